This is an optimization exercise on Yosys and OpenROAD, whose aim is small area, a short achievable clock period and few clock cycles, not a production implementation. At most, simulation tests tie the RTL to the original design; equivalence was not proved. Order is by start time. A run may have started before the one above it ended, and the first run may already hold edits. Some runs may be left out. An edit can pass the tests and still lose a function that they never use. No functional check of the RTL was part of run 4. Power and IR drop assume default switching activity.

==> design.v <==
module tm_core (
    input  wire        clk,
    input  wire        rst,           
    input  wire [15:0] img_len,       
    output wire        mem_req,
    output wire        mem_we,
    output wire [15:0] mem_addr,
    output wire [15:0] mem_wdata,
    input  wire        mem_gnt,
    input  wire        mem_rvalid,
    input  wire [15:0] mem_rdata,
    output wire [1:0]  status,        
    output wire [2:0]  fault_kind,
    output wire        fault_write,
    output wire [15:0] fault_addr,
    output wire [15:0] ip_o,
    output wire [15:0] len_o
);
    localparam [2:0] S_START = 3'd0,    
                     S_RREQ  = 3'd1,    
                     S_RWAIT = 3'd2,    
                     S_OPA   = 3'd3,    
                     S_OPB   = 3'd4,    
                     S_EXEC  = 3'd5,    
                     S_WREQ  = 3'd6,    
                     S_HALT  = 3'd7;
    localparam [3:0] P_OP  = 4'd0,
                     P_F1  = 4'd1,
                     P_F2  = 4'd2,
                     P_F3  = 4'd3,
                     P_F4  = 4'd4,
                     P_OPA = 4'd5,
                     P_OPB = 4'd6,
                     P_IND = 4'd7,
                     P_AMT = 4'd8;
    localparam [2:0] F_TRUNC  = 3'd1,
                     F_INVOP  = 3'd2,
                     F_ACCESS = 3'd3,
                     F_DIVZ   = 3'd4,
                     F_MEMEX  = 3'd5,
                     F_ABNORM = 3'd6;
    reg [2:0]  state;
    reg [3:0]  phase;
    reg [15:0] ip;
    reg [15:0] len;
    reg [1:0]  st;
    reg [2:0]  fkind;
    reg        fwrite;
    reg [15:0] faddr;
    reg [15:0] raddr;      
    reg [15:0] wdata;
    reg [3:0]  op;
    reg [15:0] f1, f2, f3, f4;
    reg [15:0] va, vb;
    function [2:0] width;
        input [3:0] o;
        begin
            if (o == 4'd0 || o == 4'd15)
                width = 3'd1;
            else if (o >= 4'd12)
                width = 3'd2;
            else
                width = 3'd5;
        end
    endfunction
    wire is_arith  = (op >= 4'd1) && (op <= 4'd5);
    wire [15:0] raw_a = is_arith ? f3 : f2;
    wire [15:0] raw_b = is_arith ? f4 : f3;
    wire        rd_valid_op = (mem_rdata < 16'd16);
    wire [2:0]  rd_width    = width(mem_rdata[3:0]);
    wire [16:0] rd_end      = {1'b0, ip} + {14'd0, rd_width};
    wire [16:0] new_len = {1'b0, len} + {1'b0, mem_rdata};
    reg [15:0] result;
    always @(*) begin
        case (op)
            4'd1:    result = va + vb;
            4'd2:    result = va - vb;
            4'd3:    result = va * vb;
            4'd4:    result = va / vb;
            4'd5:    result = va % vb;
            default: result = 16'd0;
        endcase
    end
    reg taken;
    always @(*) begin
        case (op)
            4'd6:    taken = va <  vb;
            4'd7:    taken = va <= vb;
            4'd8:    taken = va == vb;
            4'd9:    taken = va != vb;
            4'd10:   taken = va >  vb;
            4'd11:   taken = va >= vb;
            default: taken = 1'b0;
        endcase
    end
    always @(posedge clk) begin
        if (rst) begin
            state  <= S_START;
            phase  <= P_OP;
            ip     <= 16'd0;
            len    <= img_len;
            st     <= 2'd0;
            fkind  <= 3'd0;
            fwrite <= 1'b0;
            faddr  <= 16'd0;
        end else begin
            case (state)
                S_START: begin
                    if (ip >= len) begin
                        st    <= 2'd2;
                        fkind <= F_ABNORM;
                        state <= S_HALT;
                    end else begin
                        raddr <= ip;
                        phase <= P_OP;
                        state <= S_RREQ;
                    end
                end
                S_RREQ: begin
                    if (mem_gnt)
                        state <= S_RWAIT;
                end
                S_RWAIT: begin
                    if (mem_rvalid) begin
                        case (phase)
                            P_OP: begin
                                op <= mem_rdata[3:0];
                                if (!rd_valid_op) begin
                                    st    <= 2'd2;
                                    fkind <= F_INVOP;
                                    state <= S_HALT;
                                end else if (rd_end > {1'b0, len}) begin
                                    st    <= 2'd2;
                                    fkind <= F_TRUNC;
                                    state <= S_HALT;
                                end else if (mem_rdata[3:0] == 4'd0) begin
                                    ip    <= ip + 16'd1;           
                                    state <= S_START;
                                end else if (mem_rdata[3:0] == 4'd15) begin
                                    st    <= 2'd1;                 
                                    state <= S_HALT;
                                end else begin
                                    raddr <= ip + 16'd1;
                                    phase <= P_F1;
                                    state <= S_RREQ;
                                end
                            end
                            P_F1: begin
                                f1 <= mem_rdata;
                                if (op == 4'd12) begin             
                                    ip    <= mem_rdata;
                                    state <= S_START;
                                end else if (op == 4'd13 || op == 4'd14) begin
                                    if (mem_rdata >= len) begin    
                                        st     <= 2'd2;
                                        fkind  <= F_ACCESS;
                                        fwrite <= 1'b0;
                                        faddr  <= mem_rdata;
                                        state  <= S_HALT;
                                    end else begin
                                        raddr <= mem_rdata;
                                        phase <= (op == 4'd13) ? P_IND : P_AMT;
                                        state <= S_RREQ;
                                    end
                                end else begin
                                    raddr <= ip + 16'd2;
                                    phase <= P_F2;
                                    state <= S_RREQ;
                                end
                            end
                            P_F2: begin
                                f2    <= mem_rdata;
                                raddr <= ip + 16'd3;
                                phase <= P_F3;
                                state <= S_RREQ;
                            end
                            P_F3: begin
                                f3    <= mem_rdata;
                                raddr <= ip + 16'd4;
                                phase <= P_F4;
                                state <= S_RREQ;
                            end
                            P_F4: begin
                                f4    <= mem_rdata;
                                state <= S_OPA;
                            end
                            P_OPA: begin
                                va    <= mem_rdata;
                                state <= S_OPB;
                            end
                            P_OPB: begin
                                vb    <= mem_rdata;
                                state <= S_EXEC;
                            end
                            P_IND: begin
                                ip    <= mem_rdata;
                                state <= S_START;
                            end
                            P_AMT: begin
                                if (new_len[16]) begin
                                    st    <= 2'd2;
                                    fkind <= F_MEMEX;
                                    state <= S_HALT;
                                end else begin
                                    len   <= new_len[15:0];
                                    ip    <= ip + 16'd2;
                                    state <= S_START;
                                end
                            end
                            default: state <= S_HALT;
                        endcase
                    end
                end
                S_OPA: begin
                    if (!f1[0]) begin
                        va    <= raw_a;
                        state <= S_OPB;
                    end else if (raw_a >= len) begin
                        st     <= 2'd2;
                        fkind  <= F_ACCESS;
                        fwrite <= 1'b0;
                        faddr  <= raw_a;
                        state  <= S_HALT;
                    end else begin
                        raddr <= raw_a;
                        phase <= P_OPA;
                        state <= S_RREQ;
                    end
                end
                S_OPB: begin
                    if (!f1[1]) begin
                        vb    <= raw_b;
                        state <= S_EXEC;
                    end else if (raw_b >= len) begin
                        st     <= 2'd2;
                        fkind  <= F_ACCESS;
                        fwrite <= 1'b0;
                        faddr  <= raw_b;
                        state  <= S_HALT;
                    end else begin
                        raddr <= raw_b;
                        phase <= P_OPB;
                        state <= S_RREQ;
                    end
                end
                S_EXEC: begin
                    if (is_arith) begin
                        if ((op == 4'd4 || op == 4'd5) && vb == 16'd0) begin
                            st    <= 2'd2;
                            fkind <= F_DIVZ;
                            state <= S_HALT;
                        end else if (f2 >= len) begin
                            st     <= 2'd2;
                            fkind  <= F_ACCESS;
                            fwrite <= 1'b1;
                            faddr  <= f2;
                            state  <= S_HALT;
                        end else begin
                            raddr <= f2;
                            wdata <= result;
                            state <= S_WREQ;
                        end
                    end else begin
                        ip    <= taken ? f4 : ip + 16'd5;
                        state <= S_START;
                    end
                end
                S_WREQ: begin
                    if (mem_gnt) begin
                        ip    <= ip + 16'd5;
                        state <= S_START;
                    end
                end
                default: state <= S_HALT;
            endcase
        end
    end
    assign mem_req     = (state == S_RREQ) || (state == S_WREQ);
    assign mem_we      = (state == S_WREQ);
    assign mem_addr    = raddr;
    assign mem_wdata   = wdata;
    assign status      = st;
    assign fault_kind  = fkind;
    assign fault_write = fwrite;
    assign fault_addr  = faddr;
    assign ip_o        = ip;
    assign len_o       = len;
endmodule
==> run.sh <==
#!/bin/bash
# synth_recipe.tcl (not shown) runs the flow's synth.tcl, then flattens the netlist and writes it again
# the make line also repeats each setting of config.mk as NAME=value (left out here)
make -C /OpenROAD-flow-scripts/flow DESIGN_CONFIG=/design/flow/config.mk WORK_HOME=/design/flow/orfs CLKGATE_MAP_FILE= SYNTH_SCRIPT=/design/flow/synth_recipe.tcl finish
==> config.mk <==
export PLATFORM = sky130hd
export DESIGN_NAME = tm_core
export DESIGN_NICKNAME = tm_core
export VERILOG_FILES = /design/flow/design.v
export SDC_FILE = /design/flow/constraint.sdc
export NUM_CORES = 4
export LEC_CHECK = 0
export CAP_MARGIN = 20
export CORE_MARGIN = 2
export CORE_UTILIZATION = 40
export PLACE_DENSITY = 0.6
export SLEW_MARGIN = 20
==> constraint.sdc <==
create_clock -name core_clock -period 30.0 [get_ports {clk}]
set_input_delay 6.0000 -clock core_clock [delete_from_list [all_inputs] [get_ports {clk}]]
set_output_delay 6.0000 -clock core_clock [all_outputs]
set_load 0.01 [all_outputs]
==> summary.txt, run 1 <==
Placed design
  • GPL Wtd Cong: 1.044
  • Placed insts: 4273
  • Post-DP HPWL: 80060 um
  • PortBufs: 123

Drt
  • DR vias: 26200
  • Detailed Routing Iterations Pass 1: 6
  • Total Wirelength: 104300 um
  • Routed len/inst: 24.15 um
  • DRC Markers: 0
  • Routed Antenna Nets: 0
  • Vias/cell: 6.068
  • Number of DRC markers in iteration 0: 2610

Clock network
  • H-tree depth: 4
  • Clock sinks: 179
  • CTS root buffer: clkbuf_16
  • Max clock buf depth: 2
  • Clk pin slew, worst setup/hold paths: 80 ps
  • Total CTS buffers: 17
  • CTS tree: built
  • Worst skew pair latency: 490 ps

Yosys
  • Post-synth EDFFs: 134
  • Yosys reg bits: 179
  • Ys async rst share: 0
  • Mean Syn Cell Area: 7.906 um^2
  • Post-Syn Area: 26410 um^2
  • Ys flop type: edfxtp_1
  • Syn Nets: 3802
  • Netlist cell types: 86
  • Yosys warnings: 1
  • Sequential area share after synthesis: 0.1865
  • Mapped Cells: 3340

STA
  • Clock Skews: 21.17 ps
  • Final slew viol count: 0
  • Fin. Hold Viols: 0
  • Worst-Margin Slew: 1032 ps
  • Max-slew headroom: 0.3057
  • Tmin final: 28120 ps
  • Max Freq: 0.03557 GHz
  • Tcrit/Tclk final: 0.9372
  • Setup-failing EPs final: 0
  • Fin Setup TNS: 0 ps

Finish
  • Finished Layout Cells: 4318
  • Area Growth Syn to Fin: 13.14%
  • Post-layout util: 0.4560
  • Total Nets Final: 3902
  • Share of cells above drive strength 1: 0.08051

Critical path
  • CP delay by family, top: compound AO/OA/AOI/OAI gates
  • CP Buf/Inv Count: 6
  • CP peak stage delay: 510 ps
  • Arr. time, crit path: 28360 ps
  • Crit Path Category: reg2reg
  • Most used cell, CP: ha_1
  • Crit Path Max Fanout: 11
  • CP Data Required Time: 30250 ps
  • CP startpoint kind: flop
  • CP max-delay cell: or4_1
  • Crit. End Element: flop

Die
  • Die area: 68080 um^2
  • Initial Utilization: 0.4031
  • # rows: 94
  • IO Count: 124
  • Die X: 260.9 um
  • Core box area: 65510 um^2
  • Die Ht: 260.9 um

GRT
  • First-pass GRT wire length: 155300 um
  • Overflow left after global routing: 0
  • Tot GR Track Use: 0.3028
  • Initial antenna violation count: 2
  • Largest net degree at the start of global routing: 78
  • Number of global-route vias before repair: 25050

Pwr
  • Switching Fraction: 0.4884
  • P_leak: 0.01279 uW
  • Sequential Power Share: 0.209
  • PwrDens: 55.63 nW/um^2
  • Logic gate share of total power: 0.638
  • Clock power share: 0.152
  • Int Power: 850.3 uW
  • NetSw: 811.8 uW
  • Peak VDD IR: 0.00005006 V

Min path
  • Min-Delay Path Class: reg2reg

Flow run
  • Number of max-cap violations: 0

Status
  • Status: finished clean
kinds of logic after synthesis:
family	count (synthesis)	share of synthesized area
mux	77	0.03089
buf+inv	409	0.05857
flops	179	0.1865
fa+ha+maj	426	0.2260
simple gates	1082	0.1900
compound gates	968	0.2420
xor+xnor	199	0.06601
tightest hold or removal path, cell delays in order (launching register included):
cell     delay [ps]
dfxtp_1         320
nand2_1          60
a21oi_1          50
metrics by stage:
stage	setup slack, ps	power (uW)	hold WS (ps)	cell area (um^2)
after floorplan	2686	1019	476.1	26410
after global placement	325.8	1389	457.2	29010
after detailed placement	-190.9	1388	458.8	29010
after CTS	13.02	1647	474.1	29650
after global routing	-109.2	1771	502.8	29870
final	1884	1662	468.0	29870
power groups by stage:
| stage | Sequential, uW | Clock [uW] | Combinational, uW |
|---|---|---|---|
| final | 348 | 253 | 1060 |
| after global routing | 352 | 266 | 1150 |
| after CTS | 348 | 257 | 1040 |
| after detailed placement | 353 | 0 | 1030 |
| after global placement | 353 | 0 | 1040 |
| after floorplan | 359 | 0 | 660 |
cell usage after synthesis (40+ instances only):
master      n  area (um^2)
inv_1     237        889.6
mux2i_1    44        440.4
o21a_1     49        367.9
nor2b_1    57        356.6
a211oi_1   46        345.3
xor2_1     75        656.9
xnor2_1   124         1086
clkbuf_1  148        555.5
dfxtp_1    45        900.9
nand2_1   337         1265
o211ai_1   40        300.3
nor3_1     93        465.5
nor2_1    326         1224
a31oi_1    40        250.2
a21o_1     87        653.1
a21oi_1   240         1201
ha_1      341         4267
fa_1       85         1702
nand3_1    56        280.3
edfxtp_1  134         4024
o21ai_0   175        875.8
path summary, 6_finish.rpt:
path | cells past startpoint | to | from | slack, ps
worst min-delay path | 2 | faddr[2]$_SDFFE_PP0P_ | faddr[2]$_SDFFE_PP0P_ | 470
worst max-delay path | 121 | wdata[14]$_DFFE_PP_ | vb[12]$_DFFE_PP_ | 1880
worst min register to register | 2 | faddr[2]$_SDFFE_PP0P_ | faddr[2]$_SDFFE_PP0P_ | 470
worst max register to register | 121 | wdata[14]$_DFFE_PP_ | vb[12]$_DFFE_PP_ | 1880
sequential cells by signal (all words and copies together), names as in the netlist, 3 cells and up:
| name | cells |
|---|---|
| faddr | 16 |
| len | 16 |
| va | 16 |
| f3 | 16 |
| fkind | 3 |
| state | 3 |
| vb | 16 |
| wdata | 16 |
| f4 | 16 |
| op | 4 |
| f2 | 16 |
| phase | 4 |
| raddr | 16 |
| ip | 16 |
area by class of cell:
type / instances / area (um^2)
diodes: 1 / 2.502
clock buffers: 18 / 429.2
clock inverters: 14 / 207.7
fillers: 6561 / 35640
inverters: 241 / 908.4
multi-input cells: 2752 / 20140
flip-flops and latches: 179 / 4925
well taps: 864 / 1081
repair buffers: 249 / 2185
cell usage in the layout (no fill, tap or decap), drive strengths merged, types with 122 or more instances in the layout:
| cell | synthesis | final |
|---|---|---|
| ha | 341 | 341 |
| nand2 | 338 | 338 |
| nor2 | 327 | 327 |
| inv | 237 | 244 |
| a21oi | 241 | 241 |
| o21ai | 190 | 190 |
| edfxtp | 134 | 134 |
| buf | 20 | 127 |
| xnor2 | 124 | 124 |
| clkdlybuf4s50 | 0 | 122 |
per-layer routing:
| layer | wire length [um] | GRT usage |
|---|---|---|
| met5 | 11 | 0 |
| met4 | 8063 | 0.2019 |
| met3 | 7425 | 0.04423 |
| met2 | 47260 | 0.4922 |
| met1 | 41520 | 0.3735 |
repair_timing:
action                     in CTS  in global routing
pin swaps                       0                  7
setup endpoints to repair      14                 16
cloned                          0                  0
setup buffers                   0                 12
gates resized for setup         1                 34
hold buffers                    0                  0
Testbench counts, summed over its fixed seeds: cycles 1,388,764.
==> run 2: changes to the inputs <==
==> design.v (replaced) <==
module tm_core (
    input  wire        clk,
    input  wire        rst,           
    input  wire [15:0] img_len,       
    output wire        mem_req,
    output wire        mem_we,
    output wire [15:0] mem_addr,
    output wire [15:0] mem_wdata,
    input  wire        mem_gnt,
    input  wire        mem_rvalid,
    input  wire [15:0] mem_rdata,
    output wire [1:0]  status,        
    output wire [2:0]  fault_kind,
    output wire        fault_write,
    output wire [15:0] fault_addr,
    output wire [15:0] ip_o,
    output wire [15:0] len_o
);
    localparam [2:0] F_TRUNC  = 3'd1,
                     F_INVOP  = 3'd2,
                     F_ACCESS = 3'd3,
                     F_DIVZ   = 3'd4,
                     F_MEMEX  = 3'd5,
                     F_ABNORM = 3'd6;
    localparam [2:0] K_OA = 3'd5,
                     K_OB = 3'd6,
                     K_X  = 3'd7;
    localparam [1:0] O_NONE = 2'd0,    
                     O_RAW  = 2'd1,    
                     O_RD   = 2'd2,    
                     O_VAL  = 2'd3;    
    localparam [1:0] X_RUN = 2'd0,     
                     X_MD  = 2'd1,     
                     X_WR  = 2'd2,     
                     X_WD  = 2'd3;     
    function [16:0] rca;               
        input [15:0] x;
        input [15:0] y;
        input        ci;
        reg   [16:0] c;
        integer      i;
        begin
            c[0] = ci;
            for (i = 0; i < 16; i = i + 1) begin
                rca[i]  = x[i] ^ y[i] ^ c[i];
                c[i+1]  = (x[i] & y[i]) | (c[i] & (x[i] ^ y[i]));
            end
            rca[16] = c[16];
        end
    endfunction
    function geq;                      
        input [15:0] x;
        input [15:0] y;
        reg   [16:0] c;
        integer      i;
        begin
            c[0] = 1'b1;
            for (i = 0; i < 16; i = i + 1)
                c[i+1] = (x[i] & ~y[i]) | (c[i] & (x[i] | ~y[i]));
            geq = c[16];
        end
    endfunction
    reg [1:0]  st;
    reg [2:0]  fkind;
    reg        fwrite;
    reg [15:0] ip, len;
    reg        req_r, we_r;
    reg [15:0] addr_r;                
    reg [3:0]  kind_r;
    reg [3:0]  q0, q1, q2;            
    reg [1:0]  cnt;
    reg        cs;                    
    reg [3:0]  opr0, opr1;            
    reg [1:0]  opb, opv;
    reg [15:0] f1;                    
    reg [1:0]  f1v;
    reg [4:0]  cim;                   
    reg [1:0]  pn;                    
    reg        h0, h1;                
    reg [15:0] a, b, t, acc;          
    reg [1:0]  as, bs;
    reg        abad, bbad;
    reg        tv;
    reg [1:0]  xs;
    reg [2:0]  icnt;
    reg        chkv, abn_r, hz_r;     
    reg [2:0]  dlo_r;
    wire halted = (st != 2'd0);
    wire [3:0] op    = cs ? opr1 : opr0;
    wire       opbad = cs ? opb[1] : opb[0];
    wire       opvc  = cs ? opv[1] : opv[0];
    wire       f1c   = cs ? f1v[1] : f1v[0];
    wire isA  = (op >= 4'd1) && (op <= 4'd5);
    wire isB  = (op >= 4'd6) && (op <= 4'd11);
    wire is5  = isA | isB;
    wire isP  = (op == 4'd13) | (op == 4'd14);        
    wire [2:0] w = (op == 4'd0 || op == 4'd15) ? 3'd1 : (op >= 4'd12) ? 3'd2 : 3'd5;
    wire [16:0] dl    = rca(len, ~ip, 1'b1);          
    wire        abn   = chkv & abn_r;
    wire        trunc = chkv & hz_r & (dlo_r < w);
    wire        ok    = opvc & chkv & ~abn_r & ~opbad & ~trunc;
    wire a_bad = geq(a, len);
    wire b_bad = geq(b, len);
    wire t_bad = geq(t, len);
    wire a_done = (as == O_VAL);
    wire b_done = (bs == O_VAL);
    wire afault = (as == O_RD) & abad;
    wire a_res  = ((as == O_RD) & ~abad) | a_done;
    wire bfault = (bs == O_RD) & bbad & a_res;
    wire        sub   = (op != 4'd1) & (op != 4'd14);
    wire [15:0] alu_y = (op == 4'd14) ? len : b;
    wire [16:0] alu   = rca(a, alu_y ^ {16{sub}}, sub);
    wire        lt    = ~alu[16];
    wire        eq    = (a == b);
    reg taken;
    always @(*) begin
        case (op)
            4'd6:    taken = lt;
            4'd7:    taken = lt | eq;
            4'd8:    taken = eq;
            4'd9:    taken = ~eq;
            4'd10:   taken = ~(lt | eq);
            4'd11:   taken = ~lt;
            default: taken = 1'b0;
        endcase
    end
    wire divz = ((op == 4'd4) | (op == 4'd5)) & (b == 16'd0);
    wire        first  = (xs == X_RUN);
    wire        dsml   = (a[15:8] == 8'd0);
    wire [15:0] md_a   = (first & dsml & (op != 4'd3)) ? {a[7:0], 8'd0} : a;
    wire [15:0] md_acc = first ? 16'd0 : acc;
    wire [16:0] m1     = rca(md_acc, b[0] ? md_a : 16'd0, 1'b0);
    wire [16:0] m2     = rca(m1[15:0], b[1] ? {md_a[14:0], 1'b0} : 16'd0, 1'b0);
    wire [15:0] mb_n   = {2'b00, b[15:2]};
    wire [16:0] r1d    = rca({md_acc[14:0], md_a[15]}, ~b, 1'b1);
    wire        ge1    = md_acc[15] | r1d[16];
    wire [15:0] r1     = {md_acc[14:0], md_a[15]};
    wire [16:0] r2d1   = rca({r1d[14:0], md_a[14]}, ~b, 1'b1);
    wire        ge21   = r1d[15] | r2d1[16];
    wire [16:0] r2d0   = rca({r1[14:0], md_a[14]}, ~b, 1'b1);
    wire        ge20   = r1[15] | r2d0[16];
    wire        ge2    = ge1 ? ge21 : ge20;
    wire [15:0] r2s    = ge1 ? (ge21 ? r2d1[15:0] : {r1d[14:0], md_a[14]})
                             : (ge20 ? r2d0[15:0] : {r1[14:0], md_a[14]});
    wire [15:0] q_n    = {md_a[13:0], ge1, ge2};
    wire        md_done = (op == 4'd3) ? (mb_n == 16'd0) : (~first & (icnt == 3'd1));
    wire [15:0] md_res  = (op == 4'd3) ? m2[15:0] : ((op == 4'd4) ? q_n : r2s);
    wire wpend = req_r & we_r;
    wire bfree = ~req_r | mem_gnt;
    wire rd_ok = ({1'b0, cnt} + {2'd0, req_r & ~we_r}) <= 3'd2;
    wire x_ok = isA & a_done & b_done & tv & ~divz & ~t_bad;
    reg        h_c;
    reg [1:0]  h_st;
    reg [2:0]  h_k;
    reg        h_w;
    reg [15:0] h_a;
    always @(*) begin
        h_c = 1'b1; h_st = 2'd2; h_k = 3'd0; h_w = 1'b0; h_a = 16'd0;
        if (abn)                              h_k = F_ABNORM;
        else if (opvc & chkv & opbad)         h_k = F_INVOP;
        else if (opvc & trunc)                h_k = F_TRUNC;
        else if (ok & (op == 4'd15))          h_st = 2'd1;
        else if (ok & afault)                 begin h_k = F_ACCESS; h_a = a; end
        else if (ok & bfault)                 begin h_k = F_ACCESS; h_a = b; end
        else if (ok & isA & a_done & b_done & tv & divz)
                                              h_k = F_DIVZ;
        else if (ok & isA & a_done & b_done & tv & t_bad)
                                              begin h_k = F_ACCESS; h_w = 1'b1; h_a = t; end
        else if (ok & (op == 4'd14) & a_done & alu[16])
                                              h_k = F_MEMEX;
        else                                  h_c = 1'b0;
    end
    wire halt_now = ~halted & h_c & ~wpend;
    wire        run    = ok & ~halted;
    wire        r_add  = run & (xs == X_RUN) & x_ok & ((op == 4'd1) | (op == 4'd2));
    wire        r_md   = run & (((xs == X_RUN) & x_ok & (op >= 4'd3)) | (xs == X_MD)) & md_done;
    wire        res_c  = r_add | r_md;
    wire [15:0] res    = r_add ? alu[15:0] : md_res;
    wire        w_go   = (res_c | (run & (xs == X_WR))) & bfree;
    wire br_done = run & isB & a_done & b_done & tv;
    wire go_done = run & (op == 4'd12) & f1c;
    wire ig_done = run & (op == 4'd13) & a_done;
    wire al_done = run & (op == 4'd14) & a_done & ~alu[16];
    wire nop_done= run & (op == 4'd0);
    wire adv5  = (run & (xs == X_WD)) | (br_done & ~taken);
    wire [15:0] ipw = ip + {13'd0, w};
    reg        redir;
    reg [15:0] tgt;
    always @(*) begin
        redir = ~halt_now;
        tgt   = t;
        if (br_done & taken)   tgt = t;
        else if (go_done)      tgt = f1;
        else if (ig_done)      tgt = a;
        else if (al_done | nop_done) tgt = ipw;
        else                   redir = 1'b0;
    end
    wire kill = redir | halt_now;
    wire [4:0] c_need = ~opvc                     ? 5'b11111 :
                        (opbad | (w == 3'd1))     ? 5'b00001 :
                        (w == 3'd2)               ? 5'b00011 : 5'b11111;
    wire [4:0] c_left = c_need & ~cim;
    reg  [2:0] c_k;
    always @(*) begin
        if (c_left[0])                  c_k = 3'd0;
        else if (c_left[1])             c_k = 3'd1;
        else if (opvc & isA) begin
            if (c_left[3])              c_k = 3'd3;
            else if (c_left[4])         c_k = 3'd4;
            else                        c_k = 3'd2;
        end else begin
            if (c_left[2])              c_k = 3'd2;
            else if (c_left[3])         c_k = 3'd3;
            else                        c_k = 3'd4;
        end
    end
    wire f1_free = is5 & f1c & (as[1] | (as == O_VAL)) & (bs[1] | (bs == O_VAL));
    wire n_ok    = opvc & is5 & ~opbad & (isB | tv);
    wire n0_rdy  = n_ok & (pn == 2'd0);
    wire n1_rdy  = n_ok & (pn == 2'd1) & f1_free;
    reg        r_go;
    reg [15:0] r_base;
    reg [2:0]  r_ofs;
    reg        r_fix;                  
    reg [3:0]  r_kind;
    always @(*) begin
        r_go = 1'b1; r_base = a; r_ofs = 3'd0; r_fix = 1'b1; r_kind = {cs, K_X};
        if (redir) begin
            r_base = tgt; r_kind = {cs, 3'd0};
        end else if (adv5) begin
            r_fix = 1'b0; r_ofs = 3'd5 + {1'b0, pn}; r_kind = {~cs, 1'b0, pn};
        end else if (as == O_RAW) begin
            r_base = a; r_kind = {cs, K_OA};
        end else if (bs == O_RAW) begin
            r_base = b; r_kind = {cs, K_OB};
        end else if (|c_left) begin
            r_fix = 1'b0; r_ofs = c_k; r_kind = {cs, c_k};
        end else if (n0_rdy) begin
            r_fix = 1'b0; r_ofs = 3'd5; r_kind = {~cs, 3'd0};
        end else if (n1_rdy) begin
            r_fix = 1'b0; r_ofs = 3'd6; r_kind = {~cs, 3'd1};
        end else begin
            r_go = 1'b0;
        end
    end
    wire [15:0] r_addr = r_fix ? r_base : (ip + {13'd0, r_ofs});
    wire        rd_go  = ~halted & ~halt_now & ~w_go & r_go & rd_ok & bfree;
    wire        r_hit  = (t == r_addr);
    wire       rv    = mem_rvalid & (cnt != 2'd0);
    wire       rs    = q0[3];
    wire [2:0] rk    = (kill | q0[2:0] == K_X) ? K_X : q0[2:0];
    function [3:0] drop;
        input [3:0] tg;
        input       k;
        begin
            drop = k ? {tg[3], K_X} : tg;
        end
    endfunction
    always @(posedge clk) begin
        abn_r <= ~dl[16] | (dl[15:0] == 16'd0);
        hz_r  <= dl[15:3] == 13'd0;
        dlo_r <= dl[2:0];
        if (rst) begin
            st     <= 2'd0;
            fkind  <= 3'd0;
            fwrite <= 1'b0;
            ip     <= 16'd0;
            len    <= img_len;
            req_r  <= 1'b0;
            we_r   <= 1'b0;
            cnt    <= 2'd0;
            cs     <= 1'b0;
            opv    <= 2'b00;
            f1v    <= 2'b00;
            cim    <= 5'd0;
            pn     <= 2'd0;
            h0     <= 1'b0;
            h1     <= 1'b0;
            as     <= O_NONE;
            bs     <= O_NONE;
            abad   <= 1'b0;
            bbad   <= 1'b0;
            tv     <= 1'b0;
            xs     <= X_RUN;
            chkv   <= 1'b0;
        end else begin
            chkv <= ~(kill | adv5);
            begin : tq
                reg [3:0] q [0:2];
                reg [1:0] c;
                q[0] = drop(q0, kill);
                q[1] = drop(q1, kill);
                q[2] = drop(q2, kill);
                c = cnt;
                if (rv) begin
                    q[0] = q[1]; q[1] = q[2];
                    c = c - 2'd1;
                end
                if (req_r && !we_r && mem_gnt) begin
                    case (c)
                        2'd0:    q[0] = drop(kind_r, kill);
                        2'd1:    q[1] = drop(kind_r, kill);
                        default: q[2] = drop(kind_r, kill);
                    endcase
                    c = c + 2'd1;
                end
                q0 <= q[0]; q1 <= q[1]; q2 <= q[2];
                cnt <= c;
            end
            if (halt_now) begin
                req_r  <= 1'b0;
                we_r   <= 1'b0;
                addr_r <= h_a;
            end else if (bfree) begin
                if (w_go) begin
                    req_r  <= 1'b1;
                    we_r   <= 1'b1;
                    addr_r <= t;
                    kind_r <= {cs, K_X};
                end else if (rd_go) begin
                    req_r  <= 1'b1;
                    we_r   <= 1'b0;
                    addr_r <= r_addr;
                    kind_r <= r_kind;
                end else begin
                    req_r  <= 1'b0;
                    we_r   <= 1'b0;
                end
            end else begin
                kind_r <= drop(kind_r, kill);
            end
            if (halt_now) begin
                st     <= h_st;
                fkind  <= h_k;
                fwrite <= h_w;
            end
            begin : ist
                reg [4:0] m;
                reg [1:0] p, ov, fv;
                reg [1:0] sa, sb;
                reg       sv, ba, bb, k0, k1;
                m = cim; p = pn; ov = opv; fv = f1v;
                sa = as; sb = bs; sv = tv; ba = abad; bb = bbad; k0 = h0; k1 = h1;
                if (kill) begin
                    m = 5'd0; p = 2'd0; ov = 2'b00; fv = 2'b00;
                    sa = O_NONE; sb = O_NONE; sv = 1'b0; ba = 1'b0; bb = 1'b0;
                    k0 = 1'b0; k1 = 1'b0;
                    if (redir) ip <= tgt;
                end else if (adv5) begin
                    ip <= ipw;
                    cs <= ~cs;
                    m  = {3'b000, pn[1], pn[1] | pn[0]};
                    p  = 2'd0;
                    ov[cs] = 1'b0; fv[cs] = 1'b0;
                    sa = O_NONE; sb = O_NONE; sv = 1'b0; ba = 1'b0; bb = 1'b0;
                    k0 = 1'b0; k1 = 1'b0;
                end
                if (!kill && !adv5 && opvc && isP && f1c && as == O_NONE) begin
                    a <= f1; sa = O_RAW;
                end
                if (rv) begin
                    case (rk)
                        3'd0: if (!ov[rs]) begin
                            if (rs) opr1 <= mem_rdata[3:0]; else opr0 <= mem_rdata[3:0];
                            opb[rs] <= (mem_rdata[15:4] != 12'd0);
                            ov[rs] = 1'b1;
                        end
                        3'd1: if (!fv[rs]) begin
                            f1 <= mem_rdata; fv[rs] = 1'b1;
                        end
                        3'd2: if (isA) begin
                            t <= mem_rdata; sv = 1'b1;
                        end else if (isB) begin
                            a <= mem_rdata; sa = f1[0] ? O_RAW : O_VAL;
                        end
                        3'd3: if (isA) begin
                            a <= mem_rdata; sa = f1[0] ? O_RAW : O_VAL;
                        end else if (isB) begin
                            b <= mem_rdata; sb = f1[1] ? O_RAW : O_VAL;
                        end
                        3'd4: if (isA) begin
                            b <= mem_rdata; sb = f1[1] ? O_RAW : O_VAL;
                        end else if (isB) begin
                            t <= mem_rdata; sv = 1'b1;
                        end
                        K_OA: if (!abad) begin a <= mem_rdata; sa = O_VAL; end
                        K_OB: if (!bbad) begin b <= mem_rdata; sb = O_VAL; end
                        default: ;
                    endcase
                end
                if (!kill && adv5 && xs == X_WD) begin
                    if (h0) begin
                        if (cs) opr0 <= acc[3:0]; else opr1 <= acc[3:0];
                        opb[~cs] <= (acc[15:4] != 12'd0);
                        ov[~cs] = 1'b1;
                    end
                    if (h1) begin
                        f1 <= acc; fv[~cs] = 1'b1;
                    end
                end
                if (rd_go) begin
                    if (kill || adv5) begin
                        m = m | (5'd1 << r_kind[2:0]);
                    end else if (r_kind[2:0] == K_OA) begin
                        sa = O_RD; ba = a_bad;
                    end else if (r_kind[2:0] == K_OB) begin
                        sb = O_RD; bb = b_bad;
                    end else if (r_kind[3] != cs) begin
                        p = p + 2'd1;
                        if (r_kind[0]) k1 = r_hit & isA; else k0 = r_hit & isA;
                    end else begin
                        m = m | (5'd1 << r_kind[2:0]);
                    end
                end
                cim <= m; pn <= p; opv <= ov; f1v <= fv;
                as <= sa; bs <= sb; tv <= sv; abad <= ba; bbad <= bb;
                h0 <= k0; h1 <= k1;
            end
            if (kill || adv5) begin
                xs <= X_RUN;
            end else if (run) begin
                case (xs)
                    X_RUN: if (x_ok && op >= 4'd3) begin
                        acc  <= (op == 4'd3) ? m2[15:0] : r2s;
                        a    <= (op == 4'd3) ? {md_a[13:0], 2'b00} : q_n;
                        if (op == 4'd3) b <= mb_n;
                        icnt <= dsml ? 3'd3 : 3'd7;
                        xs   <= X_MD;
                    end
                    X_MD: begin
                        acc  <= (op == 4'd3) ? m2[15:0] : r2s;
                        a    <= (op == 4'd3) ? {md_a[13:0], 2'b00} : q_n;
                        if (op == 4'd3) b <= mb_n;
                        icnt <= icnt - 3'd1;
                    end
                    X_WR: ;
                    default: ;
                endcase
                if (res_c) begin
                    acc <= res;
                    xs  <= bfree ? X_WD : X_WR;
                end else if (xs == X_WR && bfree) begin
                    xs  <= X_WD;
                end
            end
            if (al_done) len <= alu[15:0];
        end
    end
    assign mem_req     = req_r;
    assign mem_we      = we_r;
    assign mem_addr    = addr_r;
    assign mem_wdata   = acc;
    assign status      = st;
    assign fault_kind  = fkind;
    assign fault_write = fwrite;
    assign fault_addr  = addr_r;
    assign ip_o        = ip;
    assign len_o       = len;
endmodule
==> run 2 against run 1 <==
  * Sequential share of layout area rose by 9.8 points
  * Synthesized area fell by 32%
  * Flip-flop and latch count is 17 higher
  * Setup slack gained 14000 ps
  * Die area decreased by 31%
  * Still clean
  * Combinational power shrank 56%
==> summary.txt, run 2 <==
Status
  • Status: finished clean

STA
  • Worst-Margin Slew: 1137 ps (+105.2 ps)
  • Fin. Hold Viols: 0 (unchanged)
  • Fin Setup TNS: 0 ps (unchanged)
  • Final slew viol count: 0 (unchanged)
  • Max-slew headroom: 0.2404 (-0.06535)
  • Setup-failing EPs final: 0 (unchanged)
  • Clock Skews: 14.99 ps (-6.173 ps)
  • RSZ-0062 raised after global routing: no
  • Tcrit/Tclk final: 0.4545 (-0.4827)
  • Final WS setup: 16370 ps (+14480 ps)
  • Max Freq: 0.07335 GHz (+110%)
  • Tmin final: 13630 ps (-14480 ps)
  • Hold slack: 458.2 ps (-9.753 ps)

Clock network
  • Clk pin slew, worst setup/hold paths: 80 ps (about the same)
  • Post-CTS Hold Buffers: 0 (unchanged)
  • CTS resizes: 0 (-1)
  • CTS root buffer: clkbuf_16
  • Total CTS buffers: 17 (unchanged)
  • Max clock buf depth: 2 (unchanged)
  • Worst skew pair latency: 490 ps (about the same)
  • H-tree depth: 4 (unchanged)
  • Clock sinks: 196 (+9.5%)
  • CTS tree: built
  • Post-CTS Setup Inserts: 0 (unchanged)

Die
  • # rows: 77 (-18%)
  • IO Count: 124 (unchanged)
  • Die Ht: 216.6 um (-17%)
  • Die area: 46900 um^2 (-31%)
  • Die X: 216.6 um (-17%)
  • Initial Utilization: 0.4070 (+0.003893)
  • Core box area: 44410 um^2 (-32%)

Yosys
  • Ys flop type: edfxtp_1
  • Largest cells by area after synthesis: edfxtp_1 23%, fa_1 12%, nand2_1 6.3%
  • Count leader, synth: nand2_1
  • Mean Syn Cell Area: 8.345 um^2 (+5.6%)
  • Post-synth top area cell: edfxtp_1
  • Post-synth top cells: 302 x nand2_1, 178 x nor2_1, 166 x a21oi_1, 151 x o21ai_0, 141 x edfxtp_1
  • Mapped Cells: 2166 (-35%)
  • Yosys warnings: 2 (+1)
  • Netlist cell types: 96 (+12%)
  • Syn Nets: 2332 (-39%)
  • Top cell type's share of synthesized area: 0.2343 (+0.07267)
  • Ys async rst share: 0 (unchanged)
  • Post-Syn Area: 18070 um^2 (-32%)
  • Sequential area share after synthesis: 0.2952 (+0.1087)
  • Yosys reg bits: 196 (+9.5%)
  • Post-synth EDFFs: 141 (+5.2%)

Drt
  • Vias/cell: 6.396 (+5.4%)
  • Total Wirelength: 77500 um (-26%)
  • DR vias: 17890 (-32%)
  • Detailed Routing Iterations Pass 1: 6 (unchanged)
  • Routed len/inst: 27.71 um (+15%)
  • Routed Antenna Nets: 0 (unchanged)
  • DRC Markers: 0 (unchanged)
  • Number of DRC markers in iteration 0: 2613 (+0.11%)

GRT
  • Largest net degree at the start of global routing: 74 (-5.1%)
  • Overflow left after global routing: 0 (unchanged)
  • First-pass GRT wire length: 113700 um (-27%)
  • Number of global-route vias before repair: 17170 (-31%)
  • Initial antenna violation count: 3 (+1)
  • Tot GR Track Use: 0.3286 (+0.02575)

Critical path
  • CP peak stage delay: 500 ps (about the same)
  • Crit. End Element: flop
  • CP Data Required Time: 30410 ps (+160 ps)
  • CP max-delay cell: or3_1
  • Crit Path Max Fanout: 35 (+24)
  • Most used cell, CP: fa_1
  • Crit Path Category: reg2reg
  • Arr. time, crit path: 14050 ps (-14310 ps)
  • Reg2Reg Setup Slack: 16370 ps (+14480 ps)
  • CP startpoint kind: flop

Placed design
  • GPL Wtd Cong: 1.003 (-3.9%)
  • DP Worst Slack: 16450 ps (+16640 ps)
  • PortBufs: 123 (unchanged)
  • Post-DP HPWL: 59430 um (-26%)

Min path
  • Min-Delay Path Class: reg2reg

Pwr
  • P_leak: 0.007499 uW (-41%)
  • PwrDens: 54.39 nW/um^2 (-2.2%)
  • Peak VDD IR: 0.00004145 V (-17%)
  • Pwr Total: 1104 uW (-34%)

Finish
  • Post-layout util: 0.4571 (+0.001076)
  • Share of cells above drive strength 1: 0.06893 (-0.01158)
  • Number of diodes: 0 (-1)
  • Commonest non-fill, non-tap cell in the layout: nand2_1
  • Most frequent cells in the layout: 302 x nand2_1, 175 x nor2_1, 162 x a21oi_1
  • Total Nets Final: 2358 (-40%)
  • Area Growth Syn to Fin: 12.32%

Flow run
  • Number of max-cap violations: 0 (unchanged)
## run 2: cell families after synthesis
| group | count (synthesis) | share of synthesized area |
|---|---|---|
| AO/OA/AOI/OAI | 608 | 0.2121 |
| XOR/XNOR | 79 | 0.03828 |
| adder cells (fa/ha/maj) | 139 | 0.1382 |
| buffers and inverters | 288 | 0.06659 |
| flip-flops | 196 | 0.2952 |
| multiplexers | 90 | 0.05109 |
| AND/OR/NAND/NOR | 766 | 0.1986 |
## run 2: area by class of cell
| type | instances | area, um^2 |
|---|---|---|
| fill | 4413 | 24110 |
| multi-input combinational | 1682 | 11610 |
| sequential | 196 | 5335 |
| timing repair buffer | 177 | 1632 |
| tap | 592 | 740.7 |
| inverter | 118 | 444.2 |
| clock buffer | 19 | 432.9 |
| clock inverter | 13 | 107.6 |
## run 2: per-layer routing
| layer | track usage | up-vias | routed length (um) |
|---|---|---|---|
| met2 | 0.5018 | 1137 | 34080 |
| met1 | 0.4536 | 8778 | 31790 |
| met4 | 0.1509 | 0 | 3829 |
| met5 | 0 | - | 0 |
| li1 | - | 7796 | - |
| met3 | 0.05726 | 180 | 7802 |
## run 2: worst max-delay path: cells and delay by family, from the launching register on
family	cells	cell delay (ps)
adder cells (fa/ha/maj)	16	6640
AND/OR/NAND/NOR	12	3030
AO/OA/AOI/OAI	8	1820
buffers and inverters	3	700
XOR/XNOR	3	580
multiplexers	2	390
flip-flops	1	340
## run 2: where the power goes
group          switching [uW]  total, uW  internal [uW]
clock                     115        229            114
combinational             285        471            186
sequential               61.9        404            342
## run 2: path summary, 6_finish.rpt
path / start / endpoint / depth (start not counted)
worst max-delay path: cs$_SDFFE_PP0P_ / h0$_SDFF_PP0_ / 44
worst min-delay path: fkind[0]$_SDFFE_PP0N_ / fkind[0]$_SDFFE_PP0N_ / 2
worst max register to register: cs$_SDFFE_PP0P_ / h0$_SDFF_PP0_ / 44
worst min register to register: fkind[0]$_SDFFE_PP0N_ / fkind[0]$_SDFFE_PP0N_ / 2
## run 2: stage by stage
step	cell area, um^2	cells
5_1_grt	20300	2797
6_report	20300	2797
4_1_cts	20290	2796
3_3_place_gp	19750	2764
2_1_floorplan	18070	2166
3_5_place_dp	19750	2764
Testbench counts for the RTL of run 2, summed over its fixed seeds: cycles 690,794.
==> run 3: changes to the inputs <==
--- a/design.v
+++ b/design.v
@@ -77,5 +77,5 @@
     reg [4:0]  cim;                   
     reg [1:0]  pn;                    
-    reg        h0, h1;                
+    reg        h1;                    
     reg [15:0] a, b, t, acc;          
     reg [1:0]  as, bs;
@@ -84,6 +84,6 @@
     reg [1:0]  xs;
     reg [2:0]  icnt;
-    reg        chkv, abn_r, hz_r;     
-    reg [2:0]  dlo_r;
+    reg        chkv, abn_r;           
+    reg [3:0]  dls_r;                 
     wire halted = (st != 2'd0);
     wire [3:0] op    = cs ? opr1 : opr0;
@@ -98,9 +98,9 @@
     wire [16:0] dl    = rca(len, ~ip, 1'b1);          
     wire        abn   = chkv & abn_r;
-    wire        trunc = chkv & hz_r & (dlo_r < w);
+    wire        trunc = chkv & ({1'b0, dls_r} < {2'b00, w});
     wire        ok    = opvc & chkv & ~abn_r & ~opbad & ~trunc;
     wire a_bad = geq(a, len);
     wire b_bad = geq(b, len);
-    wire t_bad = geq(t, len);
+    reg  t_bad, tvr;                  
     wire a_done = (as == O_VAL);
     wire b_done = (bs == O_VAL);
@@ -110,7 +110,24 @@
     wire        sub   = (op != 4'd1) & (op != 4'd14);
     wire [15:0] alu_y = (op == 4'd14) ? len : b;
-    wire [16:0] alu   = rca(a, alu_y ^ {16{sub}}, sub);
-    wire        lt    = ~alu[16];
-    wire        eq    = (a == b);
+    wire [15:0] alu_q = alu_y ^ {16{sub}};
+    wire [16:0] alu_l = rca({8'd0, a[7:0]}, {8'd0, alu_q[7:0]}, sub);
+    wire [16:0] alu_h0 = rca({8'd0, a[15:8]}, {8'd0, alu_q[15:8]}, 1'b0);
+    wire [16:0] alu_h1 = rca({8'd0, a[15:8]}, {8'd0, alu_q[15:8]}, 1'b1);
+    wire [8:0]  alu_h = alu_l[8] ? alu_h1[8:0] : alu_h0[8:0];
+    wire [16:0] alu   = {alu_h, alu_l[7:0]};
+    wire [15:0] ce  = ~(a ^ b);
+    wire [15:0] cg  = a & ~b;
+    wire [3:0]  gg, ge;
+    genvar gi;
+    generate for (gi = 0; gi < 4; gi = gi + 1) begin : cmpg
+        assign ge[gi] = &ce[4*gi+3:4*gi];
+        assign gg[gi] = cg[4*gi+3] | (ce[4*gi+3] & cg[4*gi+2]) |
+                        (ce[4*gi+3] & ce[4*gi+2] & cg[4*gi+1]) |
+                        (ce[4*gi+3] & ce[4*gi+2] & ce[4*gi+1] & cg[4*gi]);
+    end endgenerate
+    wire        eq  = &ge;
+    wire        gt  = gg[3] | (ge[3] & gg[2]) | (ge[3] & ge[2] & gg[1]) |
+                      (ge[3] & ge[2] & ge[1] & gg[0]);
+    wire        lt  = ~gt & ~eq;
     reg taken;
     always @(*) begin
@@ -146,8 +163,16 @@
     wire        md_done = (op == 4'd3) ? (mb_n == 16'd0) : (~first & (icnt == 3'd1));
     wire [15:0] md_res  = (op == 4'd3) ? m2[15:0] : ((op == 4'd4) ? q_n : r2s);
+    wire [3:0] opn   = cs ? opr0 : opr1;
+    wire       opnv  = cs ? opv[0] : opv[1];
+    wire       opnb  = cs ? opb[0] : opb[1];
+    wire       f1nc  = cs ? f1v[0] : f1v[1];
+    wire       nA    = opnv & ~opnb & (opn >= 4'd1) & (opn <= 4'd5);
+    wire       nB    = opnv & ~opnb & (opn >= 4'd6) & (opn <= 4'd11);
+    wire       n1w   = opnv & (opnb | opn == 4'd0 | opn == 4'd15);
+    wire       n2w   = opnv & ~opnb & (opn >= 4'd12) & (opn <= 4'd14);
     wire wpend = req_r & we_r;
     wire bfree = ~req_r | mem_gnt;
     wire rd_ok = ({1'b0, cnt} + {2'd0, req_r & ~we_r}) <= 3'd2;
-    wire x_ok = isA & a_done & b_done & tv & ~divz & ~t_bad;
+    wire x_ok = isA & a_done & b_done & tvr & ~divz & ~t_bad;
     reg        h_c;
     reg [1:0]  h_st;
@@ -163,9 +188,9 @@
         else if (ok & afault)                 begin h_k = F_ACCESS; h_a = a; end
         else if (ok & bfault)                 begin h_k = F_ACCESS; h_a = b; end
-        else if (ok & isA & a_done & b_done & tv & divz)
+        else if (ok & isA & a_done & b_done & tvr & divz)
                                               h_k = F_DIVZ;
-        else if (ok & isA & a_done & b_done & tv & t_bad)
+        else if (ok & isA & a_done & b_done & tvr & t_bad)
                                               begin h_k = F_ACCESS; h_w = 1'b1; h_a = t; end
-        else if (ok & (op == 4'd14) & a_done & alu[16])
+        else if (ok & (op == 4'd14) & al_v & al_c)
                                               h_k = F_MEMEX;
         else                                  h_c = 1'b0;
@@ -181,8 +206,14 @@
     wire go_done = run & (op == 4'd12) & f1c;
     wire ig_done = run & (op == 4'd13) & a_done;
-    wire al_done = run & (op == 4'd14) & a_done & ~alu[16];
+    reg  al_c, al_v;                  
+    wire al_done = run & (op == 4'd14) & al_v & ~al_c;
     wire nop_done= run & (op == 4'd0);
-    wire adv5  = (run & (xs == X_WD)) | (br_done & ~taken);
-    wire [15:0] ipw = ip + {13'd0, w};
+    wire ngo   = (opn == 4'd12) & opnv & ~opnb & f1nc & ~h1 & (dls_r >= 4'd7) &
+                 ~((xs == X_WD) & (pn != 2'd0) & (t == ipw));
+    wire adv_r = (run & (xs == X_WD)) | (br_done & ~taken);
+    wire adv5  = adv_r & ~ngo;
+    wire [11:0] ip_hi1 = ip[15:4] + 12'd1;
+    wire [4:0]  ipw_lo = {1'b0, ip[3:0]} + {2'b00, w};
+    wire [15:0] ipw    = {ipw_lo[4] ? ip_hi1 : ip[15:4], ipw_lo[3:0]};
     reg        redir;
     reg [15:0] tgt;
@@ -191,5 +222,5 @@
         tgt   = t;
         if (br_done & taken)   tgt = t;
-        else if (go_done)      tgt = f1;
+        else if (go_done | (adv_r & ngo)) tgt = f1;
         else if (ig_done)      tgt = a;
         else if (al_done | nop_done) tgt = ipw;
@@ -201,33 +232,41 @@
                         (w == 3'd2)               ? 5'b00011 : 5'b11111;
     wire [4:0] c_left = c_need & ~cim;
-    reg  [2:0] c_k;
-    always @(*) begin
-        if (c_left[0])                  c_k = 3'd0;
-        else if (c_left[1])             c_k = 3'd1;
-        else if (opvc & isA) begin
-            if (c_left[3])              c_k = 3'd3;
-            else if (c_left[4])         c_k = 3'd4;
-            else                        c_k = 3'd2;
-        end else begin
-            if (c_left[2])              c_k = 3'd2;
-            else if (c_left[3])         c_k = 3'd3;
-            else                        c_k = 3'd4;
+    function [2:0] pick;
+        input [4:0] lf;      
+        input       ia;      
+        input       ib;      
+        input [1:0] fl;      
+        input       fk;
+        begin
+            if (lf[0])                          pick = 3'd0;
+            else if (lf[1])                     pick = 3'd1;
+            else if (ia & fk & fl[0] & lf[3])   pick = 3'd3;
+            else if (ia & fk & fl[1] & lf[4])   pick = 3'd4;
+            else if (ia & ~fk & lf[3])          pick = 3'd3;
+            else if (ib & fk & fl[1] & ~fl[0] & lf[3]) pick = 3'd3;
+            else if (lf[2])                     pick = 3'd2;
+            else if (lf[3])                     pick = 3'd3;
+            else                                pick = 3'd4;
         end
-    end
+    endfunction
+    wire [2:0] c_k = pick(c_left, opvc & isA, opvc & isB, f1[1:0], f1c);
+    wire [4:0] n_need = n1w ? 5'b00001 : n2w ? 5'b00011 : 5'b11111;
+    wire [4:0] n_left = n_need & ~{3'b000, pn[1], pn[1] | pn[0]};
+    wire [2:0] n_k    = pick(n_left, nA, nB, f1[1:0], f1nc);
     wire f1_free = is5 & f1c & (as[1] | (as == O_VAL)) & (bs[1] | (bs == O_VAL));
-    wire n_ok    = opvc & is5 & ~opbad & (isB | tv);
+    wire n_ok    = opvc & is5 & ~opbad;
     wire n0_rdy  = n_ok & (pn == 2'd0);
-    wire n1_rdy  = n_ok & (pn == 2'd1) & f1_free;
+    wire n1_rdy  = n_ok & (pn == 2'd1) & f1_free & (isB | tv);
     reg        r_go;
     reg [15:0] r_base;
-    reg [2:0]  r_ofs;
+    reg [3:0]  r_ofs;
     reg        r_fix;                  
     reg [3:0]  r_kind;
     always @(*) begin
-        r_go = 1'b1; r_base = a; r_ofs = 3'd0; r_fix = 1'b1; r_kind = {cs, K_X};
+        r_go = 1'b1; r_base = a; r_ofs = 4'd0; r_fix = 1'b1; r_kind = {cs, K_X};
         if (redir) begin
             r_base = tgt; r_kind = {cs, 3'd0};
         end else if (adv5) begin
-            r_fix = 1'b0; r_ofs = 3'd5 + {1'b0, pn}; r_kind = {~cs, 1'b0, pn};
+            r_go = |n_left; r_fix = 1'b0; r_ofs = 4'd5 + {1'b0, n_k}; r_kind = {~cs, n_k};
         end else if (as == O_RAW) begin
             r_base = a; r_kind = {cs, K_OA};
@@ -235,16 +274,16 @@
             r_base = b; r_kind = {cs, K_OB};
         end else if (|c_left) begin
-            r_fix = 1'b0; r_ofs = c_k; r_kind = {cs, c_k};
+            r_fix = 1'b0; r_ofs = {1'b0, c_k}; r_kind = {cs, c_k};
         end else if (n0_rdy) begin
-            r_fix = 1'b0; r_ofs = 3'd5; r_kind = {~cs, 3'd0};
+            r_fix = 1'b0; r_ofs = 4'd5; r_kind = {~cs, 3'd0};
         end else if (n1_rdy) begin
-            r_fix = 1'b0; r_ofs = 3'd6; r_kind = {~cs, 3'd1};
+            r_fix = 1'b0; r_ofs = 4'd6; r_kind = {~cs, 3'd1};
         end else begin
             r_go = 1'b0;
         end
     end
-    wire [15:0] r_addr = r_fix ? r_base : (ip + {13'd0, r_ofs});
+    wire [4:0]  r_lo   = {1'b0, ip[3:0]} + {1'b0, r_ofs};
+    wire [15:0] r_addr = r_fix ? r_base : {r_lo[4] ? ip_hi1 : ip[15:4], r_lo[3:0]};
     wire        rd_go  = ~halted & ~halt_now & ~w_go & r_go & rd_ok & bfree;
-    wire        r_hit  = (t == r_addr);
     wire       rv    = mem_rvalid & (cnt != 2'd0);
     wire       rs    = q0[3];
@@ -258,7 +297,11 @@
     endfunction
     always @(posedge clk) begin
-        abn_r <= ~dl[16] | (dl[15:0] == 16'd0);
-        hz_r  <= dl[15:3] == 13'd0;
-        dlo_r <= dl[2:0];
+        if (adv5 && !kill) begin
+            abn_r <= (dls_r == 4'd5);
+            dls_r <= dls_r - 4'd5;
+        end else begin
+            abn_r <= ~dl[16] | (dl[15:0] == 16'd0);
+            dls_r <= (dl[15:4] != 12'd0) ? 4'd15 : dl[3:0];
+        end
         if (rst) begin
             st     <= 2'd0;
@@ -275,5 +318,4 @@
             cim    <= 5'd0;
             pn     <= 2'd0;
-            h0     <= 1'b0;
             h1     <= 1'b0;
             as     <= O_NONE;
@@ -285,5 +327,9 @@
             chkv   <= 1'b0;
         end else begin
-            chkv <= ~(kill | adv5);
+            chkv <= ~kill;
+            t_bad <= geq(t, len);
+            al_c  <= alu[16];
+            al_v  <= a_done & ~kill & ~adv5;
+            tvr   <= tv & ~kill & ~adv5;
             begin : tq
                 reg [3:0] q [0:2];
@@ -339,11 +385,11 @@
                 reg [1:0] p, ov, fv;
                 reg [1:0] sa, sb;
-                reg       sv, ba, bb, k0, k1;
+                reg       sv, ba, bb, k1;
                 m = cim; p = pn; ov = opv; fv = f1v;
-                sa = as; sb = bs; sv = tv; ba = abad; bb = bbad; k0 = h0; k1 = h1;
+                sa = as; sb = bs; sv = tv; ba = abad; bb = bbad; k1 = h1;
                 if (kill) begin
                     m = 5'd0; p = 2'd0; ov = 2'b00; fv = 2'b00;
                     sa = O_NONE; sb = O_NONE; sv = 1'b0; ba = 1'b0; bb = 1'b0;
-                    k0 = 1'b0; k1 = 1'b0;
+                    k1 = 1'b0;
                     if (redir) ip <= tgt;
                 end else if (adv5) begin
@@ -354,5 +400,5 @@
                     ov[cs] = 1'b0; fv[cs] = 1'b0;
                     sa = O_NONE; sb = O_NONE; sv = 1'b0; ba = 1'b0; bb = 1'b0;
-                    k0 = 1'b0; k1 = 1'b0;
+                    k1 = 1'b0;
                 end
                 if (!kill && !adv5 && opvc && isP && f1c && as == O_NONE) begin
@@ -390,23 +436,26 @@
                 end
                 if (!kill && adv5 && xs == X_WD) begin
-                    if (h0) begin
+                    if (pn != 2'd0 && t == ipw) begin
                         if (cs) opr0 <= acc[3:0]; else opr1 <= acc[3:0];
                         opb[~cs] <= (acc[15:4] != 12'd0);
                         ov[~cs] = 1'b1;
                     end
-                    if (h1) begin
+                    if (h1 && pn == 2'd2) begin
                         f1 <= acc; fv[~cs] = 1'b1;
                     end
                 end
+                if (!kill && !adv5 && as == O_RAW) ba = a_bad;
+                if (!kill && !adv5 && bs == O_RAW) bb = b_bad;
+                if (!kill && !adv5 && req_r && !we_r && kind_r[3] != cs && kind_r[2:0] == 3'd1)
+                    k1 = (t == addr_r) & isA;
                 if (rd_go) begin
                     if (kill || adv5) begin
                         m = m | (5'd1 << r_kind[2:0]);
                     end else if (r_kind[2:0] == K_OA) begin
-                        sa = O_RD; ba = a_bad;
+                        sa = O_RD;
                     end else if (r_kind[2:0] == K_OB) begin
-                        sb = O_RD; bb = b_bad;
+                        sb = O_RD;
                     end else if (r_kind[3] != cs) begin
                         p = p + 2'd1;
-                        if (r_kind[0]) k1 = r_hit & isA; else k0 = r_hit & isA;
                     end else begin
                         m = m | (5'd1 << r_kind[2:0]);
@@ -415,5 +464,5 @@
                 cim <= m; pn <= p; opv <= ov; f1v <= fv;
                 as <= sa; bs <= sb; tv <= sv; abad <= ba; bbad <= bb;
-                h0 <= k0; h1 <= k1;
+                h1 <= k1;
             end
             if (kill || adv5) begin
==> flow/run.sh (new file) <==
#!/bin/bash
# Standard ORFS layout, with timing repair aiming well below the clock period
# (the constraints are the design's; only repair_timing's setup margin changes).
set -euo pipefail
bash standard.sh SETUP_SLACK_MARGIN=22 finish > layout.log 2>&1
==> standard.sh (new file) <==
#!/bin/bash
# synth_recipe.tcl (not shown) runs the flow's synth.tcl, then flattens the netlist and writes it again
# the make line also repeats each setting of config.mk as NAME=value (left out here)
make -C /OpenROAD-flow-scripts/flow DESIGN_CONFIG=/design/flow/config.mk WORK_HOME=/design/flow/orfs CLKGATE_MAP_FILE= SYNTH_SCRIPT=/design/flow/synth_recipe.tcl "${@:-finish}"
removed: run.sh
==> run 3 against run 2 <==
  * Largest power group unchanged
  * First-iteration DRC count down 6.9%
  * Wire length rose by 2.9%
  * Sequential share of layout area fell by 2.1 points
  * Via count rose by 4.8%
  * Non-clock buffer count increased by 44
  * Still clean
==> summary.txt, run 3 <==
Die
  • Initial Utilization: 0.4034 (-0.003543)
  • Die X: 223.0 um (+3.0%)
  • # rows: 80 (+3.9%)
  • IO Count: 124 (unchanged)
  • Die area: 49720 um^2 (+6.0%)
  • Core box area: 47550 um^2 (+7.1%)
  • Die Ht: 223.0 um (+3.0%)

Finish
  • Commonest non-fill, non-tap cell in the layout: nor2_1
  • Total Nets Final: 2490 (+5.6%)
  • Finished Layout Cells: 2933 (+4.9%)
  • Share of cells above drive strength 1: 0.1498 (+0.08083)
  • Fillers: 4555 (+3.2%)
  • Most frequent cells in the layout: 251 x nor2_1, 200 x a21oi_1, 194 x nand2_1
  • Area Growth Syn to Fin: 17.19%

Drt
  • Routed Antenna Nets: 0 (unchanged)
  • Total Wirelength: 79750 um (+2.9%)
  • Routed len/inst: 27.19 um (-1.9%)
  • Number of DRC markers in iteration 0: 2434 (-6.9%)
  • Detailed Routing Iterations Pass 1: 7 (+1)
  • Vias/cell: 6.391 (about the same)
  • DRC Markers: 0 (unchanged)
  • DR vias: 18750 (+4.8%)

Yosys
  • Post-Syn Area: 19180 um^2 (+6.1%)
  • Ys async rst share: 0 (unchanged)
  • Netlist cell types: 105 (+9.4%)
  • Yosys warnings: 2 (unchanged)
  • Largest cells by area after synthesis: edfxtp_1 23%, fa_1 11%, a21oi_1 5.8%
  • Count leader, synth: nor2_1
  • Top cell type's share of synthesized area: 0.2270 (-0.007246)
  • Sequential area share after synthesis: 0.2834 (-0.01180)
  • Syn Nets: 2425 (+4.0%)
  • Mapped Cells: 2239 (+3.4%)
  • Mean Syn Cell Area: 8.567 um^2 (+2.7%)
  • Ys flop type: edfxtp_1
  • Yosys reg bits: 199 (+1.5%)
  • Post-synth top area cell: edfxtp_1
  • Post-synth EDFFs: 145 (+2.8%)
  • Post-synth top cells: 261 x nor2_1, 224 x a21oi_1, 200 x nand2_1, 145 x edfxtp_1, 113 x inv_1

Clock network
  • Clk pin slew, worst setup/hold paths: 80 ps (about the same)
  • Worst skew pair latency: 520 ps (+30 ps)
  • Max clock buf depth: 2 (unchanged)
  • H-tree depth: 4 (unchanged)
  • Total CTS buffers: 17 (unchanged)
  • CTS tree: built
  • Clock sinks: 199 (+1.5%)
  • CTS root buffer: clkbuf_16
  • Post-CTS Hold Buffers: 0 (unchanged)

Flow run
  • Number of max-cap violations: 0 (unchanged)

Critical path
  • Crit Path Max Fanout: 5 (-86%)
  • CP startpoint kind: flop
  • Arr. time, crit path: 9200 ps (-4850 ps)
  • CP peak stage delay: 460 ps (-40 ps)
  • CP max-delay cell: edfxtp_1
  • Crit Path Category: reg2reg
  • Most used cell, CP: fa_2
  • CP Data Required Time: 30380 ps (-30 ps)
  • Crit. End Element: flop

STA
  • Max Freq: 0.1133 GHz (+55%)
  • Clock Skews: 11.27 ps (-3.725 ps)
  • Max-slew headroom: 0.2384 (-0.002013)
  • Tmin final: 8824 ps (-4809 ps)
  • Tcrit/Tclk final: 0.2941 (-0.1603)
  • Worst-Margin Slew: 1142 ps (+5.359 ps)
  • Setup-failing EPs final: 0 (unchanged)
  • Fin. Hold Viols: 0 (unchanged)
  • Fin Setup TNS: 0 ps (unchanged)
  • Final slew viol count: 0 (unchanged)
  • RSZ-0062 raised after global routing: yes

GRT
  • Largest net degree at the start of global routing: 61 (-18%)
  • Initial antenna violation count: 2 (-1)
  • Tot GR Track Use: 0.3180 (-0.01052)
  • Overflow left after global routing: 0 (unchanged)
  • Number of global-route vias before repair: 17730 (+3.3%)
  • First-pass GRT wire length: 117300 um (+3.2%)

Pwr
  • Peak VDD IR: 0.00004542 V (+9.6%)
  • PwrDens: 49.47 nW/um^2 (-9.0%)
  • P_leak: 0.008672 uW (+16%)

Placed design
  • PortBufs: 123 (unchanged)
  • GPL Wtd Cong: 0.9789 (-2.4%)
  • Post-DP HPWL: 59230 um (-0.34%)
  • Placed insts: 2833 (+2.5%)

Min path
  • Min-Delay Path Class: reg2reg

Status
  • Status: finished clean
[run 3: cell count changes after synthesis, sizes merged, moves of 16 or more]
cell	delta
a31oi	+16
nor3	+29
nor2	+87
ha	+21
o211ai	-19
clkbuf	-24
a21oi	+54
xor2	+17
mux2i	+40
nand2	-98
maj3	+16
o21ai	-69
buf	+31
[run 3: worst max-delay path, delay by kind of cell, from the launching register on]
| kind | cells | cell delay (ps) |
|---|---|---|
| mux | 2 | 420 |
| flops | 1 | 460 |
| fa+ha+maj | 16 | 5710 |
| buf+inv | 4 | 440 |
| compound gates | 5 | 660 |
| simple gates | 6 | 1000 |
[run 3: area by class of cell]
type / instances / area, um^2 / share of cell area
Multi-Input combinational cell: 1751 / 13120 / 0.5839
Sequential cell: 199 / 5440 / 0.2420
Timing Repair Buffer: 221 / 2126 / 0.09457
Tap cell: 615 / 769.5 / 0.03423
Inverter: 114 / 432.9 / 0.01926
Clock buffer: 17 / 425.4 / 0.01893
Clock inverter: 15 / 157.7 / 0.007014
Antenna cell: 1 / 2.502 / 0.0001113
[run 3: per-layer routing]
layer  track usage  wire length, um
met5             0               13
met4        0.1658             4476
met3       0.07415             8261
met2        0.4936            35370
met1        0.4135            31640
[run 3: logic make-up (layout without fill, tap and decap cells)]
kind of cell | Yosys count | in the layout | share of synthesized area
simple gates | 760 | 762 | 0.1889
buf+inv | 291 | 367 | 0.06588
compound gates | 591 | 591 | 0.1960
other cells | 0 | 1 | 0
fa+ha+maj | 175 | 175 | 0.1515
mux | 134 | 134 | 0.07156
xor+xnor | 89 | 89 | 0.04279
flops | 199 | 199 | 0.2834
[run 3: where the power goes]
group	switching (uW)	internal, uW	total, uW
Clock	130	118	248
Combinational	265	194	460
Sequential	62.1	343	405
[run 3: timing repair]
action                     CTS  global route
gates resized for setup     67            39
setup buffers               44            18
gates cloned                 4             1
pin swaps                   23            37
setup endpoints to repair   63            53
[run 3: final timing paths]
path                            start             endpoint  slack [ps]  cells past startpoint
setup / recovery    opr0[1]$_DFFE_PN_    acc[12]$_DFFE_PP_       21180                     33
hold / removal    fwrite$_SDFFE_PP0N_  fwrite$_SDFFE_PP0N_         470                      2
setup reg to reg    opr0[1]$_DFFE_PN_    acc[12]$_DFFE_PP_       21180                     33
hold reg to reg   fwrite$_SDFFE_PP0N_  fwrite$_SDFFE_PP0N_         470                      2
[run 3: metrics by stage]
| step | hold WS, ps | total power, uW | setup slack, ps | instance area, um^2 | util |
|---|---|---|---|---|---|
| floorplan | 477.4 | 658.4 | 21450 | 19540 | - |
| global placement | 452.8 | 816.2 | 20060 | 20890 | 0.4394 |
| detailed placement | 465.0 | 823.6 | 19920 | 20890 | 0.4394 |
| CTS | 476.0 | 1092 | 21270 | 22190 | 0.4666 |
| global route | 492.1 | 1160 | 20910 | 22480 | 0.4727 |
| finish | 472.0 | 1112 | 21180 | 22480 | 0.4728 |
Testbench counts for the RTL of run 3, summed over its fixed seeds: cycles 649,860.
==> run 4: changes to the inputs <==
--- a/design.v
+++ b/design.v
@@ -30,8 +30,9 @@
                      O_RD   = 2'd2,    
                      O_VAL  = 2'd3;    
-    localparam [1:0] X_RUN = 2'd0,     
-                     X_MD  = 2'd1,     
-                     X_WR  = 2'd2,     
-                     X_WD  = 2'd3;     
+    localparam [2:0] X_RUN = 3'd0,     
+                     X_MD  = 3'd1,     
+                     X_WR  = 3'd2,     
+                     X_WD  = 3'd3,     
+                     X_FIX = 3'd4;     
     function [16:0] rca;               
         input [15:0] x;
@@ -61,4 +62,31 @@
         end
     endfunction
+    function [19:0] cla;               
+        input [19:0] x;
+        input [19:0] y;
+        input        ci;
+        reg   [19:0] p, g, c;
+        reg   [4:0]  gp, gg;
+        reg   [5:0]  gc;
+        integer      k, j;
+        begin
+            p = x ^ y;
+            g = x & y;
+            for (k = 0; k < 5; k = k + 1) begin
+                gp[k] = p[4*k] & p[4*k+1] & p[4*k+2] & p[4*k+3];
+                gg[k] = g[4*k+3] | (p[4*k+3] & g[4*k+2]) | (p[4*k+3] & p[4*k+2] & g[4*k+1]) |
+                        (p[4*k+3] & p[4*k+2] & p[4*k+1] & g[4*k]);
+            end
+            gc[0] = ci;
+            for (k = 0; k < 5; k = k + 1)
+                gc[k+1] = gg[k] | (gp[k] & gc[k]);
+            for (k = 0; k < 5; k = k + 1) begin
+                c[4*k] = gc[k];
+                for (j = 1; j < 4; j = j + 1)
+                    c[4*k+j] = g[4*k+j-1] | (p[4*k+j-1] & c[4*k+j-1]);
+            end
+            cla = p ^ c;
+        end
+    endfunction
     reg [1:0]  st;
     reg [2:0]  fkind;
@@ -82,5 +110,6 @@
     reg        abad, bbad;
     reg        tv;
-    reg [1:0]  xs;
+    reg [2:0]  xs;
+    reg        drs;                   
     reg [2:0]  icnt;
     reg        chkv, abn_r;           
@@ -108,12 +137,9 @@
     wire a_res  = ((as == O_RD) & ~abad) | a_done;
     wire bfault = (bs == O_RD) & bbad & a_res;
-    wire        sub   = (op != 4'd1) & (op != 4'd14);
+    wire        sub   = (op != 4'd1) & (op != 4'd14) & (xs != X_FIX);
     wire [15:0] alu_y = (op == 4'd14) ? len : b;
     wire [15:0] alu_q = alu_y ^ {16{sub}};
-    wire [16:0] alu_l = rca({8'd0, a[7:0]}, {8'd0, alu_q[7:0]}, sub);
-    wire [16:0] alu_h0 = rca({8'd0, a[15:8]}, {8'd0, alu_q[15:8]}, 1'b0);
-    wire [16:0] alu_h1 = rca({8'd0, a[15:8]}, {8'd0, alu_q[15:8]}, 1'b1);
-    wire [8:0]  alu_h = alu_l[8] ? alu_h1[8:0] : alu_h0[8:0];
-    wire [16:0] alu   = {alu_h, alu_l[7:0]};
+    wire [19:0] alu_w = cla({4'd0, a}, {4'd0, alu_q}, sub);
+    wire [16:0] alu   = alu_w[16:0];
     wire [15:0] ce  = ~(a ^ b);
     wire [15:0] cg  = a & ~b;
@@ -145,22 +171,30 @@
     wire        first  = (xs == X_RUN);
     wire        dsml   = (a[15:8] == 8'd0);
-    wire [15:0] md_a   = (first & dsml & (op != 4'd3)) ? {a[7:0], 8'd0} : a;
-    wire [15:0] md_acc = first ? 16'd0 : acc;
-    wire [16:0] m1     = rca(md_acc, b[0] ? md_a : 16'd0, 1'b0);
-    wire [16:0] m2     = rca(m1[15:0], b[1] ? {md_a[14:0], 1'b0} : 16'd0, 1'b0);
+    wire [15:0] md_a   = a;
+    wire [15:0] md_acc = acc & {16{~first}};
+    wire        dskip  = first & dsml & (op != 4'd3);    
+    wire [15:0] pp0    = b[0] ? md_a : 16'd0;
+    wire [15:0] pp1    = b[1] ? {md_a[14:0], 1'b0} : 16'd0;
+    wire [15:0] cs_s   = md_acc ^ pp0 ^ pp1;
+    wire [15:0] cs_c   = (md_acc & pp0) | (md_acc & pp1) | (pp0 & pp1);
+    wire [19:0] m2w    = cla({4'd0, cs_s}, {4'd0, cs_c[14:0], 1'b0}, 1'b0);
+    wire [16:0] m2     = {1'b0, m2w[15:0]};
     wire [15:0] mb_n   = {2'b00, b[15:2]};
-    wire [16:0] r1d    = rca({md_acc[14:0], md_a[15]}, ~b, 1'b1);
-    wire        ge1    = md_acc[15] | r1d[16];
-    wire [15:0] r1     = {md_acc[14:0], md_a[15]};
-    wire [16:0] r2d1   = rca({r1d[14:0], md_a[14]}, ~b, 1'b1);
-    wire        ge21   = r1d[15] | r2d1[16];
-    wire [16:0] r2d0   = rca({r1[14:0], md_a[14]}, ~b, 1'b1);
-    wire        ge20   = r1[15] | r2d0[16];
-    wire        ge2    = ge1 ? ge21 : ge20;
-    wire [15:0] r2s    = ge1 ? (ge21 ? r2d1[15:0] : {r1d[14:0], md_a[14]})
-                             : (ge20 ? r2d0[15:0] : {r1[14:0], md_a[14]});
+    wire        md_rs  = drs & ~first;
+    wire [17:0] dx1    = {md_rs, md_acc, md_a[15]};
+    wire [17:0] dy1    = md_rs ? {2'b00, b} : ~{2'b00, b};
+    wire [19:0] ds1w   = cla({2'b00, dx1}, {2'b00, dy1}, ~md_rs);
+    wire [17:0] ds1    = ds1w[17:0];
+    wire [17:0] dx2    = {ds1[16:0], md_a[14]};
+    wire [17:0] dy2    = ds1[17] ? {2'b00, b} : ~{2'b00, b};
+    wire [19:0] ds2w   = cla({2'b00, dx2}, {2'b00, dy2}, ~ds1[17]);
+    wire [17:0] ds2    = ds2w[17:0];
+    wire        ge1    = ~ds1[17];
+    wire        ge2    = ~ds2[17];
+    wire [15:0] r2s    = ds2[15:0];
     wire [15:0] q_n    = {md_a[13:0], ge1, ge2};
     wire        md_done = (op == 4'd3) ? (mb_n == 16'd0) : (~first & (icnt == 3'd1));
     wire [15:0] md_res  = (op == 4'd3) ? m2[15:0] : ((op == 4'd4) ? q_n : r2s);
+    wire        md_fix  = (op == 4'd5);                    
     wire [3:0] opn   = cs ? opr0 : opr1;
     wire       opnv  = cs ? opv[0] : opv[1];
@@ -199,7 +233,8 @@
     wire        run    = ok & ~halted;
     wire        r_add  = run & (xs == X_RUN) & x_ok & ((op == 4'd1) | (op == 4'd2));
-    wire        r_md   = run & (((xs == X_RUN) & x_ok & (op >= 4'd3)) | (xs == X_MD)) & md_done;
-    wire        res_c  = r_add | r_md;
-    wire [15:0] res    = r_add ? alu[15:0] : md_res;
+    wire        r_md   = run & (((xs == X_RUN) & x_ok & (op >= 4'd3) & ~dskip) | (xs == X_MD)) & md_done & ~md_fix;
+    wire        r_fx   = run & (xs == X_FIX);
+    wire        res_c  = r_add | r_md | r_fx;
+    wire [15:0] res    = r_add ? alu[15:0] : r_fx ? (drs ? alu[15:0] : a) : md_res;
     wire        w_go   = (res_c | (run & (xs == X_WR))) & bfree;
     wire br_done = run & isB & a_done & b_done & tv;
@@ -471,8 +506,16 @@
                 case (xs)
                     X_RUN: if (x_ok && op >= 4'd3) begin
-                        acc  <= (op == 4'd3) ? m2[15:0] : r2s;
-                        a    <= (op == 4'd3) ? {md_a[13:0], 2'b00} : q_n;
-                        if (op == 4'd3) b <= mb_n;
-                        icnt <= dsml ? 3'd3 : 3'd7;
+                        if (dskip) begin
+                            acc  <= 16'd0;
+                            a    <= {a[7:0], 8'd0};
+                            icnt <= 3'd4;
+                        end else begin
+                            acc  <= (op == 4'd3) ? m2[15:0] : r2s;
+                            a    <= (op == 4'd3) ? {md_a[13:0], 2'b00} : q_n;
+                            if (op == 4'd3) b <= mb_n;
+                            icnt <= 3'd7;
+                        end
+                        drs  <= 1'b0;
+                        if (!dskip) drs <= ds2[16];
                         xs   <= X_MD;
                     end
@@ -481,5 +524,10 @@
                         a    <= (op == 4'd3) ? {md_a[13:0], 2'b00} : q_n;
                         if (op == 4'd3) b <= mb_n;
+                        drs  <= ds2[16];
                         icnt <= icnt - 3'd1;
+                        if (md_done && md_fix) begin
+                            a  <= r2s;
+                            xs <= X_FIX;
+                        end
                     end
                     X_WR: ;
==> run 4 against run 3 <==
  * Clock-buffer cell count increased by 27
  * Worst hold slack lost 20 ps
  * Critical endpoint is now len_o[4]
  * Critical path type is now reg2out
  * Fmax rose by 10%
  * Combinational power is 13% higher
  * Largest power group unchanged
  * Synthesized area is 12% higher
==> summary.txt, run 4 <==
STA
  • Clock Skews: 26.40 ps (+15.13 ps)
  • Setup-failing EPs final: 0 (unchanged)
  • Final slew viol count: 0 (unchanged)
  • Max Freq: 0.1252 GHz (+10%)
  • Final WS setup: 22010 ps (+835.1 ps)
  • Fin Setup TNS: 0 ps (unchanged)
  • Tcrit/Tclk final: 0.2663 (-0.02784)
  • Tmin final: 7989 ps (-835.1 ps)
  • Worst-Margin Slew: 1186 ps (+43.55 ps)
  • Hold slack: 452.1 ps (-19.87 ps)
  • Fin. Hold Viols: 0 (unchanged)
  • Max-slew headroom: 0.2033 (-0.03512)
  • RSZ-0062 raised after global routing: yes

Die
  • Core box area: 53500 um^2 (+13%)
  • Die X: 236.1 um (+5.9%)
  • Die area: 55750 um^2 (+12%)
  • Die Ht: 236.1 um (+5.9%)
  • # rows: 85 (+6.3%)
  • IO Count: 124 (unchanged)
  • Initial Utilization: 0.4029 (-0.0005676)

Yosys
  • Post-synth EDFFs: 146 (+0.69%)
  • Sequential area share after synthesis: 0.2545 (-0.02884)
  • Yosys reg bits: 201 (+1.0%)
  • Top cell type's share of synthesized area: 0.2034 (-0.02357)
  • Mean Syn Cell Area: 8.327 um^2 (-2.8%)
  • Syn Nets: 2803 (+16%)
  • Post-synth top cells: 236 x nand2_1, 218 x nor2_1, 169 x o21ai_0, 146 x edfxtp_1, 146 x inv_1
  • Ys flop type: edfxtp_1
  • Post-Syn Area: 21550 um^2 (+12%)
  • Ys async rst share: 0 (unchanged)
  • Post-synth top area cell: edfxtp_1
  • Count leader, synth: nand2_1
  • Yosys warnings: 2 (unchanged)
  • Largest cells by area after synthesis: edfxtp_1 20%, fa_1 7.1%, ha_1 6.0%
  • Netlist cell types: 111 (+5.7%)
  • Mapped Cells: 2588 (+16%)

Clock network
  • Total CTS buffers: 28 (+11)
  • Max clock buf depth: 3 (+1)
  • Clk pin slew, worst setup/hold paths: 60 ps (-20 ps)
  • CTS root buffer: clkbuf_16
  • Worst skew pair latency: 590 ps (+70 ps)
  • H-tree depth: 1 (-3)
  • Clock sinks: 201 (+1.0%)
  • CTS tree: built

Drt
  • Routed Antenna Nets: 0 (unchanged)
  • Number of DRC markers in iteration 0: 3131 (+29%)
  • DR vias: 22050 (+18%)
  • Vias/cell: 6.636 (+3.8%)
  • Routed len/inst: 28.96 um (+6.5%)
  • Detailed Routing Iterations Pass 1: 10 (+3)
  • DRC Markers: 0 (unchanged)
  • Total Wirelength: 96230 um (+21%)

Finish
  • Finished Layout Cells: 3323 (+13%)
  • Fillers: 5324 (+17%)
  • Finished Cell Area: 24500 um^2 (+9.0%)
  • Total Nets Final: 2818 (+13%)
  • Commonest non-fill, non-tap cell in the layout: nand2_1
  • Footprint of the multi-input gates: 14790 um^2 (+13%)
  • Most frequent cells in the layout: 235 x nand2_1, 216 x nor2_1, 167 x o21ai_0
  • Share of cells above drive strength 1: 0.08686 (-0.06291)
  • Area Growth Syn to Fin: 13.68%
  • Register area: 5490 um^2 (+0.92%)

Critical path
  • Crit Path Category: reg2out
  • CP Data Required Time: 24000 ps (-6380 ps)
  • Crit Path Max Fanout: 9 (+4)
  • R2R depth: 24 (-27%)
  • Crit. End Element: output pin
  • FF-to-FF Start: len[0]$_DFFE_PP_
  • CP Buf/Inv Count: 1 (-3)
  • CP startpoint kind: flop
  • CP delay by family, top: flip-flops
  • Reg2Reg Setup Slack: 22290 ps (+1110 ps)
  • Crit-path cells: clkdlybuf4s50_1
  • CP peak stage delay: 740 ps (+280 ps)
  • Arr. time, crit path: 1990 ps (-7210 ps)
  • CP max-delay cell: edfxtp_1
  • Reg2reg end: dls_r[1]$_DFF_P_

GRT
  • Largest net degree at the start of global routing: 69 (+13%)
  • Met3 Use GR: 0.05898 (-0.01517)
  • Tot GR Track Use: 0.3345 (+0.01643)
  • First-pass GRT wire length: 140300 um (+20%)
  • Grt met2 use: 0.5166 (+0.02293)
  • Initial antenna violation count: 4 (+2)
  • Routing usage on met1: 0.4572 (+0.04374)
  • Overflow left after global routing: 0 (unchanged)
  • Number of global-route vias before repair: 20700 (+17%)
  • Grt peak-use layer: met2

Placed design
  • Placed insts: 3246 (+15%)
  • PortBufs: 123 (unchanged)
  • GPL Wtd Cong: 1.035 (+5.8%)
  • Post-DP HPWL: 72720 um (+23%)
  • Dpl cell area: 23200 um^2 (+11%)
  • DP Worst Slack: 20960 ps (+1043 ps)

Pwr
  • Int Power: 764.7 uW (+17%)
  • Peak VDD IR: 0.00004837 V (+6.5%)
  • NetSw: 517.7 uW (+13%)
  • Clock power share: 0.269 (+0.046)
  • PwrDens: 52.35 nW/um^2 (+5.8%)
  • Sequential Power Share: 0.328 (-0.036)
  • P_leak: 0.009390 uW (+8.3%)
  • Logic gate share of total power: 0.404 (-0.009)
  • Switching Fraction: 0.4037 (-0.007695)

Min path
  • Hold Startpoint: fkind[0]$_SDFFE_PP0N_
  • Hold Path Sink: fkind[0]$_SDFFE_PP0N_
  • Hold depth: 2 (unchanged)
  • Min-Delay Path Class: reg2reg

Flow run
  • Number of max-cap violations: 0 (unchanged)

Status
  • Status: finished clean
run 4: cell count changes after synthesis, moves of 27 or more:
cell      previous run  this run
ha_1                47       103
nand2_1            200       236
a31oi_1             33        60
fa_1               103        76
and2_1               7        34
a21o_1              10        41
inv_1              113       146
clkbuf_1           108       140
a21oi_1            224       139
xnor2_1             49        78
o21ai_0            110       169
nor2_1             261       218
run 4: metal layers:
layer	part of all wire	vias to the layer above
li1	-	9545
met1	0.40	10770
met2	0.44	1470
met3	0.11	267
met4	0.050	2
met5	0.00011	-
run 4: power by group through the flow:
stage	Clock [uW]	Sequential (uW)	Combinational [uW]
floorplan	0	381	347
global placement	0	422	485
detailed placement	0	423	492
CTS	347	417	503
global route	356	422	562
finish	345	420	518
run 4: worst reg2reg max path, delay by kind of cell (launching register included):
| kind | cells | cell delay, ps |
|---|---|---|
| buffers and inverters | 4 | 380 |
| AOI/OAI and AO/OA | 1 | 40 |
| and+or+nand+nor | 3 | 530 |
| DFF | 1 | 540 |
| adders and majority gates | 16 | 6080 |
run 4: cells by family (layout without fill, tap and decap cells):
group,count (synthesis),in the layout,synth area share
muxes,112,112,0.05336
adders and majority gates,197,197,0.1388
other,0,2,0
and+or+nand+nor,805,805,0.1825
AOI/OAI and AO/OA,775,776,0.2448
buffers and inverters,364,400,0.07025
DFF,201,201,0.2545
xor gates and xnor gates,134,134,0.05574
run 4: worst max path at each step:
stage,start,slack (ps),depth (start not counted),endpoint
global placement,mem_gnt,21030,7,addr_r[10]$_DFFE_PP_
CTS,xs[1]$_SDFFE_PP0P_,21890,35,acc[15]$_DFFE_PP_
floorplan,mem_gnt,22090,7,addr_r[0]$_DFFE_PP_
finish,len[4]$_DFFE_PP_,22010,1,len_o[4]
detailed placement,mem_gnt,20960,7,addr_r[10]$_DFFE_PP_
global route,xs[1]$_SDFFE_PP0P_,21950,35,acc[15]$_DFFE_PP_
run 4: per-stage QoR:
stage,power [uW],util
after global placement,907.6,0.4336
after CTS,1267,0.4538
after detailed placement,915.4,0.4338
after floorplan,728.1,-
after global routing,1340,0.4579
final,1282,0.4580
run 4: cell type report:
| type | instances | area share |
|---|---|---|
| antenna | 2 | 0.0002043 |
| sequential | 201 | 0.2241 |
| timing repair buffer | 200 | 0.07640 |
| clock buffer | 44 | 0.03442 |
| clock inverter | 8 | 0.002911 |
| multi-input combinational | 2024 | 0.6035 |
| inverter | 148 | 0.02288 |
| tap | 696 | 0.03555 |
run 4: timing repair:
item	4_1_cts	5_1_grt
setup buffers	9	12
hold buffers	0	0
hold endpoints to repair	0	0
pin swaps	4	4
gates resized for setup	12	23
endpoints found under the setup margin	139	48
cloned	1	0
==> run 5: changes to the inputs <==
--- a/design.v
+++ b/design.v
@@ -129,6 +129,6 @@
     wire        trunc = chkv & ({1'b0, dls_r} < {2'b00, w});
     wire        ok    = opvc & chkv & ~abn_r & ~opbad & ~trunc;
-    wire a_bad = geq(a, len);
-    wire b_bad = geq(b, len);
+    wire [15:0] chk_x = (as == O_RAW) ? a : (bs == O_RAW) ? b : t;
+    wire        x_bad = geq(chk_x, len);
     reg  t_bad, tvr;                  
     wire a_done = (as == O_VAL);
@@ -363,8 +363,8 @@
         end else begin
             chkv <= ~kill;
-            t_bad <= geq(t, len);
+            t_bad <= x_bad;
             al_c  <= alu[16];
             al_v  <= a_done & ~kill & ~adv5;
-            tvr   <= tv & ~kill & ~adv5;
+            tvr   <= tv & ~kill & ~adv5 & (as != O_RAW) & (bs != O_RAW);
             begin : tq
                 reg [3:0] q [0:2];
@@ -480,6 +480,6 @@
                     end
                 end
-                if (!kill && !adv5 && as == O_RAW) ba = a_bad;
-                if (!kill && !adv5 && bs == O_RAW) bb = b_bad;
+                if (!kill && !adv5 && as == O_RAW) ba = x_bad;
+                if (!kill && !adv5 && as != O_RAW && bs == O_RAW) bb = x_bad;
                 if (!kill && !adv5 && req_r && !we_r && kind_r[3] != cs && kind_r[2:0] == 3'd1)
                     k1 = (t == addr_r) & isA;
==> run 5 against run 4 <==
  * Clock skew shrank 11 ps
  * First-iteration DRC count shrank 10%
  * Highest routed layer unchanged
  * Combinational power shrank 6.9%
  * Largest power group unchanged
  * Fmax hardly changed
  * Non-clock buffer count fell by 6
  * Flip-flop and latch count is the same
  * Still clean
==> summary.txt, run 5 <==
STA
  • Clock Skews: 15.61 ps (-10.80 ps)
  • Fin Setup TNS: 0 ps (unchanged)
  • RSZ-0062 raised after global routing: no
  • Tcrit/Tclk final: 0.2661 (about the same)
  • Final slew viol count: 0 (unchanged)
  • Worst-Margin Slew: 1084 ps (-102.4 ps)
  • Max-slew headroom: 0.2700 (+0.06669)
  • Max Freq: 0.1253 GHz (about the same)
  • Setup-failing EPs final: 0 (unchanged)
  • Tmin final: 7982 ps (-7.200 ps)
  • Fin. Hold Viols: 0 (unchanged)

Yosys
  • Post-synth top area cell: edfxtp_1
  • Yosys warnings: 2 (unchanged)
  • Post-synth top cells: 288 x nand2_1, 235 x nor2_1, 195 x a21oi_1, 159 x o21ai_0, 146 x edfxtp_1
  • Netlist cell types: 107 (-3.6%)
  • Ys async rst share: 0 (unchanged)
  • Syn Nets: 2798 (-0.18%)
  • Largest cells by area after synthesis: edfxtp_1 21%, fa_1 7.1%, ha_1 6.1%
  • Post-synth EDFFs: 146 (unchanged)
  • Mapped Cells: 2583 (-0.19%)
  • Count leader, synth: nand2_1
  • Yosys reg bits: 201 (unchanged)
  • Post-Syn Area: 21290 um^2 (-1.2%)
  • Sequential area share after synthesis: 0.2576 (+0.003066)
  • Top cell type's share of synthesized area: 0.2059 (+0.002450)
  • Mean Syn Cell Area: 8.244 um^2 (-1.0%)
  • Ys flop type: edfxtp_1

Critical path
  • CP delay by family, top: flip-flops
  • CP max-delay cell: dfxtp_1
  • Crit Path Max Fanout: 12 (+3)
  • Crit-path cells: clkdlybuf4s50_1
  • Crit. End Element: output pin
  • Arr. time, crit path: 1980 ps (about the same)
  • CP peak stage delay: 750 ps (about the same)
  • Crit Path Category: reg2out
  • CP Data Required Time: 24000 ps (about the same)
  • CP startpoint kind: flop
  • CP Buf/Inv Count: 1 (unchanged)

Die
  • IO Count: 124 (unchanged)
  • # rows: 84 (-1.2%)
  • Die X: 234.7 um (-0.59%)
  • Core box area: 52550 um^2 (-1.8%)
  • Die area: 55100 um^2 (-1.2%)
  • Initial Utilization: 0.4052 (+0.002361)
  • Die Ht: 234.7 um (-0.59%)

Finish
  • Total Nets Final: 2823 (+0.18%)
  • Share of cells above drive strength 1: 0.09292 (+0.006060)
  • Area Growth Syn to Fin: 13.30%
  • Most frequent cells in the layout: 287 x nand2_1, 233 x nor2_1, 194 x a21oi_1
  • Commonest non-fill, non-tap cell in the layout: nand2_1

Clock network
  • H-tree depth: 1 (unchanged)
  • CTS root buffer: clkbuf_16
  • CTS tree: built
  • Clk pin slew, worst setup/hold paths: 60 ps (about the same)
  • Max clock buf depth: 3 (unchanged)
  • Worst skew pair latency: 560 ps (-30 ps)
  • Total CTS buffers: 25 (-11%)
  • Clock sinks: 201 (unchanged)
  • Post-CTS Hold Buffers: 0 (unchanged)

Drt
  • Routed len/inst: 27.37 um (-5.5%)
  • Total Wirelength: 90740 um (-5.7%)
  • DRC Markers: 0 (unchanged)
  • Number of DRC markers in iteration 0: 2810 (-10%)
  • Detailed Routing Iterations Pass 1: 8 (-2)
  • Routed Antenna Nets: 0 (unchanged)
  • Vias/cell: 6.407 (-3.5%)
  • DR vias: 21240 (-3.7%)

GRT
  • Initial antenna violation count: 3 (-1)
  • First-pass GRT wire length: 133000 um (-5.2%)
  • Largest net degree at the start of global routing: 64 (-7.2%)
  • Number of global-route vias before repair: 20220 (-2.3%)
  • Overflow left after global routing: 0 (unchanged)
  • Tot GR Track Use: 0.3161 (-0.01842)

Pwr
  • P_leak: 0.009166 uW (-2.4%)
  • Sequential Power Share: 0.339 (+0.011)
  • Logic gate share of total power: 0.401 (-0.003)
  • Int Power: 728.8 uW (-4.7%)
  • NetSw: 475.3 uW (-8.2%)
  • PwrDens: 49.91 nW/um^2 (-4.7%)
  • Clock power share: 0.260 (-0.009)
  • Peak VDD IR: 0.00003144 V (-35%)
  • Pwr Total: 1204 uW (-6.1%)
  • Switching Fraction: 0.3948 (-0.008974)

Flow run
  • Number of max-cap violations: 0 (unchanged)

Placed design
  • GPL Wtd Cong: 0.9842 (-4.9%)
  • Post-DP HPWL: 69390 um (-4.6%)
  • PortBufs: 123 (unchanged)

Status
  • Status: finished clean

Min path
  • Min-Delay Path Class: reg2reg
==> run 5: changes by cell type after synthesis, moves of 14 or more <==
| cell | previous run | this run |
|---|---|---|
| a21oi_1 | 139 | 195 |
| nor3_1 | 39 | 61 |
| nand3_1 | 68 | 42 |
| o22ai_1 | 48 | 30 |
| a211oi_1 | 22 | 39 |
| buf_2 | 36 | 14 |
| o211ai_1 | 33 | 47 |
| mux2_2 | 23 | 46 |
| mux2i_1 | 89 | 109 |
| nand2_1 | 236 | 288 |
| nor2_1 | 218 | 235 |
| a31oi_1 | 60 | 26 |
==> run 5: worst paths after layout <==
check / startpoint / endpoint / slack, ps / cells after the start
min reg2reg: fwrite$_SDFFE_PP0N_ / fwrite$_SDFFE_PP0N_ / 480 / 2
max: ip[6]$_SDFFE_PP0P_ / ip_o[6] / 22020 / 1
max reg2reg: a[15]$_DFFE_PN_ / acc[15]$_DFFE_PP_ / 22350 / 33
min: fwrite$_SDFFE_PP0N_ / fwrite$_SDFFE_PP0N_ / 480 / 2
==> run 5: area by class of cell <==
class | instances | area [um^2]
Antenna cell | 1 | 2.502
Clock buffer | 38 | 725.7
Clock inverter | 7 | 87.58
Fill cell | 5096 | 28420
Inverter | 138 | 529.3
Multi-Input combinational cell | 2048 | 14630
Sequential cell | 201 | 5495
Tap cell | 688 | 860.8
Timing Repair Buffer | 194 | 1799
==> run 5: stage by stage <==
stage          hold WS, ps  instances  utilization  setup WS, ps  cell area [um^2]
6_report             484.0       3315       0.4591         22020             24130
5_1_grt              501.5       3314       0.4591         22000             24120
4_1_cts              492.2       3295       0.4542         21970             23870
3_5_place_dp         480.7       3245       0.4368         20950             22950
3_3_place_gp         471.5       3245       0.4367         21040             22950
2_1_floorplan        448.4       2583            -         22020             21310
==> run 5: worst reg2reg max path: cells and delay by family, from the launching register on <==
family	cells	cell delay, ps
flip-flops	1	870
adder cells (fa/ha/maj)	6	2380
AO/OA/AOI/OAI	19	2690
multiplexers	1	190
XOR/XNOR	2	350
buffers and inverters	1	190
AND/OR/NAND/NOR	4	700
==> run 5: what timing repair did <==
| action | CTS | global route |
|---|---|---|
| resized for setup | 17 | 32 |
| pin swaps | 1 | 7 |
| cloned | 0 | 2 |
| setup buffers | 5 | 17 |
| endpoints found under the setup margin | 85 | 69 |
==> run 5: routing by layer <==
metal	track usage	routed length (um)	vias to the layer above
met5	0	8	-
met4	0.1335	4426	2
met3	0.05956	9696	256
met2	0.4949	40100	1356
met1	0.4268	36510	10270
li1	-	-	9357
==> run 5: cell families after synthesis <==
logic type,Yosys count,share of synthesized area
AND/OR/NAND/NOR,856,0.1929
AO/OA/AOI/OAI,715,0.2163
buffers and inverters,336,0.06540
flip-flops,201,0.2576
adder cells (fa/ha/maj),185,0.1348
multiplexers,155,0.07556
XOR/XNOR,135,0.05747
==> run 5: power groups by stage <==
stage          clock network [uW]  registers [uW]  logic, uW
2_1_floorplan                   0             376        323
3_3_place_gp                    0             412        451
3_5_place_dp                    0             412        460
4_1_cts                       314             406        467
5_1_grt                       324             411        524
6_report                      313             409        482
Testbench counts for the RTL of run 5, summed over its fixed seeds: cycles 663,258.
==> run 6: changes to the inputs <==
==> flow/run.sh (replaced) <==
#!/bin/bash
set -euo pipefail
bash standard.sh SETUP_SLACK_MARGIN=23 "BUFFER_PORTS_ARGS=-buffer_cell sky130_fd_sc_hd__buf_4" finish > layout.log 2>&1
==> run 6 against run 5 <==
  * Final area increased by 8.9%
  * Combinational power is 22% higher
  * Clock-buffer cell count shrank 7
  * Largest cell class unchanged
==> summary.txt, run 6 <==
Die
  • Core box area: 52550 um^2 (unchanged)
  • Die Ht: 234.7 um (unchanged)
  • Initial Utilization: 0.4052 (unchanged)
  • Die area: 55100 um^2 (unchanged)
  • Die X: 234.7 um (unchanged)
  • # rows: 84 (unchanged)
  • IO Count: 124 (unchanged)

GRT
  • Initial antenna violation count: 0 (-3)
  • Largest net degree at the start of global routing: 91 (+42%)
  • Met3 Use GR: 0.04981 (-0.009751)
  • Overflow left after global routing: 0 (unchanged)
  • Tot GR Track Use: 0.3355 (+0.01945)
  • Grt peak-use layer: met2
  • Routing usage on met1: 0.4664 (+0.03964)
  • Grt met2 use: 0.5171 (+0.02219)
  • Number of global-route vias before repair: 20590 (+1.9%)
  • First-pass GRT wire length: 139700 um (+5.0%)

Pwr
  • P_leak: 0.01035 uW (+13%)
  • Peak VDD IR: 0.00003698 V (+18%)
  • PwrDens: 49.14 nW/um^2 (-1.5%)

Status
  • Status: finished clean

Critical path
  • Crit Path Category: reg2out
  • Crit-path cells: buf_6
  • CP max-delay cell: edfxtp_1
  • Reg2Reg Setup Slack: 22960 ps (+610 ps)
  • CP startpoint kind: flop
  • Arr. time, crit path: 1290 ps (-690 ps)
  • CP Buf/Inv Count: 1 (unchanged)
  • Reg2reg end: dls_r[1]$_DFF_P_
  • Crit. End Element: output pin
  • CP Data Required Time: 24000 ps (about the same)
  • CP peak stage delay: 540 ps (-210 ps)
  • FF-to-FF Start: len[0]$_DFFE_PP_
  • R2R depth: 27 (-18%)
  • CP delay by family, top: flip-flops
  • Crit Path Max Fanout: 2 (-10)

Yosys
  • Top cell type's share of synthesized area: 0.2059 (unchanged)
  • Ys async rst share: 0 (unchanged)
  • Sequential area share after synthesis: 0.2576 (unchanged)
  • Post-synth top cells: 288 x nand2_1, 235 x nor2_1, 195 x a21oi_1, 159 x o21ai_0, 146 x edfxtp_1
  • Mean Syn Cell Area: 8.244 um^2 (unchanged)
  • Yosys warnings: 2 (unchanged)
  • Largest cells by area after synthesis: edfxtp_1 21%, fa_1 7.1%, ha_1 6.1%
  • Post-Syn Area: 21290 um^2 (unchanged)
  • Yosys reg bits: 201 (unchanged)
  • Syn Nets: 2798 (unchanged)
  • Count leader, synth: nand2_1
  • Mapped Cells: 2583 (unchanged)
  • Post-synth EDFFs: 146 (unchanged)
  • Ys flop type: edfxtp_1
  • Netlist cell types: 107 (unchanged)
  • Post-synth top area cell: edfxtp_1

STA
  • Worst-Margin Slew: 1370 ps (+286.3 ps)
  • Max-slew headroom: 0.08528 (-0.1847)
  • Hold slack: 497.8 ps (+13.84 ps)
  • RSZ-0062 raised after global routing: yes
  • Tmin final: 7294 ps (-688.4 ps)
  • Tcrit/Tclk final: 0.2431 (-0.02295)
  • Final WS setup: 22710 ps (+688.4 ps)
  • Max Freq: 0.1371 GHz (+9.4%)
  • Fin Setup TNS: 0 ps (unchanged)
  • Setup-failing EPs final: 0 (unchanged)
  • Fin. Hold Viols: 0 (unchanged)
  • Clock Skews: 22.61 ps (+7.009 ps)
  • Final slew viol count: 0 (unchanged)

Min path
  • Hold Startpoint: fwrite$_SDFFE_PP0N_
  • Min-Delay Path Class: reg2reg
  • Hold depth: 2 (unchanged)
  • Hold Path Sink: fwrite$_SDFFE_PP0N_

Clock network
  • CTS root buffer: clkbuf_16
  • Clock sinks: 201 (unchanged)
  • Post-CTS Hold Buffers: 0 (unchanged)
  • Worst skew pair latency: 570 ps (about the same)
  • Total CTS buffers: 25 (unchanged)
  • Clk pin slew, worst setup/hold paths: 60 ps (about the same)
  • H-tree depth: 1 (unchanged)
  • CTS tree: built
  • Max clock buf depth: 3 (unchanged)

Drt
  • Total Wirelength: 97270 um (+7.2%)
  • Routed len/inst: 28.06 um (+2.5%)
  • DRC Markers: 0 (unchanged)
  • DR vias: 22130 (+4.2%)
  • Number of DRC markers in iteration 0: 2859 (+1.7%)
  • Vias/cell: 6.384 (-0.36%)
  • Routed Antenna Nets: 0 (unchanged)
  • Detailed Routing Iterations Pass 1: 6 (-2)

Finish
  • Most frequent cells in the layout: 277 x nand2_1, 228 x buf_4, 224 x nor2_1
  • Area Growth Syn to Fin: 23.34%
  • Total Nets Final: 2976 (+5.4%)
  • Number of diodes: 0 (-1)
  • Commonest non-fill, non-tap cell in the layout: nand2_1
  • Share of cells above drive strength 1: 0.2321 (+0.1392)

Placed design
  • DP Worst Slack: 21490 ps (+537.7 ps)
  • PortBufs: 123 (unchanged)
  • GPL Wtd Cong: 0.9997 (+1.6%)
  • Post-DP HPWL: 70680 um (+1.9%)

Flow run
  • Number of max-cap violations: 0 (unchanged)
## run 6: worst max-delay path by stage
stage,to,start,depth (start not counted)
floorplan,q2[0]$_DFFE_PN_,mem_rvalid,9
global placement,acc[15]$_DFFE_PP_,b[0]$_DFFE_PN_,34
detailed placement,acc[15]$_DFFE_PP_,b[0]$_DFFE_PN_,34
CTS,len_o[4],len[4]$_DFFE_PP_,1
global route,len_o[4],len[4]$_DFFE_PP_,1
finish,len_o[2],len[2]$_DFFE_PP_,1
## run 6: final cells by class
type	instances	area, um^2
inverter	138	558.0
clock buffer	31	658.1
clock inverter	14	103.9
timing repair buffer	345	3203
sequential	201	5570
timing repair inverter	1	11.26
multi-input combinational	2049	15300
tap	688	860.8
fill	4990	26290
## run 6: power breakdown
part	internal, uW	switching, uW
registers	345	58.3
clock network	164	135
logic	259	330
total	768	523
## run 6: kinds of logic after synthesis
group,after synthesis,share of synthesized area
simple gates,856,0.1929
compound gates,715,0.2163
buf+inv,336,0.06540
flops,201,0.2576
fa+ha+maj,185,0.1348
mux,155,0.07556
xor+xnor,135,0.05747
## run 6: stage by stage
stage                     instances  utilization  power (uW)  instance area (um^2)
after global placement         3233       0.4350       879.9                 22860
after CTS                      3399       0.4822        1242                 25340
final                          3467       0.4998        1291                 26260
after global routing           3467       0.4998        1345                 26260
after floorplan                2583            -       722.4                 21720
after detailed placement       3233       0.4351       888.4                 22870
## run 6: what timing repair did
item	in CTS	in global routing
setup buffers	118	63
resized for setup	210	81
endpoints found under the setup margin	241	236
gates cloned	3	5
pin swaps	33	60
## run 6: layer usage
| layer | wire (um) | share of wire |
|---|---|---|
| met1 | 39190 | 0.40 |
| met2 | 42810 | 0.44 |
| met3 | 10230 | 0.11 |
| met4 | 5043 | 0.052 |
| met5 | 0 | 0 |
==> run 7: changes to the inputs <==
==> flow/run.sh (replaced) <==
#!/bin/bash
set -euo pipefail
bash standard.sh SETUP_SLACK_MARGIN=22 "BUFFER_PORTS_ARGS=-buffer_cell sky130_fd_sc_hd__buf_4" finish > layout.log 2>&1
--- a/config.mk
+++ b/config.mk
@@ -8,5 +8,5 @@
 export CAP_MARGIN = 20
 export CORE_MARGIN = 2
-export CORE_UTILIZATION = 40
-export PLACE_DENSITY = 0.6
+export CORE_UTILIZATION = 55
+export PLACE_DENSITY = 0.7
 export SLEW_MARGIN = 20
==> run 7 against run 6 <==
  * Still clean
  * Combinational power shrank 19%
  * Critical path depth grew 6
  * Final cell count shrank 9.5%
  * Critical path type is now in2reg
==> summary.txt, run 7 <==
Status
  • Status: finished clean

Drt
  • Detailed Routing Iterations Pass 1: 6 (unchanged)
  • Routed Antenna Nets: 0 (unchanged)
  • Vias/cell: 6.886 (+7.9%)
  • DRC Markers: 0 (unchanged)
  • Routed len/inst: 28.67 um (+2.2%)
  • DR vias: 21610 (-2.3%)
  • Total Wirelength: 90010 um (-7.5%)
  • Number of DRC markers in iteration 0: 3192 (+12%)

Die
  • Initial Utilization: 0.5536 (+0.1484)
  • # rows: 72 (-14%)
  • IO Count: 124 (unchanged)
  • Die Ht: 200.8 um (-14%)
  • Die X: 200.8 um (-14%)
  • Die area: 40310 um^2 (-27%)
  • Core box area: 38470 um^2 (-27%)

Critical path
  • Reg2Reg Setup Slack: 22250 ps (-710 ps)
  • FF-to-FF Start: cs$_SDFFE_PP0P_
  • CP Data Required Time: 30290 ps (+6290 ps)
  • Crit Path Max Fanout: 16 (+14)
  • R2R depth: 27 (unchanged)
  • Arr. time, crit path: 8190 ps (+6900 ps)
  • Reg2reg end: addr_r[14]$_DFFE_PP_
  • Crit. End Element: flop
  • CP startpoint kind: primary input
  • Crit Path Category: in2reg

Clock network
  • Total CTS buffers: 26 (+4.0%)
  • H-tree depth: 1 (unchanged)
  • Max clock buf depth: 3 (unchanged)
  • Clock sinks: 201 (unchanged)
  • Worst skew pair latency: 570 ps (about the same)
  • CTS root buffer: clkbuf_16
  • CTS tree: built
  • Clk pin slew, worst setup/hold paths: 60 ps (about the same)

Yosys
  • Yosys reg bits: 201 (unchanged)
  • Yosys warnings: 2 (unchanged)
  • Ys flop type: edfxtp_1
  • Netlist cell types: 107 (unchanged)
  • Sequential area share after synthesis: 0.2576 (unchanged)
  • Syn Nets: 2798 (unchanged)
  • Ys async rst share: 0 (unchanged)
  • Top cell type's share of synthesized area: 0.2059 (unchanged)
  • Post-synth top cells: 288 x nand2_1, 235 x nor2_1, 195 x a21oi_1, 159 x o21ai_0, 146 x edfxtp_1
  • Post-synth EDFFs: 146 (unchanged)
  • Mapped Cells: 2583 (unchanged)
  • Count leader, synth: nand2_1
  • Largest cells by area after synthesis: edfxtp_1 21%, fa_1 7.1%, ha_1 6.1%
  • Mean Syn Cell Area: 8.244 um^2 (unchanged)
  • Post-Syn Area: 21290 um^2 (unchanged)
  • Post-synth top area cell: edfxtp_1

Pwr
  • Logic gate share of total power: 0.393 (-0.063)
  • Int Power: 726.7 uW (-5.3%)
  • Peak VDD IR: 0.00003189 V (-14%)
  • Sequential Power Share: 0.337 (+0.025)
  • NetSw: 485.0 uW (-7.3%)
  • P_leak: 0.009272 uW (-10%)
  • Switching Fraction: 0.4003 (-0.005006)
  • Clock power share: 0.270 (+0.038)
  • PwrDens: 51.57 nW/um^2 (+4.9%)

Min path
  • Hold Path Sink: fwrite$_SDFFE_PP0N_
  • Min-Delay Path Class: reg2reg
  • Hold depth: 2 (unchanged)
  • Hold Startpoint: fwrite$_SDFFE_PP0N_

STA
  • Tcrit/Tclk final: 0.2633 (+0.02014)
  • Max Freq: 0.1266 GHz (-7.7%)
  • Hold slack: 454.3 ps (-43.55 ps)
  • Worst-Margin Slew: 1182 ps (-188.3 ps)
  • Fin Setup TNS: 0 ps (unchanged)
  • RSZ-0062 raised after global routing: no
  • Max-slew headroom: 0.2104 (+0.1251)
  • Final slew viol count: 0 (unchanged)
  • Fin. Hold Viols: 0 (unchanged)
  • Setup-failing EPs final: 0 (unchanged)
  • Clock Skews: 13.41 ps (-9.202 ps)
  • Tmin final: 7898 ps (+604.3 ps)
  • Final WS setup: 22100 ps (-604.3 ps)

Placed design
  • Post-DP HPWL: 69160 um (-2.1%)
  • PortBufs: 123 (unchanged)
  • GPL Wtd Cong: 1.018 (+1.8%)
  • DP Worst Slack: 21570 ps (+80.90 ps)

Finish
  • Total Nets Final: 2816 (-5.4%)
  • Number of diodes: 0 (unchanged)
  • Register area: 5490 um^2 (-1.4%)
  • Most frequent cells in the layout: 287 x nand2_1, 234 x nor2_1, 195 x a21oi_1
  • Share of cells above drive strength 1: 0.1328 (-0.09932)
  • Area Growth Syn to Fin: 10.34%
  • Post-layout util: 0.6108 (+0.1110)
  • Footprint of the multi-input gates: 14530 um^2 (-5.0%)
  • Fillers: 3501 (-30%)
  • Commonest non-fill, non-tap cell in the layout: nand2_1

Flow run
  • Number of max-cap violations: 0 (unchanged)

GRT
  • Number of global-route vias before repair: 20430 (-0.80%)
  • Tot GR Track Use: 0.4360 (+0.1005)
  • Initial antenna violation count: 2 (+2)
  • Largest net degree at the start of global routing: 65 (-29%)
  • Overflow left after global routing: 0 (unchanged)
  • First-pass GRT wire length: 132800 um (-5.0%)
[run 7: worst max-delay path: stages]
cell,delay [ps]
buf_4,80
nor2b_1,680
nand3_2,370
nor4b_4,330
buf_4,360
mux2i_1,250
a21oi_1,100
[run 7: final cells by class]
cell class                 count  share of cell area
multi-input combinational   2047              0.6185
sequential                   201              0.2337
timing repair buffer         187             0.06087
clock buffer                  36             0.03190
tap                          518             0.02758
inverter                     138             0.02237
clock inverter                12            0.005165
[run 7: cells by family (layout without fill, tap and decap cells)]
| family | count (synthesis) | after routing | share of synthesized area |
|---|---|---|---|
| compound gates | 715 | 715 | 0.2163 |
| xor+xnor | 135 | 135 | 0.05747 |
| fa+ha+maj | 185 | 185 | 0.1348 |
| buf+inv | 336 | 373 | 0.06540 |
| flops | 201 | 201 | 0.2576 |
| mux | 155 | 155 | 0.07556 |
| simple gates | 856 | 857 | 0.1929 |
[run 7: through the flow]
stage               instance area [um^2]  total power, uW  std cells
finish                             23500             1212       3139
global route                       23500             1261       3139
CTS                                23360             1192       3128
detailed placement                 22440            867.3       3076
global placement                   22440            857.9       3076
floorplan                          21310            699.4       2583
[run 7: worst max path at each step]
stage,from,end,slack (ps),cells past startpoint
3_3_place_gp,mem_rvalid,f1[7]$_DFFE_PN_,21690,7
4_1_cts,cs$_SDFFE_PP0P_,addr_r[14]$_DFFE_PP_,22020,27
5_1_grt,mem_rvalid,f1[13]$_DFFE_PN_,22020,7
3_5_place_dp,mem_rvalid,f1[5]$_DFFE_PN_,21570,7
2_1_floorplan,mem_gnt,addr_r[0]$_DFFE_PP_,22020,5
6_report,mem_rvalid,f1[5]$_DFFE_PN_,22100,7
[run 7: power groups by stage]
stage / clock [uW] / combinational [uW] / sequential, uW
final: 328 / 476 / 408
after global routing: 336 / 515 / 410
after CTS: 327 / 462 / 404
after detailed placement: 0 / 457 / 410
after global placement: 0 / 449 / 409
after floorplan: 0 / 323 / 376
[run 7: per-layer routing]
| metal | global-route usage | wire (um) | up-vias |
|---|---|---|---|
| met3 | 0.08377 | 11660 | 361 |
| met1 | 0.5839 | 33700 | 10240 |
| met4 | 0.2511 | 6238 | 4 |
| met2 | 0.6607 | 38380 | 1655 |
| met5 | 0 | 28 | - |
| li1 | - | - | 9353 |
[run 7: what timing repair did]
action / CTS / global route
gates resized for setup: 5 / 16
endpoints found under the setup margin: 12 / 24
gates cloned: 0 / 1
setup buffers: 4 / 10
hold buffers: 0 / 0
pin swaps: 0 / 2
==> run 8: changes to the inputs <==
--- a/config.mk
+++ b/config.mk
@@ -8,5 +8,5 @@
 export CAP_MARGIN = 20
 export CORE_MARGIN = 2
-export CORE_UTILIZATION = 55
-export PLACE_DENSITY = 0.7
+export CORE_UTILIZATION = 40
+export PLACE_DENSITY = 0.6
 export SLEW_MARGIN = 20
==> run 8 against run 7 <==
  * Still clean on timing, DRC and antenna
  * Final cell count rose by 5.2%
  * Final area rose by 0.82%
  * Worst hold slack better by 20 ps
  * Non-clock buffer count fell by 2
  * Synthesized area unchanged
  * Register-to-register slack got worse by 70 ps
  * Synthesized cell count is the same
  * Clock power decreased by 1%
  * Flip-flop and latch count unchanged
  * Critical endpoint is now dls_r[1]$_DFF_P_
==> summary.txt, run 8 <==
Status
  • Status: finished clean

Finish
  • Number of diodes: 0 (unchanged)
  • Most frequent cells in the layout: 288 x nand2_1, 234 x nor2_1, 194 x a21oi_1
  • Total Nets Final: 2812 (-0.14%)
  • Area Growth Syn to Fin: 11.25%
  • Fillers: 5211 (+49%)
  • Share of cells above drive strength 1: 0.1327 (about the same)
  • Post-layout util: 0.4508 (-0.1600)
  • Commonest non-fill, non-tap cell in the layout: nand2_1

Die
  • Die Ht: 234.7 um (+17%)
  • IO Count: 124 (unchanged)
  • # rows: 84 (+17%)
  • Die X: 234.7 um (+17%)
  • Initial Utilization: 0.4052 (-0.1484)
  • Core box area: 52550 um^2 (+37%)
  • Die area: 55100 um^2 (+37%)

Drt
  • Routed len/inst: 27.24 um (-5.0%)
  • DRC Markers: 0 (unchanged)
  • Number of DRC markers in iteration 0: 2837 (-11%)
  • Vias/cell: 6.423 (-6.7%)
  • DR vias: 21220 (-1.8%)
  • Total Wirelength: 89970 um (about the same)
  • Detailed Routing Iterations Pass 1: 5 (-1)
  • Routed Antenna Nets: 0 (unchanged)

Critical path
  • Crit Path Max Fanout: 5 (-11)
  • CP Data Required Time: 30430 ps (+140 ps)
  • CP startpoint: len[0]$_DFFE_PP_
  • Arr. time, crit path: 8250 ps (+60 ps)
  • Crit Path Category: reg2reg
  • CP startpoint kind: flop
  • Reg2reg end: dls_r[1]$_DFF_P_
  • R2R depth: 23 (-15%)
  • FF-to-FF Start: len[0]$_DFFE_PP_
  • Reg2Reg Setup Slack: 22180 ps (-70 ps)
  • CP endpoint: dls_r[1]$_DFF_P_
  • Crit. End Element: flop

Placed design
  • DP Worst Slack: 20990 ps (-580.9 ps)
  • GPL Wtd Cong: 0.9947 (-2.3%)
  • PortBufs: 123 (unchanged)
  • Post-DP HPWL: 69030 um (-0.20%)

Yosys
  • Sequential area share after synthesis: 0.2576 (unchanged)
  • Syn Nets: 2798 (unchanged)
  • Post-synth top area cell: edfxtp_1
  • Largest cells by area after synthesis: edfxtp_1 21%, fa_1 7.1%, ha_1 6.1%
  • Post-Syn Area: 21290 um^2 (unchanged)
  • Netlist cell types: 107 (unchanged)
  • Post-synth EDFFs: 146 (unchanged)
  • Ys flop type: edfxtp_1
  • Top cell type's share of synthesized area: 0.2059 (unchanged)
  • Count leader, synth: nand2_1
  • Post-synth top cells: 288 x nand2_1, 235 x nor2_1, 195 x a21oi_1, 159 x o21ai_0, 146 x edfxtp_1
  • Ys async rst share: 0 (unchanged)
  • Yosys warnings: 2 (unchanged)
  • Yosys reg bits: 201 (unchanged)
  • Mean Syn Cell Area: 8.244 um^2 (unchanged)
  • Mapped Cells: 2583 (unchanged)

STA
  • Final slew viol count: 0 (unchanged)
  • Setup-failing EPs final: 0 (unchanged)
  • Tcrit/Tclk final: 0.2605 (-0.002757)
  • Max Freq: 0.1280 GHz (+1.1%)
  • RSZ-0062 raised after global routing: no
  • Tmin final: 7815 ps (-82.70 ps)
  • Final WS setup: 22180 ps (+82.70 ps)
  • Clock Skews: 15.19 ps (+1.776 ps)
  • Max-slew headroom: 0.2950 (+0.08459)
  • Fin Setup TNS: 0 ps (unchanged)
  • Worst-Margin Slew: 1058 ps (-124.0 ps)
  • Fin. Hold Viols: 0 (unchanged)

Pwr
  • PwrDens: 50.71 nW/um^2 (-1.7%)
  • P_leak: 0.009248 uW (-0.25%)
  • Peak VDD IR: 0.00003574 V (+12%)
  • Pwr Total: 1201 uW (-0.86%)

GRT
  • Initial antenna violation count: 0 (-2)
  • Largest net degree at the start of global routing: 64 (-1.5%)
  • First-pass GRT wire length: 131500 um (-0.98%)
  • Tot GR Track Use: 0.3117 (-0.1243)
  • Number of global-route vias before repair: 19900 (-2.6%)
  • Overflow left after global routing: 0 (unchanged)

Clock network
  • Clock sinks: 201 (unchanged)
  • Clk pin slew, worst setup/hold paths: 60 ps (about the same)
  • CTS root buffer: clkbuf_16
  • CTS tree: built
  • Max clock buf depth: 3 (unchanged)
  • Post-CTS Hold Buffers: 0 (unchanged)
  • Worst skew pair latency: 570 ps (about the same)
  • Total CTS buffers: 24 (-7.7%)
  • H-tree depth: 1 (unchanged)

Min path
  • Min-Delay Path Class: reg2reg

Flow run
  • Number of max-cap violations: 0 (unchanged)
## run 8: cell counts after synthesis
Identical to the previous run, type by type.
## run 8: metal layers
metal,GRT usage,vias to the layer above,routed length (um)
met2,0.4924,1349,39730
met5,0,-,0
li1,-,9336,-
met3,0.04605,244,8924
met1,0.4312,10290,37120
met4,0.1160,0,4197
## run 8: worst max-delay path: stages, from the launching register on
cell and delay (ps):
edfxtp_1 460, inv_1 140, ha_1 220, fa_1 390, fa_1 390, fa_1 360, inv_1 80, fa_1 160
inv_1 100, fa_1 390, fa_1 400, fa_1 380, fa_1 400, fa_1 390, fa_1 390, fa_1 390
fa_1 380, fa_1 400, fa_1 400, fa_1 490, nand4_1 120, nor3_2 560, and3_1 260, a21oi_1 40
## run 8: through the flow
stage | std cells | hold WS (ps) | instance area, um^2
6_report | 3303 | 474.6 | 23690
5_1_grt | 3303 | 489.8 | 23690
4_1_cts | 3297 | 479.1 | 23570
3_5_place_dp | 3248 | 468.9 | 22670
3_3_place_gp | 3248 | 469.3 | 22670
2_1_floorplan | 2583 | 448.4 | 21310
## run 8: power by group
group	total [uW]	switching (uW)	internal (uW)	leakage, uW
sequential	404	57.9	346	0.00184
combinational	474	284	189	0.00699
clock	324	136	188	0.000417
total	1200	478	723	0.00925
## run 8: what timing repair did
item                       in CTS  in global routing
setup buffers                   5                  5
setup endpoints to repair      37                 37
pin swaps                       0                  4
resized for setup               9                 23
gates cloned                    0                  1
## run 8: how the worst min path moves through the flow
stage                         from  depth (start not counted)  slack (ps)                  end
6_report       fwrite$_SDFFE_PP0N_                          2         470  fwrite$_SDFFE_PP0N_
5_1_grt        fwrite$_SDFFE_PP0N_                          2         490  fwrite$_SDFFE_PP0N_
4_1_cts        fwrite$_SDFFE_PP0N_                          2         480  fwrite$_SDFFE_PP0N_
3_5_place_dp   fwrite$_SDFFE_PP0N_                          2         470  fwrite$_SDFFE_PP0N_
3_3_place_gp   fwrite$_SDFFE_PP0N_                          2         470  fwrite$_SDFFE_PP0N_
2_1_floorplan    cim[3]$_SDFF_PP0_                          2         450    cim[3]$_SDFF_PP0_
## run 8: final cells by class
cell class	instances	area, um^2	area share
multi-input combinational	2047	14550	0.6141
tap	688	860.8	0.03634
clock buffer	30	685.7	0.02894
inverter	138	529.3	0.02234
sequential	201	5493	0.2319
clock inverter	14	152.6	0.006444
timing repair buffer	185	1421	0.06000
## run 8: cell families after synthesis
family,share of synthesized area
mux,0.07556
fa+ha+maj,0.1348
simple gates,0.1929
xor+xnor,0.05747
compound gates,0.2163
buf+inv,0.06540
flops,0.2576
==> run 9: changes to the inputs <==
==> flow/run.sh (replaced) <==
#!/bin/bash
set -euo pipefail
bash standard.sh SETUP_SLACK_MARGIN=22 "BUFFER_PORTS_ARGS=-buffer_cell sky130_fd_sc_hd__buf_2" finish > layout.log 2>&1
==> run 9 against run 8 <==
  * Clock power fell by 2%
  * Worst hold slack got worse by 9.3 ps
  * Largest power group unchanged
  * Synthesized cell count did not move
==> summary.txt, run 9 <==
STA
  • Clock Skews: 13.44 ps (-1.750 ps)
  • Setup-failing EPs final: 0 (unchanged)
  • Worst-Margin Slew: 1180 ps (+122.5 ps)
  • Max Freq: 0.1263 GHz (-1.3%)
  • Final slew viol count: 0 (unchanged)
  • Fin Setup TNS: 0 ps (unchanged)
  • Tmin final: 7916 ps (+100.8 ps)
  • Final WS setup: 22080 ps (-100.8 ps)
  • RSZ-0062 raised after global routing: yes
  • Tcrit/Tclk final: 0.2639 (+0.003360)
  • Max-slew headroom: 0.2050 (-0.09000)
  • Fin. Hold Viols: 0 (unchanged)

Placed design
  • Post-DP HPWL: 69410 um (+0.56%)
  • GPL Wtd Cong: 0.9775 (-1.7%)
  • Placed insts: 3247 (-0.031%)
  • PortBufs: 123 (unchanged)
  • DP Worst Slack: 20930 ps (-62.10 ps)
  • Dpl cell area: 22350 um^2 (-1.4%)

Drt
  • Routed Antenna Nets: 0 (unchanged)
  • Routed len/inst: 27.15 um (-0.35%)
  • DRC Markers: 0 (unchanged)
  • DR vias: 21050 (-0.76%)
  • Vias/cell: 6.357 (-1.0%)
  • Total Wirelength: 89910 um (about the same)
  • Detailed Routing Iterations Pass 1: 6 (+1)
  • Number of DRC markers in iteration 0: 2723 (-4.0%)

Yosys
  • Mux share of post-synthesis cell area: 0.07556 (unchanged)
  • Syn Nets: 2798 (unchanged)
  • Main combinational cell family by area after synthesis: compound AO/OA/AOI/OAI gates
  • Largest cells by area after synthesis: edfxtp_1 21%, fa_1 7.1%, ha_1 6.1%
  • Post-Syn Area: 21290 um^2 (unchanged)
  • Mean Syn Cell Area: 8.244 um^2 (unchanged)
  • Adder-cell share of the synthesized area: 0.1348 (unchanged)
  • Yosys reg bits: 201 (unchanged)
  • Yosys warnings: 2 (unchanged)
  • Simple-Gate Fraction of Synth Area: 0.1929 (unchanged)
  • Sequential area share after synthesis: 0.2576 (unchanged)
  • Mapped Cells: 2583 (unchanged)
  • Ys flop type: edfxtp_1
  • Compound-Gate Fraction of Synth Area: 0.2163 (unchanged)
  • Ys async rst share: 0 (unchanged)
  • Netlist cell types: 107 (unchanged)
  • Count leader, synth: nand2_1
  • Post-synth top area cell: edfxtp_1
  • Post-synth EDFFs: 146 (unchanged)
  • Post-synth top cells: 288 x nand2_1, 235 x nor2_1, 195 x a21oi_1, 159 x o21ai_0, 146 x edfxtp_1
  • Top cell type's share of synthesized area: 0.2059 (unchanged)
  • Xor and xnor area share after synthesis: 0.05747 (unchanged)

GRT
  • Largest net degree at the start of global routing: 64 (unchanged)
  • Number of global-route vias before repair: 19780 (-0.60%)
  • Tot GR Track Use: 0.3125 (+0.0008413)
  • First-pass GRT wire length: 131300 um (about the same)
  • Overflow left after global routing: 0 (unchanged)
  • Initial antenna violation count: 1 (+1)

Critical path
  • FF-to-FF Start: len[0]$_DFFE_PP_
  • CP Data Required Time: 30180 ps (-250 ps)
  • CP startpoint: rst
  • R2R depth: 23 (unchanged)
  • Crit Path Max Fanout: 63 (+58)
  • Crit Path Category: in2reg
  • CP startpoint kind: primary input
  • Crit. End Element: flop
  • Arr. time, crit path: 8100 ps (-150 ps)

Die
  • Core box area: 52550 um^2 (unchanged)
  • Die Ht: 234.7 um (unchanged)
  • # rows: 84 (unchanged)
  • IO Count: 124 (unchanged)
  • Die area: 55100 um^2 (unchanged)
  • Die X: 234.7 um (unchanged)
  • Initial Utilization: 0.4052 (unchanged)

Min path
  • Min-Delay Path Class: reg2reg
  • Hold Startpoint: fwrite$_SDFFE_PP0N_
  • Hold depth: 2 (unchanged)

Finish
  • Most frequent cells in the layout: 287 x nand2_1, 233 x nor2_1, 194 x a21oi_1
  • Commonest non-fill, non-tap cell in the layout: nand2_1
  • Fillers: 5281 (+1.3%)
  • Finished Layout Cells: 3312 (+0.27%)
  • Area Growth Syn to Fin: 10.01%
  • Total Nets Final: 2824 (+0.43%)
  • Finished Cell Area: 23430 um^2 (-1.1%)
  • Number of diodes: 0 (unchanged)
  • Share of cells above drive strength 1: 0.1361 (+0.003356)
  • Register area: 5490 um^2 (about the same)
  • Footprint of the multi-input gates: 14550 um^2 (about the same)

Pwr
  • P_leak: 0.009210 uW (-0.41%)
  • PwrDens: 50.86 nW/um^2 (+0.30%)
  • Sequential Power Share: 0.338 (+0.002)
  • Clock power share: 0.267 (-0.002)
  • Switching Fraction: 0.4008 (+0.002914)
  • Logic gate share of total power: 0.395 (about the same)
  • Peak VDD IR: 0.00003428 V (-4.1%)
  • Int Power: 713.9 uW (-1.3%)
  • NetSw: 477.6 uW (about the same)

Clock network
  • Clock sinks: 201 (unchanged)
  • Max clock buf depth: 3 (unchanged)
  • Clk pin slew, worst setup/hold paths: 60 ps (about the same)
  • CTS root buffer: clkbuf_16
  • CTS tree: built
  • Total CTS buffers: 25 (+4.2%)
  • Worst skew pair latency: 560 ps (about the same)
  • H-tree depth: 1 (unchanged)

Status
  • Status: finished clean

Flow run
  • Number of max-cap violations: 0 (unchanged)
run 9: cell counts after synthesis:
No cell type changed its count.
run 9: power groups by stage:
stage / sequential (uW) / combinational (uW) / clock, uW
after floorplan: 376 / 323 / 0
after global placement: 406 / 443 / 0
after detailed placement: 407 / 452 / 0
after CTS: 401 / 457 / 317
after global routing: 406 / 511 / 327
final: 402 / 471 / 318
run 9: worst max-delay path: stages:
cell and delay (ps):
buf_2 90, buf_6 440, clkinv_4 480, buf_4 510, o21ai_2 480
run 9: per-stage QoR:
step	total power, uW	utilization	hold slack, ps
after floorplan	699.4	-	448.4
after global placement	849.2	0.4254	460.8
after detailed placement	859.0	0.4254	460.5
after CTS	1174	0.4419	470.0
after global routing	1243	0.4458	486.7
final	1191	0.4458	465.3
run 9: worst paths after layout:
check             slack [ps]                  end
setup / recovery       22080    len[14]$_DFFE_PP_
hold / removal           470  fwrite$_SDFFE_PP0N_
hold reg to reg          470  fwrite$_SDFFE_PP0N_
setup reg to reg       22260        abn_r$_DFF_P_
run 9: layout make-up:
class / instances / share of cell area
clock buffers: 27 / 0.02703
clock inverters: 15 / 0.007531
inverters: 138 / 0.02259
multi-input cells: 2047 / 0.6213
flip-flops and latches: 201 / 0.2344
well taps: 688 / 0.03675
repair buffers: 196 / 0.05042
run 9: what timing repair did:
action                                  in CTS  in global routing
cloned                                       0                  1
gates resized for setup                      8                 18
endpoints found under the setup margin      32                 19
hold buffers                                 0                  0
setup buffers                                4                 17
pin swaps                                    0                  4
run 9: cells by family after synthesis:
group / Yosys count
buffers and inverters: 336
AND/OR/NAND/NOR: 856
multiplexers: 155
AO/OA/AOI/OAI: 715
flip-flops: 201
adder cells (fa/ha/maj): 185
XOR/XNOR: 135
run 9: routing by layer:
layer | GRT usage | up-vias | routed length [um]
li1 | - | 9366 | -
met1 | 0.4305 | 10160 | 36580
met2 | 0.4809 | 1284 | 39140
met3 | 0.05298 | 244 | 9460
met4 | 0.1385 | 2 | 4720
met5 | 0 | - | 9
==> run 10: changes to the inputs <==
==> flow/run.sh (replaced) <==
#!/bin/bash
set -euo pipefail
bash standard.sh SETUP_SLACK_MARGIN=22.7 "BUFFER_PORTS_ARGS=-buffer_cell sky130_fd_sc_hd__buf_4" finish > layout.log 2>&1
==> run 10 against run 9 <==
  * Clock-buffer cell count rose by 7
  * Synthesized cell count is the same
  * Utilization increased by 2.3 points
==> summary.txt, run 10 <==
Placed design
  • Placed insts: 3240 (-0.22%)
  • PortBufs: 123 (unchanged)
  • Post-DP HPWL: 70520 um (+1.6%)
  • GPL Wtd Cong: 0.9825 (+0.51%)
  • DP Worst Slack: 21420 ps (+489.2 ps)

STA
  • Final slew viol count: 0 (unchanged)
  • Tmin final: 7375 ps (-540.8 ps)
  • Max-slew headroom: 0.2974 (+0.09242)
  • Final WS setup: 22620 ps (+540.8 ps)
  • Tcrit/Tclk final: 0.2458 (-0.01803)
  • Fin. Hold Viols: 0 (unchanged)
  • Fin Setup TNS: 0 ps (unchanged)
  • Clock Skews: 18.96 ps (+5.525 ps)
  • Setup-failing EPs final: 0 (unchanged)
  • RSZ-0062 raised after global routing: yes
  • Max Freq: 0.1356 GHz (+7.3%)
  • Worst-Margin Slew: 1044 ps (-135.8 ps)

Yosys
  • Syn Nets: 2798 (unchanged)
  • Mean Syn Cell Area: 8.244 um^2 (unchanged)
  • Ys flop type: edfxtp_1
  • Post-synth top area cell: edfxtp_1
  • Yosys warnings: 2 (unchanged)
  • Post-synth EDFFs: 146 (unchanged)
  • Sequential area share after synthesis: 0.2576 (unchanged)
  • Yosys reg bits: 201 (unchanged)
  • Post-synth top cells: 288 x nand2_1, 235 x nor2_1, 195 x a21oi_1, 159 x o21ai_0, 146 x edfxtp_1
  • Top cell type's share of synthesized area: 0.2059 (unchanged)
  • Mapped Cells: 2583 (unchanged)
  • Netlist cell types: 107 (unchanged)
  • Ys async rst share: 0 (unchanged)
  • Post-Syn Area: 21290 um^2 (unchanged)
  • Largest cells by area after synthesis: edfxtp_1 21%, fa_1 7.1%, ha_1 6.1%
  • Count leader, synth: nand2_1

Drt
  • DRC Markers: 0 (unchanged)
  • Number of DRC markers in iteration 0: 2938 (+7.9%)
  • Routed len/inst: 28.04 um (+3.3%)
  • Detailed Routing Iterations Pass 1: 6 (unchanged)
  • Vias/cell: 6.486 (+2.0%)
  • Total Wirelength: 94390 um (+5.0%)
  • Routed Antenna Nets: 0 (unchanged)
  • DR vias: 21830 (+3.7%)

Pwr
  • PwrDens: 50.50 nW/um^2 (-0.72%)
  • Int Power: 745.1 uW (+4.4%)
  • Switching Fraction: 0.4014 (+0.0005606)
  • NetSw: 499.7 uW (+4.6%)
  • Logic gate share of total power: 0.417 (+0.022)
  • Sequential Power Share: 0.322 (-0.016)
  • Clock power share: 0.262 (-0.005)
  • P_leak: 0.009658 uW (+4.9%)
  • Peak VDD IR: 0.00003425 V (about the same)

GRT
  • Number of global-route vias before repair: 20480 (+3.5%)
  • Largest net degree at the start of global routing: 57 (-11%)
  • Initial antenna violation count: 2 (+1)
  • First-pass GRT wire length: 137000 um (+4.3%)
  • Overflow left after global routing: 0 (unchanged)
  • Tot GR Track Use: 0.3275 (+0.01496)

Clock network
  • CTS tree: built
  • Total CTS buffers: 25 (unchanged)
  • Clk pin slew, worst setup/hold paths: 60 ps (about the same)
  • CTS root buffer: clkbuf_16
  • Clock sinks: 201 (unchanged)
  • Post-CTS Hold Buffers: 0 (unchanged)
  • Max clock buf depth: 3 (unchanged)
  • H-tree depth: 1 (unchanged)
  • Worst skew pair latency: 570 ps (about the same)

Finish
  • Fillers: 5120 (-3.0%)
  • Area Growth Syn to Fin: 15.76%
  • Number of diodes: 0 (unchanged)
  • Most frequent cells in the layout: 283 x nand2_1, 229 x nor2_1, 226 x buf_4
  • Total Nets Final: 2874 (+1.8%)
  • Commonest non-fill, non-tap cell in the layout: nand2_1
  • Share of cells above drive strength 1: 0.1781 (+0.04207)
  • Post-layout util: 0.4691 (+0.02331)
  • Finished Layout Cells: 3366 (+1.6%)
  • Footprint of the multi-input gates: 14870 um^2 (+2.2%)
  • Register area: 5529 um^2 (+0.71%)

Flow run
  • Number of max-cap violations: 0 (unchanged)

Critical path
  • Crit Path Max Fanout: 3 (-95%)
  • CP startpoint kind: flop
  • Crit Path Category: reg2out
  • Reg2Reg Setup Slack: 22860 ps (+600 ps)
  • Most used cell, CP: buf_6
  • Crit. End Element: output pin
  • Crit-path cells: buf_6 -> buf_6 -> buf_6
  • CP Data Required Time: 24000 ps (-6180 ps)
  • CP max-delay cell: edfxtp_1
  • Arr. time, crit path: 1380 ps (-6720 ps)
  • CP peak stage delay: 430 ps (-80 ps)

Min path
  • Min-Delay Path Class: reg2reg

Die
  • Initial Utilization: 0.4052 (unchanged)
  • Core box area: 52550 um^2 (unchanged)
  • # rows: 84 (unchanged)
  • IO Count: 124 (unchanged)
  • Die Ht: 234.7 um (unchanged)
  • Die X: 234.7 um (unchanged)
  • Die area: 55100 um^2 (unchanged)

Status
  • Status: finished clean
## run 10: routing by layer
| metal | part of all wire | global-route usage |
|---|---|---|
| met5 | 0.00035 | 0 |
| met2 | 0.43 | 0.4972 |
| met3 | 0.11 | 0.05557 |
| met4 | 0.059 | 0.1632 |
| met1 | 0.40 | 0.4494 |
## run 10: repair_timing
item	in CTS	in global routing
pin swaps	8	18
gates resized for setup	61	55
gates cloned	1	2
setup buffers	38	39
endpoints found under the setup margin	193	75
## run 10: power groups by stage
stage / combinational [uW] / sequential, uW / clock, uW
6_report: 519 / 400 / 326
5_1_grt: 558 / 403 / 335
4_1_cts: 494 / 398 / 324
3_5_place_dp: 468 / 410 / 0
3_3_place_gp: 461 / 409 / 0
2_1_floorplan: 335 / 377 / 0
## run 10: area by class of cell
class | count | share of cell area
multi-input cells | 2047 | 0.6034
flip-flops and latches | 201 | 0.2243
repair buffers | 246 | 0.08198
clock buffers | 34 | 0.02797
clock inverters | 12 | 0.006040
inverters | 138 | 0.02142
well taps | 688 | 0.03492
## run 10: critical path, delay by kind of cell, from the launching register on
family / cells / cell delay (ps)
buffers and inverters: 3 / 370
DFF: 1 / 430
## run 10: worst paths after layout
kind / start / to / depth (start not counted)
worst max-delay path: len[0]$_DFFE_PP_ / len_o[0] / 3
worst min-delay path: fwrite$_SDFFE_PP0N_ / fwrite$_SDFFE_PP0N_ / 2
worst max register to register: len[0]$_DFFE_PP_ / dls_r[1]$_DFF_P_ / 24
worst min register to register: fwrite$_SDFFE_PP0N_ / fwrite$_SDFFE_PP0N_ / 2
## run 10: cells by family after synthesis
logic type / after synthesis / synth area share
buffers and inverters: 336 / 0.06540
flip-flops: 201 / 0.2576
AND/OR/NAND/NOR: 856 / 0.1929
AO/OA/AOI/OAI: 715 / 0.2163
multiplexers: 155 / 0.07556
XOR/XNOR: 135 / 0.05747
adder cells (fa/ha/maj): 185 / 0.1348
## run 10: metrics by stage
step | cell area (um^2) | hold WS, ps | power [uW]
floorplan | 21510 | 448.4 | 711.6
global placement | 22740 | 446.4 | 869.5
detailed placement | 22750 | 450.4 | 878.1
CTS | 24130 | 458.1 | 1217
global route | 24650 | 491.9 | 1295
finish | 24650 | 455.2 | 1245
==> run 11: changes to the inputs <==
==> flow/run.sh (replaced) <==
#!/bin/bash
set -euo pipefail
bash standard.sh SETUP_SLACK_MARGIN=22.4 "BUFFER_PORTS_ARGS=-buffer_cell sky130_fd_sc_hd__buf_4" finish > layout.log 2>&1
==> run 11 against run 10 <==
  * Still clean on timing, DRC and antenna
  * Register-to-register slack lost 280 ps
  * Clock skew shrank 1.3 ps
  * Power shrank 2.5%
  * Combinational power shrank 5.8%
  * Critical path depth grew 4
  * Utilization shrank 0.90 points
  * Sequential share of layout area grew 0.32 points
  * Global-route usage shrank 1.2 points
  * Highest routed layer unchanged
==> summary.txt, run 11 <==
Drt
  • Vias/cell: 6.399 (-1.3%)
  • Routed len/inst: 27.31 um (-2.6%)
  • Total Wirelength: 91210 um (-3.4%)
  • DR vias: 21370 (-2.1%)
  • Routed Antenna Nets: 0 (unchanged)
  • DRC Markers: 0 (unchanged)
  • Detailed Routing Iterations Pass 1: 6 (unchanged)
  • Number of DRC markers in iteration 0: 2850 (-3.0%)

Yosys
  • Syn Nets: 2798 (unchanged)
  • Main combinational cell family by area after synthesis: compound AO/OA/AOI/OAI gates
  • Yosys reg bits: 201 (unchanged)
  • Yosys warnings: 2 (unchanged)
  • Post-synth top area cell: edfxtp_1
  • Post-Syn Area: 21290 um^2 (unchanged)
  • Netlist cell types: 107 (unchanged)
  • Mean Syn Cell Area: 8.244 um^2 (unchanged)
  • Post-synth EDFFs: 146 (unchanged)
  • Post-synth top cells: 288 x nand2_1, 235 x nor2_1, 195 x a21oi_1, 159 x o21ai_0, 146 x edfxtp_1
  • Largest cells by area after synthesis: edfxtp_1 21%, fa_1 7.1%, ha_1 6.1%
  • Ys flop type: edfxtp_1
  • Compound-Gate Fraction of Synth Area: 0.2163 (unchanged)
  • Sequential area share after synthesis: 0.2576 (unchanged)
  • Xor and xnor area share after synthesis: 0.05747 (unchanged)
  • Simple-Gate Fraction of Synth Area: 0.1929 (unchanged)
  • Mux share of post-synthesis cell area: 0.07556 (unchanged)
  • Adder-cell share of the synthesized area: 0.1348 (unchanged)
  • Count leader, synth: nand2_1
  • Mapped Cells: 2583 (unchanged)
  • Top cell type's share of synthesized area: 0.2059 (unchanged)
  • Ys async rst share: 0 (unchanged)

Finish
  • Share of cells above drive strength 1: 0.1550 (-0.02314)
  • Area Growth Syn to Fin: 13.53%
  • Fillers: 5166 (+0.90%)
  • Most frequent cells in the layout: 287 x nand2_1, 233 x nor2_1, 213 x buf_4
  • Total Nets Final: 2850 (-0.84%)
  • Post-layout util: 0.4600 (-0.009047)
  • Number of diodes: 0 (unchanged)
  • Commonest non-fill, non-tap cell in the layout: nand2_1
  • Finished Layout Cells: 3340 (-0.77%)

STA
  • Final slew viol count: 0 (unchanged)
  • Max-slew headroom: 0.3005 (+0.003132)
  • Tmin final: 7589 ps (+214.2 ps)
  • RSZ-0062 raised after global routing: yes
  • Hold slack: 470.9 ps (+15.71 ps)
  • Clock Skews: 17.63 ps (-1.334 ps)
  • Fin Setup TNS: 0 ps (unchanged)
  • Tcrit/Tclk final: 0.2530 (+0.007140)
  • Max Freq: 0.1318 GHz (-2.8%)
  • Setup-failing EPs final: 0 (unchanged)
  • Worst-Margin Slew: 1038 ps (-6.040 ps)
  • Fin. Hold Viols: 0 (unchanged)

Placed design
  • Post-DP HPWL: 69350 um (-1.7%)
  • GPL Wtd Cong: 1.016 (+3.4%)
  • PortBufs: 123 (unchanged)
  • Placed insts: 3246 (+0.19%)

Die
  • Die X: 234.7 um (unchanged)
  • Initial Utilization: 0.4052 (unchanged)
  • # rows: 84 (unchanged)
  • Die Ht: 234.7 um (unchanged)
  • Core box area: 52550 um^2 (unchanged)
  • Die area: 55100 um^2 (unchanged)
  • IO Count: 124 (unchanged)

Clock network
  • Post-CTS Hold Buffers: 0 (unchanged)
  • CTS root buffer: clkbuf_16
  • H-tree depth: 1 (unchanged)
  • Total CTS buffers: 25 (unchanged)
  • Clk pin slew, worst setup/hold paths: 70 ps (about the same)
  • Worst skew pair latency: 580 ps (about the same)
  • Clock sinks: 201 (unchanged)
  • CTS tree: built
  • Max clock buf depth: 3 (unchanged)

Critical path
  • CP startpoint kind: primary input
  • Crit Path Max Fanout: 8 (+5)
  • Crit. End Element: flop
  • CP Data Required Time: 30320 ps (+6320 ps)
  • Arr. time, crit path: 7910 ps (+6530 ps)
  • Crit Path Category: in2reg

GRT
  • First-pass GRT wire length: 132500 um (-3.3%)
  • Number of global-route vias before repair: 20140 (-1.6%)
  • Overflow left after global routing: 0 (unchanged)
  • Initial antenna violation count: 3 (+1)
  • Grt peak-use layer: met2
  • Grt met2 use: 0.4939 (-0.003298)
  • Met3 Use GR: 0.05592 (+0.0003524)
  • Largest net degree at the start of global routing: 66 (+16%)
  • Tot GR Track Use: 0.3154 (-0.01212)
  • Routing usage on met1: 0.4291 (-0.02031)

Flow run
  • Number of max-cap violations: 0 (unchanged)

Pwr
  • P_leak: 0.009468 uW (-2.0%)
  • Peak VDD IR: 0.00004036 V (+18%)
  • PwrDens: 50.19 nW/um^2 (-0.60%)

Status
  • Status: finished clean

Min path
  • Min-Delay Path Class: reg2reg
-- run 11: cell types whose count changed in the layout (fill, tap and decap cells not counted), moves of 4 or more --
| cell | delta |
|---|---|
| buf_6 | -5 |
| dfxtp_2 | -6 |
| nor2_1 | +4 |
| nand2_1 | +4 |
| o21ai_0 | +4 |
| fa_1 | +4 |
| buf_4 | -13 |
| dfxtp_4 | -6 |
| dfxtp_1 | +12 |
| nor3_1 | +4 |
| fa_2 | -4 |
-- run 11: stage by stage --
stage / area, um^2 / setup WS [ps] / total power, uW
after floorplan: 21390 / 22360 / 707.4
after global placement: 22700 / 21200 / 864.3
after detailed placement: 22700 / 21130 / 873.1
after CTS: 23730 / 22360 / 1192
after global routing: 24170 / 22320 / 1267
final: 24170 / 22410 / 1213
-- run 11: layout make-up --
cell class	instances	area (um^2)	share of cell area
tap	688	860.8	0.03561
timing repair buffer	222	1772	0.07329
inverter	138	531.8	0.02200
clock buffer	32	703.2	0.02909
clock inverter	12	127.6	0.005279
sequential	201	5499	0.2275
multi-input combinational	2047	14680	0.6073
-- run 11: cells by family after synthesis --
kind of cell | Yosys count
muxes | 155
and+or+nand+nor | 856
DFF | 201
AOI/OAI and AO/OA | 715
adders and majority gates | 185
buffers and inverters | 336
xor gates and xnor gates | 135
-- run 11: path summary, 6_finish.rpt --
| path | cells past startpoint | startpoint | to | slack [ps] |
|---|---|---|---|---|
| hold reg to reg | 2 | fwrite$_SDFFE_PP0N_ | fwrite$_SDFFE_PP0N_ | 470 |
| hold / removal | 2 | fwrite$_SDFFE_PP0N_ | fwrite$_SDFFE_PP0N_ | 470 |
| setup / recovery | 7 | mem_gnt | addr_r[15]$_DFFE_PP_ | 22410 |
| setup reg to reg | 23 | len[0]$_DFFE_PP_ | abn_r$_DFF_P_ | 22580 |
-- run 11: critical path: stages --
cell and delay [ps]:
buf_4 130, nand2b_1 470, o21ai_1 560, a21oi_1 160
a41o_1 300, a21oi_1 170, o211ai_1 110
-- run 11: timing repair --
item / in CTS / in global routing
cloned: 1 / 2
pin swaps: 4 / 15
gates resized for setup: 26 / 34
setup buffers: 10 / 37
endpoints found under the setup margin: 142 / 54
-- run 11: routing by layer --
metal / up-vias / part of all wire
met5: - / 0.00035
met4: 4 / 0.046
met3: 225 / 0.10
met2: 1320 / 0.44
met1: 10430 / 0.41
li1: 9395 / -
-- run 11: power breakdown --
group | internal (uW) | switching, uW | total, uW
registers | 346 | 59.7 | 406
clock network | 183 | 136 | 319
logic | 199 | 290 | 489
==> run 12: changes to the inputs <==
==> flow/run.sh (replaced) <==
#!/bin/bash
set -euo pipefail
bash standard.sh SETUP_SLACK_MARGIN=22.5 "BUFFER_PORTS_ARGS=-buffer_cell sky130_fd_sc_hd__buf_4" finish > layout.log 2>&1
==> run 12 against run 11 <==
  * Still clean
  * Global-route usage rose by 0.51 points
  * Clock skew fell by 5.2 ps
  * Via count rose by 0.47%
  * Sequential power barely moved
  * Die area did not move
  * Flip-flop and latch count did not move
  * Largest power group unchanged
==> summary.txt, run 12 <==
Yosys
  • Ys async rst share: 0 (unchanged)
  • Compound-Gate Fraction of Synth Area: 0.2163 (unchanged)
  • Post-Syn Area: 21290 um^2 (unchanged)
  • Netlist cell types: 107 (unchanged)
  • Ys flop type: edfxtp_1
  • Top cell type's share of synthesized area: 0.2059 (unchanged)
  • Largest cells by area after synthesis: edfxtp_1 21%, fa_1 7.1%, ha_1 6.1%
  • Mean Syn Cell Area: 8.244 um^2 (unchanged)
  • Mapped Cells: 2583 (unchanged)
  • Simple-Gate Fraction of Synth Area: 0.1929 (unchanged)
  • Syn Nets: 2798 (unchanged)
  • Post-synth EDFFs: 146 (unchanged)
  • Post-synth top cells: 288 x nand2_1, 235 x nor2_1, 195 x a21oi_1, 159 x o21ai_0, 146 x edfxtp_1
  • Adder-cell share of the synthesized area: 0.1348 (unchanged)
  • Yosys warnings: 2 (unchanged)
  • Mux share of post-synthesis cell area: 0.07556 (unchanged)
  • Yosys reg bits: 201 (unchanged)
  • Post-synth top area cell: edfxtp_1
  • Xor and xnor area share after synthesis: 0.05747 (unchanged)
  • Sequential area share after synthesis: 0.2576 (unchanged)
  • Main combinational cell family by area after synthesis: compound AO/OA/AOI/OAI gates
  • Count leader, synth: nand2_1

Placed design
  • Post-DP HPWL: 70100 um (+1.1%)
  • Placed insts: 3240 (-0.18%)
  • GPL Wtd Cong: 1.001 (-1.5%)
  • PortBufs: 123 (unchanged)

Clock network
  • Post-CTS Hold Buffers: 0 (unchanged)
  • Worst skew pair latency: 560 ps (-20 ps)
  • Max clock buf depth: 3 (unchanged)
  • Clock sinks: 201 (unchanged)
  • CTS root buffer: clkbuf_16
  • CTS tree: built
  • Total CTS buffers: 25 (unchanged)
  • H-tree depth: 1 (unchanged)
  • Clk pin slew, worst setup/hold paths: 60 ps (about the same)

Critical path
  • Crit-path cells: buf_4
  • Crit Path Category: reg2out
  • CP Data Required Time: 24000 ps (-6320 ps)
  • R2R depth: 23 (unchanged)
  • CP delay by family, top: flip-flops
  • CP startpoint kind: flop
  • Arr. time, crit path: 1460 ps (-6450 ps)
  • Crit. End Element: output pin
  • CP max-delay cell: dfxtp_1
  • CP peak stage delay: 680 ps (+120 ps)
  • Reg2Reg Setup Slack: 22690 ps (+110 ps)
  • CP Buf/Inv Count: 1 (unchanged)
  • Crit Path Max Fanout: 12 (+4)
  • Crit path depth: 1 (-6)

Finish
  • Commonest non-fill, non-tap cell in the layout: nand2_1
  • Fillers: 5122 (-0.85%)
  • Total Nets Final: 2820 (-1.1%)
  • Share of cells above drive strength 1: 0.1487 (-0.006293)
  • Post-layout util: 0.4560 (-0.004000)
  • Most frequent cells in the layout: 286 x nand2_1, 232 x nor2_1, 191 x a21oi_1
  • Number of diodes: 0 (unchanged)
  • Finished Layout Cells: 3311 (-0.87%)
  • Area Growth Syn to Fin: 12.54%

GRT
  • Tot GR Track Use: 0.3205 (+0.005118)
  • First-pass GRT wire length: 135000 um (+1.9%)
  • Initial antenna violation count: 0 (-3)
  • Overflow left after global routing: 0 (unchanged)
  • Largest net degree at the start of global routing: 64 (-3.0%)
  • Number of global-route vias before repair: 20170 (+0.15%)

Min path
  • Min-Delay Path Class: reg2reg
  • Hold depth: 2 (unchanged)

Pwr
  • Clock power share: 0.261 (-0.002)
  • Logic gate share of total power: 0.401 (-0.002)
  • Int Power: 724.7 uW (-0.39%)
  • Switching Fraction: 0.3997 (-0.0006317)
  • NetSw: 482.7 uW (-0.65%)
  • Peak VDD IR: 0.00003341 V (-17%)
  • Sequential Power Share: 0.338 (+0.004)
  • PwrDens: 50.38 nW/um^2 (+0.38%)
  • P_leak: 0.009322 uW (-1.5%)

STA
  • Max Freq: 0.1341 GHz (+1.8%)
  • Hold slack: 456.4 ps (-14.44 ps)
  • RSZ-0062 raised after global routing: yes
  • Clock Skews: 12.46 ps (-5.171 ps)
  • Tcrit/Tclk final: 0.2486 (-0.004387)
  • Worst-Margin Slew: 1056 ps (+17.28 ps)
  • Max-slew headroom: 0.2921 (-0.008449)
  • Tmin final: 7458 ps (-131.6 ps)
  • Fin Setup TNS: 0 ps (unchanged)
  • Final slew viol count: 0 (unchanged)
  • Setup-failing EPs final: 0 (unchanged)
  • Fin. Hold Viols: 0 (unchanged)

Drt
  • Routed Antenna Nets: 0 (unchanged)
  • DR vias: 21470 (+0.47%)
  • Routed len/inst: 27.76 um (+1.6%)
  • DRC Markers: 0 (unchanged)
  • Detailed Routing Iterations Pass 1: 7 (+1)
  • Vias/cell: 6.486 (+1.3%)
  • Number of DRC markers in iteration 0: 2954 (+3.6%)
  • Total Wirelength: 91900 um (+0.76%)

Die
  • Initial Utilization: 0.4052 (unchanged)
  • Die X: 234.7 um (unchanged)
  • Die area: 55100 um^2 (unchanged)
  • Die Ht: 234.7 um (unchanged)
  • Core box area: 52550 um^2 (unchanged)
  • # rows: 84 (unchanged)
  • IO Count: 124 (unchanged)

Status
  • Status: finished clean

Flow run
  • Number of max-cap violations: 0 (unchanged)
## run 12: changes by cell type in the layout (fill, tap and decap cells not counted), moves of 3 or more
| cell | delta |
|---|---|
| buf_4 | -30 |
| dfxtp_2 | +6 |
| dfxtp_1 | -5 |
| clkinv_1 | +3 |
## run 12: area by class of cell
class | count | area [um^2] | area share
Timing Repair Buffer | 192 | 1531 | 0.06391
Multi-Input combinational cell | 2047 | 14720 | 0.6142
Tap cell | 688 | 860.8 | 0.03592
Clock buffer | 32 | 701.9 | 0.02929
Clock inverter | 13 | 116.4 | 0.004856
Inverter | 138 | 531.8 | 0.02219
Sequential cell | 201 | 5503 | 0.2296
## run 12: cell families after synthesis
kind of cell,count (synthesis)
buf+inv,336
simple gates,856
xor+xnor,135
compound gates,715
fa+ha+maj,185
mux,155
flops,201
## run 12: timing repair
item,4_1_cts,5_1_grt
setup buffers,12,12
gates resized for setup,36,34
gates cloned,1,1
setup endpoints to repair,114,74
pin swaps,3,13
## run 12: power by group through the flow
| stage | Combinational [uW] | Clock (uW) | Sequential (uW) |
|---|---|---|---|
| CTS | 468 | 316 | 405 |
| floorplan | 332 | 0 | 377 |
| finish | 484 | 315 | 408 |
| global route | 526 | 325 | 410 |
| global placement | 451 | 0 | 410 |
| detailed placement | 460 | 0 | 411 |
## run 12: path summary, 6_finish.rpt
check | from | endpoint
min reg2reg | fwrite$_SDFFE_PP0N_ | fwrite$_SDFFE_PP0N_
min | fwrite$_SDFFE_PP0N_ | fwrite$_SDFFE_PP0N_
max | ip[13]$_SDFFE_PP0P_ | ip_o[13]
max reg2reg | len[0]$_DFFE_PP_ | dls_r[0]$_DFF_P_
## run 12: metal layers
metal / GRT usage / routed length (um)
met1: 0.4485 / 37520
met3: 0.04781 / 9888
met5: 0 / 0
met4: 0.1343 / 4478
met2: 0.4930 / 40010
## run 12: stage by stage
step | cell area [um^2] | worst slack [ps] | total power [uW]
after floorplan | 21410 | 22360 | 708.2
after global placement | 22670 | 21550 | 861.5
after detailed placement | 22680 | 21360 | 870.9
after CTS | 23720 | 22490 | 1190
after global routing | 23960 | 22430 | 1262
final | 23960 | 22540 | 1207
==> run 13: changes to the inputs <==
--- a/design.v
+++ b/design.v
@@ -244,8 +244,5 @@
     wire al_done = run & (op == 4'd14) & al_v & ~al_c;
     wire nop_done= run & (op == 4'd0);
-    wire ngo   = (opn == 4'd12) & opnv & ~opnb & f1nc & ~h1 & (dls_r >= 4'd7) &
-                 ~((xs == X_WD) & (pn != 2'd0) & (t == ipw));
-    wire adv_r = (run & (xs == X_WD)) | (br_done & ~taken);
-    wire adv5  = adv_r & ~ngo;
+    wire adv5  = (run & (xs == X_WD)) | (br_done & ~taken);
     wire [11:0] ip_hi1 = ip[15:4] + 12'd1;
     wire [4:0]  ipw_lo = {1'b0, ip[3:0]} + {2'b00, w};
@@ -257,5 +254,5 @@
         tgt   = t;
         if (br_done & taken)   tgt = t;
-        else if (go_done | (adv_r & ngo)) tgt = f1;
+        else if (go_done)      tgt = f1;
         else if (ig_done)      tgt = a;
         else if (al_done | nop_done) tgt = ipw;
==> run 13 against run 12 <==
  * Utilization rose by 0.90 points
  * Still clean
  * Final cell count fell by 5.9%
  * Synthesized area fell by 6.0%
  * Via count fell by 10%
  * Wire length fell by 12%
  * Sequential share of layout area rose by 1.1 points
  * Highest routed layer unchanged
==> summary.txt, run 13 <==
Die
  • Die Ht: 227.8 um (-3.0%)
  • Initial Utilization: 0.4074 (+0.002193)
  • Die X: 227.8 um (-3.0%)
  • IO Count: 124 (unchanged)
  • Die area: 51870 um^2 (-5.9%)
  • # rows: 81 (-3.6%)
  • Core box area: 49150 um^2 (-6.5%)

STA
  • Fin Setup TNS: 0 ps (unchanged)
  • RSZ-0062 raised after global routing: yes
  • Worst-Margin Slew: 1104 ps (+48.66 ps)
  • Tcrit/Tclk final: 0.2468 (-0.001750)
  • Setup-failing EPs final: 0 (unchanged)
  • Max Freq: 0.1350 GHz (+0.71%)
  • Clock Skews: 16.25 ps (+3.788 ps)
  • Max-slew headroom: 0.2571 (-0.03498)
  • Final slew viol count: 0 (unchanged)
  • Fin. Hold Viols: 0 (unchanged)
  • Tmin final: 7405 ps (-52.50 ps)

Yosys
  • Mean Syn Cell Area: 8.435 um^2 (+2.3%)
  • Ys flop type: edfxtp_1
  • Xor and xnor area share after synthesis: 0.06079 (+0.003328)
  • Adder-cell share of the synthesized area: 0.1402 (+0.005416)
  • Top cell type's share of synthesized area: 0.2189 (+0.01304)
  • Syn Nets: 2588 (-7.5%)
  • Ys async rst share: 0 (unchanged)
  • Simple-Gate Fraction of Synth Area: 0.1808 (-0.01208)
  • Netlist cell types: 95 (-11%)
  • Yosys warnings: 2 (unchanged)
  • Sequential area share after synthesis: 0.2739 (+0.01632)
  • Mux share of post-synthesis cell area: 0.06942 (-0.006147)
  • Largest cells by area after synthesis: edfxtp_1 22%, fa_1 7.6%, ha_1 6.4%
  • Post-Syn Area: 20030 um^2 (-6.0%)
  • Post-synth top area cell: edfxtp_1
  • Post-synth top cells: 259 x nor2_1, 235 x nand2_1, 166 x a21oi_1, 151 x o21ai_0, 146 x edfxtp_1
  • Post-synth EDFFs: 146 (unchanged)
  • Count leader, synth: nor2_1
  • Yosys reg bits: 201 (unchanged)
  • Compound-Gate Fraction of Synth Area: 0.2146 (-0.001667)
  • Mapped Cells: 2374 (-8.1%)
  • Main combinational cell family by area after synthesis: compound AO/OA/AOI/OAI gates

Critical path
  • Crit Path Max Fanout: 4 (-8)
  • CP peak stage delay: 470 ps (-210 ps)
  • CP delay by family, top: flip-flops
  • CP Buf/Inv Count: 2 (+1)
  • Crit Path Category: reg2out
  • Crit. End Element: output pin
  • Most used cell, CP: buf_4
  • Arr. time, crit path: 1410 ps (-50 ps)
  • Crit-path cells: buf_4 -> buf_4
  • CP startpoint kind: flop
  • CP Data Required Time: 24000 ps (about the same)
  • CP max-delay cell: edfxtp_1

Finish
  • Most frequent cells in the layout: 252 x nor2_1, 232 x nand2_1, 183 x buf_4
  • Finished Layout Cells: 3114 (-5.9%)
  • Commonest non-fill, non-tap cell in the layout: nor2_1
  • Area Growth Syn to Fin: 14.15%
  • Finished Cell Area: 22860 um^2 (-4.6%)
  • Total Nets Final: 2645 (-6.2%)
  • Fillers: 4749 (-7.3%)
  • Number of diodes: 0 (unchanged)
  • Share of cells above drive strength 1: 0.1506 (+0.001928)
  • Post-layout util: 0.4651 (+0.009039)

Pwr
  • Peak VDD IR: 0.00003726 V (+12%)
  • P_leak: 0.009478 uW (+1.7%)
  • Pwr Total: 1347 uW (+12%)
  • PwrDens: 58.92 nW/um^2 (+17%)

GRT
  • Tot GR Track Use: 0.3034 (-0.01706)
  • First-pass GRT wire length: 120700 um (-11%)
  • Overflow left after global routing: 0 (unchanged)
  • Largest net degree at the start of global routing: 54 (-16%)
  • Initial antenna violation count: 1 (+1)
  • Number of global-route vias before repair: 18560 (-8.0%)

Drt
  • DR vias: 19330 (-10%)
  • Routed len/inst: 25.86 um (-6.8%)
  • Vias/cell: 6.208 (-4.3%)
  • Detailed Routing Iterations Pass 1: 6 (-1)
  • Total Wirelength: 80520 um (-12%)
  • Number of DRC markers in iteration 0: 2386 (-19%)
  • Routed Antenna Nets: 0 (unchanged)
  • DRC Markers: 0 (unchanged)

Clock network
  • Clock sinks: 201 (unchanged)
  • H-tree depth: 1 (unchanged)
  • Max clock buf depth: 3 (unchanged)
  • CTS root buffer: clkbuf_16
  • Post-CTS Hold Buffers: 0 (unchanged)
  • Worst skew pair latency: 580 ps (+20 ps)
  • CTS tree: built
  • Total CTS buffers: 26 (+4.0%)
  • Clk pin slew, worst setup/hold paths: 60 ps (about the same)

Min path
  • Min-Delay Path Class: reg2reg

Placed design
  • Dpl cell area: 21630 um^2 (-4.6%)
  • PortBufs: 123 (unchanged)
  • GPL Wtd Cong: 0.9577 (-4.3%)
  • Post-DP HPWL: 62700 um (-11%)
  • Placed insts: 3051 (-5.8%)

Flow run
  • Number of max-cap violations: 0 (unchanged)

Status
  • Status: finished clean
-- run 13: metal layers --
| layer | part of all wire | vias up | wire, um | global-route usage |
|---|---|---|---|---|
| met5 | 0 | - | 0 | 0 |
| li1 | - | 8688 | - | - |
| met3 | 0.10 | 176 | 8385 | 0.05295 |
| met1 | 0.42 | 9332 | 33960 | 0.4277 |
| met2 | 0.43 | 1135 | 34710 | 0.4611 |
| met4 | 0.043 | 0 | 3458 | 0.1188 |
-- run 13: kinds of logic after synthesis --
kind of cell / Yosys count
and+or+nand+nor: 771
AOI/OAI and AO/OA: 655
buffers and inverters: 295
muxes: 134
DFF: 201
xor gates and xnor gates: 139
adders and majority gates: 179
-- run 13: path summary, 6_finish.rpt --
path,startpoint,slack (ps),cells after the start,to
worst max-delay path,len[0]$_DFFE_PP_,22590,2,len_o[0]
worst min-delay path,fkind[0]$_SDFFE_PP0N_,460,2,fkind[0]$_SDFFE_PP0N_
worst max register to register,len[0]$_DFFE_PP_,22690,24,dls_r[1]$_DFF_P_
worst min register to register,fkind[0]$_SDFFE_PP0N_,460,2,fkind[0]$_SDFFE_PP0N_
-- run 13: power breakdown --
group / total, uW / internal, uW / switching (uW) / leakage [uW]
Combinational: 586 / 241 / 345 / 0.00719
Clock: 334 / 199 / 135 / 0.000437
Sequential: 427 / 356 / 70.2 / 0.00186
Total: 1350 / 797 / 550 / 0.00948
-- run 13: area by class of cell --
cell class	count	area [um^2]	share of cell area
Multi-Input combinational cell	1878	13640	0.5968
Clock buffer	29	693.2	0.03032
Timing Repair Buffer	191	1494	0.06535
Inverter	132	506.7	0.02217
Timing Repair inverter	1	5.005	0.0002189
Tap cell	664	830.8	0.03634
Clock inverter	18	193.9	0.008484
Sequential cell	201	5493	0.2403
-- run 13: stage by stage --
step,hold slack (ps),setup WS (ps)
final,464.7,22590
after global routing,501.2,22350
after CTS,465.9,22400
after detailed placement,455.9,21100
after global placement,449.7,21190
after floorplan,428.7,22170
-- run 13: worst min-delay path, cell delays in order (launching register included) --
cell     delay, ps
dfxtp_1        310
nand2_1         50
a21oi_1         50
-- run 13: what timing repair did --
item                                    in CTS  in global routing
gates cloned                                 1                  0
pin swaps                                    5                  6
endpoints found under the setup margin      75                 34
resized for setup                            9                 37
setup buffers                               12                  3
Testbench counts for the RTL of run 13, summed over its fixed seeds: cycles 672,363.
==> run 14: changes to the inputs <==
==> flow/run.sh (replaced) <==
#!/bin/bash
set -euo pipefail
bash standard.sh SETUP_SLACK_MARGIN=22.7 "BUFFER_PORTS_ARGS=-buffer_cell sky130_fd_sc_hd__buf_4" finish > layout.log 2>&1
==> run 14 against run 13 <==
  * Still clean on timing, DRC and antenna
  * Register-to-register slack better by 240 ps
  * Die area unchanged
  * Clock skew rose by 5.5 ps
  * First-iteration DRC count shrank 3.6%
  * Sequential power about the same
  * Sequential share of layout area fell by 0.63 points
  * Final cell count is 1.6% higher
  * Worst hold slack gained 4.3 ps
  * Power rose by 2.5%
  * Clock-buffer cell count unchanged
  * Final area rose by 3.0%
  * Critical endpoint is now len_o[1]
==> summary.txt, run 14 <==
Status
  • Status: finished clean

Die
  • Die Ht: 227.8 um (unchanged)
  • IO Count: 124 (unchanged)
  • Core box area: 49150 um^2 (unchanged)
  • Die X: 227.8 um (unchanged)
  • Initial Utilization: 0.4074 (unchanged)
  • # rows: 81 (unchanged)
  • Die area: 51870 um^2 (unchanged)

GRT
  • Number of global-route vias before repair: 18480 (-0.40%)
  • Largest net degree at the start of global routing: 62 (+15%)
  • Initial antenna violation count: 1 (unchanged)
  • Overflow left after global routing: 0 (unchanged)
  • First-pass GRT wire length: 122100 um (+1.1%)
  • Tot GR Track Use: 0.3082 (+0.004768)

Critical path
  • CP Buf/Inv Count: 1 (-1)
  • Reg2Reg Setup Slack: 22930 ps (+240 ps)
  • Crit Path Category: reg2out
  • CP Data Required Time: 24000 ps (about the same)
  • Reg2reg end: dls_r[1]$_DFF_P_
  • FF-to-FF Start: len[0]$_DFFE_PP_
  • Crit-path cells: buf_6
  • R2R depth: 25 (+4.2%)
  • Crit. End Element: output pin
  • Crit Path Max Fanout: 4 (unchanged)
  • CP startpoint kind: flop
  • CP delay by family, top: flip-flops
  • CP peak stage delay: 540 ps (+70 ps)
  • Arr. time, crit path: 1310 ps (-100 ps)
  • CP max-delay cell: edfxtp_1

Drt
  • Detailed Routing Iterations Pass 1: 6 (unchanged)
  • M1 WL: 34830 um (+2.6%)
  • DR vias: 19590 (+1.3%)
  • Met3 routed wirelength: 8433 um (+0.57%)
  • Met2 wire length: 35660 um (+2.7%)
  • Total Wirelength: 82560 um (+2.5%)
  • Vias/cell: 6.190 (-0.29%)
  • Number of DRC markers in iteration 0: 2301 (-3.6%)
  • Routed len/inst: 26.09 um (+0.91%)
  • DRC Markers: 0 (unchanged)
  • Routed Antenna Nets: 0 (unchanged)
  • Highest routed layer: met5

Min path
  • Hold depth: 2 (unchanged)
  • Hold Startpoint: fkind[0]$_SDFFE_PP0N_
  • Hold Path Sink: fkind[0]$_SDFFE_PP0N_
  • Min-Delay Path Class: reg2reg

Pwr
  • Peak VDD IR: 0.00003752 V (+0.69%)
  • NetSw: 565.9 uW (+2.9%)
  • Int Power: 814.2 uW (+2.2%)
  • Clock power share: 0.243 (-0.005)
  • Sequential Power Share: 0.309 (-0.008)
  • Switching Fraction: 0.4100 (+0.001611)
  • PwrDens: 58.63 nW/um^2 (-0.49%)
  • P_leak: 0.009850 uW (+3.9%)
  • Logic gate share of total power: 0.449 (+0.014)

Flow run
  • Number of max-cap violations: 0 (unchanged)

Yosys
  • Mean Syn Cell Area: 8.435 um^2 (unchanged)
  • Sequential area share after synthesis: 0.2739 (unchanged)
  • Netlist cell types: 95 (unchanged)
  • Yosys reg bits: 201 (unchanged)
  • Ys flop type: edfxtp_1
  • Yosys warnings: 2 (unchanged)
  • Count leader, synth: nor2_1
  • Post-synth top cells: 259 x nor2_1, 235 x nand2_1, 166 x a21oi_1, 151 x o21ai_0, 146 x edfxtp_1
  • Syn Nets: 2588 (unchanged)
  • Top cell type's share of synthesized area: 0.2189 (unchanged)
  • Largest cells by area after synthesis: edfxtp_1 22%, fa_1 7.6%, ha_1 6.4%
  • Post-Syn Area: 20030 um^2 (unchanged)
  • Ys async rst share: 0 (unchanged)
  • Post-synth EDFFs: 146 (unchanged)
  • Mapped Cells: 2374 (unchanged)
  • Post-synth top area cell: edfxtp_1

Finish
  • Most frequent cells in the layout: 252 x nor2_1, 232 x nand2_1, 227 x buf_4
  • Area Growth Syn to Fin: 17.55%
  • Share of cells above drive strength 1: 0.1836 (+0.03299)
  • Footprint of the multi-input gates: 13870 um^2 (+1.7%)
  • Number of diodes: 0 (unchanged)
  • Finished Layout Cells: 3164 (+1.6%)
  • Commonest non-fill, non-tap cell in the layout: nor2_1
  • Register area: 5508 um^2 (+0.27%)
  • Total Nets Final: 2694 (+1.9%)
  • Fillers: 4710 (-0.82%)

STA
  • Final slew viol count: 0 (unchanged)
  • Setup-failing EPs final: 0 (unchanged)
  • Tmin final: 7311 ps (-94.00 ps)
  • Max-slew headroom: 0.2324 (-0.02471)
  • Clock Skews: 21.73 ps (+5.481 ps)
  • RSZ-0062 raised after global routing: yes
  • Fin Setup TNS: 0 ps (unchanged)
  • Tcrit/Tclk final: 0.2437 (-0.003133)
  • Worst-Margin Slew: 1145 ps (+41.01 ps)
  • Max Freq: 0.1368 GHz (+1.3%)
  • Fin. Hold Viols: 0 (unchanged)

Clock network
  • CTS tree: built
  • H-tree depth: 1 (unchanged)
  • Clock sinks: 201 (unchanged)
  • Total CTS buffers: 26 (unchanged)
  • CTS root buffer: clkbuf_16
  • Worst skew pair latency: 570 ps (about the same)
  • Clk pin slew, worst setup/hold paths: 60 ps (about the same)
  • Max clock buf depth: 3 (unchanged)

Placed design
  • Post-DP HPWL: 62880 um (+0.29%)
  • PortBufs: 123 (unchanged)
  • Placed insts: 3050 (-0.033%)
  • GPL Wtd Cong: 0.9829 (+2.6%)
## run 14: what timing repair did
item | CTS | global route
gates cloned | 0 | 1
setup buffers | 47 | 18
resized for setup | 42 | 43
hold buffers | 0 | 0
pin swaps | 12 | 26
setup endpoints to repair | 190 | 43
## run 14: cell families (layout without fill, tap and decap cells)
kind of cell / after synthesis / count (layout) / synth area share
simple gates: 771 / 771 / 0.1808
compound gates: 655 / 655 / 0.2146
buf+inv: 295 / 421 / 0.06023
flops: 201 / 201 / 0.2739
fa+ha+maj: 179 / 179 / 0.1402
xor+xnor: 139 / 139 / 0.06079
mux: 134 / 134 / 0.06942
## run 14: power by group through the flow
stage	Clock [uW]	Sequential, uW	Combinational (uW)
CTS	338	423	594
global placement	0	428	560
floorplan	0	395	405
detailed placement	0	430	570
finish	335	426	619
global route	346	429	673
## run 14: worst max path at each step
| stage | cells after the start | from | slack, ps | endpoint |
|---|---|---|---|---|
| floorplan | 3 | rst | 22170 | acc[0]$_DFFE_PP_ |
| global placement | 5 | rst | 21280 | acc[13]$_DFFE_PP_ |
| detailed placement | 5 | rst | 21210 | acc[11]$_DFFE_PP_ |
| CTS | 37 | xs[0]$_SDFFE_PP0P_ | 22530 | acc[15]$_DFFE_PP_ |
| global route | 37 | xs[2]$_SDFFE_PP0P_ | 22550 | acc[15]$_DFFE_PP_ |
| finish | 1 | len[1]$_DFFE_PP_ | 22690 | len_o[1] |
## run 14: cell type report
class / instances / area share
clock buffer: 29 / 0.02945
clock inverter: 19 / 0.008239
inverter: 132 / 0.02153
multi-input combinational: 1878 / 0.5892
sequential: 201 / 0.2340
tap: 664 / 0.03529
timing repair buffer: 241 / 0.08228
## run 14: routing by layer
layer / track usage / vias up
met4: 0.1227 / 2
met2: 0.4693 / 1141
met1: 0.4260 / 9501
li1: - / 8759
met3: 0.06481 / 182
met5: 0 / -
## run 14: per-stage QoR
| stage | instance area, um^2 | total power [uW] | utilization | setup WS (ps) | hold WS (ps) |
|---|---|---|---|---|---|
| 5_1_grt | 23540 | 1448 | 0.4789 | 22550 | 494.2 |
| 6_report | 23540 | 1380 | 0.4789 | 22690 | 469.0 |
| 3_3_place_gp | 21780 | 988.0 | 0.4432 | 21280 | 445.4 |
| 4_1_cts | 23220 | 1354 | 0.4724 | 22530 | 472.7 |
| 3_5_place_dp | 21780 | 999.6 | 0.4432 | 21210 | 463.7 |
| 2_1_floorplan | 20350 | 800.2 | - | 22170 | 428.7 |

-- re-timing with driven ports --
How much do the figures lean on ideal ports? The routed layouts below were timed once more, with nothing changed but the port constraints. Step 1: set_driving_cell puts a clkbuf_16 on clk and a buf_2 on each other input, an assumption about the parent block. Step 2 moves the port delays by t, midway between the first and last clock arrival at a register: inputs arrive t later, outputs are due t later. That takes back most of the time a late clock gives input paths. a / b / c = ideal / step 1 / step 2; a / b = the first two.
| run | t (ns) | setup slack, ns | worst hold slack (ns) | worst register clock-pin slew, ns |
|---|---|---|---|---|
| run 1 | 0.544 | 1.884 / 1.884 / 1.884 | 0.468 / 0.468 / 0.468 | 0.09 / 0.09 |
| run 2 | 0.532 | 16.366 / 16.366 / 16.366 | 0.458 / 0.458 / 0.458 | 0.08 / 0.08 |
| run 3 | 0.575 | 21.176 / 21.176 / 21.176 | 0.472 / 0.472 / 0.472 | 0.09 / 0.09 |
| run 4 | 0.642 | 22.011 / 21.949 / 21.496 | 0.452 / 0.452 / 0.452 | 0.07 / 0.07 |
| run 5 | 0.607 | 22.018 / 21.962 / 21.525 | 0.484 / 0.484 / 0.484 | 0.07 / 0.07 |
| run 6 | 0.611 | 22.706 / 22.654 / 22.245 | 0.498 / 0.498 / 0.498 | 0.07 / 0.07 |
| run 7 | 0.626 | 22.102 / 22.138 / 21.512 | 0.454 / 0.454 / 0.454 | 0.07 / 0.07 |
| run 8 | 0.619 | 22.185 / 22.185 / 21.602 | 0.475 / 0.475 / 0.475 | 0.07 / 0.07 |
| run 9 | 0.615 | 22.084 / 22.118 / 21.503 | 0.465 / 0.465 / 0.465 | 0.07 / 0.07 |
| run 10 | 0.629 | 22.625 / 22.561 / 22.126 | 0.455 / 0.455 / 0.455 | 0.07 / 0.07 |
| run 11 | 0.633 | 22.411 / 22.361 / 21.814 | 0.471 / 0.471 / 0.471 | 0.07 / 0.07 |
| run 12 | 0.608 | 22.542 / 22.485 / 22.064 | 0.456 / 0.456 / 0.456 | 0.07 / 0.07 |
| run 13 | 0.626 | 22.595 / 22.540 / 22.014 | 0.465 / 0.465 / 0.465 | 0.06 / 0.06 |
| run 14 | 0.619 | 22.689 / 22.632 / 22.190 | 0.469 / 0.469 / 0.469 | 0.07 / 0.07 |
After both steps every run listed still meets setup and hold. For run 11, which loses most, drivers alone change the setup slack by -0.050 ns; drivers and shift together by -0.597 ns.
